From an optimization exercise on the open Yosys and OpenROAD flow, aimed at small area; shortcuts taken in it are not production practice.
Where RTL was checked, it was by simulation tests only, not by an equivalence proof against the original.
Order is by start time. A run may have started before the one above it ended, and the first run may already hold edits.
The series may have gaps, and a smaller design here may also do less where the tests do not look.
For runs 4, 9 to 15 and 20, only the layout was checked, not whether the RTL still works.
The clock port is modelled as an ideal driver; clocking choices that lean on that would not hold on a real chip.

==> design/flow/design.v <==
module lcdnut_core (
    input  wire        clk,
    input  wire        rst,             
    input  wire        tick,            
    input  wire [8:0]  cfg_prog_len,    
    input  wire [15:0] cfg_t_half,
    input  wire [15:0] cfg_t_bit,
    input  wire [15:0] cfg_t_poll,
    input  wire [15:0] cfg_t_setup,
    input  wire [15:0] cfg_t_strobe,
    input  wire [15:0] cfg_t_proc,
    input  wire [15:0] cfg_t_pause,
    input  wire [15:0] cfg_t_pwrup,
    input  wire [2:0]  cfg_pin_rs,
    input  wire [2:0]  cfg_pin_e,
    input  wire [2:0]  cfg_pin_rx,
    input  wire [2:0]  cfg_pin_d0,
    input  wire [2:0]  cfg_pin_d1,
    input  wire [2:0]  cfg_pin_d2,
    input  wire [2:0]  cfg_pin_d3,
    input  wire [7:0]  cfg_cmd_8bit,
    input  wire [7:0]  cfg_cmd_4bit,
    input  wire [7:0]  cfg_cmd_func,
    input  wire [7:0]  cfg_cmd_dispon,
    input  wire [7:0]  cfg_cmd_entry,
    input  wire        cfg_oneshot_high,
    output wire [7:0]  prog_addr,
    input  wire [15:0] prog_data,
    output wire [7:0]  rom_addr,
    input  wire [7:0]  rom_data,
    input  wire [7:0]  pin_i,
    output wire [7:0]  pin_o,
    output wire [7:0]  pin_oe,
    output wire        halted,
    output reg         fault,
    output reg  [2:0]  fault_code,
    output reg  [8:0]  fault_pc,
    output reg  [15:0] fault_word
);
    localparam [2:0] F_ILLEGAL   = 3'd1;
    localparam [2:0] F_PC_RANGE  = 3'd2;
    localparam [2:0] F_DIR_OUT   = 3'd3;
    localparam [2:0] F_DIR_IN    = 3'd4;
    localparam [2:0] F_UNWRITTEN = 3'd5;
    localparam [2:0] F_ROM_RANGE = 3'd6;
    localparam [3:0] OP_PINOUT  = 4'h1;
    localparam [3:0] OP_PININ   = 4'h2;
    localparam [3:0] OP_DELAY   = 4'h3;
    localparam [3:0] OP_LCDCMD1 = 4'h4;
    localparam [3:0] OP_LCDCMD  = 4'h5;
    localparam [3:0] OP_LCDCHR  = 4'h6;
    localparam [3:0] OP_LCDCHRR = 4'h7;
    localparam [3:0] OP_LCDSTR  = 4'h8;
    localparam [3:0] OP_LCDINIT = 4'h9;
    localparam [3:0] OP_RXBYTE  = 4'hA;
    localparam [3:0] OP_JMP     = 4'hB;
    localparam [3:0] S_FETCH    = 4'd0;
    localparam [3:0] S_WAIT     = 4'd1;
    localparam [3:0] S_EHI      = 4'd2;    
    localparam [3:0] S_ELO      = 4'd3;    
    localparam [3:0] S_XDONE    = 4'd4;    
    localparam [3:0] S_STR_RD   = 4'd5;    
    localparam [3:0] S_INIT     = 4'd6;    
    localparam [3:0] S_HUNT     = 4'd7;
    localparam [3:0] S_RXSTART  = 4'd8;    
    localparam [3:0] S_RXSAMP   = 4'd9;
    localparam [3:0] S_RXEND    = 4'd10;   
    localparam [3:0] S_RXDONE   = 4'd11;
    localparam [3:0] S_FAULT    = 4'd12;
    localparam [1:0] C_OP   = 2'd0;        
    localparam [1:0] C_STR  = 2'd1;        
    localparam [1:0] C_INIT = 2'd2;        
    reg [3:0]  state;
    reg [3:0]  ret_state;
    reg [15:0] cnt;
    reg [8:0]  pc;
    reg [7:0]  dir;
    reg [7:0]  out;
    reg [7:0]  rxd;
    reg        rxd_valid;
    reg [7:0]  acc;
    reg [2:0]  rxk;
    reg [8:0]  str_addr;
    reg [3:0]  init_step;
    reg [7:0]  xbyte;       
    reg        xtwo;        
    reg        xlow_sent;   
    reg [1:0]  xcont;
    assign prog_addr = pc[7:0];
    assign rom_addr  = str_addr[7:0];
    assign pin_o     = out & dir;
    assign pin_oe    = dir;
    wire [15:0] w    = prog_data;
    wire [3:0]  op   = w[15:12];
    wire [3:0]  fa   = w[11:8];
    wire [7:0]  imm  = w[7:0];
    reg legal;
    always @(*) begin
        case (op)
            OP_PINOUT:  legal = (fa[3] == 1'b0) && (imm[7:1] == 7'd0);
            OP_PININ:   legal = (fa[3] == 1'b0) && (imm == 8'd0);
            OP_DELAY:   legal = (fa <= 4'd5) && (imm == 8'd0);
            OP_LCDCMD1,
            OP_LCDCMD,
            OP_LCDCHR,
            OP_LCDSTR,
            OP_JMP:     legal = (fa == 4'd0);
            OP_LCDCHRR,
            OP_LCDINIT,
            OP_RXBYTE:  legal = (fa == 4'd0) && (imm == 8'd0);
            default:    legal = 1'b0;
        endcase
    end
    reg [15:0] delay_dur;
    always @(*) begin
        case (fa[2:0])
            3'd0:    delay_dur = cfg_t_half;
            3'd1:    delay_dur = cfg_t_bit;
            3'd2:    delay_dur = cfg_t_proc;
            3'd3:    delay_dur = cfg_t_strobe;
            3'd4:    delay_dur = cfg_t_pause;
            default: delay_dur = cfg_t_pwrup;
        endcase
    end
    wire pc_in_range = (pc < cfg_prog_len);
    wire lcd_pins_out = dir[cfg_pin_rs] & dir[cfg_pin_e] &
                        dir[cfg_pin_d0] & dir[cfg_pin_d1] &
                        dir[cfg_pin_d2] & dir[cfg_pin_d3];
    wire rx_level = pin_i[cfg_pin_rx];
    assign halted = (state == S_FETCH) && pc_in_range &&
                    (w == {OP_JMP, 4'd0, pc[7:0]});
    task put_nibble(input [3:0] n);
        begin
            out[cfg_pin_d3] <= n[3];
            out[cfg_pin_d2] <= n[2];
            out[cfg_pin_d1] <= n[1];
            out[cfg_pin_d0] <= n[0];
        end
    endtask
    task start_byte(input rs, input [7:0] b, input two, input [1:0] cont);
        begin
            out[cfg_pin_rs] <= rs;
            if (two || cfg_oneshot_high)
                put_nibble(b[7:4]);
            else
                put_nibble(b[3:0]);
            xbyte     <= b;
            xtwo      <= two;
            xlow_sent <= 1'b0;
            xcont     <= cont;
            cnt       <= cfg_t_setup;
            ret_state <= S_EHI;
            state     <= S_WAIT;
        end
    endtask
    task raise_fault(input [2:0] code, input [15:0] word);
        begin
            fault      <= 1'b1;
            fault_code <= code;
            fault_pc   <= pc;
            fault_word <= word;
            state      <= S_FAULT;
        end
    endtask
    task wait_then(input [15:0] d, input [3:0] nxt);
        begin
            cnt       <= d;
            ret_state <= nxt;
            state     <= S_WAIT;
        end
    endtask
    always @(posedge clk) begin
        if (rst) begin
            state      <= S_FETCH;
            ret_state  <= S_FETCH;
            cnt        <= 16'd0;
            pc         <= 9'd0;
            dir        <= 8'd0;
            out        <= 8'd0;
            rxd        <= 8'd0;
            rxd_valid  <= 1'b0;
            acc        <= 8'd0;
            rxk        <= 3'd0;
            str_addr   <= 9'd0;
            init_step  <= 4'd0;
            xbyte      <= 8'd0;
            xtwo       <= 1'b0;
            xlow_sent  <= 1'b0;
            xcont      <= C_OP;
            fault      <= 1'b0;
            fault_code <= 3'd0;
            fault_pc   <= 9'd0;
            fault_word <= 16'd0;
        end else begin
            case (state)
                S_FETCH: begin
                    if (!pc_in_range) begin
                        raise_fault(F_PC_RANGE, 16'h0000);
                    end else if (!legal) begin
                        raise_fault(F_ILLEGAL, w);
                    end else begin
                        case (op)
                            OP_PINOUT: begin
                                dir[fa[2:0]] <= 1'b1;
                                out[fa[2:0]] <= imm[0];
                                pc <= pc + 9'd1;
                            end
                            OP_PININ: begin
                                dir[fa[2:0]] <= 1'b0;
                                pc <= pc + 9'd1;
                            end
                            OP_DELAY: begin
                                pc <= pc + 9'd1;
                                wait_then(delay_dur, S_FETCH);
                            end
                            OP_LCDCMD1: begin
                                if (!lcd_pins_out) raise_fault(F_DIR_OUT, w);
                                else start_byte(1'b0, imm, 1'b0, C_OP);
                            end
                            OP_LCDCMD: begin
                                if (!lcd_pins_out) raise_fault(F_DIR_OUT, w);
                                else start_byte(1'b0, imm, 1'b1, C_OP);
                            end
                            OP_LCDCHR: begin
                                if (!lcd_pins_out) raise_fault(F_DIR_OUT, w);
                                else start_byte(1'b1, imm, 1'b1, C_OP);
                            end
                            OP_LCDCHRR: begin
                                if (!rxd_valid) raise_fault(F_UNWRITTEN, w);
                                else if (!lcd_pins_out) raise_fault(F_DIR_OUT, w);
                                else start_byte(1'b1, rxd, 1'b1, C_OP);
                            end
                            OP_LCDSTR: begin
                                if (!lcd_pins_out) raise_fault(F_DIR_OUT, w);
                                else begin
                                    str_addr <= {1'b0, imm};
                                    state    <= S_STR_RD;
                                end
                            end
                            OP_LCDINIT: begin
                                if (!lcd_pins_out) raise_fault(F_DIR_OUT, w);
                                else begin
                                    init_step <= 4'd0;
                                    wait_then(cfg_t_pwrup, S_INIT);
                                end
                            end
                            OP_RXBYTE: begin
                                if (dir[cfg_pin_rx]) raise_fault(F_DIR_IN, w);
                                else begin
                                    rxd_valid <= 1'b0;
                                    state     <= S_HUNT;
                                end
                            end
                            default: begin  
                                pc <= {1'b0, imm};
                            end
                        endcase
                    end
                end
                S_WAIT: begin
                    if (cnt == 16'd0)
                        state <= ret_state;
                    else if (tick)
                        cnt <= cnt - 16'd1;
                end
                S_EHI: begin
                    out[cfg_pin_e] <= 1'b1;
                    wait_then(cfg_t_strobe, S_ELO);
                end
                S_ELO: begin
                    out[cfg_pin_e] <= 1'b0;
                    wait_then(cfg_t_proc, S_XDONE);
                end
                S_XDONE: begin
                    if (xtwo && !xlow_sent) begin
                        put_nibble(xbyte[3:0]);
                        xlow_sent <= 1'b1;
                        wait_then(cfg_t_setup, S_EHI);
                    end else begin
                        case (xcont)
                            C_STR: begin
                                str_addr <= str_addr + 9'd1;
                                state    <= S_STR_RD;
                            end
                            C_INIT: begin
                                init_step <= init_step + 4'd1;
                                state     <= S_INIT;
                            end
                            default: begin
                                pc    <= pc + 9'd1;
                                state <= S_FETCH;
                            end
                        endcase
                    end
                end
                S_STR_RD: begin
                    if (str_addr[8]) begin
                        raise_fault(F_ROM_RANGE, w);
                    end else if (rom_data == 8'd0) begin
                        pc    <= pc + 9'd1;
                        state <= S_FETCH;
                    end else begin
                        start_byte(1'b1, rom_data, 1'b1, C_STR);
                    end
                end
                S_INIT: begin
                    case (init_step)
                        4'd0, 4'd1, 4'd2: start_byte(1'b0, cfg_cmd_8bit,   1'b0, C_INIT);
                        4'd3:             start_byte(1'b0, cfg_cmd_4bit,   1'b0, C_INIT);
                        4'd4:             start_byte(1'b0, cfg_cmd_func,   1'b1, C_INIT);
                        4'd5:             start_byte(1'b0, cfg_cmd_dispon, 1'b1, C_INIT);
                        4'd6:             start_byte(1'b0, cfg_cmd_entry,  1'b1, C_INIT);
                        default: begin
                            pc    <= pc + 9'd1;
                            state <= S_FETCH;
                        end
                    endcase
                end
                S_HUNT: begin
                    if (rx_level)
                        wait_then(cfg_t_poll, S_HUNT);
                    else
                        wait_then(cfg_t_half, S_RXSTART);
                end
                S_RXSTART: begin
                    rxk <= 3'd0;
                    wait_then(cfg_t_bit, S_RXSAMP);
                end
                S_RXSAMP: begin
                    acc[rxk] <= rx_level;
                    rxk      <= rxk + 3'd1;
                    if (rxk == 3'd7)
                        wait_then(cfg_t_bit, S_RXEND);
                    else
                        wait_then(cfg_t_bit, S_RXSAMP);
                end
                S_RXEND: begin
                    wait_then(cfg_t_half, S_RXDONE);
                end
                S_RXDONE: begin
                    rxd       <= acc;
                    rxd_valid <= 1'b1;
                    pc        <= pc + 9'd1;
                    state     <= S_FETCH;
                end
                default: begin  
                end
            endcase
        end
    end
endmodule
==> design/flow/run.sh <==
#!/bin/bash
# synth_recipe.tcl (not shown) runs the flow's synth.tcl, then flattens the netlist and writes it again
# the make line also repeats each setting of config.mk as NAME=value (left out here)
make -C /OpenROAD-flow-scripts/flow DESIGN_CONFIG=/design/flow/config.mk WORK_HOME=/design/flow/orfs CLKGATE_MAP_FILE= SYNTH_SCRIPT=/design/flow/synth_recipe.tcl finish
==> design/flow/config.mk <==
export PLATFORM = sky130hd
export DESIGN_NAME = lcdnut_core
export DESIGN_NICKNAME = lcdnut_core
export VERILOG_FILES = /design/flow/design.v
export SDC_FILE = /design/flow/constraint.sdc
export NUM_CORES = 4
export LEC_CHECK = 0
export CAP_MARGIN = 20
export CORE_MARGIN = 2
export CORE_UTILIZATION = 40
export SLEW_MARGIN = 20
==> design/flow/constraint.sdc <==
create_clock -name core_clock -period 10.0 [get_ports {clk}]
set_input_delay 2.0000 -clock core_clock [delete_from_list [all_inputs] [get_ports {clk}]]
set_output_delay 2.0000 -clock core_clock [all_outputs]
set_load 0.01 [all_outputs]
==> impl_metrics.json, run 1 <==
{
  "status": "no timing/DRC/antenna violations",
  "dr.pass1.iters": 9,
  "ys_warn_count": 1,
  "crit_type": "in -> out",
  "dieArea_um2": 37900,
  "clock_sinks": 119,
  "rr_startpoint": "state[1]$_SDFFE_PP0P_",
  "fp.dieW_um": 195,
  "synthTopCellsByArea": "dfxtp_1 (16%), a21oi_1 (7.0%), a22oi_1 (5.3%), nand2_1 (5.2%), ha_1 (4.7%)",
  "setup.worst_path.start_class": "input port",
  "layout_commonest_cell": "clkdlybuf4s50_1",
  "fin_setup_tns_ns": 0,
  "vias": 19000,
  "clock_path_buffers": 2,
  "holdPathEnd": "rxd[3]$_SDFFE_PP0P_",
  "reg2reg_setup_slack_ns": 6.31,
  "avgSynthCellArea_um2": 7.00,
  "fp-row-count": 69,
  "fin_nets": 2520,
  "hold_violations": 0,
  "syn_inst": 2076,
  "initial_core_util_pct": 40.8,
  "clock_latency_ns": 0.44,
  "ys_seq_area_share_pct": 16.4,
  "die_h_um": 195,
  "core_region_area_um2": 35700,
  "rsz0062_at_grt": "false",
  "syn_area_um2": 14500,
  "synth_top_cell_by_area": "dfxtp_1",
  "critPathRequiredTime_ns": 8.00,
  "slew_headroom_pct": 25.5,
  "portBuffers": 295,
  "ys.flop_type": "dfxtp_1",
  "synth_nets": 2365,
  "cts-hold-fix-buffers": 0,
  "place_area_um2": 17700,
  "hpwl_um": 56500,
  "async_reset_ff_share_pct": 0,
  "critPathCaptureType": "output pin",
  "drcViolationCount": 0,
  "critPathMaxFanout": 17,
  "maxCapViolCount": 0,
  "wl_um": 77400,
  "fin_crit_ns": 6.57,
  "fin_skew_ns": 0.0188,
  "ff_latch_area_um2": 2380,
  "antenna_found_initial": 0,
  "yosys.area.top_type_share_pct": 16.4,
  "final_cell_mix": "clkdlybuf4s50_1 (294), nand2_1 (202), a21oi_1 (202)",
  "initialDrtViolationCount": 2773,
  "syn_to_final_growth_pct": 25.4,
  "cts_resized": 0,
  "wl_per_cell_um": 28.6,
  "fillers": 3583,
  "synthDistinctLibCells": 87,
  "cts_root_buffer": "clkbuf_16",
  "min-delay-path-class": "reg -> reg",
  "final_cells": 2705,
  "finalCritPeriodShare_pct": 65.7,
  "r2r-end": "cnt[8]$_SDFFE_PP0P_",
  "grt_start_max_net_pins": 73,
  "hp-start": "acc[3]$_SDFFE_PP0P_",
  "dp.cells": 2673,
  "critical_path_arrival_ns": 4.57,
  "vias_per_cell": 7.02,
  "cts_setup_buffers": 0,
  "htreeDepth": 4,
  "cts_tree": "built",
  "numCtsBuffers": 17,
  "ioPinCount": 296,
  "globalRouteOverflowTotal": 0,
  "route.antenna.remaining_nets": 0,
  "postLayoutCellArea_um2": 18200,
  "drive_above_1_share_pct": 6.42,
  "fmax_mhz": 152,
  "finalMaxSlewViolations": 0,
  "multi_input_area_um2": 11100,
  "grt_pass1_wl_um": 115000,
  "n_antenna_cell": 0,
  "synth_edf_count": 0,
  "gp_congestion": 1.05,
  "hold_depth": 2,
  "finalSetupViolCount": 0,
  "clkTransAtPathRegs_ns": 0.06,
  "fin_util_pct": 51.1,
  "rr_worst_depth": 8,
  "worst_pin_slew_ns": 1.11,
  "grt_pass1_vias": 18000,
  "synth-seq-cells": 119,
  "grt_use_total_pct": 39.5
}
[state kept, by name, summed over array words and instances, names as in the netlist, named ones only]
register / flops
ret_state: 4
xbyte: 4
fault: 1
out: 8
xtwo: 1
acc: 8
fault_pc: 9
rxd_valid: 1
pc: 9
xcont: 2
xlow_sent: 1
init_step: 4
cnt: 16
str_addr: 9
fault_word: 16
fault_code: 3
rxd: 8
rxk: 3
state: 4
[cell usage after synthesis (9+ instances only)]
library cell	count
a21o_1	13
a22oi_1	102
or3_1	17
ha_1	55
a221oi_1	38
a222oi_1	40
buf_4	17
buf_1	16
nand2b_1	23
a22o_1	32
o211ai_1	34
a211o_1	19
nand4_1	15
dfxtp_1	119
nor4_1	20
a311oi_1	10
a32oi_1	16
inv_1	58
a31oi_1	35
a2111oi_0	10
o2111ai_1	9
o22ai_1	23
o31ai_1	15
nor2_1	154
xnor2_1	19
nor3_1	44
and3_1	19
a211oi_1	41
and2_1	25
a221o_1	21
nor2b_1	15
a21oi_1	203
nor3b_1	11
xor2_1	17
or2_2	9
o21a_1	9
o21ai_0	126
nand2_1	202
mux2i_1	40
clkbuf_1	175
nand3b_1	9
nand3_1	66
[cell families (layout without fill, tap and decap cells)]
| group | after synthesis | in the layout | synth area share [%] |
|---|---|---|---|
| adders and majority gates | 55 | 55 | 4.74 |
| buffers and inverters | 276 | 444 | 7.74 |
| and+or+nand+nor | 662 | 662 | 22.2 |
| DFF | 119 | 119 | 16.4 |
| AOI/OAI and AO/OA | 872 | 872 | 41.9 |
| xor gates and xnor gates | 36 | 36 | 2.17 |
| muxes | 56 | 56 | 4.82 |
[critical path: stages]
cell and delay (ns):
clkdlybuf4s50_1 0.83, and2_1 0.47, nand3_1 0.14, nor4_1 0.30, nand4_1 0.13, nor2_1 0.14, clkdlybuf4s50_1 0.56
[worst max path at each step]
| stage | slack, ns | end | startpoint |
|---|---|---|---|
| detailed placement | 3.46 | halted | prog_data[8] |
| global placement | 3.46 | halted | prog_data[8] |
| global route | 3.21 | halted | prog_data[12] |
| CTS | 3.45 | halted | prog_data[8] |
| floorplan | 4.75 | halted | prog_data[12] |
| finish | 3.43 | halted | prog_data[12] |
[routing by layer]
| metal | GRT usage (%) | up-vias | share of wire, % |
|---|---|---|---|
| met3 | 9.34 | 270 | 11 |
| li1 | - | 8352 | - |
| met2 | 58.6 | 1366 | 42 |
| met4 | 19.7 | 0 | 5.4 |
| met5 | 0 | - | 0 |
| met1 | 53.4 | 8990 | 41 |
[through the flow]
stage / hold WS [ns] / worst slack, ns
CTS: 0.459 / 3.45
floorplan: 0.428 / 4.75
detailed placement: 0.451 / 3.46
global placement: 0.442 / 3.46
finish: 0.460 / 3.43
global route: 0.486 / 3.21
[area by class of cell]
cell class | count | share of cell area [%]
clock buffers | 17 | 2.33
clock inverters | 15 | 0.735
inverters | 58 | 1.19
multi-input cells | 1681 | 60.9
flip-flops and latches | 119 | 13.1
well taps | 461 | 3.16
repair buffers | 354 | 18.6
Power of run 1 is not shown: the default activity estimate is doubtful for this run.
==> run 2: changes to the inputs <==
==> design/flow/design.v (replaced) <==
module lcdnut_core (
    input  wire        clk,
    input  wire        rst,
    input  wire        tick,
    input  wire [8:0]  cfg_prog_len,
    input  wire [15:0] cfg_t_half,
    input  wire [15:0] cfg_t_bit,
    input  wire [15:0] cfg_t_poll,
    input  wire [15:0] cfg_t_setup,
    input  wire [15:0] cfg_t_strobe,
    input  wire [15:0] cfg_t_proc,
    input  wire [15:0] cfg_t_pause,
    input  wire [15:0] cfg_t_pwrup,
    input  wire [2:0]  cfg_pin_rs,
    input  wire [2:0]  cfg_pin_e,
    input  wire [2:0]  cfg_pin_rx,
    input  wire [2:0]  cfg_pin_d0,
    input  wire [2:0]  cfg_pin_d1,
    input  wire [2:0]  cfg_pin_d2,
    input  wire [2:0]  cfg_pin_d3,
    input  wire [7:0]  cfg_cmd_8bit,
    input  wire [7:0]  cfg_cmd_4bit,
    input  wire [7:0]  cfg_cmd_func,
    input  wire [7:0]  cfg_cmd_dispon,
    input  wire [7:0]  cfg_cmd_entry,
    input  wire        cfg_oneshot_high,
    output wire [7:0]  prog_addr,
    input  wire [15:0] prog_data,
    output wire [7:0]  rom_addr,
    input  wire [7:0]  rom_data,
    input  wire [7:0]  pin_i,
    output wire [7:0]  pin_o,
    output wire [7:0]  pin_oe,
    output wire        halted,
    output wire        fault,
    output wire [2:0]  fault_code,
    output wire [8:0]  fault_pc,
    output wire [15:0] fault_word
);
    localparam [2:0] S_FETCH = 3'd0;
    localparam [2:0] S_CHK   = 3'd1;    
    localparam [2:0] S_XN    = 3'd2;    
    localparam [2:0] S_EHI   = 3'd3;
    localparam [2:0] S_ELO   = 3'd4;
    localparam [2:0] S_HUNT  = 3'd5;
    localparam [2:0] S_RX    = 3'd6;
    localparam [2:0] S_FAULT = 3'd7;
    reg [2:0]  state;
    reg [15:0] cnt;
    reg        tk;        
    reg [8:0]  pc;
    reg [7:0]  dir;
    reg [7:0]  out;
    reg [7:0]  rxd;
    reg        rxv;
    reg [8:0]  ra;        
    reg [2:0]  sel;       
    reg        lo;        
    wire [15:0] w   = prog_data;
    wire [3:0]  op  = w[15:12];
    wire [3:0]  fa  = w[11:8];
    wire [7:0]  imm = w[7:0];
    assign prog_addr = pc[7:0];
    assign rom_addr  = ra[7:0];
    assign pin_o     = out;
    assign pin_oe    = dir;
    wire zero = (cnt == 16'd0);
    wire op_pinout = (op == 4'h1);
    wire op_pinin  = (op == 4'h2);
    wire op_delay  = (op == 4'h3);
    wire op_cmd1   = (op == 4'h4);
    wire op_chr    = (op == 4'h6);
    wire op_chrr   = (op == 4'h7);
    wire op_str    = (op == 4'h8);
    wire op_init   = (op == 4'h9);
    wire op_rx     = (op == 4'hA);
    wire op_jmp    = (op == 4'hB);
    wire op_lcd    = (op >= 4'h4) && (op <= 4'h9);
    reg legal;
    always @(*) begin
        case (op)
            4'h1:    legal = !fa[3] && (imm[7:1] == 7'd0);
            4'h2:    legal = !fa[3] && (imm == 8'd0);
            4'h3:    legal = (fa <= 4'd5) && (imm == 8'd0);
            4'h4, 4'h5, 4'h6, 4'h8, 4'hB:
                     legal = (fa == 4'd0);
            4'h7, 4'h9, 4'hA:
                     legal = (fa == 4'd0) && (imm == 8'd0);
            default: legal = 1'b0;
        endcase
    end
    wire in_range = (pc < cfg_prog_len);
    wire [2:0] isel = (state == S_FETCH) ? 3'd6 : sel;
    reg  [2:0] pidx;
    always @(*) begin
        case (isel)
            3'd0: pidx = cfg_pin_d0;
            3'd1: pidx = cfg_pin_d1;
            3'd2: pidx = cfg_pin_d2;
            3'd3: pidx = cfg_pin_d3;
            3'd4: pidx = cfg_pin_rs;
            3'd5: pidx = cfg_pin_e;
            3'd6: pidx = fa[2:0];
            default: pidx = cfg_pin_rx;
        endcase
    end
    wire pdir = dir[pidx];
    wire plev = pin_i[pidx];
    wire [2:0] step = ra[2:0];
    reg  [7:0] cmdb;
    always @(*) begin
        case (step)
            3'd0, 3'd1, 3'd2: cmdb = cfg_cmd_8bit;
            3'd3:    cmdb = cfg_cmd_4bit;
            3'd4:    cmdb = cfg_cmd_func;
            3'd5:    cmdb = cfg_cmd_dispon;
            default: cmdb = cfg_cmd_entry;
        endcase
    end
    wire [7:0] xbyte = op_init ? cmdb :
                       op_str  ? rom_data :
                       op_chrr ? rxd : imm;
    wire two  = op_init ? step[2] : !op_cmd1;
    wire rs   = op_chr | op_chrr | op_str;
    wire hi   = !lo && (two || cfg_oneshot_high);
    wire xval = sel[2] ? rs : xbyte[{hi, sel[1:0]}];
    wire xend = (op_str && (ra[8] || rom_data == 8'd0)) || (op_init && step == 3'd7);
    reg [2:0] dsel;
    reg       ld;
    reg [15:0] dur;
    always @(*) begin
        case (dsel)
            3'd0: dur = cfg_t_half;
            3'd1: dur = cfg_t_bit;
            3'd2: dur = cfg_t_proc;
            3'd3: dur = cfg_t_strobe;
            3'd4: dur = cfg_t_pause;
            3'd5: dur = cfg_t_pwrup;
            3'd6: dur = cfg_t_setup;
            default: dur = cfg_t_poll;
        endcase
    end
    wire [3:0] rstep = ra[3:0];
    reg [2:0] state_n;
    reg [8:0] pc_n;
    reg [8:0] ra_n;
    reg [2:0] sel_n;
    reg       lo_n;
    reg       rxv_n;
    reg       shift;
    reg       we_o, we_d;
    reg       oval;
    always @(*) begin
        state_n = state;
        pc_n    = pc;
        ra_n    = ra;
        sel_n   = sel;
        lo_n    = lo;
        rxv_n   = rxv;
        shift   = 1'b0;
        we_o    = 1'b0;
        we_d    = 1'b0;
        oval    = 1'b0;
        ld      = 1'b0;
        dsel    = 3'd0;
        if (zero) begin
            case (state)
                S_FETCH: begin
                    ra_n = {1'b0, imm};
                    if (!in_range || !legal) begin
                        state_n = S_FAULT;
                    end else if (op_pinout || op_pinin) begin
                        we_d = 1'b1;
                        we_o = op_pinout;
                        oval = w[0];
                        pc_n = pc + 9'd1;
                    end else if (op_delay) begin
                        ld   = 1'b1;
                        dsel = fa[2:0];
                        pc_n = pc + 9'd1;
                    end else if (op_jmp) begin
                        pc_n = {1'b0, imm};
                    end else if (op_rx) begin
                        rxv_n   = 1'b0;
                        sel_n   = 3'd7;
                        state_n = S_HUNT;
                    end else if (op_chrr && !rxv) begin
                        state_n = S_FAULT;
                    end else begin
                        sel_n   = 3'd0;
                        lo_n    = 1'b0;
                        state_n = S_CHK;
                    end
                end
                S_CHK: begin
                    if (!pdir) begin
                        state_n = S_FAULT;
                    end else if (sel == 3'd5) begin
                        sel_n   = 3'd0;
                        state_n = S_XN;
                        ld      = op_init;
                        dsel    = 3'd5;
                    end else begin
                        sel_n = sel + 3'd1;
                    end
                end
                S_XN: begin
                    if (xend) begin
                        if (op_str && ra[8]) begin
                            state_n = S_FAULT;
                        end else begin
                            pc_n    = pc + 9'd1;
                            state_n = S_FETCH;
                        end
                    end else begin
                        we_o  = 1'b1;
                        oval  = xval;
                        sel_n = sel + 3'd1;
                        if (sel == 3'd4) begin
                            ld      = 1'b1;
                            dsel    = 3'd6;
                            state_n = S_EHI;
                        end
                    end
                end
                S_EHI: begin
                    we_o    = 1'b1;
                    oval    = 1'b1;
                    ld      = 1'b1;
                    dsel    = 3'd3;
                    state_n = S_ELO;
                end
                S_ELO: begin
                    we_o    = 1'b1;
                    oval    = 1'b0;
                    ld      = 1'b1;
                    dsel    = 3'd2;
                    if (two && !lo) begin
                        lo_n    = 1'b1;
                        sel_n   = 3'd0;
                        state_n = S_XN;
                    end else if (op_str || op_init) begin
                        lo_n    = 1'b0;
                        sel_n   = 3'd0;
                        ra_n    = ra + 9'd1;
                        state_n = S_XN;
                    end else begin
                        pc_n    = pc + 9'd1;
                        state_n = S_FETCH;
                    end
                end
                S_HUNT: begin
                    if (pdir) begin
                        state_n = S_FAULT;
                    end else if (plev) begin
                        ld   = 1'b1;
                        dsel = 3'd7;
                    end else begin
                        ld      = 1'b1;
                        dsel    = 3'd0;
                        state_n = S_RX;
                    end
                end
                S_RX: begin
                    ra_n = ra + 9'd1;
                    if (rstep == 4'd10) begin
                        rxv_n   = 1'b1;
                        pc_n    = pc + 9'd1;
                        state_n = S_FETCH;
                    end else begin
                        ld    = 1'b1;
                        shift = (rstep <= 4'd8);
                        dsel  = (rstep == 4'd9) ? 3'd0 : 3'd1;
                    end
                end
                default: ;
            endcase
        end
    end
    wire [7:0] pdec = 8'd1 << pidx;
    integer i;
    always @(posedge clk) begin
        tk <= tick;
        if (ld)
            cnt <= dur;
        else if (tk && !zero)
            cnt <= cnt - 16'd1;
        for (i = 0; i < 8; i = i + 1)
            if (we_o && pdec[i]) out[i] <= oval;
        if (shift)
            rxd <= {plev, rxd[7:1]};
        ra  <= ra_n;
        sel <= sel_n;
        lo  <= lo_n;
        if (rst) begin
            state <= S_FETCH;
            cnt   <= 16'd0;
            pc    <= 9'd0;
            dir   <= 8'd0;
            rxv   <= 1'b0;
        end else begin
            state <= state_n;
            pc    <= pc_n;
            rxv   <= rxv_n;
            for (i = 0; i < 8; i = i + 1)
                if (we_d && pdec[i]) dir[i] <= op_pinout;
        end
    end
    assign fault  = (state == S_FAULT);
    assign halted = (state == S_FETCH) && zero && in_range &&
                    (w == {4'hB, 4'h0, pc[7:0]});
    assign fault_pc   = pc;
    assign fault_word = in_range ? w : 16'h0000;
    assign fault_code = !in_range          ? 3'd2 :
                        !legal             ? 3'd1 :
                        (op_chrr && !rxv)  ? 3'd5 :
                        op_rx              ? 3'd4 :
                        (op_str && ra[8])  ? 3'd6 : 3'd3;
endmodule
==> impl_metrics.json, run 2 <==
{
  "fin_nets": 1401,
  "clock_latency_ns": 0.35,
  "grt_pass1_vias": 7738,
  "yosys.area.top_type_share_pct": 12.2,
  "fillers": 1658,
  "place_area_um2": 10000,
  "numCtsBuffers": 9,
  "initial_core_util_pct": 41.0,
  "critPathMaxFanout": 20,
  "ys.flop_type": "dfxtp_1",
  "fin_setup_tns_ns": 0,
  "dr.pass1.iters": 8,
  "syn_area_um2": 7120,
  "critical_path_arrival_ns": 5.62,
  "drcViolationCount": 0,
  "synth-seq-cells": 67,
  "core_region_area_um2": 17400,
  "fmax_mhz": 131,
  "finalSetupViolCount": 0,
  "wl_um": 28900,
  "clkTransAtPathRegs_ns": 0.06,
  "grtUsageMet3_pct": 6.59,
  "min-delay-path-class": "reg -> reg",
  "maxCapViolCount": 0,
  "drive_above_1_share_pct": 7.12,
  "synthTopCellsByArea": "edfxtp_1 (12%), dfxtp_1 (11%), nand2_1 (5.5%), a21oi_1 (4.1%), nor2_1 (3.7%)",
  "status": "no timing/DRC/antenna violations",
  "finalMaxSlewViolations": 0,
  "final_cell_mix": "clkdlybuf4s50_1 (295), nand2_1 (104), nor2_1 (71)",
  "vias": 8208,
  "finalCritPeriodShare_pct": 76.2,
  "fin_skew_ns": 0.00890,
  "critPathRequiredTime_ns": 8.00,
  "cts_resized": 0,
  "rsz0062_at_grt": "false",
  "top_register": "cnt",
  "grt_pass1_wl_um": 43300,
  "fp.dieW_um": 137,
  "clock_sinks": 67,
  "initialDrtViolationCount": 808,
  "critPathCaptureType": "output pin",
  "fp-row-count": 48,
  "syn_to_final_growth_pct": 45.1,
  "synth_top_cell_by_area": "edfxtp_1",
  "synth.most_common_cell": "nand2_1",
  "ioPinCount": 296,
  "slew_headroom_pct": 24.3,
  "synthDistinctLibCells": 101,
  "largest_register_ffs": 16,
  "die_h_um": 137,
  "synth_nets": 1163,
  "crit_slowest_cell": "nor4bb_2",
  "antenna_found_initial": 0,
  "postLayoutCellArea_um2": 10300,
  "syn_inst": 909,
  "vias_per_cell": 5.96,
  "cts_tree": "built",
  "cts-hold-fix-buffers": 0,
  "synth_edf_count": 29,
  "reg_top3": "cnt x16, pc x9, ra x9",
  "async_reset_ff_share_pct": 0,
  "hold_violations": 0,
  "ys_warn_count": 1,
  "htreeDepth": 3,
  "setup.worst_path.start_class": "input port",
  "cts_setup_buffers": 0,
  "avgSynthCellArea_um2": 7.83,
  "gp_congestion": 0.925,
  "synthTopCellsByCount": "nand2_1 (104), nor2_1 (71), a21oi_1 (58), dfxtp_1 (38), o21ai_0 (38)",
  "grt.met1_usage_pct": 42.3,
  "portBuffers": 295,
  "hpwl_um": 22500,
  "cts_root_buffer": "clkbuf_16",
  "layout_commonest_cell": "clkdlybuf4s50_1",
  "route.antenna.remaining_nets": 0,
  "grt_use_total_pct": 29.6,
  "globalRouteOverflowTotal": 0,
  "clock_path_buffers": 2,
  "crit_path_max_incr_delay_ns": 1.01,
  "grt_busiest_layer": "met2",
  "crit_type": "in -> out",
  "ys_seq_area_share_pct": 22.9,
  "dieArea_um2": 18900,
  "crit_chain": "clkdlybuf4s50_1 > nor4bb_2 > nand2_1 > a311o_1 > o311ai_1 > buf_4 > nand2_1 > a21oi_1 > clkdlybuf4s50_1",
  "grt_start_max_net_pins": 37,
  "wl_per_cell_um": 20.9,
  "fin_crit_ns": 7.62,
  "worst_pin_slew_ns": 1.12,
  "met2_usage_pct": 45.9
}
run 2: cell types whose count changed in the layout (fill, tap and decap cells not counted), moves of 35 or more:
cell,before,now
nand2_1,202,104
o21ai_0,125,38
dfxtp_1,119,38
a221oi_1,38,1
nand3_1,66,17
a21oi_1,202,58
buf_4,60,8
ha_1,55,20
a22oi_1,102,10
nor2_1,153,71
run 2: routing by layer:
metal  share of wire [%]  vias to the layer above  wire, um
met2                  45                      358     12900
met1                  46                     3898     13200
met5                   0                        -         0
met4                 1.2                        0       355
li1                    -                     3928         -
met3                 8.4                       24      2430
run 2: logic make-up after synthesis:
logic type               synth area share, %
buffers and inverters                   7.45
XOR/XNOR                                4.18
multiplexers                            4.60
adder cells (fa/ha/maj)                 3.65
flip-flops                              22.9
AND/OR/NAND/NOR                         27.7
AO/OA/AOI/OAI                           29.5
run 2: stage by stage:
stage                     hold WS (ns)  utilization, %  std cells  setup WS [ns]
after floorplan                  0.426               -        909           4.20
after global placement           0.430            57.8       1361           2.51
after detailed placement         0.434            57.8       1361           2.42
after CTS                        0.453            59.5       1377           2.43
after global routing             0.465            59.5       1377           2.25
final                            0.453            59.5       1378           2.38
run 2: final timing paths:
check	to	slack (ns)	depth (start not counted)	from
worst max-delay path	fault_code[2]	2.38	9	prog_data[12]
worst max register to register	cnt[4]$_SDFFE_PP0P_	5.28	11	sel[0]$_DFFE_PP_
worst min register to register	rxd[1]$_DFFE_PP_	0.45	0	rxd[2]$_DFFE_PP_
worst min-delay path	rxd[1]$_DFFE_PP_	0.45	0	rxd[2]$_DFFE_PP_
run 2: critical path, delay by kind of cell:
| kind | cells | cell delay [ns] |
|---|---|---|
| AOI/OAI and AO/OA | 3 | 0.58 |
| buffers and inverters | 3 | 1.73 |
| and+or+nand+nor | 3 | 1.30 |
run 2: layout make-up:
type	count	area (um2)	share of cell area, %
Sequential cell	67	1630	15.8
Clock inverter	5	32.5	0.315
Timing Repair Buffer	303	3010	29.2
Antenna cell	1	2.50	0.0242
Clock buffer	11	264	2.56
Tap cell	225	282	2.72
Inverter	34	128	1.24
Multi-Input combinational cell	732	4980	48.2
Power of run 2 is not shown: the default activity estimate is doubtful for this run.
==> run 3: changes to the inputs <==
==> design/flow/flow/run.sh (new file) <==
#!/bin/bash
# Layout flow: the standard flow (standard.sh), with two changes that do
# not touch the design's constraints:
#  - synthesis is the standard flow's own script (synth_recipe.tcl, i.e. ORFS synth.tcl
#    with -nofsm -noshare, flatten and renaming), except that the final ABC
#    technology mapping uses the area-oriented script flow/area.abc; the
#    register mapping (dfflibmap) happens before ABC and is unchanged;
#  - the port buffers that ORFS inserts on every input and output use the
#    smallest buffer cell (buf_1).
# Each tool's output goes to the ORFS logs under orfs/logs; the make output
# goes to standard.log in this folder.
set -euo pipefail
W=$(pwd)
echo 'export BUFFER_PORTS_ARGS = -buffer_cell sky130_fd_sc_hd__buf_1' >> config.mk
sed "s#log_cmd abc {\*}\$abc_args#set abc_args [lreplace \$abc_args 1 1 $W/flow/area.abc]\n  log_cmd abc {*}\$abc_args#" \
    "$FLOW_HOME/scripts/synth.tcl" > "$W/synth_area.tcl"
grep -q "flow/area.abc" "$W/synth_area.tcl"
sed "s#source \$::env(SCRIPTS_DIR)/synth.tcl#source $W/synth_area.tcl#" synth_recipe.tcl > "$W/area_synth.tcl"
grep -q "synth_area.tcl" "$W/area_synth.tcl"
sed "s#SYNTH_SCRIPT=[^ ]*#SYNTH_SCRIPT=$W/area_synth.tcl#" standard.sh > "$W/area_standard.sh"
grep -q "SYNTH_SCRIPT=$W/area_synth.tcl" "$W/area_standard.sh"
bash "$W/area_standard.sh" > standard.log 2>&1
==> design/flow/flow/area.abc (new file) <==
&get -n
&st
&dch
&nf -R 1000 -p -C 32 -F 8
&put
topo
dnsize -c
==> design/flow/standard.sh (new file) <==
#!/bin/bash
# synth_recipe.tcl (not shown) runs the flow's synth.tcl, then flattens the netlist and writes it again
# the make line also repeats each setting of config.mk as NAME=value (left out here)
make -C /OpenROAD-flow-scripts/flow DESIGN_CONFIG=/design/flow/config.mk WORK_HOME=/design/flow/orfs CLKGATE_MAP_FILE= SYNTH_SCRIPT=/design/flow/synth_recipe.tcl "${@:-finish}"
--- a/design/flow/config.mk
+++ b/design/flow/config.mk
@@ -8,4 +8,6 @@
 export CAP_MARGIN = 20
 export CORE_MARGIN = 2
 export CORE_UTILIZATION = 40
+export CTS_BUF_LIST = sky130_fd_sc_hd__clkbuf_8
 export SLEW_MARGIN = 20
+export BUFFER_PORTS_ARGS = -buffer_cell sky130_fd_sc_hd__buf_1
removed: design/flow/run.sh
==> impl_metrics.json, run 3 <==
{
  "synth_edf_count": 29,
  "routed-wl-met2_um": 10400,
  "initialDrtViolationCount": 558,
  "fin_crit_ns": 6.46,
  "portBuffers": 295,
  "synthDistinctLibCells": 52,
  "dieArea_um2": 15500,
  "hp-start": "rxd[3]$_DFFE_PP_",
  "ys_warn_count": 1,
  "globalRouteOverflowTotal": 0,
  "cts_resized": 0,
  "top_layer": "met4",
  "gp_congestion": 0.931,
  "async_reset_ff_share_pct": 0,
  "vias_per_cell": 5.84,
  "crit_path_max_incr_delay_ns": 0.69,
  "die_h_um": 124,
  "synth-seq-cells": 67,
  "synthTopCellsByCount": "nor2_1 (105), o21ai_0 (66), nand2_1 (61), dfxtp_1 (38), nor3_1 (36)",
  "route.antenna.remaining_nets": 0,
  "status": "no timing/DRC/antenna violations",
  "cp.buffers_inverters": 2,
  "syn_to_final_growth_pct": 26.4,
  "cts-hold-fix-buffers": 0,
  "fin_setup_tns_ns": 0,
  "vias": 7207,
  "worst-path-stages": 20,
  "initial_core_util_pct": 41.3,
  "fp-row-count": 43,
  "drcViolationCount": 0,
  "grt_pass1_wl_um": 34500,
  "reg_top3": "cnt x16, pc x9, ra x9",
  "slew_headroom_pct": 26.2,
  "finalMaxSlewViolations": 0,
  "wl_per_cell_um": 17.6,
  "top_register": "cnt",
  "rr_startpoint": "sel[0]$_DFFE_PP_",
  "worst_pin_slew_ns": 1.10,
  "ys.flop_type": "dfxtp_1",
  "avgSynthCellArea_um2": 7.76,
  "final_cell_mix": "buf_1 (294), nor2_1 (105), o21ai_0 (66)",
  "finalSetupViolCount": 0,
  "ff_latch_area_um2": 1630,
  "fin_skew_ns": 0.00900,
  "fp.dieW_um": 124,
  "hold_depth": 0,
  "synth_top_cell_by_area": "edfxtp_1",
  "critPathRequiredTime_ns": 10.27,
  "ioPinCount": 296,
  "clock_path_buffers": 2,
  "hpwl_um": 16700,
  "fmax_mhz": 155,
  "grt_pass1_vias": 6753,
  "htreeDepth": 3,
  "yosys.area.top_type_share_pct": 15.0,
  "crit_start": "prog_data[14]",
  "setup.worst_path.start_class": "input port",
  "crit_slowest_cell": "nor3b_1",
  "fin_nets": 1304,
  "multi_input_area_um2": 3980,
  "finalCritPeriodShare_pct": 64.6,
  "synth_nets": 1001,
  "hold_violations": 0,
  "rsz0062_at_grt": "false",
  "ys_seq_area_share_pct": 28.1,
  "crit_chain": "buf_1 > nand2b_1 > nor3b_1 > nor2_1 > nand2_1 > a21oi_1 > o22ai_1 > a22oi_1 > nand2b_1 > nor4b_1 > a221oi_1 > nand3_1 > nand2b_1 > nand2b_1 > nor2_1 > buf_4 > a22oi_1 > a41oi_1 > nor2_1 > nor3_1",
  "dr.pass1.iters": 7,
  "syn_inst": 747,
  "syn_area_um2": 5800,
  "critPathCaptureType": "flip-flop",
  "rr_worst_depth": 18,
  "cts_setup_buffers": 0,
  "antenna_found_initial": 0,
  "met3_length_um": 1630,
  "wl_um": 21700,
  "critPathMaxFanout": 12,
  "cts_tree": "built",
  "largest_register_ffs": 16,
  "clock_latency_ns": 0.36,
  "wl_met1_um": 9340,
  "fillers": 1484,
  "synthTopCellsByArea": "edfxtp_1 (15%), dfxtp_1 (13%), nor2_1 (6.8%), o21ai_0 (5.7%), a222oi_1 (5.0%)",
  "grt_start_max_net_pins": 38,
  "cts_root_buffer": "clkbuf_8",
  "clock_sinks": 67,
  "min-delay-path-class": "reg -> reg",
  "cpMostUsedCell": "nand2b_1",
  "drive_above_1_share_pct": 3.60,
  "layout_commonest_cell": "buf_1",
  "n_antenna_cell": 0,
  "maxCapViolCount": 0,
  "crit_type": "in -> reg",
  "clkTransAtPathRegs_ns": 0.08,
  "critical_path_arrival_ns": 6.73,
  "core_region_area_um2": 14000,
  "numCtsBuffers": 9,
  "synth.most_common_cell": "nor2_1",
  "grt_use_total_pct": 27.0,
  "cp_top_family": "simple AND/OR/NAND/NOR gates"
}
==> run 3: changes by cell type after synthesis, sizes merged, moves of 18 or more <==
cell and delta:
nand2 -44, clkinv +29, nor2 +32, inv -33
a21oi -25, a22oi +24, o21ai +18, clkbuf -37
buf -23
==> run 3: routing by layer <==
metal	up-vias	track usage, %
li1	3546	-
met4	0	7.20
met3	21	4.68
met1	3321	34.7
met5	-	0
met2	319	46.5
==> run 3: worst reg2reg max path, stage by stage, from the launching register on <==
cell	delay, ns
edfxtp_1	0.61
clkinv_1	0.26
nor4_1	0.53
a32o_1	0.19
a221oi_1	0.07
a31oi_1	0.51
nor2b_1	0.21
nor2b_1	0.18
nor3_1	0.17
mux2i_1	0.19
and3_1	0.31
a221oi_1	0.89
nand2b_1	0.24
nor2_1	0.45
buf_4	0.31
a22oi_1	0.10
a41oi_1	0.27
nor2_1	0.07
nor3_1	0.16
==> run 3: through the flow <==
stage	setup WS, ns	instances	utilization (%)	instance area, um2	hold slack, ns
3_5_place_dp	2.96	1219	50.9	7150	0.437
5_1_grt	2.95	1235	52.2	7330	0.466
4_1_cts	3.27	1235	52.1	7320	0.456
6_report	3.54	1235	52.2	7330	0.458
3_3_place_gp	3.16	1219	50.9	7150	0.430
2_1_floorplan	2.87	747	-	5800	0.426
==> run 3: path summary, 6_finish.rpt <==
check / slack, ns / to
min: 0.46 / rxd[2]$_DFFE_PP_
min reg2reg: 0.46 / rxd[2]$_DFFE_PP_
max: 3.54 / cnt[13]$_SDFFE_PP0P_
max reg2reg: 4.20 / cnt[13]$_SDFFE_PP0P_
==> run 3: logic make-up (layout without fill, tap and decap cells) <==
logic type / count (synthesis) / in the layout / synth area share (%)
multiplexers: 8 / 8 / 1.40
AO/OA/AOI/OAI: 248 / 248 / 29.8
AND/OR/NAND/NOR: 332 / 332 / 28.4
adder cells (fa/ha/maj): 20 / 20 / 4.32
buffers and inverters: 46 / 354 / 4.01
flip-flops: 67 / 67 / 28.1
XOR/XNOR: 26 / 26 / 3.93
==> run 3: final cells by class <==
class	count	area share, %
inverters	30	1.54
repair buffers	308	16.5
clock inverters	7	0.615
clock buffers	9	1.69
flip-flops and latches	67	22.3
well taps	180	3.07
multi-input cells	634	54.4
Power of run 3 is not shown: the default activity estimate is doubtful for this run.
==> run 4: changes to the inputs <==
--- a/design/flow/design.v
+++ b/design/flow/design.v
@@ -64,7 +64,39 @@
     assign rom_addr  = ra[7:0];
     assign pin_o     = out;
     assign pin_oe    = dir;
-    wire zero = (cnt == 16'd0);
+    function [8:0] inc9(input [8:0] a);
+        integer k;
+        reg c;
+        begin
+            c = 1'b1;
+            for (k = 0; k < 9; k = k + 1) begin
+                inc9[k] = a[k] ^ c;
+                c = c & a[k];
+            end
+        end
+    endfunction
+    function [15:0] dec16(input [15:0] a, input bin);
+        integer k;
+        reg b;
+        begin
+            b = bin;
+            for (k = 0; k < 16; k = k + 1) begin
+                dec16[k] = a[k] ^ b;
+                b = b & !a[k];
+            end
+        end
+    endfunction
+    function lt9(input [8:0] a, input [8:0] b);
+        integer k;
+        reg l;
+        begin
+            l = 1'b0;
+            for (k = 0; k < 9; k = k + 1)
+                l = (a[k] ^ b[k]) ? b[k] : l;
+            lt9 = l;
+        end
+    endfunction
+    wire zero = !(|cnt);
     wire op_pinout = (op == 4'h1);
     wire op_pinin  = (op == 4'h2);
     wire op_delay  = (op == 4'h3);
@@ -75,13 +107,12 @@
     wire op_init   = (op == 4'h9);
     wire op_rx     = (op == 4'hA);
     wire op_jmp    = (op == 4'hB);
-    wire op_lcd    = (op >= 4'h4) && (op <= 4'h9);
     reg legal;
     always @(*) begin
         case (op)
             4'h1:    legal = !fa[3] && (imm[7:1] == 7'd0);
             4'h2:    legal = !fa[3] && (imm == 8'd0);
-            4'h3:    legal = (fa <= 4'd5) && (imm == 8'd0);
+            4'h3:    legal = !fa[3] && !(fa[2] && fa[1]) && (imm == 8'd0);
             4'h4, 4'h5, 4'h6, 4'h8, 4'hB:
                      legal = (fa == 4'd0);
             4'h7, 4'h9, 4'hA:
@@ -89,7 +120,7 @@
             default: legal = 1'b0;
         endcase
     end
-    wire in_range = (pc < cfg_prog_len);
+    wire in_range = lt9(pc, cfg_prog_len);
     wire [2:0] isel = (state == S_FETCH) ? 3'd6 : sel;
     reg  [2:0] pidx;
     always @(*) begin
@@ -125,22 +156,9 @@
     wire hi   = !lo && (two || cfg_oneshot_high);
     wire xval = sel[2] ? rs : xbyte[{hi, sel[1:0]}];
     wire xend = (op_str && (ra[8] || rom_data == 8'd0)) || (op_init && step == 3'd7);
-    reg [2:0] dsel;
-    reg       ld;
-    reg [15:0] dur;
-    always @(*) begin
-        case (dsel)
-            3'd0: dur = cfg_t_half;
-            3'd1: dur = cfg_t_bit;
-            3'd2: dur = cfg_t_proc;
-            3'd3: dur = cfg_t_strobe;
-            3'd4: dur = cfg_t_pause;
-            3'd5: dur = cfg_t_pwrup;
-            3'd6: dur = cfg_t_setup;
-            default: dur = cfg_t_poll;
-        endcase
-    end
     wire [3:0] rstep = ra[3:0];
+    wire [8:0] pc_inc = inc9(pc);
+    wire [8:0] ra_inc = inc9(ra);
     reg [2:0] state_n;
     reg [8:0] pc_n;
     reg [8:0] ra_n;
@@ -150,6 +168,32 @@
     reg       shift;
     reg       we_o, we_d;
     reg       oval;
+    wire act      = zero;
+    wire st_fetch = (state == S_FETCH);
+    wire st_chk   = (state == S_CHK);
+    wire st_xn    = (state == S_XN);
+    wire st_ehi   = (state == S_EHI);
+    wire st_elo   = (state == S_ELO);
+    wire st_hunt  = (state == S_HUNT);
+    wire st_rx    = (state == S_RX);
+    wire f_delay  = act && st_fetch && in_range && legal && op_delay;
+    wire ld_half   = (f_delay && fa[2:0] == 3'd0) ||
+                     (act && st_hunt && !pdir && !plev) ||
+                     (act && st_rx && rstep == 4'd9);
+    wire ld_bit    = (f_delay && fa[2:0] == 3'd1) ||
+                     (act && st_rx && !(rstep[3] && (rstep[1] || rstep[0])));
+    wire ld_proc   = (f_delay && fa[2:0] == 3'd2) || (act && st_elo);
+    wire ld_strobe = (f_delay && fa[2:0] == 3'd3) || (act && st_ehi);
+    wire ld_pause  = (f_delay && fa[2:0] == 3'd4);
+    wire ld_pwrup  = (f_delay && fa[2:0] == 3'd5) ||
+                     (act && st_chk && pdir && sel == 3'd5 && op_init);
+    wire ld_setup  = act && st_xn && !xend && sel == 3'd4;
+    wire ld_poll   = act && st_hunt && !pdir && plev;
+    wire ld = ld_half | ld_bit | ld_proc | ld_strobe | ld_pause | ld_pwrup | ld_setup | ld_poll;
+    wire [15:0] dur = ({16{ld_half}}   & cfg_t_half)   | ({16{ld_bit}}   & cfg_t_bit)   |
+                      ({16{ld_proc}}   & cfg_t_proc)   | ({16{ld_strobe}} & cfg_t_strobe) |
+                      ({16{ld_pause}}  & cfg_t_pause)  | ({16{ld_pwrup}}  & cfg_t_pwrup)  |
+                      ({16{ld_setup}}  & cfg_t_setup)  | ({16{ld_poll}}   & cfg_t_poll);
     always @(*) begin
         state_n = state;
         pc_n    = pc;
@@ -161,8 +205,6 @@
         we_o    = 1'b0;
         we_d    = 1'b0;
         oval    = 1'b0;
-        ld      = 1'b0;
-        dsel    = 3'd0;
         if (zero) begin
             case (state)
                 S_FETCH: begin
@@ -173,11 +215,9 @@
                         we_d = 1'b1;
                         we_o = op_pinout;
                         oval = w[0];
-                        pc_n = pc + 9'd1;
+                        pc_n = pc_inc;
                     end else if (op_delay) begin
-                        ld   = 1'b1;
-                        dsel = fa[2:0];
-                        pc_n = pc + 9'd1;
+                        pc_n = pc_inc;
                     end else if (op_jmp) begin
                         pc_n = {1'b0, imm};
                     end else if (op_rx) begin
@@ -198,10 +238,8 @@
                     end else if (sel == 3'd5) begin
                         sel_n   = 3'd0;
                         state_n = S_XN;
-                        ld      = op_init;
-                        dsel    = 3'd5;
                     end else begin
-                        sel_n = sel + 3'd1;
+                        sel_n = {sel[2] ^ (sel[1] & sel[0]), sel[1] ^ sel[0], !sel[0]};
                     end
                 end
                 S_XN: begin
@@ -209,16 +247,14 @@
                         if (op_str && ra[8]) begin
                             state_n = S_FAULT;
                         end else begin
-                            pc_n    = pc + 9'd1;
+                            pc_n    = pc_inc;
                             state_n = S_FETCH;
                         end
                     end else begin
                         we_o  = 1'b1;
                         oval  = xval;
-                        sel_n = sel + 3'd1;
+                        sel_n = {sel[2] ^ (sel[1] & sel[0]), sel[1] ^ sel[0], !sel[0]};
                         if (sel == 3'd4) begin
-                            ld      = 1'b1;
-                            dsel    = 3'd6;
                             state_n = S_EHI;
                         end
                     end
@@ -226,15 +262,11 @@
                 S_EHI: begin
                     we_o    = 1'b1;
                     oval    = 1'b1;
-                    ld      = 1'b1;
-                    dsel    = 3'd3;
                     state_n = S_ELO;
                 end
                 S_ELO: begin
                     we_o    = 1'b1;
                     oval    = 1'b0;
-                    ld      = 1'b1;
-                    dsel    = 3'd2;
                     if (two && !lo) begin
                         lo_n    = 1'b1;
                         sel_n   = 3'd0;
@@ -242,10 +274,10 @@
                     end else if (op_str || op_init) begin
                         lo_n    = 1'b0;
                         sel_n   = 3'd0;
-                        ra_n    = ra + 9'd1;
+                        ra_n    = ra_inc;
                         state_n = S_XN;
                     end else begin
-                        pc_n    = pc + 9'd1;
+                        pc_n    = pc_inc;
                         state_n = S_FETCH;
                     end
                 end
@@ -253,24 +285,18 @@
                     if (pdir) begin
                         state_n = S_FAULT;
                     end else if (plev) begin
-                        ld   = 1'b1;
-                        dsel = 3'd7;
                     end else begin
-                        ld      = 1'b1;
-                        dsel    = 3'd0;
                         state_n = S_RX;
                     end
                 end
                 S_RX: begin
-                    ra_n = ra + 9'd1;
+                    ra_n = ra_inc;
                     if (rstep == 4'd10) begin
                         rxv_n   = 1'b1;
-                        pc_n    = pc + 9'd1;
+                        pc_n    = pc_inc;
                         state_n = S_FETCH;
                     end else begin
-                        ld    = 1'b1;
-                        shift = (rstep <= 4'd8);
-                        dsel  = (rstep == 4'd9) ? 3'd0 : 3'd1;
+                        shift = !rstep[3] || (rstep[2:0] == 3'd0);
                     end
                 end
                 default: ;
@@ -278,13 +304,11 @@
         end
     end
     wire [7:0] pdec = 8'd1 << pidx;
+    wire [15:0] cnt_n = rst ? 16'd0 : (dur | ({16{!ld}} & dec16(cnt, tk & !zero)));
     integer i;
     always @(posedge clk) begin
         tk <= tick;
-        if (ld)
-            cnt <= dur;
-        else if (tk && !zero)
-            cnt <= cnt - 16'd1;
+        cnt <= cnt_n;
         for (i = 0; i < 8; i = i + 1)
             if (we_o && pdec[i]) out[i] <= oval;
         if (shift)
@@ -294,7 +318,6 @@
         lo  <= lo_n;
         if (rst) begin
             state <= S_FETCH;
-            cnt   <= 16'd0;
             pc    <= 9'd0;
             dir   <= 8'd0;
             rxv   <= 1'b0;
==> impl_metrics.json, run 4 <==
{
  "initial_core_util_pct": 41.4,
  "hp-start": "rxd[5]$_DFFE_PP_",
  "globalRouteOverflowTotal": 0,
  "htreeDepth": 3,
  "fin_crit_ns": 7.99,
  "grt_pass1_wl_um": 31800,
  "wl_per_cell_um": 17.8,
  "maxCapViolCount": 0,
  "grt_pass1_vias": 6235,
  "cts-hold-fix-buffers": 0,
  "async_reset_ff_share_pct": 0,
  "fp-row-count": 42,
  "hold_violations": 0,
  "critPathMaxFanout": 24,
  "cts_setup_buffers": 0,
  "largest_register_ffs": 16,
  "critPathCaptureType": "output pin",
  "numCtsBuffers": 9,
  "postLayoutCellArea_um2": 7090,
  "portBuffers": 295,
  "worst_pin_slew_ns": 0.900,
  "syn_inst": 680,
  "finalCritPeriodShare_pct": 79.9,
  "r2r-end": "cnt[5]$_SDFF_PP0_",
  "syn_area_um2": 5530,
  "clock_sinks": 67,
  "initialDrtViolationCount": 525,
  "synth_top_cell_by_area": "edfxtp_1",
  "synth_nets": 950,
  "core_region_area_um2": 13300,
  "fin_setup_tns_ns": 0,
  "wl_um": 20800,
  "vias_per_cell": 5.69,
  "ioPinCount": 296,
  "clkTransAtPathRegs_ns": 0.08,
  "hpwl_um": 16200,
  "reg2reg_setup_slack_ns": 3.54,
  "dieArea_um2": 14800,
  "finalMaxSlewViolations": 0,
  "fin_nets": 1254,
  "setup.worst_path.start_class": "input port",
  "vias": 6633,
  "cts_tree": "built",
  "synthDistinctLibCells": 52,
  "rsz0062_at_grt": "false",
  "synth.most_common_cell": "nand2_1",
  "clock_latency_ns": 0.37,
  "synthTopCellsByCount": "nand2_1 (98), nor2_1 (59), clkinv_1 (39), dfxtp_1 (38), ha_1 (36)",
  "min-delay-path-class": "reg -> reg",
  "slew_headroom_pct": 39.2,
  "holdPathEnd": "rxd[4]$_DFFE_PP_",
  "status": "no timing/DRC/antenna violations",
  "final_cell_mix": "buf_1 (294), nand2_1 (98), nor2_1 (59)",
  "route.antenna.remaining_nets": 0,
  "cts_resized": 0,
  "synthTopCellsByArea": "edfxtp_1 (16%), dfxtp_1 (14%), ha_1 (8.2%), nand2_1 (6.7%), a222oi_1 (5.1%)",
  "synth_edf_count": 29,
  "hold_depth": 0,
  "fmax_mhz": 125,
  "drcViolationCount": 0,
  "clock_path_buffers": 2,
  "die_h_um": 122,
  "ys.flop_type": "dfxtp_1",
  "yosys.area.top_type_share_pct": 15.8,
  "fp.dieW_um": 122,
  "rr_worst_depth": 16,
  "crit_type": "in -> out",
  "gp_congestion": 0.955,
  "dr.pass1.iters": 10,
  "syn_to_final_growth_pct": 28.3,
  "fin_skew_ns": 0.0146,
  "rr_startpoint": "pc[1]$_SDFFE_PP0P_",
  "critical_path_arrival_ns": 5.99,
  "avgSynthCellArea_um2": 8.13,
  "top_register": "cnt",
  "critPathRequiredTime_ns": 8.00,
  "grt_use_total_pct": 27.6,
  "antenna_found_initial": 1,
  "grt_start_max_net_pins": 38,
  "finalSetupViolCount": 0,
  "ys_warn_count": 1,
  "layout_commonest_cell": "buf_1",
  "reg_top3": "cnt x16, pc x9, ra x9",
  "ys_seq_area_share_pct": 29.5,
  "drive_above_1_share_pct": 3.94,
  "cts_root_buffer": "clkbuf_8",
  "synth-seq-cells": 67,
  "place_area_um2": 6880
}
run 4: worst max path at each step:
stage | cells after the start | slack, ns | endpoint | startpoint
after global placement | 17 | 1.99 | cnt[10]$_SDFF_PP0_ | cfg_prog_len[0]
final | 13 | 2.01 | fault_code[2] | cfg_prog_len[0]
after floorplan | 15 | 2.56 | cnt[0]$_SDFF_PP0_ | cfg_prog_len[0]
after CTS | 13 | 2.02 | fault_code[2] | cfg_prog_len[0]
after global routing | 13 | 1.81 | fault_code[2] | cfg_prog_len[0]
after detailed placement | 17 | 1.96 | cnt[5]$_SDFF_PP0_ | cfg_prog_len[0]
run 4: kinds of logic (layout without fill, tap and decap cells):
logic type | after synthesis | in the layout | share of synthesized area, %
AOI/OAI and AO/OA | 180 | 180 | 23.8
and+or+nand+nor | 306 | 306 | 27.1
buffers and inverters | 55 | 364 | 4.82
adders and majority gates | 44 | 44 | 9.60
muxes | 21 | 21 | 4.12
other | 0 | 1 | 0
DFF | 67 | 67 | 29.5
xor gates and xnor gates | 7 | 7 | 1.11
run 4: layout make-up:
type,count,area (um2)
Timing Repair Buffer,309,1210
Fill cell,1435,6260
Clock buffer,9,124
Sequential cell,67,1630
Multi-Input combinational cell,558,3680
Clock inverter,7,68.8
Inverter,39,146
Antenna cell,1,2.50
Tap cell,176,220
run 4: per-stage QoR:
step / util (%) / hold slack (ns) / std cells / worst slack, ns
after floorplan: - / 0.419 / 680 / 2.56
after global placement: 51.5 / 0.427 / 1149 / 1.99
after detailed placement: 51.5 / 0.428 / 1149 / 1.96
after CTS: 53.0 / 0.445 / 1165 / 2.02
after global routing: 53.1 / 0.457 / 1166 / 1.81
final: 53.1 / 0.443 / 1166 / 2.01
run 4: layer usage:
metal	share of wire [%]	track usage (%)
met5	0	0
met4	1.9	8.19
met3	7.7	5.48
met2	49	46.8
met1	42	35.6
run 4: critical path: stages:
cell,delay [ns]
buf_1,0.06
nor2b_1,0.12
maj3_1,0.36
maj3_1,0.36
maj3_1,0.36
maj3_1,0.36
maj3_1,0.36
maj3_1,0.36
maj3_1,0.36
maj3_1,0.68
nand2_1,0.33
a21oi_1,0.11
buf_1,0.16
Power of run 4 is not shown: the default activity estimate is doubtful for this run.
==> run 5: changes to the inputs <==
--- a/design/flow/design.v
+++ b/design/flow/design.v
@@ -97,16 +97,18 @@
         end
     endfunction
     wire zero = !(|cnt);
-    wire op_pinout = (op == 4'h1);
-    wire op_pinin  = (op == 4'h2);
-    wire op_delay  = (op == 4'h3);
-    wire op_cmd1   = (op == 4'h4);
-    wire op_chr    = (op == 4'h6);
-    wire op_chrr   = (op == 4'h7);
-    wire op_str    = (op == 4'h8);
-    wire op_init   = (op == 4'h9);
-    wire op_rx     = (op == 4'hA);
-    wire op_jmp    = (op == 4'hB);
+    wire op_low    = !op[3] && !op[2];                  
+    wire op_pinout = op_low && !op[1];
+    wire op_pinin  = op_low && op[1] && !op[0];
+    wire op_delay  = op_low && op[1] && op[0];
+    wire op_ab     = op[3] && op[1];                    
+    wire op_rx     = op_ab && !op[0];
+    wire op_jmp    = op_ab && op[0];
+    wire op_chrr   = op[2] && op[1] && op[0];           
+    wire op_init   = op[3] && op[0];
+    wire op_str    = op[3] && !op[0];
+    wire op_cmd1   = !op[3] && !op[1] && !op[0];
+    wire op_strf   = op[3] && !op[1] && !op[0];
     reg legal;
     always @(*) begin
         case (op)
@@ -151,11 +153,11 @@
     wire [7:0] xbyte = op_init ? cmdb :
                        op_str  ? rom_data :
                        op_chrr ? rxd : imm;
-    wire two  = op_init ? step[2] : !op_cmd1;
-    wire rs   = op_chr | op_chrr | op_str;
+    wire two  = op[3] ? (!op[0] || step[2]) : (op[1] || op[0]);
+    wire rs   = op[3] ? !op[0] : op[1];
     wire hi   = !lo && (two || cfg_oneshot_high);
     wire xval = sel[2] ? rs : xbyte[{hi, sel[1:0]}];
-    wire xend = (op_str && (ra[8] || rom_data == 8'd0)) || (op_init && step == 3'd7);
+    wire xend = op[3] && (op[0] ? (step == 3'd7) : (ra[8] || rom_data == 8'd0));
     wire [3:0] rstep = ra[3:0];
     wire [8:0] pc_inc = inc9(pc);
     wire [8:0] ra_inc = inc9(ra);
@@ -168,7 +170,7 @@
     reg       shift;
     reg       we_o, we_d;
     reg       oval;
-    wire act      = zero;
+    wire act      = zero && !rst;
     wire st_fetch = (state == S_FETCH);
     wire st_chk   = (state == S_CHK);
     wire st_xn    = (state == S_XN);
@@ -179,17 +181,17 @@
     wire f_delay  = act && st_fetch && in_range && legal && op_delay;
     wire ld_half   = (f_delay && fa[2:0] == 3'd0) ||
                      (act && st_hunt && !pdir && !plev) ||
-                     (act && st_rx && rstep == 4'd9);
+                     (act && st_rx && rstep[3] && rstep[0]);
     wire ld_bit    = (f_delay && fa[2:0] == 3'd1) ||
                      (act && st_rx && !(rstep[3] && (rstep[1] || rstep[0])));
     wire ld_proc   = (f_delay && fa[2:0] == 3'd2) || (act && st_elo);
     wire ld_strobe = (f_delay && fa[2:0] == 3'd3) || (act && st_ehi);
     wire ld_pause  = (f_delay && fa[2:0] == 3'd4);
     wire ld_pwrup  = (f_delay && fa[2:0] == 3'd5) ||
-                     (act && st_chk && pdir && sel == 3'd5 && op_init);
-    wire ld_setup  = act && st_xn && !xend && sel == 3'd4;
+                     (act && st_chk && pdir && sel[2] && sel[0] && op_init);
+    wire ld_setup  = act && st_xn && !xend && sel[2];
     wire ld_poll   = act && st_hunt && !pdir && plev;
-    wire ld = ld_half | ld_bit | ld_proc | ld_strobe | ld_pause | ld_pwrup | ld_setup | ld_poll;
+    wire ld = rst | ld_half | ld_bit | ld_proc | ld_strobe | ld_pause | ld_pwrup | ld_setup | ld_poll;
     wire [15:0] dur = ({16{ld_half}}   & cfg_t_half)   | ({16{ld_bit}}   & cfg_t_bit)   |
                       ({16{ld_proc}}   & cfg_t_proc)   | ({16{ld_strobe}} & cfg_t_strobe) |
                       ({16{ld_pause}}  & cfg_t_pause)  | ({16{ld_pwrup}}  & cfg_t_pwrup)  |
@@ -235,7 +237,7 @@
                 S_CHK: begin
                     if (!pdir) begin
                         state_n = S_FAULT;
-                    end else if (sel == 3'd5) begin
+                    end else if (sel[2] && sel[0]) begin
                         sel_n   = 3'd0;
                         state_n = S_XN;
                     end else begin
@@ -244,7 +246,7 @@
                 end
                 S_XN: begin
                     if (xend) begin
-                        if (op_str && ra[8]) begin
+                        if (!op[0] && ra[8]) begin
                             state_n = S_FAULT;
                         end else begin
                             pc_n    = pc_inc;
@@ -254,7 +256,7 @@
                         we_o  = 1'b1;
                         oval  = xval;
                         sel_n = {sel[2] ^ (sel[1] & sel[0]), sel[1] ^ sel[0], !sel[0]};
-                        if (sel == 3'd4) begin
+                        if (sel[2]) begin
                             state_n = S_EHI;
                         end
                     end
@@ -271,7 +273,7 @@
                         lo_n    = 1'b1;
                         sel_n   = 3'd0;
                         state_n = S_XN;
-                    end else if (op_str || op_init) begin
+                    end else if (op[3]) begin
                         lo_n    = 1'b0;
                         sel_n   = 3'd0;
                         ra_n    = ra_inc;
@@ -291,7 +293,7 @@
                 end
                 S_RX: begin
                     ra_n = ra_inc;
-                    if (rstep == 4'd10) begin
+                    if (rstep[3] && rstep[1]) begin
                         rxv_n   = 1'b1;
                         pc_n    = pc_inc;
                         state_n = S_FETCH;
@@ -304,7 +306,7 @@
         end
     end
     wire [7:0] pdec = 8'd1 << pidx;
-    wire [15:0] cnt_n = rst ? 16'd0 : (dur | ({16{!ld}} & dec16(cnt, tk & !zero)));
+    wire [15:0] cnt_n = dur | ({16{!ld}} & dec16(cnt, tk & !zero));
     integer i;
     always @(posedge clk) begin
         tk <= tick;
@@ -338,5 +340,5 @@
                         !legal             ? 3'd1 :
                         (op_chrr && !rxv)  ? 3'd5 :
                         op_rx              ? 3'd4 :
-                        (op_str && ra[8])  ? 3'd6 : 3'd3;
+                        (op_strf && ra[8]) ? 3'd6 : 3'd3;
 endmodule
--- a/design/flow/config.mk
+++ b/design/flow/config.mk
@@ -5,9 +5,10 @@
 export SDC_FILE = /design/flow/constraint.sdc
 export NUM_CORES = 4
 export LEC_CHECK = 0
-export CAP_MARGIN = 20
+export CAP_MARGIN = 0
 export CORE_MARGIN = 2
 export CORE_UTILIZATION = 40
 export CTS_BUF_LIST = sky130_fd_sc_hd__clkbuf_8
-export SLEW_MARGIN = 20
+export GPL_TIMING_DRIVEN = 0
+export SLEW_MARGIN = 0
 export BUFFER_PORTS_ARGS = -buffer_cell sky130_fd_sc_hd__buf_1
==> impl_metrics.json, run 5 <==
{
  "status": "no timing/DRC/antenna violations",
  "syn_to_final_growth_pct": 30.5,
  "yosys-mux-area-fraction_pct": 3.98,
  "fp-row-count": 42,
  "synth_edf_count": 29,
  "fmax_mhz": 124,
  "ys.flop_type": "dfxtp_1",
  "initial_core_util_pct": 40.7,
  "globalRouteOverflowTotal": 0,
  "fp.dieW_um": 120,
  "vias": 6546,
  "hold_violations": 0,
  "drive_above_1_share_pct": 4.97,
  "dr.pass1.iters": 7,
  "yosys.area_share.simple_pct": 23.9,
  "synth_top_cell_by_area": "edfxtp_1",
  "hpwl_um": 16300,
  "slew_headroom_pct": 7.94,
  "ys_seq_area_share_pct": 30.4,
  "grt_start_max_net_pins": 25,
  "route.antenna.remaining_nets": 0,
  "portBuffers": 295,
  "core_region_area_um2": 13200,
  "htreeDepth": 3,
  "synth_compound_gate_area_share_pct": 26.5,
  "synth_xor_area_share_pct": 0.815,
  "synth_adder_area_share_pct": 9.41,
  "yosys.area.top_type_share_pct": 16.2,
  "fin_crit_ns": 8.08,
  "reg_top3": "cnt x16, pc x9, ra x9",
  "largest_register_ffs": 16,
  "finalMaxSlewViolations": 0,
  "drcViolationCount": 0,
  "top_register": "cnt",
  "initialDrtViolationCount": 521,
  "synthTopCellsByCount": "nand2_1 (87), nor2_1 (48), a21oi_1 (40), clkinv_1 (40), dfxtp_1 (38)",
  "async_reset_ff_share_pct": 0,
  "dieArea_um2": 14400,
  "syn_inst": 648,
  "grt_pass1_vias": 6027,
  "critical_path_arrival_ns": 8.34,
  "crit_slowest_cell": "maj3_1",
  "clkTransAtPathRegs_ns": 0.07,
  "cts_root_buffer": "clkbuf_8",
  "syn_area_um2": 5370,
  "die_h_um": 120,
  "synth_nets": 916,
  "clock_sinks": 67,
  "cts_resized": 0,
  "setup.worst_path.start_class": "input port",
  "final_cell_mix": "buf_1 (295), nand2_1 (87), nor2_1 (48)",
  "gp_congestion": 0.940,
  "synth_comb_area_leader": "compound AO/OA/AOI/OAI gates",
  "rsz0062_at_grt": "false",
  "ioPinCount": 296,
  "crit_path_max_incr_delay_ns": 0.67,
  "cts_tree": "built",
  "fillers": 1361,
  "ys_warn_count": 1,
  "grt_use_total_pct": 27.6,
  "synth-seq-cells": 67,
  "cpMostUsedCell": "maj3_1",
  "crit_chain": "buf_1 > nor2b_1 > maj3_1 > maj3_1 > maj3_1 > maj3_1 > maj3_1 > maj3_1 > maj3_1 > maj3_1 > nand4_1 > or4_1 > o221ai_2 > or4_1 > or4_1 > or3_1 > o21ai_0",
  "critPathCaptureType": "flip-flop",
  "vias_per_cell": 5.73,
  "grt_pass1_wl_um": 31400,
  "min-delay-path-class": "reg -> reg",
  "finalSetupViolCount": 0,
  "fin_skew_ns": 0.0157,
  "synthTopCellsByArea": "edfxtp_1 (16%), dfxtp_1 (14%), ha_1 (7.9%), nand2_1 (6.1%), a222oi_1 (4.7%)",
  "wl_um": 20500,
  "fin_setup_tns_ns": 0,
  "fin_nets": 1229,
  "antenna_found_initial": 0,
  "finalCritPeriodShare_pct": 80.8,
  "layout_commonest_cell": "buf_1",
  "clock_path_buffers": 2,
  "avgSynthCellArea_um2": 8.29,
  "clock_latency_ns": 0.35,
  "synth.most_common_cell": "nand2_1",
  "maxCapViolCount": 0,
  "worst_pin_slew_ns": 1.37,
  "n_antenna_cell": 0,
  "wl_per_cell_um": 17.9,
  "critPathRequiredTime_ns": 10.27,
  "cts_setup_buffers": 0,
  "crit_type": "in -> reg",
  "numCtsBuffers": 9,
  "synthDistinctLibCells": 48,
  "critPathMaxFanout": 22,
  "cts-hold-fix-buffers": 0
}
run 5: cell count changes in the layout (fill, tap and decap cells not counted), moves of 11 or more:
cell     previous run  this run
nand2_1            98        87
or3_1              19         4
nand3_1            29        10
nand4_1            13        25
o22ai_1             4        18
nor2_1             59        48
a31oi_1            17         5
run 5: kinds of logic (layout without fill, tap and decap cells):
family / count (synthesis) / in the layout
AOI/OAI and AO/OA: 199 / 199
xor gates and xnor gates: 5 / 5
adders and majority gates: 42 / 42
buffers and inverters: 56 / 374
DFF: 67 / 67
muxes: 18 / 18
and+or+nand+nor: 261 / 261
run 5: through the flow:
step	utilization (%)	area, um2	setup WS [ns]	cells	hold WS (ns)
after floorplan	-	5370	2.32	648	0.419
after global placement	50.8	6700	1.28	1119	0.433
after detailed placement	51.4	6780	1.59	1125	0.434
after CTS	53.0	6990	1.94	1141	0.455
after global routing	53.1	7010	1.53	1142	0.461
final	53.1	7010	1.92	1142	0.459
run 5: worst max-delay path, delay by kind of cell:
kind / cells / cell delay, ns
fa+ha+maj: 8 / 3.21
buf+inv: 1 / 0.07
simple gates: 6 / 2.35
compound gates: 2 / 0.69
run 5: worst paths after layout:
| check | start | end | slack [ns] | depth (start not counted) |
|---|---|---|---|---|
| hold reg to reg | rxd[1]$_DFFE_PP_ | rxd[0]$_DFFE_PP_ | 0.46 | 0 |
| setup / recovery | cfg_prog_len[0] | cnt[5]$_DFF_P_ | 1.92 | 17 |
| hold / removal | rxd[1]$_DFFE_PP_ | rxd[0]$_DFFE_PP_ | 0.46 | 0 |
| setup reg to reg | pc[0]$_SDFFE_PP0P_ | cnt[5]$_DFF_P_ | 3.20 | 16 |
run 5: layout make-up:
cell class                      count  area (um2)  area share, %
Buffer                             16         120           1.71
Clock buffer                        9         124           1.77
Clock inverter                      7        86.3           1.23
Inverter                           40         150           2.14
Multi-Input combinational cell    525        3520           50.3
Sequential cell                    67        1630           23.3
Tap cell                          176         220           3.14
Timing Repair Buffer              302        1150           16.5
run 5: per-layer routing:
layer / share of wire (%) / GRT usage, % / wire length [um]
met1: 42 / 37.0 / 8570
met2: 47 / 45.1 / 9660
met3: 8.3 / 4.90 / 1700
met5: 0 / 0 / 0
met4: 2.6 / 9.19 / 532
Power of run 5 is not shown: the default activity estimate is doubtful for this run.
==> run 6: changes to the inputs <==
==> design/flow/config.mk (replaced) <==
export PLATFORM = sky130hd
export DESIGN_NAME = lcdnut_core
export DESIGN_NICKNAME = lcdnut_core
export VERILOG_FILES = /design/flow/design.v
export SDC_FILE = /design/flow/constraint.sdc
export NUM_CORES = 4
export LEC_CHECK = 0
export CAP_MARGIN = 20
export CORE_MARGIN = 2
export CORE_UTILIZATION = 40
export CTS_BUF_LIST = sky130_fd_sc_hd__clkbuf_8
export SLEW_MARGIN = 20
export BUFFER_PORTS_ARGS = -buffer_cell sky130_fd_sc_hd__buf_1
==> impl_metrics.json, run 6 <==
{
  "status": "no timing/DRC/antenna violations",
  "cts_root_buffer": "clkbuf_8",
  "critPathMaxFanout": 22,
  "clock_sinks": 67,
  "grt_use_total_pct": 28.3,
  "vias": 6602,
  "finalMaxSlewViolations": 0,
  "initialDrtViolationCount": 473,
  "synthTopCellsByArea": "edfxtp_1 (16%), dfxtp_1 (14%), ha_1 (7.9%), nand2_1 (6.1%), a222oi_1 (4.7%)",
  "fin_nets": 1221,
  "fmax_mhz": 125,
  "vias_per_cell": 5.82,
  "crit_path_max_incr_delay_ns": 0.66,
  "crit_type": "in -> out",
  "syn_to_final_growth_pct": 29.1,
  "cts_setup_buffers": 0,
  "fin_skew_ns": 0.00885,
  "reg_top3": "cnt x16, pc x9, ra x9",
  "cts-hold-fix-buffers": 0,
  "synth.most_common_cell": "nand2_1",
  "cts_tree": "built",
  "numCtsBuffers": 9,
  "cp.buffers_inverters": 2,
  "n_antenna_cell": 0,
  "crit_slowest_cell": "maj3_1",
  "layout_commonest_cell": "buf_1",
  "drcViolationCount": 0,
  "finalSetupViolCount": 0,
  "syn_inst": 648,
  "async_reset_ff_share_pct": 0,
  "ys_seq_area_share_pct": 30.4,
  "dr.pass1.iters": 7,
  "drive_above_1_share_pct": 3.76,
  "synth_nets": 916,
  "core_region_area_um2": 13200,
  "critical_path_arrival_ns": 6.02,
  "wl_per_cell_um": 18.4,
  "clock_path_buffers": 2,
  "grt_pass1_wl_um": 32200,
  "ys.flop_type": "dfxtp_1",
  "hpwl_um": 16400,
  "portBuffers": 295,
  "ioPinCount": 296,
  "worst_pin_slew_ns": 1.07,
  "avgSynthCellArea_um2": 8.29,
  "top_register": "cnt",
  "worst-path-stages": 13,
  "synth_edf_count": 29,
  "grt_start_max_net_pins": 25,
  "cts_resized": 0,
  "gp_congestion": 0.988,
  "synth-seq-cells": 67,
  "crit_chain": "buf_1 > nor2b_1 > maj3_1 > maj3_1 > maj3_1 > maj3_1 > maj3_1 > maj3_1 > maj3_1 > maj3_1 > nand2_1 > a21oi_1 > buf_1",
  "wl_um": 20900,
  "ys_warn_count": 1,
  "yosys.area.top_type_share_pct": 16.2,
  "rsz0062_at_grt": "false",
  "fp.dieW_um": 120,
  "die_h_um": 120,
  "clkTransAtPathRegs_ns": 0.07,
  "synth_top_cell_by_area": "edfxtp_1",
  "hold_depth": 0,
  "setup.worst_path.start_class": "input port",
  "synthDistinctLibCells": 48,
  "finalCritPeriodShare_pct": 80.2,
  "grt_pass1_vias": 6241,
  "maxCapViolCount": 0,
  "antenna_found_initial": 0,
  "cpMostUsedCell": "maj3_1",
  "synthTopCellsByCount": "nand2_1 (87), nor2_1 (48), a21oi_1 (40), clkinv_1 (40), dfxtp_1 (38)",
  "largest_register_ffs": 16,
  "fin_setup_tns_ns": 0,
  "slew_headroom_pct": 27.7,
  "fin_crit_ns": 8.02,
  "dieArea_um2": 14400,
  "critPathCaptureType": "output pin",
  "globalRouteOverflowTotal": 0,
  "fp-row-count": 42,
  "initial_core_util_pct": 40.7,
  "critPathRequiredTime_ns": 8.00,
  "rr_worst_depth": 16,
  "cp_top_family": "adder cells",
  "htreeDepth": 3,
  "hold_violations": 0,
  "syn_area_um2": 5370,
  "final_cell_mix": "buf_1 (295), nand2_1 (87), nor2_1 (47)",
  "min-delay-path-class": "reg -> reg",
  "route.antenna.remaining_nets": 0,
  "clock_latency_ns": 0.35
}
[run 6: path summary, 6_finish.rpt]
kind / from / end / slack [ns]
worst max register to register: pc[0]$_SDFFE_PP0P_ / cnt[1]$_DFF_P_ / 3.27
worst min-delay path: rxd[4]$_DFFE_PP_ / rxd[3]$_DFFE_PP_ / 0.46
worst max-delay path: cfg_prog_len[0] / fault_code[2] / 1.98
worst min register to register: rxd[4]$_DFFE_PP_ / rxd[3]$_DFFE_PP_ / 0.46
[run 6: cell type report]
class / count / area (um2)
fillers: 1346 / 6260
multi-input cells: 525 / 3520
flip-flops and latches: 67 / 1630
repair buffers: 310 / 1220
well taps: 176 / 220
inverters: 40 / 150
clock buffers: 10 / 138
clock inverters: 6 / 50.0
[run 6: stage by stage]
stage | worst slack [ns] | utilization, % | std cells | instance area, um2 | hold WS, ns
after floorplan | 2.32 | - | 648 | 5370 | 0.419
after global placement | 1.81 | 51.0 | 1117 | 6720 | 0.430
after detailed placement | 1.71 | 51.0 | 1118 | 6730 | 0.434
after CTS | 1.98 | 52.5 | 1134 | 6920 | 0.452
after global routing | 1.70 | 52.6 | 1134 | 6930 | 0.462
final | 1.98 | 52.6 | 1134 | 6930 | 0.455
[run 6: kinds of logic (layout without fill, tap and decap cells)]
group / count (synthesis) / in the layout / synth area share [%]
DFF: 67 / 67 / 30.4
and+or+nand+nor: 261 / 261 / 23.9
AOI/OAI and AO/OA: 199 / 199 / 26.5
buffers and inverters: 56 / 366 / 5.03
muxes: 18 / 18 / 3.98
adders and majority gates: 42 / 42 / 9.41
xor gates and xnor gates: 5 / 5 / 0.815
[run 6: routing by layer]
| layer | global-route usage [%] | part of all wire [%] |
|---|---|---|
| met1 | 37.3 | 41 |
| met2 | 45.9 | 48 |
| met3 | 5.18 | 8.5 |
| met4 | 11.5 | 2.6 |
| met5 | 0 | 0 |
Power of run 6 is not shown: the default activity estimate is doubtful for this run.
==> run 7: changes to the inputs <==
==> design/flow/flow/run.sh (replaced) <==
#!/bin/bash
# Layout flow: the standard flow (standard.sh) with these changes, none of
# which touches the design's constraints (clock, I/O delays, loads):
#  - synthesis is the standard flow's own script (synth_recipe.tcl: ORFS synth.tcl with
#    -nofsm -noshare, then flatten and renaming), except that the final ABC
#    technology mapping uses the area-oriented script flow/area.abc; the
#    register mapping (dfflibmap) happens before ABC and is unchanged;
#  - flow/extra.mk is appended to config.mk: the port buffers that ORFS puts
#    on every input and output use the smallest buffer cell (buf_1), and
#    the clock tree options.
# Each tool's output goes to the ORFS logs under orfs/logs; the make output
# goes to standard.log in this folder.
set -euo pipefail
W=$(pwd)
cat flow/extra.mk >> config.mk
sed "s#log_cmd abc {\*}\$abc_args#set abc_args [lreplace \$abc_args 1 1 $W/flow/area.abc]\n  log_cmd abc {*}\$abc_args#" \
    "$FLOW_HOME/scripts/synth.tcl" > "$W/synth_area.tcl"
grep -q "flow/area.abc" "$W/synth_area.tcl"
sed "s#source \$::env(SCRIPTS_DIR)/synth.tcl#source $W/synth_area.tcl#" synth_recipe.tcl > "$W/area_synth.tcl"
grep -q "synth_area.tcl" "$W/area_synth.tcl"
sed "s#SYNTH_SCRIPT=[^ ]*#SYNTH_SCRIPT=$W/area_synth.tcl#" standard.sh > "$W/area_standard.sh"
grep -q "SYNTH_SCRIPT=$W/area_synth.tcl" "$W/area_standard.sh"
bash "$W/area_standard.sh" > standard.log 2>&1
==> design/flow/flow/area.abc (replaced) <==
&get -n
&st
&deepsyn -T 30
&dch
&nf -R 1000 -p -C 32 -F 8
&put
topo
dnsize -c
==> design/flow/flow/extra.mk (new file) <==
export BUFFER_PORTS_ARGS = -buffer_cell sky130_fd_sc_hd__buf_1
export CTS_ARGS = -sink_clustering_enable -repair_clock_nets -buf_list sky130_fd_sc_hd__clkbuf_8 -dont_use_dummy_load
--- a/design/flow/config.mk
+++ b/design/flow/config.mk
@@ -8,6 +8,6 @@
 export CAP_MARGIN = 20
 export CORE_MARGIN = 2
 export CORE_UTILIZATION = 40
-export CTS_BUF_LIST = sky130_fd_sc_hd__clkbuf_8
 export SLEW_MARGIN = 20
 export BUFFER_PORTS_ARGS = -buffer_cell sky130_fd_sc_hd__buf_1
+export CTS_ARGS = -sink_clustering_enable -repair_clock_nets -buf_list sky130_fd_sc_hd__clkbuf_8 -dont_use_dummy_load
==> impl_metrics.json, run 7 <==
{
  "cp_top_family": "simple AND/OR/NAND/NOR gates",
  "portBuffers": 295,
  "crit_slowest_cell": "nor2_1",
  "rsz0062_at_grt": "false",
  "drcViolationCount": 0,
  "cts-hold-fix-buffers": 0,
  "fin_skew_ns": 0.0192,
  "core_region_area_um2": 12600,
  "ys_seq_area_share_pct": 31.6,
  "vias_per_cell": 5.87,
  "r2r-end": "cnt[15]$_DFF_P_",
  "cp.buffers_inverters": 2,
  "clkTransAtPathRegs_ns": 0.07,
  "rr_startpoint": "cnt[8]$_DFF_P_",
  "hold_violations": 0,
  "ys_warn_count": 1,
  "syn_area_um2": 5160,
  "syn_to_final_growth_pct": 27.2,
  "layout_commonest_cell": "buf_1",
  "cts_resized": 0,
  "holdPathEnd": "rxd[1]$_DFFE_PP_",
  "synth-seq-cells": 67,
  "hold_depth": 0,
  "route.antenna.remaining_nets": 0,
  "crit_type": "in -> out",
  "ys.flop_type": "dfxtp_1",
  "maxCapViolCount": 0,
  "top_register": "cnt",
  "slew_headroom_pct": 27.3,
  "hpwl_um": 16900,
  "finalCritPeriodShare_pct": 64.3,
  "die_h_um": 118,
  "grt_start_max_net_pins": 21,
  "fin_crit_ns": 6.43,
  "dr.pass1.iters": 7,
  "rr_worst_depth": 20,
  "vias": 6472,
  "grt_pass1_wl_um": 32700,
  "htreeDepth": 3,
  "ioPinCount": 296,
  "crit_chain": "buf_1 > nor2_1 > a21oi_1 > o22ai_1 > a32oi_1 > nor3_1 > nand2_1 > nor2_1 > nand2_1 > nor4_1 > buf_1",
  "fp.dieW_um": 118,
  "fillers": 1321,
  "clock_path_buffers": 2,
  "finalSetupViolCount": 0,
  "wl_um": 21100,
  "critPathRequiredTime_ns": 8.00,
  "syn_inst": 634,
  "gp_congestion": 0.946,
  "avgSynthCellArea_um2": 8.14,
  "min-delay-path-class": "reg -> reg",
  "wl_per_cell_um": 19.1,
  "critical_path_arrival_ns": 4.43,
  "synthTopCellsByArea": "edfxtp_1 (17%), dfxtp_1 (15%), ha_1 (8.2%), a222oi_1 (6.4%), nand2_1 (6.0%)",
  "critPathCaptureType": "output pin",
  "worst_pin_slew_ns": 1.09,
  "grt_pass1_vias": 6227,
  "status": "no timing/DRC/antenna violations",
  "reg_top3": "cnt x16, pc x9, ra x9",
  "synth.most_common_cell": "nand2_1",
  "setup.worst_path.start_class": "input port",
  "final_cell_mix": "buf_1 (295), nand2_1 (82), nor2_1 (52)",
  "hp-start": "rxd[2]$_DFFE_PP_",
  "cts_root_buffer": "clkbuf_8",
  "fmax_mhz": 156,
  "synth_edf_count": 29,
  "numCtsBuffers": 9,
  "critPathMaxFanout": 17,
  "async_reset_ff_share_pct": 0,
  "grt_use_total_pct": 29.4,
  "antenna_found_initial": 1,
  "largest_register_ffs": 16,
  "cts_tree": "built",
  "fin_nets": 1199,
  "fp-row-count": 41,
  "clock_latency_ns": 0.35,
  "initialDrtViolationCount": 635,
  "reg2reg_setup_slack_ns": 5.21,
  "finalMaxSlewViolations": 0,
  "fin_setup_tns_ns": 0,
  "crit_path_max_incr_delay_ns": 0.40,
  "synthDistinctLibCells": 50,
  "globalRouteOverflowTotal": 0,
  "yosys.area.top_type_share_pct": 16.9,
  "synthTopCellsByCount": "nand2_1 (82), nor2_1 (52), o21ai_0 (50), clkinv_1 (46), dfxtp_1 (38)",
  "clock_sinks": 67,
  "initial_core_util_pct": 40.9,
  "drive_above_1_share_pct": 2.05,
  "cts_setup_buffers": 0,
  "synth_top_cell_by_area": "edfxtp_1",
  "dieArea_um2": 13800,
  "synth_nets": 902
}
## run 7: cell types whose count changed after synthesis, sizes merged, moves of 9 or more
cell   change
a21oi     -16
mux2i      -9
nand4     -23
o21ai     +20
nand3     +14
nor2b     -11
a22oi     +15
## run 7: logic make-up after synthesis
group / count (synthesis) / synth area share, %
flops: 67 / 31.6
compound gates: 224 / 31.6
buf+inv: 62 / 5.67
simple gates: 240 / 21.7
fa+ha+maj: 34 / 8.24
mux: 1 / 0.218
xor+xnor: 6 / 1.02
## run 7: worst max path at each step
stage / start / endpoint / slack (ns) / depth (start not counted)
finish: prog_data[15] / halted / 3.57 / 11
detailed placement: prog_data[15] / halted / 3.63 / 11
global route: prog_data[15] / halted / 3.31 / 11
global placement: prog_data[15] / halted / 3.69 / 11
CTS: prog_data[15] / halted / 3.62 / 11
floorplan: cfg_prog_len[3] / halted / 3.74 / 10
## run 7: final cells by class
type	instances	area [um2]	share of cell area, %
Tap cell	172	215	3.28
Inverter	46	173	2.63
Sequential cell	67	1630	24.9
Timing Repair Buffer	302	1160	17.7
Clock buffer	9	124	1.89
Multi-Input combinational cell	505	3250	49.6
Antenna cell	2	5.00	0.0763
## run 7: layer usage
metal	track usage (%)	wire, um
met1	35.6	8610
met2	53.3	10700
met3	4.22	1340
met4	10.1	487
met5	0	0
## run 7: stage by stage
step	setup WS, ns	instance area (um2)	instances	util (%)	hold WS (ns)
final	3.57	6560	1103	52.0	0.458
after global routing	3.31	6560	1102	52.0	0.476
after CTS	3.62	6560	1101	52.0	0.459
after detailed placement	3.63	6430	1092	51.0	0.441
after global placement	3.69	6430	1092	50.9	0.443
after floorplan	3.74	5160	634	-	0.421
Power of run 7 is not shown: the default activity estimate is doubtful for this run.
==> run 8: changes to the inputs <==
==> design/flow/flow/extra.mk (replaced) <==
export BUFFER_PORTS_ARGS = -buffer_cell sky130_fd_sc_hd__buf_1
export CTS_ARGS = -sink_clustering_enable -repair_clock_nets -buf_list sky130_fd_sc_hd__clkbuf_4 -dont_use_dummy_load -sink_clustering_size 8 -sink_clustering_max_diameter 30
--- a/design/flow/config.mk
+++ b/design/flow/config.mk
@@ -10,4 +10,4 @@
 export CORE_UTILIZATION = 40
 export SLEW_MARGIN = 20
 export BUFFER_PORTS_ARGS = -buffer_cell sky130_fd_sc_hd__buf_1
-export CTS_ARGS = -sink_clustering_enable -repair_clock_nets -buf_list sky130_fd_sc_hd__clkbuf_8 -dont_use_dummy_load
+export CTS_ARGS = -sink_clustering_enable -repair_clock_nets -buf_list sky130_fd_sc_hd__clkbuf_4 -dont_use_dummy_load -sink_clustering_size 8 -sink_clustering_max_diameter 30
==> impl_metrics.json, run 8 <==
{
  "vias_per_cell": 5.91,
  "grt_use_total_pct": 29.4,
  "gp_congestion": 0.946,
  "fin_nets": 1199,
  "largest_register_ffs": 16,
  "final_cell_mix": "buf_1 (295), nand2_1 (82), nor2_1 (52)",
  "status": "no timing/DRC/antenna violations",
  "reg2reg_setup_slack_ns": 5.21,
  "fin_crit_ns": 6.45,
  "dieArea_um2": 13800,
  "hold_violations": 0,
  "maxCapViolCount": 0,
  "cts-hold-fix-buffers": 0,
  "ys_warn_count": 1,
  "fmax_mhz": 155,
  "reg_top3": "cnt x16, pc x9, ra x9",
  "route.antenna.remaining_nets": 0,
  "antenna_found_initial": 2,
  "yosys.area.top_type_share_pct": 16.9,
  "synthTopCellsByCount": "nand2_1 (82), nor2_1 (52), o21ai_0 (50), clkinv_1 (46), dfxtp_1 (38)",
  "ys_seq_area_share_pct": 31.6,
  "dr.pass1.iters": 6,
  "fin_setup_tns_ns": 0,
  "synth_top_cell_by_area": "edfxtp_1",
  "die_h_um": 118,
  "rr_worst_depth": 20,
  "min-delay-path-class": "reg -> reg",
  "htreeDepth": 3,
  "critPathMaxFanout": 17,
  "finalSetupViolCount": 0,
  "worst_pin_slew_ns": 1.09,
  "top_register": "cnt",
  "critPathRequiredTime_ns": 8.00,
  "clock_latency_ns": 0.42,
  "multi_input_area_um2": 3250,
  "synth.most_common_cell": "nand2_1",
  "clock_sinks": 67,
  "grt_start_max_net_pins": 21,
  "syn_inst": 634,
  "hpwl_um": 16900,
  "drcViolationCount": 0,
  "cts_resized": 0,
  "ioPinCount": 296,
  "synthDistinctLibCells": 50,
  "setup_ws_ns": 3.55,
  "finalCritPeriodShare_pct": 64.5,
  "wl_per_cell_um": 19.2,
  "grt_pass1_wl_um": 32600,
  "fp-row-count": 41,
  "setup.worst_path.start_class": "input port",
  "portBuffers": 295,
  "layout_commonest_cell": "buf_1",
  "r2r-end": "cnt[15]$_DFF_P_",
  "async_reset_ff_share_pct": 0,
  "synthTopCellsByArea": "edfxtp_1 (17%), dfxtp_1 (15%), ha_1 (8.2%), a222oi_1 (6.4%), nand2_1 (6.0%)",
  "rr_startpoint": "cnt[8]$_DFF_P_",
  "numCtsBuffers": 9,
  "clock_path_buffers": 2,
  "avgSynthCellArea_um2": 8.14,
  "crit_type": "in -> out",
  "cts_setup_buffers": 0,
  "critPathCaptureType": "output pin",
  "synth_edf_count": 29,
  "syn_area_um2": 5160,
  "synth_nets": 902,
  "rsz0062_at_grt": "false",
  "slew_headroom_pct": 27.2,
  "drive_above_1_share_pct": 2.05,
  "syn_to_final_growth_pct": 26.1,
  "fillers": 1331,
  "fp.dieW_um": 118,
  "hp-start": "rxd[7]$_DFFE_PP_",
  "wl_um": 21200,
  "fin_skew_ns": 0.0323,
  "grt_pass1_vias": 6197,
  "ys.flop_type": "dfxtp_1",
  "globalRouteOverflowTotal": 0,
  "core_region_area_um2": 12600,
  "hold_depth": 0,
  "critical_path_arrival_ns": 4.45,
  "initial_core_util_pct": 40.9,
  "vias": 6524,
  "clkTransAtPathRegs_ns": 0.09,
  "cts_tree": "built",
  "place_ws_ns": 3.63,
  "synth-seq-cells": 67,
  "finalMaxSlewViolations": 0,
  "cts_root_buffer": "clkbuf_4",
  "ff_latch_area_um2": 1630,
  "initialDrtViolationCount": 638,
  "holdPathEnd": "rxd[6]$_DFFE_PP_"
}
[run 8: cell counts after synthesis]
No cell type changed its count.
[run 8: logic make-up after synthesis]
| family | synth area share (%) |
|---|---|
| flip-flops | 31.6 |
| adder cells (fa/ha/maj) | 8.24 |
| XOR/XNOR | 1.02 |
| multiplexers | 0.218 |
| AND/OR/NAND/NOR | 21.7 |
| AO/OA/AOI/OAI | 31.6 |
| buffers and inverters | 5.67 |
[run 8: final cells by class]
cell class              count  share of cell area, %
flip-flops and latches     67                   25.1
well taps                 172                   3.31
clock buffers               9                   1.04
multi-input cells         505                   50.0
repair buffers            302                   17.8
inverters                  46                   2.65
diodes                      3                  0.115
[run 8: per-layer routing]
metal	share of wire, %	vias to the layer above	GRT usage (%)	wire (um)
met2	50	353	53.0	10600
met3	7.4	34	4.31	1560
met4	2.3	0	10.0	486
met1	40	3054	35.7	8460
met5	0	-	0	0
li1	-	3083	-	-
[run 8: how the worst max path moves through the flow]
stage / from / to / cells after the start / slack (ns)
after global routing: prog_data[15] / halted / 11 / 3.31
final: prog_data[15] / halted / 11 / 3.55
after CTS: prog_data[15] / halted / 11 / 3.62
after global placement: prog_data[15] / halted / 11 / 3.69
after floorplan: cfg_prog_len[3] / halted / 10 / 3.74
after detailed placement: prog_data[15] / halted / 11 / 3.63
[run 8: worst max-delay path: stages]
cell and delay, ns:
buf_1 0.32, nor2_1 0.39, a21oi_1 0.11, o22ai_1 0.13
a32oi_1 0.13, nor3_1 0.24, nand2_1 0.23, nor2_1 0.20
nand2_1 0.11, nor4_1 0.39, buf_1 0.20
[run 8: stage by stage]
stage / hold slack, ns / util, % / cell area, um2 / std cells
2_1_floorplan: 0.421 / - / 5160 / 634
3_3_place_gp: 0.443 / 50.9 / 6430 / 1092
3_5_place_dp: 0.441 / 51.0 / 6430 / 1092
5_1_grt: 0.485 / 51.5 / 6500 / 1103
6_report: 0.465 / 51.6 / 6510 / 1104
4_1_cts: 0.467 / 51.5 / 6500 / 1101
Power of run 8 is not shown: the default activity estimate is doubtful for this run.
==> run 9: changes to the inputs <==
--- a/design/flow/design.v
+++ b/design/flow/design.v
@@ -122,41 +122,25 @@
             default: legal = 1'b0;
         endcase
     end
-    wire in_range = lt9(pc, cfg_prog_len);
+    wire in_range;
+    lcdnut_lt9 u_lt9 (.a(pc), .b(cfg_prog_len), .lt(in_range));
     wire [2:0] isel = (state == S_FETCH) ? 3'd6 : sel;
-    reg  [2:0] pidx;
-    always @(*) begin
-        case (isel)
-            3'd0: pidx = cfg_pin_d0;
-            3'd1: pidx = cfg_pin_d1;
-            3'd2: pidx = cfg_pin_d2;
-            3'd3: pidx = cfg_pin_d3;
-            3'd4: pidx = cfg_pin_rs;
-            3'd5: pidx = cfg_pin_e;
-            3'd6: pidx = fa[2:0];
-            default: pidx = cfg_pin_rx;
-        endcase
-    end
-    wire pdir = dir[pidx];
-    wire plev = pin_i[pidx];
+    wire       pdir, plev;
+    wire [7:0] pdec;
+    lcdnut_pinsel u_pinsel (
+        .isel(isel), .d0(cfg_pin_d0), .d1(cfg_pin_d1), .d2(cfg_pin_d2), .d3(cfg_pin_d3),
+        .rs(cfg_pin_rs), .e(cfg_pin_e), .fa(fa[2:0]), .rx(cfg_pin_rx),
+        .dir(dir), .pin_i(pin_i), .pdir(pdir), .plev(plev), .pdec(pdec)
+    );
     wire [2:0] step = ra[2:0];
-    reg  [7:0] cmdb;
-    always @(*) begin
-        case (step)
-            3'd0, 3'd1, 3'd2: cmdb = cfg_cmd_8bit;
-            3'd3:    cmdb = cfg_cmd_4bit;
-            3'd4:    cmdb = cfg_cmd_func;
-            3'd5:    cmdb = cfg_cmd_dispon;
-            default: cmdb = cfg_cmd_entry;
-        endcase
-    end
-    wire [7:0] xbyte = op_init ? cmdb :
-                       op_str  ? rom_data :
-                       op_chrr ? rxd : imm;
     wire two  = op[3] ? (!op[0] || step[2]) : (op[1] || op[0]);
-    wire rs   = op[3] ? !op[0] : op[1];
-    wire hi   = !lo && (two || cfg_oneshot_high);
-    wire xval = sel[2] ? rs : xbyte[{hi, sel[1:0]}];
+    wire xval;
+    lcdnut_bytesel u_bytesel (
+        .op(op), .step(step), .lo(lo), .sel(sel), .oneshot_high(cfg_oneshot_high),
+        .imm(imm), .rxd(rxd), .rom(rom_data),
+        .c8(cfg_cmd_8bit), .c4(cfg_cmd_4bit), .cf(cfg_cmd_func), .cd(cfg_cmd_dispon),
+        .ce(cfg_cmd_entry), .xval(xval)
+    );
     wire xend = op[3] && (op[0] ? (step == 3'd7) : (ra[8] || rom_data == 8'd0));
     wire [3:0] rstep = ra[3:0];
     wire [8:0] pc_inc = inc9(pc);
@@ -192,10 +176,6 @@
     wire ld_setup  = act && st_xn && !xend && sel[2];
     wire ld_poll   = act && st_hunt && !pdir && plev;
     wire ld = rst | ld_half | ld_bit | ld_proc | ld_strobe | ld_pause | ld_pwrup | ld_setup | ld_poll;
-    wire [15:0] dur = ({16{ld_half}}   & cfg_t_half)   | ({16{ld_bit}}   & cfg_t_bit)   |
-                      ({16{ld_proc}}   & cfg_t_proc)   | ({16{ld_strobe}} & cfg_t_strobe) |
-                      ({16{ld_pause}}  & cfg_t_pause)  | ({16{ld_pwrup}}  & cfg_t_pwrup)  |
-                      ({16{ld_setup}}  & cfg_t_setup)  | ({16{ld_poll}}   & cfg_t_poll);
     always @(*) begin
         state_n = state;
         pc_n    = pc;
@@ -305,8 +285,15 @@
             endcase
         end
     end
-    wire [7:0] pdec = 8'd1 << pidx;
-    wire [15:0] cnt_n = dur | ({16{!ld}} & dec16(cnt, tk & !zero));
+    wire [15:0] cnt_n;
+    lcdnut_cntnext u_cntnext (
+        .ld_half(ld_half), .ld_bit(ld_bit), .ld_proc(ld_proc), .ld_strobe(ld_strobe),
+        .ld_pause(ld_pause), .ld_pwrup(ld_pwrup), .ld_setup(ld_setup), .ld_poll(ld_poll),
+        .keep(!ld), .bin(tk & !zero), .cnt(cnt),
+        .t_half(cfg_t_half), .t_bit(cfg_t_bit), .t_proc(cfg_t_proc), .t_strobe(cfg_t_strobe),
+        .t_pause(cfg_t_pause), .t_pwrup(cfg_t_pwrup), .t_setup(cfg_t_setup), .t_poll(cfg_t_poll),
+        .cnt_n(cnt_n)
+    );
     integer i;
     always @(posedge clk) begin
         tk <= tick;
@@ -342,3 +329,93 @@
                         op_rx              ? 3'd4 :
                         (op_strf && ra[8]) ? 3'd6 : 3'd3;
 endmodule
+module lcdnut_cntnext (
+    input  wire        ld_half, ld_bit, ld_proc, ld_strobe,
+    input  wire        ld_pause, ld_pwrup, ld_setup, ld_poll,
+    input  wire        keep,
+    input  wire        bin,
+    input  wire [15:0] cnt,
+    input  wire [15:0] t_half, t_bit, t_proc, t_strobe,
+    input  wire [15:0] t_pause, t_pwrup, t_setup, t_poll,
+    output wire [15:0] cnt_n
+);
+    reg [15:0] dec;
+    reg        b;
+    integer    k;
+    always @(*) begin
+        b = bin;
+        for (k = 0; k < 16; k = k + 1) begin
+            dec[k] = cnt[k] ^ b;
+            b = b & !cnt[k];
+        end
+    end
+    assign cnt_n = ({16{ld_half}}  & t_half)  | ({16{ld_bit}}    & t_bit)    |
+                   ({16{ld_proc}}  & t_proc)  | ({16{ld_strobe}} & t_strobe) |
+                   ({16{ld_pause}} & t_pause) | ({16{ld_pwrup}}  & t_pwrup)  |
+                   ({16{ld_setup}} & t_setup) | ({16{ld_poll}}   & t_poll)   |
+                   ({16{keep}}     & dec);
+endmodule
+module lcdnut_bytesel (
+    input  wire [3:0] op,
+    input  wire [2:0] step,
+    input  wire       lo,
+    input  wire [2:0] sel,
+    input  wire       oneshot_high,
+    input  wire [7:0] imm, rxd, rom,
+    input  wire [7:0] c8, c4, cf, cd, ce,
+    output wire       xval
+);
+    wire init = op[3] && op[0];
+    wire str  = op[3] && !op[0];
+    wire chrr = !op[3] && op[1] && op[0];
+    wire s8   = init && !step[2] && !(step[1] && step[0]);
+    wire s4   = init && !step[2] && step[1] && step[0];
+    wire sf   = init && step[2] && !step[1] && !step[0];
+    wire sd   = init && step[2] && !step[1] && step[0];
+    wire se   = init && step[2] && step[1];
+    wire si   = !op[3] && !chrr;
+    wire [7:0] xbyte = ({8{s8}} & c8) | ({8{s4}} & c4) | ({8{sf}} & cf) | ({8{sd}} & cd) |
+                       ({8{se}} & ce) | ({8{str}} & rom) | ({8{chrr}} & rxd) | ({8{si}} & imm);
+    wire two = op[3] ? (!op[0] || step[2]) : (op[1] || op[0]);
+    wire rs  = op[3] ? !op[0] : op[1];
+    wire hi  = !lo && (two || oneshot_high);
+    assign xval = sel[2] ? rs : xbyte[{hi, sel[1:0]}];
+endmodule
+module lcdnut_pinsel (
+    input  wire [2:0] isel,
+    input  wire [2:0] d0, d1, d2, d3, rs, e, fa, rx,
+    input  wire [7:0] dir,
+    input  wire [7:0] pin_i,
+    output wire       pdir,
+    output wire       plev,
+    output wire [7:0] pdec
+);
+    reg [2:0] pidx;
+    always @(*) begin
+        case (isel)
+            3'd0: pidx = d0;
+            3'd1: pidx = d1;
+            3'd2: pidx = d2;
+            3'd3: pidx = d3;
+            3'd4: pidx = rs;
+            3'd5: pidx = e;
+            3'd6: pidx = fa;
+            default: pidx = rx;
+        endcase
+    end
+    assign pdec = 8'd1 << pidx;
+    assign pdir = |(pdec & dir);
+    assign plev = |(pdec & pin_i);
+endmodule
+module lcdnut_lt9 (
+    input  wire [8:0] a,
+    input  wire [8:0] b,
+    output reg        lt
+);
+    integer k;
+    always @(*) begin
+        lt = 1'b0;
+        for (k = 0; k < 9; k = k + 1)
+            lt = (a[k] ^ b[k]) ? b[k] : lt;
+    end
+endmodule
--- a/design/flow/flow/run.sh
+++ b/design/flow/flow/run.sh
@@ -5,6 +5,8 @@
 #    -nofsm -noshare, then flatten and renaming), except that the final ABC
 #    technology mapping uses the area-oriented script flow/area.abc; the
 #    register mapping (dfflibmap) happens before ABC and is unchanged;
+#    and yosys's half/full adder extraction is skipped, so that ABC maps
+#    the (ripple) arithmetic with the rest of the logic;
 #  - flow/extra.mk is appended to config.mk: the port buffers that ORFS puts
 #    on every input and output use the smallest buffer cell (buf_1), and
 #    the clock tree options.
@@ -16,6 +18,9 @@
 sed "s#log_cmd abc {\*}\$abc_args#set abc_args [lreplace \$abc_args 1 1 $W/flow/area.abc]\n  log_cmd abc {*}\$abc_args#" \
     "$FLOW_HOME/scripts/synth.tcl" > "$W/synth_area.tcl"
 grep -q "flow/area.abc" "$W/synth_area.tcl"
+# no extraction of half/full adders: ABC maps the ripple logic itself
+sed -i 's#\[dont_use_adder_kinds\] ne "none"#[dont_use_adder_kinds] ne "none" \&\& 0#' "$W/synth_area.tcl"
+grep -q 'ne "none" && 0' "$W/synth_area.tcl"
 sed "s#source \$::env(SCRIPTS_DIR)/synth.tcl#source $W/synth_area.tcl#" synth_recipe.tcl > "$W/area_synth.tcl"
 grep -q "synth_area.tcl" "$W/area_synth.tcl"
 sed "s#SYNTH_SCRIPT=[^ ]*#SYNTH_SCRIPT=$W/area_synth.tcl#" standard.sh > "$W/area_standard.sh"
--- a/design/flow/config.mk
+++ b/design/flow/config.mk
@@ -9,5 +9,7 @@
 export CORE_MARGIN = 2
 export CORE_UTILIZATION = 40
 export SLEW_MARGIN = 20
+export SYNTH_HIERARCHICAL = 1
+export SYNTH_MINIMUM_KEEP_SIZE = 0
 export BUFFER_PORTS_ARGS = -buffer_cell sky130_fd_sc_hd__buf_1
 export CTS_ARGS = -sink_clustering_enable -repair_clock_nets -buf_list sky130_fd_sc_hd__clkbuf_4 -dont_use_dummy_load -sink_clustering_size 8 -sink_clustering_max_diameter 30
==> impl_metrics.json, run 9 <==
{
  "status": "no timing/DRC/antenna violations",
  "finalSetupViolCount": 0,
  "dr.pass1.iters": 7,
  "finalMaxSlewViolations": 0,
  "async_reset_ff_share_pct": 0,
  "maxCapViolCount": 0,
  "critPathCaptureType": "output pin",
  "ys_warn_count": 10,
  "cts-hold-fix-buffers": 0,
  "dieArea_um2": 13500,
  "top_register": "cnt",
  "critPathMaxFanout": 21,
  "antenna_found_initial": 1,
  "slew_headroom_pct": 43.9,
  "synth.most_common_cell": "nand2_1",
  "syn_area_um2": 5020,
  "layout_commonest_cell": "buf_1",
  "fmax_mhz": 127,
  "wl_per_cell_um": 18.2,
  "core_region_area_um2": 12100,
  "setup.worst_path.start_class": "input port",
  "yosys.area.top_type_share_pct": 17.3,
  "top_layer": "met4",
  "worst_pin_slew_ns": 0.834,
  "synth_top_cell_by_area": "edfxtp_1",
  "grt_pass1_vias": 5840,
  "vias": 6414,
  "synthTopCellsByArea": "edfxtp_1 (17%), dfxtp_1 (15%), a22oi_1 (7.0%), a222oi_1 (5.6%), nand2_1 (5.4%)",
  "grt_pass1_wl_um": 29900,
  "drive_above_1_share_pct": 2.84,
  "fin_setup_tns_ns": 0,
  "clock_latency_ns": 0.45,
  "die_h_um": 116,
  "multi_input_area_um2": 3230,
  "fillers": 1240,
  "avgSynthCellArea_um2": 8.13,
  "met3_length_um": 1850,
  "initialDrtViolationCount": 653,
  "portBuffers": 295,
  "syn_inst": 618,
  "synth_nets": 852,
  "drcViolationCount": 0,
  "wl_met1_um": 8100,
  "route.antenna.remaining_nets": 0,
  "final_cell_mix": "buf_1 (295), nand2_1 (72), nor2_1 (56)",
  "fp.dieW_um": 116,
  "finalCritPeriodShare_pct": 78.9,
  "grt_start_max_net_pins": 22,
  "hold_violations": 0,
  "ioPinCount": 296,
  "numCtsBuffers": 9,
  "ys_seq_area_share_pct": 32.5,
  "synth_edf_count": 29,
  "clkTransAtPathRegs_ns": 0.09,
  "clock_path_buffers": 2,
  "crit_type": "in -> out",
  "routed-wl-met2_um": 9420,
  "fp-row-count": 40,
  "fin_crit_ns": 7.89,
  "cts_resized": 0,
  "initial_core_util_pct": 41.5,
  "cts_setup_buffers": 0,
  "fin_nets": 1153,
  "cts_root_buffer": "clkbuf_4",
  "fin_skew_ns": 0.0269,
  "largest_register_ffs": 16,
  "synthTopCellsByCount": "nand2_1 (72), nor2_1 (56), a22oi_1 (47), dfxtp_1 (38), o21ai_0 (32)",
  "critPathRequiredTime_ns": 8.00,
  "gp_congestion": 0.949,
  "htreeDepth": 3,
  "vias_per_cell": 5.91,
  "syn_to_final_growth_pct": 27.4,
  "synth-seq-cells": 67,
  "rsz0062_at_grt": "false",
  "wl_um": 19800,
  "reg_top3": "cnt x16, pc x9, ra x9",
  "cts_tree": "built",
  "synthDistinctLibCells": 53,
  "hpwl_um": 15400,
  "grt_use_total_pct": 28.5,
  "reg2reg_setup_slack_ns": 3.55,
  "min-delay-path-class": "reg -> reg",
  "ys.flop_type": "dfxtp_1",
  "clock_sinks": 67,
  "ff_latch_area_um2": 1630,
  "critical_path_arrival_ns": 5.89,
  "globalRouteOverflowTotal": 0
}
-- run 9: logic make-up after synthesis --
family / Yosys count / synth area share, %
buffers and inverters: 35 / 3.81
muxes: 1 / 0.448
DFF: 67 / 32.5
xor gates and xnor gates: 16 / 2.79
adders and majority gates: 8 / 1.59
AOI/OAI and AO/OA: 208 / 30.9
and+or+nand+nor: 283 / 28.0
-- run 9: layer usage --
layer | track usage [%] | up-vias
met5 | 0 | -
met1 | 37.2 | 2960
met2 | 46.9 | 367
li1 | - | 3057
met4 | 10.7 | 0
met3 | 5.70 | 30
-- run 9: modules after synthesis (local to each module, per instance) --
module,times used,flip-flops and latches,cell area (um2),cells
lcdnut_bytesel,1,0,427,68
lcdnut_cntnext,1,0,836,111
lcdnut_lt9,1,0,116,17
lcdnut_pinsel,1,0,314,52
lcdnut_core,1,67,3330,370
-- run 9: worst paths after layout --
path	start	endpoint	cells after the start
max	cfg_prog_len[0]	halted	13
min	rxd[7]$_DFFE_PP_	rxd[6]$_DFFE_PP_	0
max reg2reg	pc[1]$_SDFFE_PP0P_	pc[8]$_SDFFE_PP0P_	20
min reg2reg	rxd[7]$_DFFE_PP_	rxd[6]$_DFFE_PP_	0
-- run 9: per-stage QoR --
stage / std cells / instance area [um2] / util (%) / hold WS, ns / setup WS, ns
6_report: 1086 / 6400 / 52.9 / 0.464 / 2.11
3_3_place_gp: 1075 / 6330 / 52.2 / 0.448 / 2.21
2_1_floorplan: 618 / 5020 / - / 0.425 / 2.63
5_1_grt: 1086 / 6400 / 52.9 / 0.484 / 1.93
3_5_place_dp: 1075 / 6330 / 52.2 / 0.446 / 2.07
4_1_cts: 1084 / 6390 / 52.8 / 0.464 / 2.10
-- run 9: layout make-up --
type | instances | area share [%]
clock buffer | 9 | 1.06
timing repair buffer | 306 | 18.5
inverter | 19 | 1.11
multi-input combinational | 516 | 50.5
tap | 168 | 3.28
antenna | 1 | 0.0391
sequential | 67 | 25.5
-- run 9: worst max-delay path, cell delays in order --
cell     delay (ns)
buf_1          0.06
nor2b_1        0.12
maj3_1         0.37
maj3_1         0.37
maj3_1         0.36
maj3_1         0.37
maj3_1         0.36
maj3_1         0.36
maj3_1         0.36
maj3_1         0.62
nand3_1        0.27
nor4_1         0.08
buf_1          0.17
Power of run 9 is not shown: the default activity estimate is doubtful for this run.
==> run 10: changes to the inputs <==
--- a/design/flow/config.mk
+++ b/design/flow/config.mk
@@ -9,7 +9,5 @@
 export CORE_MARGIN = 2
 export CORE_UTILIZATION = 40
 export SLEW_MARGIN = 20
-export SYNTH_HIERARCHICAL = 1
-export SYNTH_MINIMUM_KEEP_SIZE = 0
 export BUFFER_PORTS_ARGS = -buffer_cell sky130_fd_sc_hd__buf_1
 export CTS_ARGS = -sink_clustering_enable -repair_clock_nets -buf_list sky130_fd_sc_hd__clkbuf_4 -dont_use_dummy_load -sink_clustering_size 8 -sink_clustering_max_diameter 30
==> impl_metrics.json, run 10 <==
{
  "rr_startpoint": "pc[1]$_SDFFE_PP0P_",
  "largest_register_ffs": 16,
  "slew_headroom_pct": 31.3,
  "drive_above_1_share_pct": 2.55,
  "clock_latency_ns": 0.43,
  "wl_per_cell_um": 18.0,
  "finalCritPeriodShare_pct": 70.2,
  "die_h_um": 116,
  "vias_per_cell": 5.87,
  "maxCapViolCount": 0,
  "vias": 6529,
  "numCtsBuffers": 9,
  "reg_top3": "cnt x16, pc x9, ra x9",
  "ys_seq_area_share_pct": 32.7,
  "fp-row-count": 40,
  "dieArea_um2": 13400,
  "synthDistinctLibCells": 51,
  "fin_nets": 1179,
  "cts_resized": 0,
  "fin_crit_ns": 7.02,
  "initial_core_util_pct": 41.2,
  "critPathCaptureType": "output pin",
  "yosys.area.top_type_share_pct": 17.5,
  "async_reset_ff_share_pct": 0,
  "reg2reg_setup_slack_ns": 5.21,
  "grt_start_max_net_pins": 32,
  "cts_setup_buffers": 0,
  "min-delay-path-class": "reg -> reg",
  "wl_um": 20100,
  "rr_worst_depth": 18,
  "synth_nets": 878,
  "fmax_mhz": 143,
  "cp_top_family": "adder cells",
  "fin_skew_ns": 0.0413,
  "hold_violations": 0,
  "clock_path_buffers": 2,
  "portBuffers": 295,
  "syn_inst": 644,
  "critPathRequiredTime_ns": 8.00,
  "htreeDepth": 3,
  "final_cell_mix": "buf_1 (295), nand2_1 (98), nor2_1 (60)",
  "holdPathEnd": "rxd[0]$_DFFE_PP_",
  "fin_setup_tns_ns": 0,
  "synthTopCellsByCount": "nand2_1 (98), nor2_1 (60), dfxtp_1 (38), o21ai_0 (38), clkinv_1 (37)",
  "fin_util_pct": 52.6,
  "setup.worst_path.start_class": "input port",
  "synth_top_cell_by_area": "edfxtp_1",
  "synth-seq-cells": 67,
  "core_region_area_um2": 12100,
  "status": "no timing/DRC/antenna violations",
  "fp.dieW_um": 116,
  "initialDrtViolationCount": 772,
  "crit_slowest_cell": "maj3_1",
  "place_ws_ns": 3.03,
  "synthTopCellsByArea": "edfxtp_1 (17%), dfxtp_1 (15%), nand2_1 (7.4%), a222oi_1 (4.8%), nor2_1 (4.5%)",
  "crit_type": "in -> out",
  "finalMaxSlewViolations": 0,
  "critPathMaxFanout": 25,
  "cts-hold-fix-buffers": 0,
  "top_register": "cnt",
  "clock_sinks": 67,
  "cpMostUsedCell": "maj3_1",
  "hp-start": "rxd[1]$_DFFE_PP_",
  "synth.most_common_cell": "nand2_1",
  "cts_root_buffer": "clkbuf_4",
  "fillers": 1293,
  "cp.buffers_inverters": 2,
  "ys.flop_type": "dfxtp_1",
  "rsz0062_at_grt": "false",
  "dr.pass1.iters": 7,
  "cts_tree": "built",
  "antenna_found_initial": 1,
  "crit_chain": "buf_1 > a22oi_1 > o21ai_0 > o221ai_1 > o21ai_0 > maj3_1 > maj3_1 > maj3_1 > maj3_1 > and2_0 > nor4b_1 > buf_1",
  "drcViolationCount": 0,
  "avgSynthCellArea_um2": 7.75,
  "r2r-end": "cnt[14]$_DFF_P_",
  "crit_path_max_incr_delay_ns": 0.66,
  "worst_pin_slew_ns": 1.02,
  "globalRouteOverflowTotal": 0,
  "finalSetupViolCount": 0,
  "syn_area_um2": 4990,
  "syn_to_final_growth_pct": 27.7,
  "grt_use_total_pct": 28.7,
  "synth_edf_count": 29,
  "layout_commonest_cell": "buf_1",
  "hpwl_um": 15700,
  "hold_depth": 0,
  "gp_congestion": 0.922,
  "route.antenna.remaining_nets": 0,
  "critical_path_arrival_ns": 5.02,
  "ys_warn_count": 4,
  "grt_pass1_vias": 6007,
  "ioPinCount": 296,
  "setup_ws_ns": 2.98,
  "grt_pass1_wl_um": 30200,
  "clkTransAtPathRegs_ns": 0.09
}
[run 10: cell types whose count changed after synthesis, sizes merged, moves of 10 or more]
cell,previous run,this run
a221oi,13,23
nor2b,24,6
nand3,28,17
clkinv,19,37
nand2,72,98
a22oi,47,21
a21oi,26,36
[run 10: cell families (layout without fill, tap and decap cells)]
| logic type | count (synthesis) | count (layout) | synth area share (%) |
|---|---|---|---|
| xor gates and xnor gates | 13 | 13 | 2.28 |
| buffers and inverters | 53 | 352 | 5.19 |
| DFF | 67 | 67 | 32.7 |
| and+or+nand+nor | 293 | 293 | 28.4 |
| adders and majority gates | 4 | 4 | 0.802 |
| other | 0 | 1 | 0 |
| AOI/OAI and AO/OA | 214 | 214 | 30.6 |
[run 10: worst max path at each step]
stage,to,start,depth (start not counted),slack [ns]
after global placement,halted,cfg_prog_len[1],12,3.15
final,halted,cfg_prog_len[1],12,2.98
after CTS,halted,cfg_prog_len[1],12,3.01
after global routing,halted,cfg_prog_len[1],12,2.77
after floorplan,halted,cfg_prog_len[1],10,3.50
after detailed placement,halted,cfg_prog_len[1],12,3.03
[run 10: per-layer routing]
metal / vias to the layer above / part of all wire, % / global-route usage [%] / wire length, um
li1: 3103 / - / - / -
met1: 3033 / 42 / 38.3 / 8390
met2: 360 / 48 / 48.5 / 9690
met3: 33 / 8.2 / 3.82 / 1640
met4: 0 / 1.7 / 8.49 / 334
met5: - / 0 / 0 / 0
[run 10: final cells by class]
class / count / area (um2) / area share, %
Multi-Input combinational cell: 524 / 3130 / 49.1
Sequential cell: 67 / 1630 / 25.6
Timing Repair Buffer: 306 / 1190 / 18.7
Tap cell: 168 / 210 / 3.30
Inverter: 37 / 139 / 2.18
Clock buffer: 9 / 67.6 / 1.06
Antenna cell: 1 / 2.50 / 0.0393
[run 10: metrics by stage]
| step | hold WS (ns) | instances | instance area, um2 |
|---|---|---|---|
| floorplan | 0.425 | 644 | 4990 |
| global placement | 0.435 | 1102 | 6300 |
| detailed placement | 0.438 | 1102 | 6300 |
| CTS | 0.461 | 1111 | 6370 |
| global route | 0.468 | 1112 | 6370 |
| finish | 0.462 | 1112 | 6370 |
Power of run 10 is not shown: the default activity estimate is doubtful for this run.
==> run 11: changes to the inputs <==
==> design/flow/flow/extra.mk (replaced) <==
export BUFFER_PORTS_ARGS = -buffer_cell sky130_fd_sc_hd__buf_1
export CTS_ARGS = -sink_clustering_enable -repair_clock_nets -buf_list sky130_fd_sc_hd__clkbuf_4 -dont_use_dummy_load -sink_clustering_size 6 -sink_clustering_max_diameter 20
--- a/design/flow/config.mk
+++ b/design/flow/config.mk
@@ -10,4 +10,4 @@
 export CORE_UTILIZATION = 40
 export SLEW_MARGIN = 20
 export BUFFER_PORTS_ARGS = -buffer_cell sky130_fd_sc_hd__buf_1
-export CTS_ARGS = -sink_clustering_enable -repair_clock_nets -buf_list sky130_fd_sc_hd__clkbuf_4 -dont_use_dummy_load -sink_clustering_size 8 -sink_clustering_max_diameter 30
+export CTS_ARGS = -sink_clustering_enable -repair_clock_nets -buf_list sky130_fd_sc_hd__clkbuf_4 -dont_use_dummy_load -sink_clustering_size 6 -sink_clustering_max_diameter 20
==> impl_metrics.json, run 11 <==
{
  "clock_sinks": 67,
  "dr.pass1.iters": 7,
  "finalMaxSlewViolations": 0,
  "htreeDepth": 3,
  "ys.flop_type": "dfxtp_1",
  "rsz0062_at_grt": "false",
  "ys_seq_area_share_pct": 32.7,
  "fp.dieW_um": 116,
  "die_h_um": 116,
  "final_cell_mix": "buf_1 (295), nand2_1 (98), nor2_1 (60)",
  "finalCritPeriodShare_pct": 70.2,
  "status": "no timing/DRC/antenna violations",
  "globalRouteOverflowTotal": 0,
  "met2_usage_pct": 48.5,
  "vias_per_cell": 5.87,
  "fin_skew_ns": 0.0413,
  "clkTransAtPathRegs_ns": 0.09,
  "grt_busiest_layer": "met2",
  "fin_setup_tns_ns": 0,
  "hold_violations": 0,
  "yosys.area.top_type_share_pct": 17.5,
  "synth_adder_area_share_pct": 0.802,
  "ys_warn_count": 4,
  "synth_comb_area_leader": "compound AO/OA/AOI/OAI gates",
  "synthDistinctLibCells": 51,
  "async_reset_ff_share_pct": 0,
  "core_region_area_um2": 12100,
  "syn_inst": 644,
  "route.antenna.remaining_nets": 0,
  "cts-hold-fix-buffers": 0,
  "grt_start_max_net_pins": 32,
  "synth-seq-cells": 67,
  "syn_to_final_growth_pct": 27.7,
  "yosys-mux-area-fraction_pct": 0,
  "synthTopCellsByArea": "edfxtp_1 (17%), dfxtp_1 (15%), nand2_1 (7.4%), a222oi_1 (4.8%), nor2_1 (4.5%)",
  "slew_headroom_pct": 31.3,
  "cts_resized": 0,
  "critPathCaptureType": "output pin",
  "ioPinCount": 296,
  "grtUsageMet3_pct": 3.82,
  "cts_root_buffer": "clkbuf_4",
  "wl_per_cell_um": 18.0,
  "setup.worst_path.start_class": "input port",
  "synth.most_common_cell": "nand2_1",
  "top_register": "cnt",
  "wl_um": 20100,
  "reg_top3": "cnt x16, pc x9, ra x9",
  "numCtsBuffers": 9,
  "min-delay-path-class": "reg -> reg",
  "gp_congestion": 0.922,
  "fin_nets": 1179,
  "syn_area_um2": 4990,
  "fmax_mhz": 143,
  "worst_pin_slew_ns": 1.02,
  "cts_tree": "built",
  "portBuffers": 295,
  "initial_core_util_pct": 41.2,
  "crit_type": "in -> out",
  "synth_top_cell_by_area": "edfxtp_1",
  "antenna_found_initial": 1,
  "critical_path_arrival_ns": 5.02,
  "critPathRequiredTime_ns": 8.00,
  "avgSynthCellArea_um2": 7.75,
  "clock_latency_ns": 0.43,
  "synth_xor_area_share_pct": 2.28,
  "grt_use_total_pct": 28.7,
  "hpwl_um": 15700,
  "grt.met1_usage_pct": 38.3,
  "clock_path_buffers": 2,
  "initialDrtViolationCount": 772,
  "drcViolationCount": 0,
  "grt_pass1_vias": 6007,
  "vias": 6529,
  "synth_edf_count": 29,
  "grt_pass1_wl_um": 30200,
  "synthTopCellsByCount": "nand2_1 (98), nor2_1 (60), dfxtp_1 (38), o21ai_0 (38), clkinv_1 (37)",
  "layout_commonest_cell": "buf_1",
  "synth_nets": 878,
  "fp-row-count": 40,
  "largest_register_ffs": 16,
  "synth_compound_gate_area_share_pct": 30.6,
  "maxCapViolCount": 0,
  "yosys.area_share.simple_pct": 28.4,
  "fin_crit_ns": 7.02,
  "dieArea_um2": 13400,
  "drive_above_1_share_pct": 2.55,
  "critPathMaxFanout": 25,
  "finalSetupViolCount": 0,
  "cts_setup_buffers": 0
}
## run 11: stage by stage
stage	utilization, %	area, um2	cells	setup slack, ns	hold WS, ns
2_1_floorplan	-	4990	644	3.50	0.425
3_3_place_gp	52.0	6300	1102	3.15	0.435
3_5_place_dp	52.0	6300	1102	3.03	0.438
4_1_cts	52.6	6370	1111	3.01	0.461
5_1_grt	52.6	6370	1112	2.77	0.468
6_report	52.6	6370	1112	2.98	0.462
## run 11: kinds of logic after synthesis
kind of cell               count (synthesis)
and+or+nand+nor                          293
adders and majority gates                  4
buffers and inverters                     53
xor gates and xnor gates                  13
DFF                                       67
AOI/OAI and AO/OA                        214
## run 11: area by class of cell
type	count	area (um2)
antenna	1	2.50
clock buffer	9	67.6
fill	1293	5740
inverter	37	139
multi-input combinational	524	3130
sequential	67	1630
tap	168	210
timing repair buffer	306	1190
## run 11: worst max-delay path: stages
cell and delay, ns:
buf_1 0.10, a22oi_1 0.19, o21ai_0 0.13, o221ai_1 0.08, o21ai_0 0.13, maj3_1 0.38
maj3_1 0.36, maj3_1 0.36, maj3_1 0.66, and2_0 0.32, nor4b_1 0.15, buf_1 0.16
## run 11: layer usage
metal	routed length, um	share of wire, %
met2	9690	48
met1	8390	42
met4	334	1.7
met5	0	0
met3	1640	8.2
## run 11: worst paths after layout
kind	slack, ns	startpoint	end	cells after the start
max reg2reg	5.21	pc[1]$_SDFFE_PP0P_	cnt[14]$_DFF_P_	18
min reg2reg	0.46	rxd[1]$_DFFE_PP_	rxd[0]$_DFFE_PP_	0
min	0.46	rxd[1]$_DFFE_PP_	rxd[0]$_DFFE_PP_	0
max	2.98	cfg_prog_len[1]	halted	12
Power of run 11 is not shown: the default activity estimate is doubtful for this run.
==> run 12: changes to the inputs <==
==> design/flow/flow/extra.mk (replaced) <==
export BUFFER_PORTS_ARGS = -buffer_cell sky130_fd_sc_hd__buf_1
export CTS_ARGS = -sink_clustering_enable -repair_clock_nets -buf_list "sky130_fd_sc_hd__clkbuf_4 sky130_fd_sc_hd__clkbuf_8" -dont_use_dummy_load
--- a/design/flow/config.mk
+++ b/design/flow/config.mk
@@ -10,4 +10,4 @@
 export CORE_UTILIZATION = 40
 export SLEW_MARGIN = 20
 export BUFFER_PORTS_ARGS = -buffer_cell sky130_fd_sc_hd__buf_1
-export CTS_ARGS = -sink_clustering_enable -repair_clock_nets -buf_list sky130_fd_sc_hd__clkbuf_4 -dont_use_dummy_load -sink_clustering_size 6 -sink_clustering_max_diameter 20
+export CTS_ARGS = -sink_clustering_enable -repair_clock_nets -buf_list "sky130_fd_sc_hd__clkbuf_4 sky130_fd_sc_hd__clkbuf_8" -dont_use_dummy_load
==> impl_metrics.json, run 12 <==
{
  "critPathMaxFanout": 25,
  "met2_usage_pct": 48.9,
  "synth-seq-cells": 67,
  "dr.pass1.iters": 8,
  "clock_sinks": 67,
  "syn_inst": 644,
  "drcViolationCount": 0,
  "synthDistinctLibCells": 51,
  "grt_start_max_net_pins": 32,
  "ys_seq_area_share_pct": 32.7,
  "fmax_mhz": 143,
  "ys_warn_count": 4,
  "numCtsBuffers": 9,
  "status": "no timing/DRC/antenna violations",
  "slew_headroom_pct": 30.8,
  "critPathCaptureType": "output pin",
  "cts-hold-fix-buffers": 0,
  "initialDrtViolationCount": 774,
  "cts_root_buffer": "clkbuf_8",
  "crit_path_max_incr_delay_ns": 0.66,
  "gp_congestion": 0.922,
  "grt_use_total_pct": 28.7,
  "fp.dieW_um": 116,
  "cts_setup_buffers": 0,
  "hold_violations": 0,
  "fin_skew_ns": 0.0254,
  "critical_path_arrival_ns": 5.00,
  "cts_tree": "built",
  "vias_per_cell": 5.89,
  "initial_core_util_pct": 41.2,
  "synth_nets": 878,
  "hpwl_um": 15700,
  "synth_edf_count": 29,
  "dp.cells": 1102,
  "fin_nets": 1179,
  "reg_top3": "cnt x16, pc x9, ra x9",
  "synth_comb_area_leader": "compound AO/OA/AOI/OAI gates",
  "route.antenna.remaining_nets": 0,
  "yosys-mux-area-fraction_pct": 0,
  "cp_top_family": "adder cells",
  "fin_hold_ws_ns": 0.455,
  "clock_latency_ns": 0.35,
  "rsz0062_at_grt": "false",
  "portBuffers": 295,
  "maxCapViolCount": 0,
  "fp-row-count": 40,
  "fin_setup_tns_ns": 0,
  "critPathRequiredTime_ns": 8.00,
  "worst_pin_slew_ns": 1.03,
  "synth.most_common_cell": "nand2_1",
  "yosys.area.top_type_share_pct": 17.5,
  "synth_compound_gate_area_share_pct": 30.6,
  "avgSynthCellArea_um2": 7.75,
  "grt_pass1_wl_um": 30200,
  "grt_pass1_vias": 6039,
  "setup.worst_path.start_class": "input port",
  "synthTopCellsByArea": "edfxtp_1 (17%), dfxtp_1 (15%), nand2_1 (7.4%), a222oi_1 (4.8%), nor2_1 (4.5%)",
  "syn_area_um2": 4990,
  "clkTransAtPathRegs_ns": 0.06,
  "cts_resized": 0,
  "dieArea_um2": 13400,
  "layout_commonest_cell": "buf_1",
  "wl_um": 20100,
  "globalRouteOverflowTotal": 0,
  "htreeDepth": 3,
  "syn_to_final_growth_pct": 28.8,
  "vias": 6541,
  "final_cells": 1111,
  "crit_type": "in -> out",
  "synth_adder_area_share_pct": 0.802,
  "grtUsageMet3_pct": 5.13,
  "wl_per_cell_um": 18.1,
  "largest_register_ffs": 16,
  "top_register": "cnt",
  "antenna_found_initial": 0,
  "finalMaxSlewViolations": 0,
  "fin_crit_ns": 7.00,
  "synthTopCellsByCount": "nand2_1 (98), nor2_1 (60), dfxtp_1 (38), o21ai_0 (38), clkinv_1 (37)",
  "final_cell_mix": "buf_1 (295), nand2_1 (98), nor2_1 (60)",
  "async_reset_ff_share_pct": 0,
  "finalSetupViolCount": 0,
  "n_antenna_cell": 0,
  "clock_path_buffers": 2,
  "synth_xor_area_share_pct": 2.28,
  "drive_above_1_share_pct": 2.55,
  "finalCritPeriodShare_pct": 70.0,
  "die_h_um": 116,
  "crit_chain": "buf_1 > a22oi_1 > o21ai_0 > o221ai_1 > o21ai_0 > maj3_1 > maj3_1 > maj3_1 > maj3_1 > and2_0 > nor4b_1 > buf_1",
  "grt.met1_usage_pct": 37.9,
  "ys.flop_type": "dfxtp_1",
  "cp.buffers_inverters": 2,
  "yosys.area_share.simple_pct": 28.4,
  "core_region_area_um2": 12100,
  "crit_slowest_cell": "maj3_1",
  "grt_busiest_layer": "met2",
  "ioPinCount": 296,
  "cpMostUsedCell": "maj3_1",
  "min-delay-path-class": "reg -> reg",
  "synth_top_cell_by_area": "edfxtp_1"
}
run 12: final timing paths:
| path | from | endpoint | slack [ns] | cells after the start |
|---|---|---|---|---|
| max reg2reg | pc[1]$_SDFFE_PP0P_ | cnt[14]$_DFF_P_ | 5.24 | 18 |
| min | rxd[1]$_DFFE_PP_ | rxd[0]$_DFFE_PP_ | 0.46 | 0 |
| min reg2reg | rxd[1]$_DFFE_PP_ | rxd[0]$_DFFE_PP_ | 0.46 | 0 |
| max | cfg_prog_len[1] | halted | 3.00 | 12 |
run 12: cell families after synthesis:
kind of cell | Yosys count
buffers and inverters | 53
XOR/XNOR | 13
AO/OA/AOI/OAI | 214
flip-flops | 67
AND/OR/NAND/NOR | 293
adder cells (fa/ha/maj) | 4
run 12: layer usage:
metal  up-vias  share of wire, %
li1       3107                 -
met4         0               1.0
met2       348                49
met1      3066                41
met5         -                 0
met3        20               8.5
run 12: cell type report:
cell class	count	area, um2
clock buffers	9	124
fillers	1294	5690
inverters	37	139
multi-input cells	524	3130
flip-flops and latches	67	1630
well taps	168	210
repair buffers	306	1190
run 12: per-stage QoR:
step / setup WS, ns / util [%] / cell area, um2
final: 3.00 / 53.1 / 6430
after global routing: 2.77 / 53.1 / 6430
after CTS: 3.01 / 53.1 / 6430
after detailed placement: 3.03 / 52.0 / 6300
after global placement: 3.15 / 52.0 / 6300
after floorplan: 3.50 / - / 4990
Power of run 12 is not shown: the default activity estimate is doubtful for this run.
==> run 13: changes to the inputs <==
==> design/flow/flow/extra.mk (replaced) <==
export BUFFER_PORTS_ARGS = -buffer_cell sky130_fd_sc_hd__buf_1
export CTS_ARGS = -sink_clustering_enable -repair_clock_nets -buf_list sky130_fd_sc_hd__clkbuf_4 -dont_use_dummy_load -sink_buffer_max_cap_derate 0.5
--- a/design/flow/config.mk
+++ b/design/flow/config.mk
@@ -10,4 +10,4 @@
 export CORE_UTILIZATION = 40
 export SLEW_MARGIN = 20
 export BUFFER_PORTS_ARGS = -buffer_cell sky130_fd_sc_hd__buf_1
-export CTS_ARGS = -sink_clustering_enable -repair_clock_nets -buf_list "sky130_fd_sc_hd__clkbuf_4 sky130_fd_sc_hd__clkbuf_8" -dont_use_dummy_load
+export CTS_ARGS = -sink_clustering_enable -repair_clock_nets -buf_list sky130_fd_sc_hd__clkbuf_4 -dont_use_dummy_load -sink_buffer_max_cap_derate 0.5
==> impl_metrics.json, run 13 <==
{
  "status": "no timing/DRC/antenna violations",
  "top_register": "cnt",
  "synthTopCellsByArea": "edfxtp_1 (17%), dfxtp_1 (15%), nand2_1 (7.4%), a222oi_1 (4.8%), nor2_1 (4.5%)",
  "cts_resized": 0,
  "cts_root_buffer": "clkbuf_4",
  "vias": 6529,
  "fin_crit_ns": 7.02,
  "ys_seq_area_share_pct": 32.7,
  "critPathMaxFanout": 25,
  "fmax_mhz": 143,
  "htreeDepth": 3,
  "setup.worst_path.start_class": "input port",
  "yosys.area.top_type_share_pct": 17.5,
  "clkTransAtPathRegs_ns": 0.09,
  "finalMaxSlewViolations": 0,
  "finalCritPeriodShare_pct": 70.2,
  "synth-seq-cells": 67,
  "synthTopCellsByCount": "nand2_1 (98), nor2_1 (60), dfxtp_1 (38), o21ai_0 (38), clkinv_1 (37)",
  "grt_use_total_pct": 28.7,
  "clock_path_buffers": 2,
  "async_reset_ff_share_pct": 0,
  "hold_violations": 0,
  "layout_commonest_cell": "buf_1",
  "grt_pass1_wl_um": 30200,
  "hpwl_um": 15700,
  "min-delay-path-class": "reg -> reg",
  "numCtsBuffers": 9,
  "slew_headroom_pct": 31.3,
  "core_region_area_um2": 12100,
  "drcViolationCount": 0,
  "gp_congestion": 0.922,
  "critPathCaptureType": "output pin",
  "syn_area_um2": 4990,
  "avgSynthCellArea_um2": 7.75,
  "dr.pass1.iters": 7,
  "dieArea_um2": 13400,
  "setup_ws_ns": 2.98,
  "grt_start_max_net_pins": 32,
  "wl_per_cell_um": 18.0,
  "cts-hold-fix-buffers": 0,
  "synth_top_cell_by_area": "edfxtp_1",
  "ys.flop_type": "dfxtp_1",
  "vias_per_cell": 5.87,
  "hp-start": "rxd[1]$_DFFE_PP_",
  "critPathRequiredTime_ns": 8.00,
  "portBuffers": 295,
  "ioPinCount": 296,
  "cts_tree": "built",
  "ys_warn_count": 4,
  "cts_setup_buffers": 0,
  "fin_nets": 1179,
  "critical_path_arrival_ns": 5.02,
  "fp-row-count": 40,
  "finalSetupViolCount": 0,
  "synth_edf_count": 29,
  "fin_util_pct": 52.6,
  "synthDistinctLibCells": 51,
  "rr_startpoint": "pc[1]$_SDFFE_PP0P_",
  "rsz0062_at_grt": "false",
  "globalRouteOverflowTotal": 0,
  "clock_latency_ns": 0.43,
  "antenna_found_initial": 1,
  "route.antenna.remaining_nets": 0,
  "synth_nets": 878,
  "reg_top3": "cnt x16, pc x9, ra x9",
  "synth.most_common_cell": "nand2_1",
  "wl_um": 20100,
  "final_cell_mix": "buf_1 (295), nand2_1 (98), nor2_1 (60)",
  "fin_skew_ns": 0.0413,
  "grt_pass1_vias": 6007,
  "fin_setup_tns_ns": 0,
  "place_ws_ns": 3.03,
  "initialDrtViolationCount": 772,
  "die_h_um": 116,
  "fp.dieW_um": 116,
  "syn_to_final_growth_pct": 27.7,
  "crit_start": "cfg_prog_len[1]",
  "crit_type": "in -> out",
  "initial_core_util_pct": 41.2,
  "worst_pin_slew_ns": 1.02,
  "largest_register_ffs": 16,
  "clock_sinks": 67,
  "drive_above_1_share_pct": 2.55,
  "syn_inst": 644,
  "maxCapViolCount": 0
}
## run 13: cell types whose count changed in the layout (fill, tap and decap cells not counted), sizes merged
| cell | previous run | this run |
|---|---|---|
| diode | 0 | 1 |
## run 13: metal layers
metal / global-route usage [%] / wire length [um] / vias up
met1: 38.3 / 8390 / 3033
met5: 0 / 0 / -
met4: 8.49 / 334 / 0
met3: 3.82 / 1640 / 33
met2: 48.5 / 9690 / 360
li1: - / - / 3103
## run 13: cell type report
type / count / area (um2)
tap: 168 / 210
inverter: 37 / 139
timing repair buffer: 306 / 1190
clock buffer: 9 / 67.6
multi-input combinational: 524 / 3130
fill: 1293 / 5740
sequential: 67 / 1630
antenna: 1 / 2.50
## run 13: stage by stage
stage,area (um2),hold WS (ns),instances
2_1_floorplan,4990,0.425,644
3_3_place_gp,6300,0.435,1102
3_5_place_dp,6300,0.438,1102
4_1_cts,6370,0.461,1111
5_1_grt,6370,0.468,1112
6_report,6370,0.462,1112
## run 13: worst max-delay path: stages
cell and delay (ns):
buf_1 0.10, a22oi_1 0.19, o21ai_0 0.13, o221ai_1 0.08, o21ai_0 0.13, maj3_1 0.38
maj3_1 0.36, maj3_1 0.36, maj3_1 0.66, and2_0 0.32, nor4b_1 0.15, buf_1 0.16
## run 13: final timing paths
kind                      endpoint  slack, ns  depth (start not counted)
setup / recovery            halted       2.98                         12
hold / removal    rxd[0]$_DFFE_PP_       0.46                          0
setup reg to reg   cnt[14]$_DFF_P_       5.21                         18
hold reg to reg   rxd[0]$_DFFE_PP_       0.46                          0
## run 13: kinds of logic (layout without fill, tap and decap cells)
| family | after synthesis | count (layout) | share of synthesized area (%) |
|---|---|---|---|
| other cells | 0 | 1 | 0 |
| buf+inv | 53 | 352 | 5.19 |
| simple gates | 293 | 293 | 28.4 |
| flops | 67 | 67 | 32.7 |
| compound gates | 214 | 214 | 30.6 |
| xor+xnor | 13 | 13 | 2.28 |
| fa+ha+maj | 4 | 4 | 0.802 |
Power of run 13 is not shown: the default activity estimate is doubtful for this run.
==> run 14: changes to the inputs <==
==> design/flow/flow/extra.mk (replaced) <==
export BUFFER_PORTS_ARGS = -buffer_cell sky130_fd_sc_hd__buf_1
export CTS_ARGS = -sink_clustering_enable -repair_clock_nets -buf_list sky130_fd_sc_hd__clkbuf_4 -dont_use_dummy_load -sink_clustering_size 6 -sink_clustering_max_diameter 20 -sink_clustering_levels 2
--- a/design/flow/config.mk
+++ b/design/flow/config.mk
@@ -10,4 +10,4 @@
 export CORE_UTILIZATION = 40
 export SLEW_MARGIN = 20
 export BUFFER_PORTS_ARGS = -buffer_cell sky130_fd_sc_hd__buf_1
-export CTS_ARGS = -sink_clustering_enable -repair_clock_nets -buf_list sky130_fd_sc_hd__clkbuf_4 -dont_use_dummy_load -sink_buffer_max_cap_derate 0.5
+export CTS_ARGS = -sink_clustering_enable -repair_clock_nets -buf_list sky130_fd_sc_hd__clkbuf_4 -dont_use_dummy_load -sink_clustering_size 6 -sink_clustering_max_diameter 20 -sink_clustering_levels 2
==> impl_metrics.json, run 14 <==
{
  "critPathMaxFanout": 25,
  "final_cell_mix": "buf_1 (295), nand2_1 (98), nor2_1 (60)",
  "core_region_area_um2": 12100,
  "synthTopCellsByCount": "nand2_1 (98), nor2_1 (60), dfxtp_1 (38), o21ai_0 (38), clkinv_1 (37)",
  "ys_seq_area_share_pct": 32.7,
  "dr.pass1.iters": 7,
  "clock_sinks": 67,
  "fin_crit_ns": 7.02,
  "crit_path_max_incr_delay_ns": 0.66,
  "fin_hold_ws_ns": 0.462,
  "largest_register_ffs": 16,
  "crit_slowest_cell": "maj3_1",
  "top_register": "cnt",
  "finalSetupViolCount": 0,
  "grt_pass1_vias": 6007,
  "finalCritPeriodShare_pct": 70.2,
  "layout_commonest_cell": "buf_1",
  "min-delay-path-class": "reg -> reg",
  "slew_headroom_pct": 31.3,
  "syn_area_um2": 4990,
  "grt_pass1_wl_um": 30200,
  "initialDrtViolationCount": 772,
  "crit_chain": "buf_1 > a22oi_1 > o21ai_0 > o221ai_1 > o21ai_0 > maj3_1 > maj3_1 > maj3_1 > maj3_1 > and2_0 > nor4b_1 > buf_1",
  "htreeDepth": 3,
  "worst_pin_slew_ns": 1.02,
  "multi_input_area_um2": 3130,
  "fin_nets": 1179,
  "die_h_um": 116,
  "holdPathEnd": "rxd[0]$_DFFE_PP_",
  "hold_depth": 0,
  "numCtsBuffers": 9,
  "synthTopCellsByArea": "edfxtp_1 (17%), dfxtp_1 (15%), nand2_1 (7.4%), a222oi_1 (4.8%), nor2_1 (4.5%)",
  "hpwl_um": 15700,
  "cts_setup_buffers": 0,
  "gp_congestion": 0.922,
  "synth_nets": 878,
  "clkTransAtPathRegs_ns": 0.09,
  "grt_start_max_net_pins": 32,
  "status": "no timing/DRC/antenna violations",
  "fin_setup_tns_ns": 0,
  "syn_inst": 644,
  "synth-seq-cells": 67,
  "synth.most_common_cell": "nand2_1",
  "drcViolationCount": 0,
  "critPathRequiredTime_ns": 8.00,
  "antenna_found_initial": 1,
  "cts_root_buffer": "clkbuf_4",
  "r2r-end": "cnt[14]$_DFF_P_",
  "ioPinCount": 296,
  "fin_skew_ns": 0.0413,
  "rsz0062_at_grt": "false",
  "maxCapViolCount": 0,
  "portBuffers": 295,
  "setup.worst_path.start_class": "input port",
  "ys_warn_count": 4,
  "drive_above_1_share_pct": 2.55,
  "yosys.area.top_type_share_pct": 17.5,
  "fp-row-count": 40,
  "rr_startpoint": "pc[1]$_SDFFE_PP0P_",
  "clock_latency_ns": 0.43,
  "fmax_mhz": 143,
  "critPathCaptureType": "output pin",
  "vias": 6529,
  "synth_edf_count": 29,
  "cts-hold-fix-buffers": 0,
  "critical_path_arrival_ns": 5.02,
  "grt_use_total_pct": 28.7,
  "synthDistinctLibCells": 51,
  "avgSynthCellArea_um2": 7.75,
  "vias_per_cell": 5.87,
  "hold_violations": 0,
  "fp.dieW_um": 116,
  "wl_per_cell_um": 18.0,
  "cts_tree": "built",
  "wl_um": 20100,
  "hp-start": "rxd[1]$_DFFE_PP_",
  "fillers": 1293,
  "dieArea_um2": 13400,
  "reg2reg_setup_slack_ns": 5.21,
  "synth_top_cell_by_area": "edfxtp_1",
  "rr_worst_depth": 18,
  "ff_latch_area_um2": 1630,
  "clock_path_buffers": 2,
  "ys.flop_type": "dfxtp_1",
  "initial_core_util_pct": 41.2,
  "reg_top3": "cnt x16, pc x9, ra x9",
  "cts_resized": 0,
  "route.antenna.remaining_nets": 0,
  "crit_type": "in -> out",
  "globalRouteOverflowTotal": 0,
  "syn_to_final_growth_pct": 27.7,
  "async_reset_ff_share_pct": 0,
  "cpMostUsedCell": "maj3_1",
  "finalMaxSlewViolations": 0
}
run 14: cell counts after synthesis:
No cell type changed its count.
run 14: cells by family (layout without fill, tap and decap cells):
group           after synthesis  count (layout)  share of synthesized area [%]
flops                        67              67                           32.7
simple gates                293             293                           28.4
xor+xnor                     13              13                           2.28
compound gates              214             214                           30.6
fa+ha+maj                     4               4                          0.802
other cells                   0               1                              0
buf+inv                      53             352                           5.19
run 14: per-layer routing:
layer	vias to the layer above	wire length, um	global-route usage, %
li1	3103	-	-
met1	3033	8390	38.3
met2	360	9690	48.5
met3	33	1640	3.82
met4	0	334	8.49
met5	-	0	0
run 14: area by class of cell:
class	count	area share [%]
multi-input cells	524	49.1
flip-flops and latches	67	25.6
repair buffers	306	18.7
well taps	168	3.30
inverters	37	2.18
clock buffers	9	1.06
diodes	1	0.0393
run 14: worst max path at each step:
stage | startpoint | cells after the start | end | slack (ns)
2_1_floorplan | cfg_prog_len[1] | 10 | halted | 3.50
3_3_place_gp | cfg_prog_len[1] | 12 | halted | 3.15
3_5_place_dp | cfg_prog_len[1] | 12 | halted | 3.03
4_1_cts | cfg_prog_len[1] | 12 | halted | 3.01
5_1_grt | cfg_prog_len[1] | 12 | halted | 2.77
6_report | cfg_prog_len[1] | 12 | halted | 2.98
run 14: worst max-delay path: cells and delay by family:
kind | cells | cell delay [ns]
fa+ha+maj | 4 | 1.76
compound gates | 4 | 0.53
simple gates | 2 | 0.47
buf+inv | 2 | 0.26
run 14: metrics by stage:
stage	cells	worst slack, ns	instance area, um2	utilization (%)
2_1_floorplan	644	3.50	4990	-
3_3_place_gp	1102	3.15	6300	52.0
3_5_place_dp	1102	3.03	6300	52.0
4_1_cts	1111	3.01	6370	52.6
5_1_grt	1112	2.77	6370	52.6
6_report	1112	2.98	6370	52.6
Power of run 14 is not shown: the default activity estimate is doubtful for this run.
==> run 15: changes to the inputs <==
==> design/flow/flow/extra.mk (replaced) <==
export BUFFER_PORTS_ARGS = -buffer_cell sky130_fd_sc_hd__buf_1
export CTS_ARGS = -sink_clustering_enable -repair_clock_nets -buf_list sky130_fd_sc_hd__clkbuf_4 -dont_use_dummy_load
==> design/flow/config.mk (replaced) <==
export PLATFORM = sky130hd
export DESIGN_NAME = lcdnut_core
export DESIGN_NICKNAME = lcdnut_core
export VERILOG_FILES = /design/flow/design.v
export SDC_FILE = /design/flow/constraint.sdc
export NUM_CORES = 4
export LEC_CHECK = 0
export CAP_MARGIN = 20
export CORE_MARGIN = 2
export CORE_UTILIZATION = 75
export SLEW_MARGIN = 20
export BUFFER_PORTS_ARGS = -buffer_cell sky130_fd_sc_hd__buf_1
export CTS_ARGS = -sink_clustering_enable -repair_clock_nets -buf_list sky130_fd_sc_hd__clkbuf_4 -dont_use_dummy_load
==> impl_metrics.json, run 15 <==
{
  "status": "did not finish",
  "stop_stage": "global placement (3_3_place_gp)",
  "error_line": "[ERROR GPL-0301] Utilization 107.623 % exceeds 100%.",
  "synthDistinctLibCells": 51,
  "synth_top_cell_by_area": "edfxtp_1",
  "syn_inst": 644,
  "yosys.area.top_type_share_pct": 17.5,
  "synth.most_common_cell": "nand2_1",
  "fp.dieW_um": 85.6,
  "synth_edf_count": 29,
  "synthTopCellsByCount": "nand2_1 (98), nor2_1 (60), dfxtp_1 (38), o21ai_0 (38), clkinv_1 (37)",
  "async_reset_ff_share_pct": 0,
  "ys.flop_type": "dfxtp_1",
  "synth_nets": 878,
  "avgSynthCellArea_um2": 7.75,
  "syn_area_um2": 4990,
  "portBuffers": 295,
  "ioPinCount": 296,
  "initial_core_util_pct": 78.1,
  "ys_warn_count": 4,
  "fp-row-count": 29,
  "die_h_um": 85.6,
  "synth-seq-cells": 67,
  "synthTopCellsByArea": "edfxtp_1 (17%), dfxtp_1 (15%), nand2_1 (7.4%), a222oi_1 (4.8%), nor2_1 (4.5%)",
  "ys_seq_area_share_pct": 32.7
}
[run 15: logic make-up after synthesis]
group	share of synthesized area (%)
flops	32.7
xor+xnor	2.28
simple gates	28.4
fa+ha+maj	0.802
buf+inv	5.19
compound gates	30.6
==> run 16: changes to the inputs <==
--- a/design/flow/design.v
+++ b/design/flow/design.v
@@ -40,14 +40,13 @@
     localparam [2:0] S_FETCH = 3'd0;
     localparam [2:0] S_CHK   = 3'd1;    
     localparam [2:0] S_XN    = 3'd2;    
-    localparam [2:0] S_EHI   = 3'd3;
-    localparam [2:0] S_ELO   = 3'd4;
-    localparam [2:0] S_HUNT  = 3'd5;
-    localparam [2:0] S_RX    = 3'd6;
+    localparam [2:0] S_EHI   = 3'd3;    
+    localparam [2:0] S_ELO   = 3'd4;    
+    localparam [2:0] S_HUNT  = 3'd5;    
+    localparam [2:0] S_RX    = 3'd6;    
     localparam [2:0] S_FAULT = 3'd7;
     reg [2:0]  state;
     reg [15:0] cnt;
-    reg        tk;        
     reg [8:0]  pc;
     reg [7:0]  dir;
     reg [7:0]  out;
@@ -75,28 +74,8 @@
             end
         end
     endfunction
-    function [15:0] dec16(input [15:0] a, input bin);
-        integer k;
-        reg b;
-        begin
-            b = bin;
-            for (k = 0; k < 16; k = k + 1) begin
-                dec16[k] = a[k] ^ b;
-                b = b & !a[k];
-            end
-        end
-    endfunction
-    function lt9(input [8:0] a, input [8:0] b);
-        integer k;
-        reg l;
-        begin
-            l = 1'b0;
-            for (k = 0; k < 9; k = k + 1)
-                l = (a[k] ^ b[k]) ? b[k] : l;
-            lt9 = l;
-        end
-    endfunction
     wire zero = !(|cnt);
+    wire act  = zero && !rst;
     wire op_low    = !op[3] && !op[2];                  
     wire op_pinout = op_low && !op[1];
     wire op_pinin  = op_low && op[1] && !op[0];
@@ -105,10 +84,8 @@
     wire op_rx     = op_ab && !op[0];
     wire op_jmp    = op_ab && op[0];
     wire op_chrr   = op[2] && op[1] && op[0];           
-    wire op_init   = op[3] && op[0];
-    wire op_str    = op[3] && !op[0];
-    wire op_cmd1   = !op[3] && !op[1] && !op[0];
-    wire op_strf   = op[3] && !op[1] && !op[0];
+    wire op_init   = op[3] && op[0];                    
+    wire op_strf   = op[3] && !op[1] && !op[0];         
     reg legal;
     always @(*) begin
         case (op)
@@ -124,7 +101,14 @@
     end
     wire in_range;
     lcdnut_lt9 u_lt9 (.a(pc), .b(cfg_prog_len), .lt(in_range));
-    wire [2:0] isel = (state == S_FETCH) ? 3'd6 : sel;
+    wire st_fetch = (state == S_FETCH);
+    wire st_chk   = (state == S_CHK);
+    wire st_xn    = (state == S_XN);
+    wire st_ehi   = (state == S_EHI);
+    wire st_elo   = (state == S_ELO);
+    wire st_hunt  = (state == S_HUNT);
+    wire st_rx    = (state == S_RX);
+    wire [2:0] isel = st_fetch ? 3'd6 : sel;
     wire       pdir, plev;
     wire [7:0] pdec;
     lcdnut_pinsel u_pinsel (
@@ -132,7 +116,8 @@
         .rs(cfg_pin_rs), .e(cfg_pin_e), .fa(fa[2:0]), .rx(cfg_pin_rx),
         .dir(dir), .pin_i(pin_i), .pdir(pdir), .plev(plev), .pdec(pdec)
     );
-    wire [2:0] step = ra[2:0];
+    wire [2:0] step  = ra[2:0];
+    wire [3:0] rstep = ra[3:0];
     wire two  = op[3] ? (!op[0] || step[2]) : (op[1] || op[0]);
     wire xval;
     lcdnut_bytesel u_bytesel (
@@ -142,27 +127,9 @@
         .ce(cfg_cmd_entry), .xval(xval)
     );
     wire xend = op[3] && (op[0] ? (step == 3'd7) : (ra[8] || rom_data == 8'd0));
-    wire [3:0] rstep = ra[3:0];
     wire [8:0] pc_inc = inc9(pc);
     wire [8:0] ra_inc = inc9(ra);
-    reg [2:0] state_n;
-    reg [8:0] pc_n;
-    reg [8:0] ra_n;
-    reg [2:0] sel_n;
-    reg       lo_n;
-    reg       rxv_n;
-    reg       shift;
-    reg       we_o, we_d;
-    reg       oval;
-    wire act      = zero && !rst;
-    wire st_fetch = (state == S_FETCH);
-    wire st_chk   = (state == S_CHK);
-    wire st_xn    = (state == S_XN);
-    wire st_ehi   = (state == S_EHI);
-    wire st_elo   = (state == S_ELO);
-    wire st_hunt  = (state == S_HUNT);
-    wire st_rx    = (state == S_RX);
-    wire f_delay  = act && st_fetch && in_range && legal && op_delay;
+    wire f_delay   = act && st_fetch && in_range && legal && op_delay;
     wire ld_half   = (f_delay && fa[2:0] == 3'd0) ||
                      (act && st_hunt && !pdir && !plev) ||
                      (act && st_rx && rstep[3] && rstep[0]);
@@ -175,7 +142,26 @@
                      (act && st_chk && pdir && sel[2] && sel[0] && op_init);
     wire ld_setup  = act && st_xn && !xend && sel[2];
     wire ld_poll   = act && st_hunt && !pdir && plev;
-    wire ld = rst | ld_half | ld_bit | ld_proc | ld_strobe | ld_pause | ld_pwrup | ld_setup | ld_poll;
+    wire ld = rst | ld_half | ld_bit | ld_proc | ld_strobe | ld_pause | ld_pwrup |
+              ld_setup | ld_poll;
+    wire [15:0] cnt_n;
+    lcdnut_cntnext u_cntnext (
+        .ld_half(ld_half), .ld_bit(ld_bit), .ld_proc(ld_proc), .ld_strobe(ld_strobe),
+        .ld_pause(ld_pause), .ld_pwrup(ld_pwrup), .ld_setup(ld_setup), .ld_poll(ld_poll),
+        .keep(!ld), .bin(tick & !zero), .cnt(cnt),
+        .t_half(cfg_t_half), .t_bit(cfg_t_bit), .t_proc(cfg_t_proc), .t_strobe(cfg_t_strobe),
+        .t_pause(cfg_t_pause), .t_pwrup(cfg_t_pwrup), .t_setup(cfg_t_setup), .t_poll(cfg_t_poll),
+        .cnt_n(cnt_n)
+    );
+    reg [2:0] state_n;
+    reg [8:0] pc_n;
+    reg [8:0] ra_n;
+    reg [2:0] sel_n;
+    reg       lo_n;
+    reg       rxv_n;
+    reg       shift;
+    reg       we_o, we_d;
+    reg       oval;
     always @(*) begin
         state_n = state;
         pc_n    = pc;
@@ -236,9 +222,8 @@
                         we_o  = 1'b1;
                         oval  = xval;
                         sel_n = {sel[2] ^ (sel[1] & sel[0]), sel[1] ^ sel[0], !sel[0]};
-                        if (sel[2]) begin
+                        if (sel[2])
                             state_n = S_EHI;
-                        end
                     end
                 end
                 S_EHI: begin
@@ -247,8 +232,8 @@
                     state_n = S_ELO;
                 end
                 S_ELO: begin
-                    we_o    = 1'b1;
-                    oval    = 1'b0;
+                    we_o = 1'b1;
+                    oval = 1'b0;
                     if (two && !lo) begin
                         lo_n    = 1'b1;
                         sel_n   = 3'd0;
@@ -264,12 +249,10 @@
                     end
                 end
                 S_HUNT: begin
-                    if (pdir) begin
+                    if (pdir)
                         state_n = S_FAULT;
-                    end else if (plev) begin
-                    end else begin
+                    else if (!plev)
                         state_n = S_RX;
-                    end
                 end
                 S_RX: begin
                     ra_n = ra_inc;
@@ -285,18 +268,8 @@
             endcase
         end
     end
-    wire [15:0] cnt_n;
-    lcdnut_cntnext u_cntnext (
-        .ld_half(ld_half), .ld_bit(ld_bit), .ld_proc(ld_proc), .ld_strobe(ld_strobe),
-        .ld_pause(ld_pause), .ld_pwrup(ld_pwrup), .ld_setup(ld_setup), .ld_poll(ld_poll),
-        .keep(!ld), .bin(tk & !zero), .cnt(cnt),
-        .t_half(cfg_t_half), .t_bit(cfg_t_bit), .t_proc(cfg_t_proc), .t_strobe(cfg_t_strobe),
-        .t_pause(cfg_t_pause), .t_pwrup(cfg_t_pwrup), .t_setup(cfg_t_setup), .t_poll(cfg_t_poll),
-        .cnt_n(cnt_n)
-    );
     integer i;
     always @(posedge clk) begin
-        tk <= tick;
         cnt <= cnt_n;
         for (i = 0; i < 8; i = i + 1)
             if (we_o && pdec[i]) out[i] <= oval;
@@ -318,9 +291,8 @@
                 if (we_d && pdec[i]) dir[i] <= op_pinout;
         end
     end
-    assign fault  = (state == S_FAULT);
-    assign halted = (state == S_FETCH) && zero && in_range &&
-                    (w == {4'hB, 4'h0, pc[7:0]});
+    assign fault      = (state == S_FAULT);
+    assign halted     = st_fetch && zero && in_range && (w == {4'hB, 4'h0, pc[7:0]});
     assign fault_pc   = pc;
     assign fault_word = in_range ? w : 16'h0000;
     assign fault_code = !in_range          ? 3'd2 :
--- a/design/flow/flow/run.sh
+++ b/design/flow/flow/run.sh
@@ -9,12 +9,19 @@
 #    the (ripple) arithmetic with the rest of the logic;
 #  - flow/extra.mk is appended to config.mk: the port buffers that ORFS puts
 #    on every input and output use the smallest buffer cell (buf_1), and
-#    the clock tree options.
+#    the clock tree options;
+#  - flow/post_cts.tcl runs at the end of clock tree synthesis (ORFS's
+#    POST_CTS_TCL hook): it upsizes leaf clock buffers that drive many
+#    flip-flops, to keep the clock-pin slew low.
 # Each tool's output goes to the ORFS logs under orfs/logs; the make output
 # goes to standard.log in this folder.
 set -euo pipefail
 W=$(pwd)
 cat flow/extra.mk >> config.mk
+# after clock tree synthesis: upsize overloaded leaf clock buffers
+if [[ -f flow/post_cts.tcl ]]; then
+    echo "export POST_CTS_TCL = $W/flow/post_cts.tcl" >> config.mk
+fi
 sed "s#log_cmd abc {\*}\$abc_args#set abc_args [lreplace \$abc_args 1 1 $W/flow/area.abc]\n  log_cmd abc {*}\$abc_args#" \
     "$FLOW_HOME/scripts/synth.tcl" > "$W/synth_area.tcl"
 grep -q "flow/area.abc" "$W/synth_area.tcl"
==> design/flow/flow/post_cts.tcl (new file) <==
# Clock-pin slew: a leaf clock buffer (clkbuf_4) that drives more than 9
# flip-flops becomes a clkbuf_8; then legalise the placement again.
set n_up 0
foreach inst [[ord::get_db_block] getInsts] {
  if {[[$inst getMaster] getName] ne "sky130_fd_sc_hd__clkbuf_4"} { continue }
  foreach it [$inst getITerms] {
    if {![$it isOutputSignal]} { continue }
    set net [$it getNet]
    if {$net eq "NULL"} { continue }
    set sinks 0
    foreach t [$net getITerms] {
      if {[$t isInputSignal] && [string match "sky130_fd_sc_hd__*df*" [[[$t getInst] getMaster] getName]]} { incr sinks }
    }
    if {$sinks > 9} {
      replace_cell [$inst getName] sky130_fd_sc_hd__clkbuf_8
      incr n_up
    }
  }
}
puts "post_cts: upsized $n_up leaf clock buffers"
if {$n_up > 0} { detailed_placement }
--- a/design/flow/config.mk
+++ b/design/flow/config.mk
@@ -7,7 +7,8 @@
 export LEC_CHECK = 0
 export CAP_MARGIN = 20
 export CORE_MARGIN = 2
-export CORE_UTILIZATION = 75
+export CORE_UTILIZATION = 40
 export SLEW_MARGIN = 20
 export BUFFER_PORTS_ARGS = -buffer_cell sky130_fd_sc_hd__buf_1
 export CTS_ARGS = -sink_clustering_enable -repair_clock_nets -buf_list sky130_fd_sc_hd__clkbuf_4 -dont_use_dummy_load
+export POST_CTS_TCL = /design/flow/flow/post_cts.tcl
==> impl_metrics.json, run 16 <==
{
  "dr.pass1.iters": 6,
  "synth_edf_count": 29,
  "maxCapViolCount": 0,
  "ys_seq_area_share_pct": 32.3,
  "wl_um": 20400,
  "initial_core_util_pct": 41.2,
  "critPathMaxFanout": 13,
  "ys.flop_type": "dfxtp_1",
  "drive_above_1_share_pct": 2.44,
  "fin_crit_ns": 6.31,
  "clkTransAtPathRegs_ns": 0.10,
  "dp.cells": 1102,
  "grt_start_max_net_pins": 33,
  "drcViolationCount": 0,
  "cts_tree": "built",
  "top_register": "cnt",
  "reg_top3": "cnt x16, pc x9, ra x9",
  "fin_hold_ws_ns": 0.442,
  "vias_per_cell": 5.94,
  "worst_pin_slew_ns": 1.04,
  "fin_nets": 1179,
  "syn_to_final_growth_pct": 27.5,
  "min-delay-path-class": "reg -> reg",
  "rsz0062_at_grt": "false",
  "setup.worst_path.start_class": "input port",
  "status": "no timing/DRC/antenna violations",
  "final_cells": 1111,
  "fp.dieW_um": 116,
  "yosys.area.top_type_share_pct": 17.5,
  "slew_headroom_pct": 30.9,
  "synth_top_cell_by_area": "edfxtp_1",
  "fillers": 1293,
  "wl_per_cell_um": 18.3,
  "fin_setup_tns_ns": 0,
  "syn_inst": 646,
  "crit_type": "in -> out",
  "n_antenna_cell": 0,
  "critPathRequiredTime_ns": 8.00,
  "setup_ws_ns": 3.69,
  "core_region_area_um2": 12100,
  "finalMaxSlewViolations": 0,
  "hpwl_um": 15800,
  "largest_register_ffs": 16,
  "synth.most_common_cell": "nand2_1",
  "clock_sinks": 66,
  "fin_skew_ns": 0.0400,
  "syn_area_um2": 4990,
  "critPathCaptureType": "output pin",
  "multi_input_area_um2": 3150,
  "finalSetupViolCount": 0,
  "fmax_mhz": 158,
  "globalRouteOverflowTotal": 0,
  "synth_nets": 880,
  "synth-seq-cells": 66,
  "avgSynthCellArea_um2": 7.72,
  "async_reset_ff_share_pct": 0,
  "antenna_found_initial": 0,
  "ff_latch_area_um2": 1610,
  "final_cell_mix": "buf_1 (295), nand2_1 (105), nor2_1 (64)",
  "grt_pass1_wl_um": 29900,
  "fp-row-count": 40,
  "dieArea_um2": 13400,
  "clock_latency_ns": 0.46,
  "layout_commonest_cell": "buf_1",
  "route.antenna.remaining_nets": 0,
  "place_ws_ns": 3.80,
  "ys_warn_count": 4,
  "critical_path_arrival_ns": 4.31,
  "finalCritPeriodShare_pct": 63.1,
  "hold_violations": 0,
  "ioPinCount": 296,
  "die_h_um": 116,
  "synthTopCellsByCount": "nand2_1 (105), nor2_1 (64), a21oi_1 (43), dfxtp_1 (37), clkinv_1 (35)",
  "portBuffers": 295,
  "grt_use_total_pct": 28.8,
  "gp_congestion": 0.914,
  "vias": 6604,
  "initialDrtViolationCount": 599,
  "synthDistinctLibCells": 53,
  "synthTopCellsByArea": "edfxtp_1 (17%), dfxtp_1 (15%), nand2_1 (7.9%), a221oi_1 (5.3%), nor2_1 (4.8%)",
  "grt_pass1_vias": 5948
}
run 16: changes by cell type after synthesis, sizes merged, moves of 7 or more:
| cell | delta |
|---|---|
| a21oi | +7 |
| a221o | +10 |
| a221oi | +7 |
| a222oi | -9 |
| nand2 | +7 |
| nand3 | +15 |
| nand4 | -17 |
| o21ai | -10 |
run 16: cells by family (layout without fill, tap and decap cells):
group	after synthesis	in the layout	synth area share (%)
AO/OA/AOI/OAI	226	226	32.9
AND/OR/NAND/NOR	290	290	27.2
multiplexers	2	2	0.652
buffers and inverters	51	348	5.04
flip-flops	66	66	32.3
XOR/XNOR	11	11	1.93
run 16: worst paths after layout:
path	startpoint	to	slack [ns]	cells after the start
max reg2reg	state[0]$_SDFFE_PP0P_	state[1]$_SDFFE_PP0P_	5.46	17
max	prog_data[13]	fault_code[2]	3.69	10
min	rxd[3]$_DFFE_PP_	rxd[2]$_DFFE_PP_	0.44	0
min reg2reg	rxd[3]$_DFFE_PP_	rxd[2]$_DFFE_PP_	0.44	0
run 16: worst max-delay path, cell delays in order:
cell and delay, ns:
buf_1 0.43, nand2_1 0.24, nor2_1 0.62, a21oi_1 0.10, a41oi_1 0.20, a211oi_1 0.09
o21a_1 0.15, nand2_1 0.19, a31oi_1 0.12, buf_1 0.17
run 16: routing by layer:
| metal | global-route usage, % | up-vias | routed length (um) |
|---|---|---|---|
| met1 | 35.8 | 3104 | 8220 |
| met3 | 5.60 | 30 | 1760 |
| met5 | 0 | - | 0 |
| met2 | 50.2 | 351 | 10000 |
| li1 | - | 3119 | - |
| met4 | 9.84 | 0 | 357 |
run 16: layout make-up:
| type | instances | share of cell area [%] |
|---|---|---|
| multi-input cells | 529 | 49.6 |
| inverters | 35 | 2.07 |
| clock buffers | 9 | 1.26 |
| well taps | 168 | 3.30 |
| repair buffers | 304 | 18.5 |
| flip-flops and latches | 66 | 25.3 |
run 16: through the flow:
stage / area, um2 / utilization (%)
after floorplan: 4990 / -
after global placement: 6280 / 51.9
after detailed placement: 6280 / 51.9
after global routing: 6360 / 52.5
final: 6360 / 52.5
Power of run 16 is not shown: the default activity estimate is doubtful for this run.
==> run 17: changes to the inputs <==
==> design/flow/flow/area.abc (replaced) <==
&get -n
&st
&deepsyn -T 30
&dch
&nf -R 1000 -p -C 32 -F 8
&put
topo
buffer -c
dnsize -c
==> impl_metrics.json, run 17 <==
{
  "slew_headroom_pct": 35.8,
  "hpwl_um": 15400,
  "async_reset_ff_share_pct": 0,
  "critPathRequiredTime_ns": 8.00,
  "fin_crit_ns": 6.09,
  "globalRouteOverflowTotal": 0,
  "critPathMaxFanout": 13,
  "gp_congestion": 0.976,
  "antenna_found_initial": 0,
  "synthDistinctLibCells": 57,
  "initial_core_util_pct": 40.8,
  "wl_per_cell_um": 18.0,
  "route.antenna.remaining_nets": 0,
  "layout_commonest_cell": "buf_1",
  "finalMaxSlewViolations": 0,
  "synth_nets": 918,
  "vias_per_cell": 5.77,
  "reg_top3": "cnt x16, pc x9, ra x9",
  "synth.most_common_cell": "nand2_1",
  "final_cell_mix": "buf_1 (295), nand2_1 (105), nor2_1 (64)",
  "syn_inst": 684,
  "worst_pin_slew_ns": 0.957,
  "n_antenna_cell": 0,
  "core_region_area_um2": 12600,
  "critPathCaptureType": "output pin",
  "finalSetupViolCount": 0,
  "synthTopCellsByArea": "edfxtp_1 (17%), dfxtp_1 (14%), nand2_1 (7.7%), a221oi_1 (5.1%), nor2_1 (4.7%)",
  "fp.dieW_um": 117,
  "synth_edf_count": 29,
  "dr.pass1.iters": 5,
  "crit_type": "in -> out",
  "grt_start_max_net_pins": 33,
  "grt_pass1_wl_um": 29700,
  "grt_pass1_vias": 5810,
  "wl_um": 20100,
  "ys_warn_count": 4,
  "vias": 6444,
  "syn_area_um2": 5130,
  "dieArea_um2": 13800,
  "critical_path_arrival_ns": 4.09,
  "largest_register_ffs": 16,
  "fin_util_pct": 50.8,
  "synthTopCellsByCount": "nand2_1 (105), nor2_1 (64), a21oi_1 (43), dfxtp_1 (37), clkbuf_1 (36)",
  "hold_violations": 0,
  "portBuffers": 295,
  "clkTransAtPathRegs_ns": 0.08,
  "fin_setup_tns_ns": 0,
  "setup.worst_path.start_class": "input port",
  "rsz0062_at_grt": "false",
  "initialDrtViolationCount": 521,
  "avgSynthCellArea_um2": 7.50,
  "drcViolationCount": 0,
  "yosys.area.top_type_share_pct": 17.0,
  "fin_skew_ns": 0.0354,
  "clock_latency_ns": 0.45,
  "min-delay-path-class": "reg -> reg",
  "ys_seq_area_share_pct": 31.4,
  "status": "no timing/DRC/antenna violations",
  "grt_use_total_pct": 28.2,
  "die_h_um": 117,
  "ys.flop_type": "dfxtp_1",
  "top_register": "cnt",
  "drive_above_1_share_pct": 3.18,
  "fin_nets": 1180,
  "syn_to_final_growth_pct": 24.4,
  "finalCritPeriodShare_pct": 60.9,
  "fmax_mhz": 164,
  "fp-row-count": 41,
  "fillers": 1341,
  "maxCapViolCount": 0,
  "synth-seq-cells": 66,
  "clock_sinks": 66,
  "ioPinCount": 296,
  "cts_tree": "built",
  "synth_top_cell_by_area": "edfxtp_1"
}
run 17: changes by cell type after synthesis, sizes merged:
cell,delta
clkinv,-35
inv,+35
clkbuf,+36
buf,+2
run 17: per-layer routing:
metal	up-vias	part of all wire (%)	track usage (%)
met1	2957	42	36.2
met3	36	7.4	4.12
met2	334	48	48.1
met5	-	0	0
li1	3117	-	-
met4	0	2.3	10.5
run 17: cell type report:
| cell class | count | area [um2] | share of cell area, % |
|---|---|---|---|
| timing repair buffer | 305 | 1180 | 18.5 |
| clock buffer | 9 | 80.1 | 1.25 |
| sequential | 66 | 1610 | 25.2 |
| tap | 172 | 215 | 3.37 |
| inverter | 35 | 131 | 2.06 |
| multi-input combinational | 529 | 3160 | 49.5 |
run 17: logic make-up after synthesis:
family | Yosys count | synth area share, %
buffers and inverters | 89 | 7.68
XOR/XNOR | 11 | 1.88
AND/OR/NAND/NOR | 290 | 26.4
multiplexers | 2 | 0.634
AO/OA/AOI/OAI | 226 | 32.0
flip-flops | 66 | 31.4
run 17: path summary, 6_finish.rpt:
path	startpoint	to	slack (ns)	cells past startpoint
max	prog_data[13]	fault_code[2]	3.91	10
min	rxd[7]$_DFFE_PP_	rxd[6]$_DFFE_PP_	0.45	0
max reg2reg	state[0]$_SDFFE_PP0P_	cnt[14]$_DFF_P_	5.80	15
min reg2reg	rxd[7]$_DFFE_PP_	rxd[6]$_DFFE_PP_	0.45	0
run 17: critical path, stage by stage:
cell	delay, ns
buf_1	0.40
nand2_1	0.20
nor2_1	0.57
a21oi_1	0.09
a41oi_1	0.19
a211oi_1	0.09
o21a_1	0.15
nand2_1	0.20
a31oi_1	0.06
buf_1	0.14
run 17: metrics by stage:
step / hold WS, ns / cell area [um2] / worst slack (ns) / std cells
after global placement: 0.443 / 6300 / 4.02 / 1107
final: 0.454 / 6380 / 3.91 / 1116
after detailed placement: 0.439 / 6300 / 3.97 / 1107
after global routing: 0.474 / 6380 / 3.61 / 1116
after floorplan: 0.426 / 5130 / 4.43 / 684
Power of run 17 is not shown: the default activity estimate is doubtful for this run.
==> run 18: changes to the inputs <==
==> design/flow/flow/area.abc (replaced) <==
&get -n
&st
&deepsyn -T 30
&dch
&nf -R 1000 -p -C 32 -F 8
&put
topo
dnsize -c
--- a/design/flow/config.mk
+++ b/design/flow/config.mk
@@ -5,10 +5,10 @@
 export SDC_FILE = /design/flow/constraint.sdc
 export NUM_CORES = 4
 export LEC_CHECK = 0
-export CAP_MARGIN = 20
+export CAP_MARGIN = 0
 export CORE_MARGIN = 2
 export CORE_UTILIZATION = 40
-export SLEW_MARGIN = 20
+export SLEW_MARGIN = 0
 export BUFFER_PORTS_ARGS = -buffer_cell sky130_fd_sc_hd__buf_1
 export CTS_ARGS = -sink_clustering_enable -repair_clock_nets -buf_list sky130_fd_sc_hd__clkbuf_4 -dont_use_dummy_load
 export POST_CTS_TCL = /design/flow/flow/post_cts.tcl
==> impl_metrics.json, run 18 <==
{
  "status": "no timing/DRC/antenna violations",
  "ys.flop_type": "dfxtp_1",
  "vias_per_cell": 5.94,
  "dieArea_um2": 13400,
  "finalSetupViolCount": 0,
  "fin_crit_ns": 6.31,
  "vias": 6604,
  "maxCapViolCount": 0,
  "ff_latch_area_um2": 1610,
  "clock_latency_ns": 0.46,
  "rr_worst_depth": 17,
  "finalCritPeriodShare_pct": 63.1,
  "antenna_found_initial": 0,
  "syn_inst": 646,
  "portBuffers": 295,
  "reg_top3": "cnt x16, pc x9, ra x9",
  "fp.dieW_um": 116,
  "globalRouteOverflowTotal": 0,
  "synth.most_common_cell": "nand2_1",
  "fin_hold_ws_ns": 0.442,
  "die_h_um": 116,
  "ys_warn_count": 4,
  "worst_pin_slew_ns": 1.04,
  "clock_sinks": 66,
  "fp-row-count": 40,
  "gp_congestion": 0.914,
  "core_region_area_um2": 12100,
  "critical_path_arrival_ns": 4.31,
  "grt_pass1_vias": 5948,
  "slew_headroom_pct": 30.9,
  "wl_per_cell_um": 18.3,
  "avgSynthCellArea_um2": 7.72,
  "ioPinCount": 296,
  "async_reset_ff_share_pct": 0,
  "crit_path_end": "fault_code[2]",
  "drcViolationCount": 0,
  "yosys.area.top_type_share_pct": 17.5,
  "critPathCaptureType": "output pin",
  "synth_nets": 880,
  "critPathRequiredTime_ns": 8.00,
  "hpwl_um": 15800,
  "synthDistinctLibCells": 53,
  "top_register": "cnt",
  "clkTransAtPathRegs_ns": 0.10,
  "multi_input_area_um2": 3150,
  "final_cell_mix": "buf_1 (295), nand2_1 (105), nor2_1 (64)",
  "syn_area_um2": 4990,
  "synthTopCellsByCount": "nand2_1 (105), nor2_1 (64), a21oi_1 (43), dfxtp_1 (37), clkinv_1 (35)",
  "hold_violations": 0,
  "grt_use_total_pct": 28.8,
  "synth_edf_count": 29,
  "setup.worst_path.start_class": "input port",
  "n_antenna_cell": 0,
  "grt_start_max_net_pins": 33,
  "place_ws_ns": 3.80,
  "reg2reg_setup_slack_ns": 5.46,
  "synth_top_cell_by_area": "edfxtp_1",
  "fin_setup_tns_ns": 0,
  "crit_type": "in -> out",
  "fin_nets": 1179,
  "grt_pass1_wl_um": 29900,
  "syn_to_final_growth_pct": 27.5,
  "cts_tree": "built",
  "fmax_mhz": 158,
  "finalMaxSlewViolations": 0,
  "route.antenna.remaining_nets": 0,
  "final_cells": 1111,
  "dp.cells": 1102,
  "dr.pass1.iters": 6,
  "layout_commonest_cell": "buf_1",
  "wl_um": 20400,
  "ys_seq_area_share_pct": 32.3,
  "synthTopCellsByArea": "edfxtp_1 (17%), dfxtp_1 (15%), nand2_1 (7.9%), a221oi_1 (5.3%), nor2_1 (4.8%)",
  "critPathMaxFanout": 13,
  "initialDrtViolationCount": 599,
  "drive_above_1_share_pct": 2.44,
  "setup_ws_ns": 3.69,
  "fin_skew_ns": 0.0400,
  "synth-seq-cells": 66,
  "fillers": 1293,
  "rsz0062_at_grt": "false",
  "min-delay-path-class": "reg -> reg",
  "largest_register_ffs": 16,
  "crit_start": "prog_data[13]",
  "initial_core_util_pct": 41.2,
  "rr_startpoint": "state[0]$_SDFFE_PP0P_",
  "r2r-end": "state[1]$_SDFFE_PP0P_"
}
-- run 18: changes by cell type in the layout (fill, tap and decap cells not counted), sizes merged --
cell	change
inv	-35
clkinv	+35
buf	-1
-- run 18: layout make-up --
| type | count | share of cell area (%) |
|---|---|---|
| clock buffer | 9 | 1.26 |
| sequential | 66 | 25.3 |
| multi-input combinational | 529 | 49.6 |
| inverter | 35 | 2.07 |
| timing repair buffer | 304 | 18.5 |
| tap | 168 | 3.30 |
-- run 18: layer usage --
metal  up-vias  global-route usage, %  routed length, um
li1       3119                      -                  -
met3        30                   5.60               1760
met4         0                   9.84                357
met1      3104                   35.8               8220
met2       351                   50.2              10000
met5         -                      0                  0
-- run 18: logic make-up after synthesis --
kind of cell,count (synthesis),share of synthesized area [%]
flip-flops,66,32.3
AND/OR/NAND/NOR,290,27.2
AO/OA/AOI/OAI,226,32.9
multiplexers,2,0.652
XOR/XNOR,11,1.93
buffers and inverters,51,5.04
-- run 18: how the worst min path moves through the flow --
| stage | from | slack [ns] | endpoint | depth (start not counted) |
|---|---|---|---|---|
| floorplan | rxd[1]$_DFFE_PP_ | 0.43 | rxd[0]$_DFFE_PP_ | 0 |
| global placement | rxd[4]$_DFFE_PP_ | 0.44 | rxd[3]$_DFFE_PP_ | 0 |
| detailed placement | rxd[4]$_DFFE_PP_ | 0.44 | rxd[3]$_DFFE_PP_ | 0 |
| global route | rxd[3]$_DFFE_PP_ | 0.43 | rxd[2]$_DFFE_PP_ | 0 |
| finish | rxd[3]$_DFFE_PP_ | 0.44 | rxd[2]$_DFFE_PP_ | 0 |
-- run 18: critical path, stage by stage --
cell and delay, ns:
buf_1 0.43, nand2_1 0.24, nor2_1 0.62, a21oi_1 0.10, a41oi_1 0.20, a211oi_1 0.09, o21a_1 0.15, nand2_1 0.19
a31oi_1 0.12, buf_1 0.17
-- run 18: metrics by stage --
stage	util (%)	instance area, um2
floorplan	-	4990
global placement	51.9	6280
detailed placement	51.9	6280
global route	52.5	6360
finish	52.5	6360
Power of run 18 is not shown: the default activity estimate is doubtful for this run.
==> run 19: changes to the inputs <==
==> design/flow/config.mk (replaced) <==
export PLATFORM = sky130hd
export DESIGN_NAME = lcdnut_core
export DESIGN_NICKNAME = lcdnut_core
export VERILOG_FILES = /design/flow/design.v
export SDC_FILE = /design/flow/constraint.sdc
export NUM_CORES = 4
export LEC_CHECK = 0
export CAP_MARGIN = 10
export CORE_MARGIN = 2
export CORE_UTILIZATION = 50
export SLEW_MARGIN = 10
export BUFFER_PORTS_ARGS = -buffer_cell sky130_fd_sc_hd__buf_1
export CTS_ARGS = -sink_clustering_enable -repair_clock_nets -buf_list sky130_fd_sc_hd__clkbuf_4 -dont_use_dummy_load
export POST_CTS_TCL = /design/flow/flow/post_cts.tcl
==> impl_metrics.json, run 19 <==
{
  "status": "no timing/DRC/antenna violations",
  "synthTopCellsByArea": "edfxtp_1 (17%), dfxtp_1 (15%), nand2_1 (7.9%), a221oi_1 (5.3%), nor2_1 (4.8%)",
  "synthTopCellsByCount": "nand2_1 (105), nor2_1 (64), a21oi_1 (43), dfxtp_1 (37), clkinv_1 (35)",
  "critPathRequiredTime_ns": 8.00,
  "fp.dieW_um": 104,
  "wl_um": 19300,
  "finalCritPeriodShare_pct": 61.2,
  "route.antenna.remaining_nets": 0,
  "yosys.area.top_type_share_pct": 17.5,
  "dp.cells": 1068,
  "fin_setup_tns_ns": 0,
  "ys_seq_area_share_pct": 32.3,
  "reg_top3": "cnt x16, pc x9, ra x9",
  "synth_edf_count": 29,
  "crit_type": "in -> out",
  "critPathMaxFanout": 13,
  "final_cell_mix": "buf_1 (295), nand2_1 (105), nor2_1 (64)",
  "synth.most_common_cell": "nand2_1",
  "fmax_mhz": 163,
  "globalRouteOverflowTotal": 0,
  "grt_pass1_wl_um": 29700,
  "async_reset_ff_share_pct": 0,
  "setup.worst_path.start_class": "input port",
  "fin_hold_ws_ns": 0.467,
  "portBuffers": 295,
  "fin_skew_ns": 0.0303,
  "drive_above_1_share_pct": 2.54,
  "worst_pin_slew_ns": 0.959,
  "syn_inst": 646,
  "synthDistinctLibCells": 53,
  "vias": 6668,
  "gp_congestion": 0.980,
  "grt_use_total_pct": 33.8,
  "synth_nets": 880,
  "clock_sinks": 66,
  "avgSynthCellArea_um2": 7.72,
  "hold_violations": 0,
  "finalSetupViolCount": 0,
  "fp-row-count": 36,
  "ys.flop_type": "dfxtp_1",
  "initialDrtViolationCount": 699,
  "slew_headroom_pct": 36.0,
  "maxCapViolCount": 0,
  "cts_tree": "built",
  "clock_latency_ns": 0.43,
  "vias_per_cell": 6.19,
  "clkTransAtPathRegs_ns": 0.07,
  "drcViolationCount": 0,
  "min-delay-path-class": "reg -> reg",
  "syn_to_final_growth_pct": 26.6,
  "grt_pass1_vias": 6139,
  "n_antenna_cell": 0,
  "dr.pass1.iters": 6,
  "largest_register_ffs": 16,
  "ioPinCount": 296,
  "dieArea_um2": 10800,
  "die_h_um": 104,
  "initial_core_util_pct": 51.3,
  "synth-seq-cells": 66,
  "top_register": "cnt",
  "finalMaxSlewViolations": 0,
  "hpwl_um": 15100,
  "final_cells": 1077,
  "synth_top_cell_by_area": "edfxtp_1",
  "fin_nets": 1180,
  "ys_warn_count": 4,
  "core_region_area_um2": 9730,
  "critPathCaptureType": "output pin",
  "wl_per_cell_um": 17.9,
  "rsz0062_at_grt": "false",
  "grt_start_max_net_pins": 33,
  "syn_area_um2": 4990,
  "layout_commonest_cell": "buf_1",
  "antenna_found_initial": 0,
  "critical_path_arrival_ns": 4.12,
  "reg2reg_setup_slack_ns": 5.58,
  "fin_crit_ns": 6.12
}
run 19: cell counts after synthesis:
Identical to the previous run, type by type.
run 19: critical path: stages:
cell and delay (ns):
buf_1 0.42, nand2_1 0.21, nor2_1 0.57, a21oi_1 0.09
a41oi_1 0.20, a211oi_1 0.09, o21a_1 0.16, nand2_1 0.18
a31oi_1 0.06, buf_1 0.15
run 19: path summary, 6_finish.rpt:
check                                      start                     to  depth (start not counted)
worst min-delay path            rxd[4]$_DFFE_PP_       rxd[3]$_DFFE_PP_                          0
worst max-delay path               prog_data[13]          fault_code[2]                         10
worst max register to register  sel[0]$_DFFE_PP_  state[1]$_SDFFE_PP0P_                         15
worst min register to register  rxd[4]$_DFFE_PP_       rxd[3]$_DFFE_PP_                          0
run 19: metal layers:
metal  vias up  global-route usage [%]  share of wire (%)
li1       3119                       -                  -
met1      3025                    40.3                 38
met2       462                    58.2                 48
met3        62                    5.14                9.5
met4         0                    18.5                4.1
met5         -                       0                  0
run 19: cells by family (layout without fill, tap and decap cells):
logic type      after synthesis  after routing  share of synthesized area, %
buf+inv                      51            349                          5.04
compound gates              226            226                          32.9
simple gates                290            290                          27.2
xor+xnor                     11             11                          1.93
flops                        66             66                          32.3
mux                           2              2                         0.652
run 19: area by class of cell:
cell class,count,area (um2)
flip-flops and latches,66,1610
clock buffers,9,73.8
fillers,943,3410
multi-input cells,529,3150
inverters,35,131
well taps,133,166
repair buffers,305,1180
run 19: stage by stage:
step                      cell area (um2)  worst slack [ns]  utilization (%)
after global routing                 6320              3.70             64.9
after floorplan                      4990              4.37                -
final                                6320              3.88             64.9
after global placement               6240              4.10             64.2
after detailed placement             6240              3.97             64.2
Power of run 19 is not shown: the default activity estimate is doubtful for this run.
==> run 20: changes to the inputs <==
--- a/design/flow/design.v
+++ b/design/flow/design.v
@@ -129,9 +129,9 @@
     wire xend = op[3] && (op[0] ? (step == 3'd7) : (ra[8] || rom_data == 8'd0));
     wire [8:0] pc_inc = inc9(pc);
     wire [8:0] ra_inc = inc9(ra);
-    wire f_delay   = act && st_fetch && in_range && legal && op_delay;
+    wire f_delay   = act && st_fetch && op_delay;
     wire ld_half   = (f_delay && fa[2:0] == 3'd0) ||
-                     (act && st_hunt && !pdir && !plev) ||
+                     (act && st_hunt && !plev) ||
                      (act && st_rx && rstep[3] && rstep[0]);
     wire ld_bit    = (f_delay && fa[2:0] == 3'd1) ||
                      (act && st_rx && !(rstep[3] && (rstep[1] || rstep[0])));
@@ -139,16 +139,14 @@
     wire ld_strobe = (f_delay && fa[2:0] == 3'd3) || (act && st_ehi);
     wire ld_pause  = (f_delay && fa[2:0] == 3'd4);
     wire ld_pwrup  = (f_delay && fa[2:0] == 3'd5) ||
-                     (act && st_chk && pdir && sel[2] && sel[0] && op_init);
+                     (act && st_chk && sel[2] && sel[0] && op_init);
     wire ld_setup  = act && st_xn && !xend && sel[2];
-    wire ld_poll   = act && st_hunt && !pdir && plev;
-    wire ld = rst | ld_half | ld_bit | ld_proc | ld_strobe | ld_pause | ld_pwrup |
-              ld_setup | ld_poll;
+    wire ld_poll   = act && st_hunt && plev;
     wire [15:0] cnt_n;
     lcdnut_cntnext u_cntnext (
         .ld_half(ld_half), .ld_bit(ld_bit), .ld_proc(ld_proc), .ld_strobe(ld_strobe),
         .ld_pause(ld_pause), .ld_pwrup(ld_pwrup), .ld_setup(ld_setup), .ld_poll(ld_poll),
-        .keep(!ld), .bin(tick & !zero), .cnt(cnt),
+        .keep(!rst), .bin(tick & !zero), .cnt(cnt),
         .t_half(cfg_t_half), .t_bit(cfg_t_bit), .t_proc(cfg_t_proc), .t_strobe(cfg_t_strobe),
         .t_pause(cfg_t_pause), .t_pwrup(cfg_t_pwrup), .t_setup(cfg_t_setup), .t_poll(cfg_t_poll),
         .cnt_n(cnt_n)
==> design/flow/config.mk (replaced) <==
export PLATFORM = sky130hd
export DESIGN_NAME = lcdnut_core
export DESIGN_NICKNAME = lcdnut_core
export VERILOG_FILES = /design/flow/design.v
export SDC_FILE = /design/flow/constraint.sdc
export NUM_CORES = 4
export LEC_CHECK = 0
export CAP_MARGIN = 20
export CORE_MARGIN = 2
export CORE_UTILIZATION = 40
export SLEW_MARGIN = 20
export BUFFER_PORTS_ARGS = -buffer_cell sky130_fd_sc_hd__buf_1
export CTS_ARGS = -sink_clustering_enable -repair_clock_nets -buf_list sky130_fd_sc_hd__clkbuf_4 -dont_use_dummy_load
export POST_CTS_TCL = /design/flow/flow/post_cts.tcl
==> impl_metrics.json, run 20 <==
{
  "hold_violations": 0,
  "dieArea_um2": 13200,
  "crit_type": "in -> out",
  "grt_start_max_net_pins": 33,
  "globalRouteOverflowTotal": 0,
  "grt_pass1_vias": 6108,
  "fin_skew_ns": 0.0233,
  "fmax_mhz": 164,
  "synth_nets": 867,
  "critPathRequiredTime_ns": 8.00,
  "fp.dieW_um": 115,
  "initialDrtViolationCount": 776,
  "top_register": "cnt",
  "status": "no timing/DRC/antenna violations",
  "final_cell_mix": "buf_1 (295), nand2_1 (82), nor2_1 (50)",
  "maxCapViolCount": 0,
  "dp.cells": 1071,
  "antenna_found_initial": 0,
  "synthTopCellsByCount": "nand2_1 (82), nor2_1 (51), o21ai_0 (46), a21oi_1 (45), clkinv_1 (42)",
  "fillers": 1263,
  "portBuffers": 295,
  "largest_register_ffs": 16,
  "route.antenna.remaining_nets": 0,
  "wl_um": 19800,
  "grt_use_total_pct": 28.8,
  "ioPinCount": 296,
  "grt_pass1_wl_um": 30100,
  "setup.worst_path.start_class": "input port",
  "dr.pass1.iters": 6,
  "min-delay-path-class": "reg -> reg",
  "ys_warn_count": 4,
  "fin_setup_tns_ns": 0,
  "drcViolationCount": 0,
  "yosys.area.top_type_share_pct": 17.6,
  "syn_area_um2": 4940,
  "worst_pin_slew_ns": 1.01,
  "die_h_um": 115,
  "reg_top3": "cnt x16, pc x9, ra x9",
  "critical_path_arrival_ns": 4.10,
  "synthDistinctLibCells": 47,
  "fin_hold_ws_ns": 0.446,
  "layout_commonest_cell": "buf_1",
  "fp-row-count": 40,
  "hold_depth": 0,
  "fin_crit_ns": 6.10,
  "rsz0062_at_grt": "false",
  "syn_to_final_growth_pct": 27.6,
  "syn_inst": 633,
  "initial_core_util_pct": 41.1,
  "synth_edf_count": 29,
  "async_reset_ff_share_pct": 0,
  "gp_congestion": 0.933,
  "synth-seq-cells": 66,
  "drive_above_1_share_pct": 2.79,
  "core_region_area_um2": 12000,
  "critPathCaptureType": "output pin",
  "critPathMaxFanout": 10,
  "synth_top_cell_by_area": "edfxtp_1",
  "synthTopCellsByArea": "edfxtp_1 (18%), dfxtp_1 (15%), nand2_1 (6.2%), a222oi_1 (5.3%), o21ai_0 (4.7%)",
  "avgSynthCellArea_um2": 7.80,
  "clkTransAtPathRegs_ns": 0.09,
  "synth.most_common_cell": "nand2_1",
  "wl_per_cell_um": 18.3,
  "finalCritPeriodShare_pct": 61.0,
  "clock_sinks": 66,
  "rr_worst_depth": 14,
  "n_antenna_cell": 0,
  "finalMaxSlewViolations": 0,
  "hpwl_um": 15400,
  "ys_seq_area_share_pct": 32.6,
  "finalSetupViolCount": 0,
  "vias": 6523,
  "cts_tree": "built",
  "final_cells": 1080,
  "slew_headroom_pct": 31.9,
  "ys.flop_type": "dfxtp_1",
  "clock_latency_ns": 0.42,
  "vias_per_cell": 6.04,
  "fin_nets": 1169
}
==> run 20: changes by cell type after synthesis, moves of 11 or more <==
cell      previous run  this run
a222oi_1            15        26
nand2_1            105        82
a221oi_1            30        14
nor2_1              64        51
o21ai_0             28        46
nand3_1             32        18
==> run 20: layout make-up <==
type / instances / area (um2) / area share (%)
well taps: 147 / 184 / 2.92
multi-input cells: 509 / 3070 / 48.8
inverters: 42 / 158 / 2.50
repair buffers: 307 / 1200 / 19.0
clock buffers: 9 / 73.8 / 1.17
flip-flops and latches: 66 / 1610 / 25.6
==> run 20: kinds of logic after synthesis <==
logic type	Yosys count	share of synthesized area (%)
AND/OR/NAND/NOR	262	26.1
AO/OA/AOI/OAI	234	33.3
flip-flops	66	32.6
buffers and inverters	58	5.63
XOR/XNOR	12	2.13
multiplexers	1	0.203
==> run 20: final timing paths <==
check	from	to	slack, ns
hold / removal	rxd[4]$_DFFE_PP_	rxd[3]$_DFFE_PP_	0.45
setup / recovery	prog_data[15]	fault_code[1]	3.90
setup reg to reg	state[2]$_SDFFE_PP0P_	state[1]$_SDFFE_PP0P_	4.68
hold reg to reg	rxd[4]$_DFFE_PP_	rxd[3]$_DFFE_PP_	0.45
==> run 20: through the flow <==
stage	cell area [um2]	utilization, %	setup WS, ns
2_1_floorplan	4940	-	4.59
3_3_place_gp	6210	51.7	4.07
3_5_place_dp	6210	51.7	3.94
5_1_grt	6300	52.4	3.69
6_report	6300	52.4	3.90
==> run 20: metal layers <==
layer	GRT usage (%)	up-vias	wire [um]
met2	48.2	333	9540
met4	8.43	0	324
met3	5.96	32	1660
li1	-	3099	-
met5	0	-	0
met1	37.7	3059	8290
==> run 20: critical path, stage by stage <==
cell     delay, ns
buf_1         0.36
nor2_1        0.23
nor3_1        0.39
a31oi_1       0.08
o21ai_0       0.19
nand3_1       0.09
a21oi_1       0.19
nand2_1       0.19
o21ai_0       0.22
buf_1         0.16
Power of run 20 is not shown: the default activity estimate is doubtful for this run.
==> run 21: changes to the inputs <==
--- a/design/flow/design.v
+++ b/design/flow/design.v
@@ -85,7 +85,6 @@
     wire op_jmp    = op_ab && op[0];
     wire op_chrr   = op[2] && op[1] && op[0];           
     wire op_init   = op[3] && op[0];                    
-    wire op_strf   = op[3] && !op[1] && !op[0];         
     reg legal;
     always @(*) begin
         case (op)
@@ -210,7 +209,7 @@
                 end
                 S_XN: begin
                     if (xend) begin
-                        if (!op[0] && ra[8]) begin
+                        if (ra[8]) begin
                             state_n = S_FAULT;
                         end else begin
                             pc_n    = pc_inc;
@@ -296,8 +295,8 @@
     assign fault_code = !in_range          ? 3'd2 :
                         !legal             ? 3'd1 :
                         (op_chrr && !rxv)  ? 3'd5 :
-                        op_rx              ? 3'd4 :
-                        (op_strf && ra[8]) ? 3'd6 : 3'd3;
+                        op_ab              ? 3'd4 :
+                        ra[8]              ? 3'd6 : 3'd3;
 endmodule
 module lcdnut_cntnext (
     input  wire        ld_half, ld_bit, ld_proc, ld_strobe,
==> impl_metrics.json, run 21 <==
{
  "gp_congestion": 0.946,
  "drcViolationCount": 0,
  "setup.worst_path.start_class": "input port",
  "final_cell_mix": "buf_1 (295), nand2_1 (53), nor2_1 (51)",
  "synthDistinctLibCells": 49,
  "portBuffers": 295,
  "vias": 6489,
  "critPathRequiredTime_ns": 8.00,
  "grt_pass1_vias": 5970,
  "synth_top_cell_by_area": "edfxtp_1",
  "rsz0062_at_grt": "false",
  "crit_path_max_incr_delay_ns": 0.57,
  "final_cells": 1039,
  "route.antenna.remaining_nets": 0,
  "syn_inst": 595,
  "fin_skew_ns": 0.0423,
  "ys_seq_area_share_pct": 32.9,
  "fin_crit_ns": 6.03,
  "cts_tree": "built",
  "grt_start_max_net_pins": 33,
  "globalRouteOverflowTotal": 0,
  "clkTransAtPathRegs_ns": 0.10,
  "status": "no timing/DRC/antenna violations",
  "fin_nets": 1128,
  "hold_violations": 0,
  "n_antenna_cell": 0,
  "slew_headroom_pct": 31.0,
  "min-delay-path-class": "reg -> reg",
  "crit_type": "in -> out",
  "synthTopCellsByCount": "nand2_1 (53), nor2_1 (51), dfxtp_1 (37), clkinv_1 (33), a222oi_1 (30)",
  "dp.cells": 1030,
  "dieArea_um2": 13200,
  "initial_core_util_pct": 41.0,
  "synth_nets": 829,
  "synth_edf_count": 29,
  "worst_pin_slew_ns": 1.03,
  "critical_path_arrival_ns": 4.03,
  "reg_top3": "cnt x16, pc x9, ra x9",
  "dr.pass1.iters": 9,
  "cp_top_family": "simple AND/OR/NAND/NOR gates",
  "syn_area_um2": 4900,
  "core_region_area_um2": 12000,
  "vias_per_cell": 6.25,
  "critPathMaxFanout": 20,
  "hpwl_um": 15800,
  "wl_per_cell_um": 19.7,
  "finalMaxSlewViolations": 0,
  "maxCapViolCount": 0,
  "syn_to_final_growth_pct": 28.1,
  "cp.buffers_inverters": 2,
  "ioPinCount": 296,
  "finalSetupViolCount": 0,
  "crit_chain": "buf_1 > or2_0 > o21ai_0 > a222oi_1 > nor3_1 > and2_0 > nor2b_1 > nor2b_1 > buf_1",
  "ys_warn_count": 4,
  "synth.most_common_cell": "nand2_1",
  "antenna_found_initial": 0,
  "fp-row-count": 40,
  "clock_latency_ns": 0.44,
  "grt_pass1_wl_um": 30500,
  "yosys.area.top_type_share_pct": 17.8,
  "initialDrtViolationCount": 624,
  "fmax_mhz": 166,
  "clock_sinks": 66,
  "fp.dieW_um": 115,
  "layout_commonest_cell": "buf_1",
  "synth-seq-cells": 66,
  "avgSynthCellArea_um2": 8.24,
  "ys.flop_type": "dfxtp_1",
  "top_register": "cnt",
  "async_reset_ff_share_pct": 0,
  "grt_use_total_pct": 29.7,
  "finalCritPeriodShare_pct": 60.3,
  "drive_above_1_share_pct": 2.80,
  "wl_um": 20400,
  "fin_setup_tns_ns": 0,
  "largest_register_ffs": 16,
  "synthTopCellsByArea": "edfxtp_1 (18%), dfxtp_1 (15%), a222oi_1 (6.1%), nand2_1 (4.1%), a22oi_1 (4.0%)",
  "critPathCaptureType": "output pin",
  "die_h_um": 115,
  "crit_slowest_cell": "buf_1"
}
## run 21: changes by cell type after synthesis, sizes merged, moves of 5 or more
cell    before  now
a21o         0    5
a21oi       45   29
a31oi        9    4
clkinv      42   33
nand2       82   53
nand4       14    7
o21ai       46   26
o22ai       15   24
o31ai        4   10
o32ai        0   10
## run 21: metal layers
metal,global-route usage (%),up-vias,wire [um]
li1,-,3015,-
met1,39.6,3050,8510
met5,0,-,0
met3,5.45,40,1870
met2,48.0,384,9600
met4,10.9,0,447
## run 21: worst paths after layout
check                                           start               end  slack [ns]  cells after the start
worst max-delay path                    prog_data[15]     fault_code[0]        3.97                      9
worst min-delay path                 rxd[7]$_DFFE_PP_  rxd[6]$_DFFE_PP_        0.46                      0
worst max register to register  state[0]$_SDFFE_PP0P_    cnt[6]$_DFF_P_        5.24                     13
worst min register to register       rxd[7]$_DFFE_PP_  rxd[6]$_DFFE_PP_        0.46                      0
## run 21: worst register-to-register path, cell delays in order, from the launching register on
cell and delay (ns):
dfxtp_1 0.55, nor3_1 0.63, nor2_1 0.15, o21ai_0 0.14, o211ai_1 0.26, nor2b_1 0.23, nand2b_1 0.20, o22ai_1 0.12
nor4_1 0.70, clkinv_1 0.28, nor3_1 0.28, nor3_1 0.09, nor2_1 0.79, a221o_1 0.30
## run 21: kinds of logic after synthesis
| group | after synthesis | share of synthesized area, % |
|---|---|---|
| xor+xnor | 15 | 2.68 |
| flops | 66 | 32.9 |
| mux | 1 | 0.230 |
| simple gates | 237 | 24.6 |
| compound gates | 226 | 34.4 |
| fa+ha+maj | 1 | 0.204 |
| buf+inv | 49 | 4.98 |
## run 21: cell type report
class / instances / area, um2
tap: 147 / 184
timing repair buffer: 304 / 1170
sequential: 66 / 1610
fill: 1192 / 5680
clock buffer: 9 / 80.1
inverter: 33 / 124
multi-input combinational: 480 / 3100
## run 21: through the flow
| stage | util, % | setup slack [ns] | area (um2) | hold WS, ns |
|---|---|---|---|---|
| floorplan | - | 4.52 | 4900 | 0.426 |
| global placement | 51.7 | 4.04 | 6180 | 0.459 |
| detailed placement | 51.7 | 3.78 | 6180 | 0.455 |
| global route | 52.5 | 3.59 | 6280 | 0.467 |
| finish | 52.5 | 3.97 | 6280 | 0.455 |
Power of run 21 is not shown: the default activity estimate is doubtful for this run.
==> run 22: changes to the inputs <==
--- a/design/flow/design.v
+++ b/design/flow/design.v
@@ -52,7 +52,7 @@
     reg [7:0]  out;
     reg [7:0]  rxd;
     reg        rxv;
-    reg [8:0]  ra;        
+    reg [7:0]  ra;        
     reg [2:0]  sel;       
     reg        lo;        
     wire [15:0] w   = prog_data;
@@ -60,7 +60,7 @@
     wire [3:0]  fa  = w[11:8];
     wire [7:0]  imm = w[7:0];
     assign prog_addr = pc[7:0];
-    assign rom_addr  = ra[7:0];
+    assign rom_addr  = ra;
     assign pin_o     = out;
     assign pin_oe    = dir;
     function [8:0] inc9(input [8:0] a);
@@ -125,9 +125,10 @@
         .c8(cfg_cmd_8bit), .c4(cfg_cmd_4bit), .cf(cfg_cmd_func), .cd(cfg_cmd_dispon),
         .ce(cfg_cmd_entry), .xval(xval)
     );
-    wire xend = op[3] && (op[0] ? (step == 3'd7) : (ra[8] || rom_data == 8'd0));
+    wire rom_past = sel[2] && sel[1];
+    wire xend = op[3] && (op[0] ? (step == 3'd7) : (rom_past || rom_data == 8'd0));
     wire [8:0] pc_inc = inc9(pc);
-    wire [8:0] ra_inc = inc9(ra);
+    wire [8:0] ra_inc = inc9({1'b0, ra});    
     wire f_delay   = act && st_fetch && op_delay;
     wire ld_half   = (f_delay && fa[2:0] == 3'd0) ||
                      (act && st_hunt && !plev) ||
@@ -152,7 +153,7 @@
     );
     reg [2:0] state_n;
     reg [8:0] pc_n;
-    reg [8:0] ra_n;
+    reg [7:0] ra_n;
     reg [2:0] sel_n;
     reg       lo_n;
     reg       rxv_n;
@@ -173,7 +174,7 @@
         if (zero) begin
             case (state)
                 S_FETCH: begin
-                    ra_n = {1'b0, imm};
+                    ra_n = imm;
                     if (!in_range || !legal) begin
                         state_n = S_FAULT;
                     end else if (op_pinout || op_pinin) begin
@@ -209,7 +210,7 @@
                 end
                 S_XN: begin
                     if (xend) begin
-                        if (ra[8]) begin
+                        if (rom_past) begin
                             state_n = S_FAULT;
                         end else begin
                             pc_n    = pc_inc;
@@ -237,8 +238,8 @@
                         state_n = S_XN;
                     end else if (op[3]) begin
                         lo_n    = 1'b0;
-                        sel_n   = 3'd0;
-                        ra_n    = ra_inc;
+                        sel_n   = {3{ra_inc[8]}};
+                        ra_n    = ra_inc[7:0];
                         state_n = S_XN;
                     end else begin
                         pc_n    = pc_inc;
@@ -252,7 +253,7 @@
                         state_n = S_RX;
                 end
                 S_RX: begin
-                    ra_n = ra_inc;
+                    ra_n = ra_inc[7:0];
                     if (rstep[3] && rstep[1]) begin
                         rxv_n   = 1'b1;
                         pc_n    = pc_inc;
@@ -296,7 +297,7 @@
                         !legal             ? 3'd1 :
                         (op_chrr && !rxv)  ? 3'd5 :
                         op_ab              ? 3'd4 :
-                        ra[8]              ? 3'd6 : 3'd3;
+                        rom_past           ? 3'd6 : 3'd3;
 endmodule
 module lcdnut_cntnext (
     input  wire        ld_half, ld_bit, ld_proc, ld_strobe,
==> impl_metrics.json, run 22 <==
{
  "status": "no timing/DRC/antenna violations",
  "crit_type": "in -> out",
  "synth.most_common_cell": "nand2_1",
  "finalSetupViolCount": 0,
  "min-delay-path-class": "reg -> reg",
  "clock_latency_ns": 0.43,
  "initialDrtViolationCount": 483,
  "syn_to_final_growth_pct": 29.0,
  "gp_congestion": 0.961,
  "core_region_area_um2": 12000,
  "synthDistinctLibCells": 53,
  "syn_inst": 608,
  "synthTopCellsByArea": "edfxtp_1 (17%), dfxtp_1 (15%), a22oi_1 (8.2%), nand2_1 (4.8%), a21oi_1 (4.4%)",
  "maxCapViolCount": 0,
  "fin_crit_ns": 6.36,
  "grt_pass1_wl_um": 29600,
  "final_cell_mix": "buf_1 (295), nand2_1 (62), a22oi_1 (53)",
  "clock_sinks": 65,
  "ys_warn_count": 4,
  "setup.worst_path.start_class": "input port",
  "ys_seq_area_share_pct": 32.5,
  "worst_pin_slew_ns": 0.971,
  "fin_skew_ns": 0.0237,
  "grt_start_max_net_pins": 26,
  "fp-row-count": 40,
  "finalMaxSlewViolations": 0,
  "fmax_mhz": 157,
  "ys.flop_type": "dfxtp_1",
  "fin_nets": 1148,
  "hold_violations": 0,
  "die_h_um": 114,
  "synth-seq-cells": 65,
  "fin_hold_ws_ns": 0.457,
  "async_reset_ff_share_pct": 0,
  "synth_edf_count": 28,
  "yosys.area.top_type_share_pct": 17.3,
  "reg_top3": "cnt x16, pc x9",
  "route.antenna.remaining_nets": 0,
  "wl_um": 20100,
  "critPathCaptureType": "output pin",
  "critical_path_arrival_ns": 4.36,
  "critPathRequiredTime_ns": 8.00,
  "ioPinCount": 296,
  "syn_area_um2": 4870,
  "largest_register_ffs": 16,
  "dieArea_um2": 13100,
  "hpwl_um": 15700,
  "avgSynthCellArea_um2": 8.00,
  "fp.dieW_um": 114,
  "layout_commonest_cell": "buf_1",
  "rsz0062_at_grt": "false",
  "vias_per_cell": 6.04,
  "globalRouteOverflowTotal": 0,
  "grt_use_total_pct": 28.8,
  "dr.pass1.iters": 7,
  "fin_setup_tns_ns": 0,
  "synthTopCellsByCount": "nand2_1 (62), a22oi_1 (53), nor2_1 (48), a21oi_1 (43), o21ai_0 (43)",
  "finalCritPeriodShare_pct": 63.6,
  "critPathMaxFanout": 20,
  "drcViolationCount": 0,
  "wl_per_cell_um": 18.9,
  "portBuffers": 295,
  "synth_nets": 842,
  "cts_tree": "built",
  "grt_pass1_vias": 5786,
  "initial_core_util_pct": 40.7,
  "clkTransAtPathRegs_ns": 0.07,
  "synth_top_cell_by_area": "edfxtp_1",
  "antenna_found_initial": 1,
  "slew_headroom_pct": 35.2,
  "drive_above_1_share_pct": 2.30,
  "top_register": "cnt",
  "vias": 6405
}
run 22: changes by cell type in the layout (fill, tap and decap cells not counted), sizes merged, moves of 8 or more:
cell    before  now
nand2       53   62
nand4        7   15
o22ai       24    7
o21ai       26   43
a21oi       29   43
a222oi      30   14
a22oi       26   53
o32ai       10    0
o211ai      11    1
run 22: metrics by stage:
| stage | instance area, um2 | util, % | cells | setup WS (ns) |
|---|---|---|---|---|
| 2_1_floorplan | 4870 | - | 608 | 4.32 |
| 3_5_place_dp | 6180 | 51.6 | 1050 | 3.68 |
| 3_3_place_gp | 6170 | 51.6 | 1049 | 3.78 |
| 6_report | 6280 | 52.5 | 1061 | 3.64 |
| 5_1_grt | 6270 | 52.4 | 1060 | 3.36 |
run 22: cells by family after synthesis:
| logic type | after synthesis | synth area share, % |
|---|---|---|
| xor+xnor | 16 | 2.88 |
| simple gates | 245 | 25.7 |
| buf+inv | 38 | 3.55 |
| flops | 65 | 32.5 |
| fa+ha+maj | 1 | 0.206 |
| mux | 1 | 0.206 |
| compound gates | 242 | 35.0 |
run 22: layer usage:
metal	routed length [um]	vias up	global-route usage [%]
met5	0	-	0
met4	459	0	11.1
met3	1360	36	4.24
met2	10000	315	51.0
met1	8250	2998	35.4
li1	-	3056	-
run 22: worst paths after layout:
check / start / endpoint / slack [ns] / depth (start not counted)
min: rxd[4]$_DFFE_PP_ / rxd[3]$_DFFE_PP_ / 0.46 / 0
max: cfg_prog_len[2] / fault_code[2] / 3.64 / 12
min reg2reg: rxd[4]$_DFFE_PP_ / rxd[3]$_DFFE_PP_ / 0.46 / 0
max reg2reg: state[1]$_SDFFE_PP0P_ / state[0]$_SDFFE_PP0P_ / 4.87 / 15
run 22: worst max-delay path, cell delays in order:
cell      delay [ns]
buf_1           0.11
a22oi_1         0.10
a21oi_1         0.14
a221oi_1        0.06
o21ai_0         0.17
o221ai_1        0.13
o21ai_0         0.10
maj3_1          0.58
nor2b_1         0.39
clkinv_1        0.14
a31oi_1         0.25
buf_1           0.19
run 22: cell type report:
| class | count | area, um2 |
|---|---|---|
| antenna | 2 | 5.00 |
| clock buffer | 9 | 80.1 |
| fill | 1210 | 5690 |
| inverter | 30 | 113 |
| multi-input combinational | 505 | 3150 |
| sequential | 65 | 1580 |
| tap | 147 | 184 |
| timing repair buffer | 303 | 1170 |
Power of run 22 is not shown: the default activity estimate is doubtful for this run.
==> run 23: changes to the inputs <==
--- a/design/flow/config.mk
+++ b/design/flow/config.mk
@@ -9,6 +9,8 @@
 export CORE_MARGIN = 2
 export CORE_UTILIZATION = 40
 export SLEW_MARGIN = 20
+export SYNTH_HIERARCHICAL = 1
+export SYNTH_MINIMUM_KEEP_SIZE = 0
 export BUFFER_PORTS_ARGS = -buffer_cell sky130_fd_sc_hd__buf_1
 export CTS_ARGS = -sink_clustering_enable -repair_clock_nets -buf_list sky130_fd_sc_hd__clkbuf_4 -dont_use_dummy_load
 export POST_CTS_TCL = /design/flow/flow/post_cts.tcl
==> impl_metrics.json, run 23 <==
{
  "initialDrtViolationCount": 665,
  "portBuffers": 295,
  "vias_per_cell": 6.03,
  "synthDistinctLibCells": 53,
  "final_cell_mix": "buf_1 (295), nand2_1 (81), nor2_1 (59)",
  "status": "no timing/DRC/antenna violations",
  "yosys.area.top_type_share_pct": 17.3,
  "finalMaxSlewViolations": 0,
  "fp.dieW_um": 114,
  "finalCritPeriodShare_pct": 78.3,
  "min-delay-path-class": "reg -> reg",
  "synth_top_cell_by_area": "edfxtp_1",
  "synth-seq-cells": 65,
  "setup.worst_path.start_class": "input port",
  "drcViolationCount": 0,
  "fp-row-count": 40,
  "avgSynthCellArea_um2": 8.08,
  "grt_pass1_vias": 6031,
  "vias": 6358,
  "globalRouteOverflowTotal": 0,
  "cts_tree": "built",
  "clkTransAtPathRegs_ns": 0.09,
  "reg_top3": "cnt x16, pc x9",
  "ys.flop_type": "dfxtp_1",
  "fillers": 1210,
  "grt_start_max_net_pins": 22,
  "ioPinCount": 296,
  "ff_latch_area_um2": 1580,
  "critPathMaxFanout": 19,
  "fin_hold_ws_ns": 0.477,
  "maxCapViolCount": 0,
  "grt_use_total_pct": 29.6,
  "critPathCaptureType": "output pin",
  "clock_latency_ns": 0.44,
  "route.antenna.remaining_nets": 0,
  "antenna_found_initial": 1,
  "synthTopCellsByCount": "nand2_1 (81), nor2_1 (59), a22oi_1 (47), o21ai_0 (40), dfxtp_1 (37)",
  "layout_commonest_cell": "buf_1",
  "drive_above_1_share_pct": 2.54,
  "async_reset_ff_share_pct": 0,
  "fin_nets": 1142,
  "syn_area_um2": 4850,
  "rsz0062_at_grt": "false",
  "gp_congestion": 0.951,
  "synth_edf_count": 28,
  "syn_inst": 600,
  "initial_core_util_pct": 40.7,
  "top_register": "cnt",
  "fin_setup_tns_ns": 0,
  "synthTopCellsByArea": "edfxtp_1 (17%), dfxtp_1 (15%), a22oi_1 (7.3%), nand2_1 (6.3%), a222oi_1 (5.8%)",
  "synth.most_common_cell": "nand2_1",
  "wl_um": 20100,
  "setup_ws_ns": 2.17,
  "wl_per_cell_um": 19.0,
  "ys_seq_area_share_pct": 32.6,
  "grt_pass1_wl_um": 30200,
  "fin_skew_ns": 0.0259,
  "hpwl_um": 15800,
  "clock_sinks": 65,
  "critPathRequiredTime_ns": 8.00,
  "dr.pass1.iters": 7,
  "multi_input_area_um2": 3170,
  "fmax_mhz": 128,
  "slew_headroom_pct": 31.8,
  "hold_violations": 0,
  "critical_path_arrival_ns": 5.83,
  "ys_warn_count": 10,
  "finalSetupViolCount": 0,
  "fin_crit_ns": 7.83,
  "place_ws_ns": 2.17,
  "dieArea_um2": 13000,
  "die_h_um": 114,
  "largest_register_ffs": 16,
  "crit_type": "in -> out",
  "worst_pin_slew_ns": 1.02,
  "syn_to_final_growth_pct": 29.0,
  "synth_nets": 834,
  "core_region_area_um2": 11900
}
[run 23: layout make-up]
type | instances | share of cell area, %
flip-flops and latches | 65 | 25.3
repair buffers | 305 | 18.9
clock buffers | 9 | 1.28
diodes | 1 | 0.0400
multi-input cells | 511 | 50.6
well taps | 147 | 2.94
inverters | 16 | 0.960
[run 23: cells by family (layout without fill, tap and decap cells)]
logic type               after synthesis  count (layout)  synth area share (%)
AND/OR/NAND/NOR                      269             269                  27.0
adder cells (fa/ha/maj)                8               8                  1.65
AO/OA/AOI/OAI                        213             213                  32.2
buffers and inverters                 24             330                  2.48
flip-flops                            65              65                  32.6
XOR/XNOR                              20              20                  3.61
other                                  0               1                     0
multiplexers                           1               1                 0.464
[run 23: metal layers]
| layer | GRT usage [%] | vias up | wire length, um |
|---|---|---|---|
| met3 | 4.92 | 50 | 1440 |
| met5 | 0 | - | 0 |
| li1 | - | 2997 | - |
| met2 | 51.5 | 329 | 10100 |
| met4 | 11.5 | 0 | 522 |
| met1 | 36.6 | 2982 | 8040 |
[run 23: worst paths after layout]
path / start / endpoint / slack (ns) / depth (start not counted)
worst min register to register: rxd[5]$_DFFE_PP_ / rxd[4]$_DFFE_PP_ / 0.48 / 0
worst max-delay path: cfg_prog_len[0] / halted / 2.17 / 15
worst min-delay path: rxd[5]$_DFFE_PP_ / rxd[4]$_DFFE_PP_ / 0.48 / 0
worst max register to register: pc[0]$_SDFFE_PP0P_ / pc[7]$_SDFFE_PP0P_ / 4.43 / 21
[run 23: critical path, cell delays in order]
cell and delay (ns):
buf_1 0.07, nor2b_1 0.12, maj3_1 0.36, maj3_1 0.37
maj3_1 0.37, maj3_1 0.36, maj3_1 0.36, maj3_1 0.36
maj3_1 0.36, maj3_1 0.35, buf_4 0.20, nand2_1 0.13
nor2_1 0.08, and4_1 0.21, buf_1 0.13
[run 23: modules after synthesis, one instance, submodules excluded]
module | area [um2] | cells inside
lcdnut_core | 3160 | 352
lcdnut_cntnext | 836 | 111
lcdnut_pinsel | 314 | 52
lcdnut_bytesel | 427 | 68
lcdnut_lt9 | 116 | 17
[run 23: per-stage QoR]
stage	cells	util (%)	instance area (um2)
after global routing	1054	52.5	6260
after global placement	1044	51.8	6170
after detailed placement	1044	51.8	6170
after floorplan	600	-	4850
final	1054	52.5	6260
Power of run 23 is not shown: the default activity estimate is doubtful for this run.

-- port drivers added, routing unchanged --
In the flow no input, the clock included, has a driving cell. The finished layouts below were timed again as built, in two steps.
Step 1 (the two cells are an assumption about what drives the block):
set clk [get_ports {clk}]
set_driving_cell -lib_cell sky130_fd_sc_hd__clkbuf_16 $clk
set_driving_cell -lib_cell sky130_fd_sc_hd__buf_2 [delete_from_list [all_inputs] $clk]
Step 2 also shifts input and output timing later by t, the mid clock arrival at the registers, as if the neighbouring blocks saw the same clock.
a / b / c = ideal ports / drivers / drivers and shift; a / b = the first two.
run	t, ns	setup WS [ns]	worst slew at a driven data input, ns	pins driven straight from the clock port
run 1	0.493	3.429 / 3.397 / 3.397	0.06	1
run 2	0.386	2.379 / 2.339 / 2.339	0.07	1
run 3	0.386	3.542 / 3.555 / 3.170	0.06	1
run 4	0.406	2.011 / 1.990 / 1.942	0.09	1
run 5	0.382	1.924 / 1.906 / 1.560	0.07	1
run 6	0.380	1.978 / 1.959 / 1.655	0.07	1
run 7	0.381	3.570 / 3.546 / 3.546	0.08	1
run 8	0.439	3.547 / 3.522 / 3.522	0.08	1
run 9	0.473	2.107 / 2.084 / 1.990	0.06	1
run 10	0.452	2.984 / 2.952 / 2.952	0.04	1
run 11	0.452	2.984 / 2.952 / 2.952	0.04	1
run 12	0.379	2.999 / 2.968 / 2.968	0.04	1
run 13	0.452	2.984 / 2.952 / 2.952	0.04	1
run 14	0.452	2.984 / 2.952 / 2.952	0.04	1
run 16	0.473	3.690 / 3.666 / 3.666	0.06	1
run 17	0.469	3.912 / 3.889 / 3.889	0.07	1
run 18	0.473	3.690 / 3.666 / 3.666	0.06	1
run 19	0.443	3.880 / 3.852 / 3.852	0.07	1
run 20	0.446	3.896 / 3.871 / 3.805	0.06	1
run 21	0.451	3.972 / 3.944 / 3.632	0.05	1
run 22	0.454	3.638 / 3.611 / 3.611	0.07	1
run 23	0.463	2.171 / 2.149 / 2.149	0.05	1
After both steps every run listed still meets setup and hold. The setup slack of run 3, which loses most, moves by +0.013 ns with the drivers and by -0.372 ns with both steps.
